Source: an optimization exercise on an open RTL-to-GDS flow (aim: small area). Production flows keep margins and buffers that such runs may drop. Where RTL was checked, it was by simulation tests only, not by an equivalence proof against the original. The runs stand in the order in which they began. Some may have run side by side, so a run need not build on the results above it, and the first need not be the original design. Some runs may be left out. An edit can pass the tests and still lose a function that they never use. Function not checked in run 16: the RTL went through the layout flow alone.

==> design/flow/design.v <==
module filter_core #(
    parameter NMAX = 32
) (
    input  wire        clk,
    input  wire        rst_n,
    input  wire        cmd_valid,
    output wire        cmd_ready,
    input  wire [23:0] cmd_data,
    output wire        rsp_valid,
    input  wire        rsp_ready,
    output wire [31:0] rsp_data,
    output wire        fault_o
);
    localparam AW = $clog2(NMAX);
    localparam [1:0] M_CONFIG = 2'd0, M_RUN = 2'd1, M_FAULT = 2'd2;
    localparam [7:0] OP_RESET = 8'h01, OP_RDREG = 8'h02, OP_RDW  = 8'h03,
                     OP_RDK   = 8'h04, OP_WSET  = 8'h05, OP_SETN = 8'h10,
                     OP_SETLIM= 8'h11, OP_SETDTH= 8'h12, OP_WPUSH= 8'h13,
                     OP_KPUSH = 8'h14, OP_INIT  = 8'h15, OP_LIM  = 8'h21,
                     OP_MED   = 8'h22, OP_AVG   = 8'h23, OP_SAVG = 8'h24,
                     OP_MAVG  = 8'h25, OP_SMAVG = 8'h26, OP_CSAVG= 8'h27,
                     OP_WSAVG = 8'h28, OP_DITH  = 8'h29;
    localparam [7:0] E_NONE  = 8'h00, E_ILL   = 8'h01, E_MODE  = 8'h02,
                     E_LOCKED= 8'h03, E_IDX   = 8'h04, E_CAP   = 8'h05,
                     E_NLEN  = 8'h06, E_WFILL = 8'h07, E_KLEN  = 8'h08,
                     E_KSUM  = 8'h09, E_DTH   = 8'h0A, E_NTRIM = 8'h0B,
                     E_NOWGT = 8'h0C;
    localparam [2:0] S_IDLE = 3'd0, S_DEC = 3'd1, S_KSUM = 3'd2, S_MED = 3'd3,
                     S_SUM  = 3'd4, S_DIV = 3'd5, S_RESP = 3'd6, S_RST = 3'd7;
    reg [1:0]  mode;
    reg [12:1] err;
    reg [7:0]  fcode;
    reg [23:0] fcmd;
    reg [7:0]  n_r;
    reg [7:0]  limit_r;
    reg [15:0] dth;
    reg [7:0]  wcnt;
    reg [7:0]  kcnt;
    reg        kok;
    reg        dv;
    reg [23:0] acc;
    reg [15:0] kacc;
    reg [7:0]  minr;
    reg [7:0]  maxr;
    reg [7:0]  q1;
    reg [7:0]  res;
    reg [7:0]  dacc;
    reg [7:0]  dcand;
    reg [15:0] dcnt;
    reg [7:0]  wmem [0:NMAX-1];
    reg [7:0]  kmem [0:NMAX-1];
    reg [2:0]  state;
    reg [23:0] cmd_r;
    reg [31:0] rsp_r;
    reg [7:0]  ii;           
    reg [7:0]  jj;           
    reg [7:0]  cnt_lt;
    reg [7:0]  cnt_le;
    reg [23:0] sum_t;        
    reg [7:0]  mn, mx;
    reg        div_stage;    
    reg [23:0] div_dvd;      
    reg [16:0] div_rem;
    reg [15:0] div_dvs;
    reg [4:0]  div_cnt;
    assign cmd_ready = (state == S_IDLE);
    assign rsp_valid = (state == S_RESP);
    assign rsp_data  = rsp_r;
    assign fault_o   = (mode == M_FAULT);
    wire [7:0] op = cmd_r[23:16];
    wire [7:0] fb = cmd_r[15:8];
    wire [7:0] fa = cmd_r[7:0];
    reg legal;
    always @(*) begin
        case (op)
            OP_RESET, OP_MED, OP_AVG, OP_MAVG:
                legal = (fb == 8'd0) && (fa == 8'd0);
            OP_SETN, OP_SETLIM, OP_WPUSH, OP_KPUSH, OP_SAVG, OP_SMAVG,
            OP_CSAVG, OP_WSAVG, OP_DITH:
                legal = (fb == 8'd0);
            OP_RDREG, OP_RDW, OP_RDK:
                legal = (fa == 8'd0);
            OP_WSET, OP_LIM, OP_SETDTH:
                legal = 1'b1;
            OP_INIT:
                legal = (fb == 8'd0) && (fa[7:1] == 7'd0);
            default:
                legal = 1'b0;
        endcase
    end
    wire is_read    = (op == OP_RESET) || (op == OP_RDREG) || (op == OP_RDW) || (op == OP_RDK);
    wire cfg_only   = (op == OP_SETN) || (op == OP_SETLIM) || (op == OP_SETDTH) ||
                      (op == OP_WPUSH) || (op == OP_KPUSH) || (op == OP_INIT);
    wire run_only   = (op >= OP_LIM) && (op <= OP_DITH);
    reg [7:0] dec_fault;
    always @(*) begin
        dec_fault = E_NONE;
        if (!legal)
            dec_fault = E_ILL;
        else if (mode == M_FAULT && !is_read)
            dec_fault = E_LOCKED;
        else if ((mode == M_RUN && cfg_only) || (mode == M_CONFIG && run_only))
            dec_fault = E_MODE;
        else begin
            case (op)
                OP_RDREG: if (fb > 8'h13) dec_fault = E_IDX;
                OP_RDW, OP_WSET: if (fb >= wcnt) dec_fault = E_IDX;
                OP_RDK: if (fb >= kcnt) dec_fault = E_IDX;
                OP_WPUSH: if (wcnt >= NMAX) dec_fault = E_CAP;
                OP_KPUSH: if (kcnt >= NMAX) dec_fault = E_CAP;
                OP_INIT: begin
                    if (n_r < 8'd2 || n_r > NMAX) dec_fault = E_NLEN;
                    else if (wcnt != n_r)         dec_fault = E_WFILL;
                    else if (dth == 16'd0)        dec_fault = E_DTH;
                    else if (fa[0] && kcnt != n_r) dec_fault = E_KLEN;
                end
                OP_MAVG, OP_SMAVG: if (n_r < 8'd3) dec_fault = E_NTRIM;
                OP_WSAVG: if (!kok) dec_fault = E_NOWGT;
                default: ;
            endcase
        end
    end
    reg [23:0] rdreg_val;
    always @(*) begin
        case (fb[4:0])
            5'h00: rdreg_val = NMAX;
            5'h01: rdreg_val = {22'd0, mode};
            5'h02: rdreg_val = {8'd0, 3'd0, err, 1'b0};
            5'h03: rdreg_val = {16'd0, fcode};
            5'h04: rdreg_val = fcmd;
            5'h05: rdreg_val = {16'd0, n_r};
            5'h06: rdreg_val = {16'd0, limit_r};
            5'h07: rdreg_val = {8'd0, dth};
            5'h08: rdreg_val = {16'd0, wcnt};
            5'h09: rdreg_val = {16'd0, kcnt};
            5'h0A: rdreg_val = {22'd0, dv, kok};
            5'h0B: rdreg_val = acc;
            5'h0C: rdreg_val = {8'd0, kacc};
            5'h0D: rdreg_val = {16'd0, minr};
            5'h0E: rdreg_val = {16'd0, maxr};
            5'h0F: rdreg_val = {16'd0, q1};
            5'h10: rdreg_val = {16'd0, res};
            5'h11: rdreg_val = {16'd0, dacc};
            5'h12: rdreg_val = {16'd0, dcand};
            5'h13: rdreg_val = {8'd0, dcnt};
            default: rdreg_val = 24'd0;
        endcase
    end
    wire [7:0] w_newest = wmem[n_r[AW-1:0] - 1'b1];
    wire [7:0] lim_old  = (op == OP_CSAVG) ? w_newest : fb;
    wire [7:0] lim_diff = (fa >= lim_old) ? (fa - lim_old) : (lim_old - fa);
    wire [7:0] lim_out  = (lim_diff > limit_r) ? lim_old : fa;
    reg [7:0]  dith_cand;
    reg [15:0] dith_cnt;
    reg [7:0]  dith_acc0;
    always @(*) begin
        if (!dv) begin
            dith_cand = fa;
            dith_cnt  = 16'd1;
            dith_acc0 = fa;
        end else if (fa == dcand) begin
            dith_cand = dcand;
            dith_cnt  = (dcnt >= dth) ? dth : dcnt + 16'd1;
            dith_acc0 = dacc;
        end else begin
            dith_cand = fa;
            dith_cnt  = 16'd1;
            dith_acc0 = dacc;
        end
    end
    wire [7:0] dith_out = (dith_cnt >= dth) ? dith_cand : dith_acc0;
    wire [7:0] w_i = wmem[ii[AW-1:0]];
    wire [7:0] w_j = wmem[jj[AW-1:0]];
    wire [7:0] k_i = kmem[ii[AW-1:0]];
    wire [7:0] med_m   = (n_r - 8'd1) >> 1;
    wire [7:0] lt_next = cnt_lt + ((w_j <  w_i) ? 8'd1 : 8'd0);
    wire [7:0] le_next = cnt_le + ((w_j <= w_i) ? 8'd1 : 8'd0);
    wire        last_i  = (ii == n_r - 8'd1);
    wire [15:0] prod    = w_i * k_i;
    wire [23:0] sum_next = (op == OP_WSAVG) ? sum_t + {8'd0, prod} : sum_t + {16'd0, w_i};
    wire [7:0]  mn_next = (ii == 8'd0 || w_i < mn) ? w_i : mn;
    wire [7:0]  mx_next = (ii == 8'd0 || w_i > mx) ? w_i : mx;
    wire [16:0] rem_sh  = {div_rem[15:0], div_dvd[23]};
    wire        rem_ge  = (rem_sh >= {1'b0, div_dvs});
    wire [16:0] rem_nx  = rem_ge ? rem_sh - {1'b0, div_dvs} : rem_sh;
    wire [23:0] dvd_nx  = {div_dvd[22:0], rem_ge};
    wire [7:0]  n_m2      = n_r - 8'd2;
    wire [23:0] trim_u    = sum_next - {16'd0, mn_next} - {16'd0, mx_next};
    integer k;
    always @(posedge clk) begin
        if (!rst_n) begin
            state   <= S_RST;
            mode    <= M_CONFIG;
            err     <= 12'd0;
            fcode   <= 8'd0;
            fcmd    <= 24'd0;
            n_r     <= 8'd0;
            limit_r <= 8'd10;
            dth     <= 16'd10;
            wcnt    <= 8'd0;
            kcnt    <= 8'd0;
            kok     <= 1'b0;
            dv      <= 1'b0;
            acc     <= 24'd0;
            kacc    <= 16'd0;
            minr    <= 8'd0;
            maxr    <= 8'd0;
            q1      <= 8'd0;
            res     <= 8'd0;
            dacc    <= 8'd0;
            dcand   <= 8'd0;
            dcnt    <= 16'd0;
            cmd_r   <= 24'd0;
            rsp_r   <= 32'd0;
        end else begin
            case (state)
            S_IDLE: begin
                if (cmd_valid) begin
                    cmd_r <= cmd_data;
                    state <= S_DEC;
                end
            end
            S_DEC: begin
                if (dec_fault != E_NONE) begin
                    err[dec_fault[3:0]] <= 1'b1;
                    if (mode != M_FAULT) begin
                        fcode <= dec_fault;
                        fcmd  <= cmd_r;
                        mode  <= M_FAULT;
                    end
                    rsp_r <= {dec_fault, 24'd0};
                    state <= S_RESP;
                end else begin
                    state <= S_RESP;
                    case (op)
                    OP_RESET: begin
                        mode    <= M_CONFIG;
                        err     <= 12'd0;
                        fcode   <= 8'd0;
                        fcmd    <= 24'd0;
                        n_r     <= 8'd0;
                        limit_r <= 8'd10;
                        dth     <= 16'd10;
                        wcnt    <= 8'd0;
                        kcnt    <= 8'd0;
                        kok     <= 1'b0;
                        dv      <= 1'b0;
                        acc     <= 24'd0;
                        kacc    <= 16'd0;
                        minr    <= 8'd0;
                        maxr    <= 8'd0;
                        q1      <= 8'd0;
                        res     <= 8'd0;
                        dacc    <= 8'd0;
                        dcand   <= 8'd0;
                        dcnt    <= 16'd0;
                        rsp_r   <= 32'd0;
                    end
                    OP_RDREG: rsp_r <= {8'd0, rdreg_val};
                    OP_RDW:   rsp_r <= {24'd0, wmem[fb[AW-1:0]]};
                    OP_RDK:   rsp_r <= {24'd0, kmem[fb[AW-1:0]]};
                    OP_WSET:  rsp_r <= {24'd0, fa};
                    OP_SETN: begin
                        n_r   <= fa;
                        rsp_r <= {24'd0, fa};
                    end
                    OP_SETLIM: begin
                        limit_r <= fa;
                        rsp_r   <= {24'd0, fa};
                    end
                    OP_SETDTH: begin
                        dth   <= {fb, fa};
                        rsp_r <= {16'd0, fb, fa};
                    end
                    OP_WPUSH: begin
                        wcnt  <= wcnt + 8'd1;
                        rsp_r <= {24'd0, wcnt + 8'd1};
                    end
                    OP_KPUSH: begin
                        kcnt  <= kcnt + 8'd1;
                        rsp_r <= {24'd0, kcnt + 8'd1};
                    end
                    OP_INIT: begin
                        if (fa[0]) begin
                            ii    <= 8'd0;
                            sum_t <= 24'd0;
                            state <= S_KSUM;
                        end else begin
                            kacc  <= 16'd0;
                            kok   <= 1'b0;
                            dv    <= 1'b0;
                            mode  <= M_RUN;
                            rsp_r <= {24'd0, n_r};
                        end
                    end
                    OP_LIM: begin
                        res   <= lim_out;
                        rsp_r <= {24'd0, lim_out};
                    end
                    OP_DITH: begin
                        dv    <= 1'b1;
                        dcand <= dith_cand;
                        dcnt  <= dith_cnt;
                        dacc  <= dith_out;
                        res   <= dith_out;
                        rsp_r <= {24'd0, dith_out};
                    end
                    OP_MED: begin
                        ii     <= 8'd0;
                        jj     <= 8'd0;
                        cnt_lt <= 8'd0;
                        cnt_le <= 8'd0;
                        state  <= S_MED;
                    end
                    default: begin
                        ii    <= 8'd0;
                        sum_t <= 24'd0;
                        state <= S_SUM;
                    end
                    endcase
                end
            end
            S_KSUM: begin
                sum_t <= sum_t + {16'd0, kmem[ii[AW-1:0]]};
                ii    <= ii + 8'd1;
                if (ii == n_r) begin
                    if (sum_t == 24'd0) begin
                        err[E_KSUM[3:0]] <= 1'b1;
                        fcode <= E_KSUM;
                        fcmd  <= cmd_r;
                        mode  <= M_FAULT;
                        rsp_r <= {E_KSUM, 24'd0};
                    end else begin
                        kacc  <= sum_t[15:0];
                        kok   <= 1'b1;
                        dv    <= 1'b0;
                        mode  <= M_RUN;
                        rsp_r <= {24'd0, n_r};
                    end
                    state <= S_RESP;
                end
            end
            S_MED: begin
                if (jj == n_r - 8'd1) begin
                    if (lt_next <= med_m && med_m < le_next) begin
                        res   <= w_i;
                        rsp_r <= {24'd0, w_i};
                        state <= S_RESP;
                    end else begin
                        ii <= ii + 8'd1;
                    end
                    jj     <= 8'd0;
                    cnt_lt <= 8'd0;
                    cnt_le <= 8'd0;
                end else begin
                    jj     <= jj + 8'd1;
                    cnt_lt <= lt_next;
                    cnt_le <= le_next;
                end
            end
            S_SUM: begin
                sum_t <= sum_next;
                mn    <= mn_next;
                mx    <= mx_next;
                ii    <= ii + 8'd1;
                if (last_i) begin
                    acc       <= sum_next;
                    div_stage <= 1'b0;
                    div_rem   <= 17'd0;
                    div_cnt   <= 5'd0;
                    state     <= S_DIV;
                    case (op)
                    OP_MAVG, OP_SMAVG: begin
                        minr    <= mn_next;
                        maxr    <= mx_next;
                        div_dvd <= trim_u + {17'd0, n_m2[7:1]};
                        div_dvs <= {8'd0, n_m2};
                    end
                    OP_WSAVG: begin
                        div_dvd <= sum_next + {9'd0, kacc[15:1]};
                        div_dvs <= kacc;
                    end
                    default: begin
                        div_dvd <= sum_next + {17'd0, n_r[7:1]};
                        div_dvs <= {8'd0, n_r};
                    end
                    endcase
                end
            end
            S_DIV: begin
                div_rem <= rem_nx;
                div_dvd <= dvd_nx;
                div_cnt <= div_cnt + 5'd1;
                if (div_cnt == 5'd23) begin
                    if (op == OP_WSAVG && !div_stage) begin
                        q1        <= dvd_nx[7:0];
                        div_stage <= 1'b1;
                        div_rem   <= 17'd0;
                        div_cnt   <= 5'd0;
                        div_dvd   <= {16'd0, dvd_nx[7:0]} + {17'd0, n_r[7:1]};
                        div_dvs   <= {8'd0, n_r};
                    end else begin
                        res   <= dvd_nx[7:0];
                        rsp_r <= {24'd0, dvd_nx[7:0]};
                        state <= S_RESP;
                    end
                end
            end
            S_RESP: begin
                if (rsp_ready)
                    state <= S_IDLE;
            end
            default: state <= S_IDLE;    
            endcase
        end
    end
    always @(posedge clk) begin
        if (rst_n && state == S_DEC && dec_fault == E_NONE) begin
            case (op)
            OP_WSET:  wmem[fb[AW-1:0]]   <= fa;
            OP_WPUSH: wmem[wcnt[AW-1:0]] <= fa;
            OP_KPUSH: kmem[kcnt[AW-1:0]] <= fa;
            OP_SAVG, OP_SMAVG, OP_CSAVG, OP_WSAVG: begin
                for (k = 0; k < NMAX - 1; k = k + 1)
                    if (k < n_r - 1)
                        wmem[k] <= wmem[k+1];
                wmem[n_r[AW-1:0] - 1'b1] <= (op == OP_CSAVG) ? lim_out : fa;
            end
            default: ;
            endcase
        end
    end
endmodule
==> design/flow/run.sh <==
#!/bin/bash
# synth_recipe.tcl (not shown) runs the flow's synth.tcl, then flattens the netlist and writes it again
# the make line also repeats each setting of config.mk as NAME=value (left out here)
make -C /OpenROAD-flow-scripts/flow DESIGN_CONFIG=/design/flow/config.mk WORK_HOME=/design/flow/orfs CLKGATE_MAP_FILE= SYNTH_SCRIPT=/design/flow/synth_recipe.tcl finish
==> design/flow/config.mk <==
export PLATFORM = sky130hd
export DESIGN_NAME = filter_core
export DESIGN_NICKNAME = filter_core
export VERILOG_FILES = /design/flow/design.v
export SDC_FILE = /design/flow/constraint.sdc
export NUM_CORES = 4
export LEC_CHECK = 0
export CAP_MARGIN = 20
export CORE_MARGIN = 2
export CORE_UTILIZATION = 40
export SLEW_MARGIN = 20
==> design/flow/constraint.sdc <==
create_clock -name core_clock -period 12.0 [get_ports {clk}]
set_input_delay 2.4000 -clock core_clock [delete_from_list [all_inputs] [get_ports {clk}]]
set_output_delay 2.4000 -clock core_clock [all_outputs]
set_load 0.01 [all_outputs]
==> flow_metrics.env, run 1 <==
export IMPL_run_status="finished clean"
export IMPL_synthTopCellsByArea="sky130_fd_sc_hd__edfxtp_1 (31%), sky130_fd_sc_hd__mux4_2 (17%), sky130_fd_sc_hd__dfxtp_1 (8.5%)"
export IMPL_arrival_ps=10940
export IMPL_cell_types_with_the_highest_counts_after_synthesis="sky130_fd_sc_hd__edfxtp_1 (646), sky130_fd_sc_hd__mux4_2 (474), sky130_fd_sc_hd__nor2_1 (436)"
export IMPL_via_count_of_the_first_global_routing_pass=47483
export IMPL_synthDistinctLibCells=95
export IMPL_report_final_slew_viol_count=0
export IMPL_cap_viol_max_count=0
export IMPL_number_of_cells_produced_by_synthesis=5491
export IMPL_max_slew_margin_pct=22.1
export IMPL_finalNonFillerCells=7618
export IMPL_core_sq_um=156000
export IMPL_post_cts_resized=0
export IMPL_gr_total_overflow=0
export IMPL_number_of_synthesized_register_bits=912
export IMPL_die_h_microns=400
export IMPL_floorplan_die_area_sq_um=160000
export IMPL_clock_tree_buffer_depth=3
export IMPL_timing_reg2reg_worst_path_depth=30
export IMPL_final_min_period_over_clock_period_pct=87.1
export IMPL_globalplace_congestion=0.999
export IMPL_grt_first_pass_wirelength_microns=345000
export IMPL_vias_per_cell=6.54
export IMPL_groute_usage_overall_pct=29.7
export IMPL_area_added_between_synthesis_and_finish_pct=11.4
export IMPL_netlist_area_leader_share_pct=31.0
export IMPL_worstSetupEndpointType="flop"
export IMPL_hold_class="flop to flop"
export IMPL_skew_ps=84.3
export IMPL_post_synth_top_count_cell="sky130_fd_sc_hd__edfxtp_1"
export IMPL_cts_repair_timing_setup_buffer_count=0
export IMPL_postSynth_asyncResetShare_pct=0
export IMPL_number_of_nets_at_the_end_of_the_flow=5833
export IMPL_cts_tree="built"
export IMPL_hold_viol=0
export IMPL_detail_route_wirelength_microns=241000
export IMPL_worst_setup_path_start_kind="flop"
export IMPL_critical_path_class="flop to flop"
export IMPL_synth_enable_flop_cells=646
export IMPL_detailed_place_hpwl_microns=176000
export IMPL_worst_setup_hold_path_clk_slew_ps=60
export IMPL_pin_count=63
export IMPL_synth_cell_area_sq_um=62700
export IMPL_report_final_setup_viol=0
export IMPL_ys_flop_type="sky130_fd_sc_hd__edfxtp_1"
export IMPL_clkSinkCount=912
export IMPL_grt_max_degree=119
export IMPL_drive_gt1_share_pct=22.3
export IMPL_grt_setup_unrepaired="no"
export IMPL_number_of_antenna_violations_at_the_first_check_in_global_routing=6
export IMPL_worst_setup_path_endpoint="div_dvd[20]$_DFFE_PP_"
export IMPL_drt_pass1_iter_count=6
export IMPL_cts_buffers=105
export IMPL_row_count=145
export IMPL_synth_warning_count=1
export IMPL_worst_endpoint_required_ps=12490
export IMPL_cp_slowest_stage_delay_ps=800
export IMPL_ff2ff_setup_slack_ps=1550
export IMPL_post_place_cells=7412
export IMPL_synth_area_per_cell_sq_um=11.4
export IMPL_clk_insertion_delay_late_ps=790
export IMPL_start_util_pct=40.2
export IMPL_crit_fanout=31
export IMPL_post_cts_hold_fix_bufs=0
export IMPL_synth_yosys_seq_area_share_pct=39.5
export IMPL_cts_max_level=3
export IMPL_clock_root_buffer="sky130_fd_sc_hd__clkbuf_16"
export IMPL_max_slew_worst_pin_slew_ps=1160
export IMPL_io_buffers=58
export IMPL_initialDrtViolationCount=6927
export IMPL_drt_drc_violations_left=0
export IMPL_final_period_minus_worst_setup_slack_ps=10450
export IMPL_die_x_microns=400
export IMPL_end_of_the_worst_register_to_register_path="div_dvd[20]$_DFFE_PP_"
export IMPL_synth_largest_area_cell="sky130_fd_sc_hd__edfxtp_1"
export IMPL_critPathSlowestCell="sky130_fd_sc_hd__dfxtp_4"
export IMPL_avgRoutedWirePerCell_microns=31.6
export IMPL_max_freq_mhz=95.7
export IMPL_totalNegativeSetupSlack_ps=0
export IMPL_drt_antenna_violating_nets=0
export IMPL_detailroute_via_count=49843
[metal layers]
layer / part of all wire [%] / global-route usage [%]
met3: 11 / 6.69
met5: 0.017 / 0
met2: 44 / 45.3
met1: 39 / 40.0
met4: 5.5 / 14.6
[placed cells by master (no fill, tap or decap), types with 48 or more instances in the layout]
cell                              instances
sky130_fd_sc_hd__edfxtp_1               646
sky130_fd_sc_hd__mux4_2                 474
sky130_fd_sc_hd__nor2_1                 426
sky130_fd_sc_hd__nand2_1                398
sky130_fd_sc_hd__inv_1                  288
sky130_fd_sc_hd__a21oi_1                286
sky130_fd_sc_hd__mux2_2                 283
sky130_fd_sc_hd__ha_1                   265
sky130_fd_sc_hd__dfxtp_1                247
sky130_fd_sc_hd__o21ai_0                199
sky130_fd_sc_hd__buf_4                  166
sky130_fd_sc_hd__nand3_1                154
sky130_fd_sc_hd__xnor2_1                130
sky130_fd_sc_hd__clkbuf_16              108
sky130_fd_sc_hd__a22oi_1                107
sky130_fd_sc_hd__nor3_1                  78
sky130_fd_sc_hd__mux2i_1                 76
sky130_fd_sc_hd__fa_1                    72
sky130_fd_sc_hd__xor2_1                  70
sky130_fd_sc_hd__clkdlybuf4s50_1         57
sky130_fd_sc_hd__nand4_1                 55
sky130_fd_sc_hd__nor2b_1                 52
sky130_fd_sc_hd__a22o_1                  52
sky130_fd_sc_hd__a31oi_1                 49
sky130_fd_sc_hd__o22ai_1                 48
[sequential cells by signal, indices dropped and copies added, names as in the netlist, 24 cells and up, named ones only]
signal   count
kmem       256
wmem       256
rsp_r       28
acc         24
cmd_r       24
div_dvd     24
fcmd        24
sum_t       24
[metrics by stage]
stage                     hold slack (ps)  util (%)  instance area (sq um)  worst slack [ps]
after CTS                             453      44.8                  69700              1580
after detailed placement              445      42.4                  66100              1590
after global placement                438      42.4                  66000              1660
after floorplan                       425         -                  62700              2050
final                                 451      44.8                  69800              1550
after global routing                  475      44.8                  69800               894
[logic make-up (layout without fill, tap and decap cells)]
kind of cell	Yosys count	count (layout)	share of synthesized area (%)
multiplexers	842	842	23.5
buffers and inverters	659	724	4.09
flip-flops	912	912	39.5
adder cells (fa/ha/maj)	338	338	7.61
AND/OR/NAND/NOR	1428	1428	10.7
XOR/XNOR	209	209	3.05
AO/OA/AOI/OAI	1102	1102	11.6
other	1	5	0.00598
[worst min path at each step]
stage | from | end | slack (ps) | cells past startpoint
after floorplan | err[1]$_SDFFE_PN0P_ | err[1]$_SDFFE_PN0P_ | 420 | 2
after global routing | rsp_r[14]$_SDFFE_PN0P_ | rsp_r[14]$_SDFFE_PN0P_ | 470 | 2
after detailed placement | maxr[2]$_SDFFE_PN0P_ | maxr[2]$_SDFFE_PN0P_ | 450 | 2
after global placement | maxr[2]$_SDFFE_PN0P_ | maxr[2]$_SDFFE_PN0P_ | 440 | 2
final | rsp_r[21]$_SDFFE_PN0P_ | rsp_r[21]$_SDFFE_PN0P_ | 450 | 2
after CTS | rsp_r[21]$_SDFFE_PN0P_ | rsp_r[21]$_SDFFE_PN0P_ | 450 | 2
[worst max-delay path, delay by kind of cell (launching register included)]
kind	cells	cell delay [ps]
adders and majority gates	8	3320
AOI/OAI and AO/OA	7	2170
muxes	3	1440
and+or+nand+nor	6	1360
buffers and inverters	5	860
DFF	1	800
xor gates and xnor gates	1	160
[cell type report]
type / instances / area [sq um]
Tap cell: 2058 / 2570
Timing Repair Buffer: 234 / 1980
Inverter: 291 / 1100
Sequential cell: 912 / 24800
Clock inverter: 73 / 846
Antenna cell: 1 / 2.50
Multi-Input combinational cell: 3923 / 35700
Fill cell: 14281 / 86000
Clock buffer: 126 / 2840
Power of run 1 is not shown: the default activity estimate is doubtful for this run.
==> run 2: changes to the inputs <==
==> design/flow/design.v (replaced) <==
module filter_core #(
    parameter NMAX = 32
) (
    input  wire        clk,
    input  wire        rst_n,
    input  wire        cmd_valid,
    output wire        cmd_ready,
    input  wire [23:0] cmd_data,
    output wire        rsp_valid,
    input  wire        rsp_ready,
    output wire [31:0] rsp_data,
    output wire        fault_o
);
    localparam [1:0] M_CONFIG = 2'd0, M_RUN = 2'd1, M_FAULT = 2'd2;
    localparam [7:0] OP_RESET = 8'h01, OP_RDREG = 8'h02, OP_RDW  = 8'h03,
                     OP_RDK   = 8'h04, OP_WSET  = 8'h05, OP_SETN = 8'h10,
                     OP_SETLIM= 8'h11, OP_SETDTH= 8'h12, OP_WPUSH= 8'h13,
                     OP_KPUSH = 8'h14, OP_INIT  = 8'h15, OP_LIM  = 8'h21,
                     OP_MED   = 8'h22, OP_AVG   = 8'h23, OP_SAVG = 8'h24,
                     OP_MAVG  = 8'h25, OP_SMAVG = 8'h26, OP_CSAVG= 8'h27,
                     OP_WSAVG = 8'h28, OP_DITH  = 8'h29;
    localparam [3:0] E_NONE  = 4'h0, E_ILL   = 4'h1, E_MODE  = 4'h2,
                     E_LOCKED= 4'h3, E_IDX   = 4'h4, E_CAP   = 4'h5,
                     E_NLEN  = 4'h6, E_WFILL = 4'h7, E_KLEN  = 4'h8,
                     E_KSUM  = 4'h9, E_DTH   = 4'hA, E_NTRIM = 4'hB,
                     E_NOWGT = 4'hC;
    localparam [5:0] S_RST  = 6'd0,  S_IDLE = 6'd1,  S_DEC  = 6'd2,  S_RESP = 6'd3,
                     S_RDW  = 6'd4,  S_RDK  = 6'd5,  S_WW   = 6'd6,  S_KW   = 6'd7,
                     S_KS0  = 6'd8,  S_KS1  = 6'd9,  S_KCHK = 6'd10, S_L1   = 6'd11,
                     S_L2   = 6'd12, S_CSR  = 6'd13, S_CPY  = 6'd14, S_SLW  = 6'd15,
                     S_SUM0 = 6'd16, S_SUM1 = 6'd17, S_MAX0 = 6'd18, S_MAX1 = 6'd19,
                     S_V0   = 6'd20, S_V1   = 6'd21, S_V2   = 6'd22, S_V3   = 6'd23,
                     S_V4   = 6'd24, S_V5   = 6'd25, S_V6   = 6'd26, S_V7   = 6'd27,
                     S_V8   = 6'd28, S_Q0   = 6'd29, S_Q1   = 6'd30, S_Q2   = 6'd31,
                     S_WS0  = 6'd32, S_WA   = 6'd33, S_WB   = 6'd34, S_WC   = 6'd35,
                     S_D0   = 6'd36, S_D1   = 6'd37, S_D1B  = 6'd38, S_D2   = 6'd39,
                     S_D3   = 6'd40, S_M1   = 6'd41, S_M2   = 6'd42, S_M3   = 6'd43,
                     S_M4   = 6'd44;
    reg [1:0]  mode;
    reg [12:1] err;
    reg [3:0]  fcode;
    reg [23:0] fcmd;
    reg [7:0]  n_r;
    reg [7:0]  limit_r;
    reg [15:0] dth;
    reg [5:0]  wcnt;
    reg [5:0]  kcnt;
    reg        kok;
    reg        dv;
    reg [20:0] acc;
    reg [12:0] kacc;
    reg [7:0]  minr;
    reg [7:0]  maxr;
    reg [7:0]  q1;
    reg [7:0]  res;
    reg [7:0]  dacc;
    reg [7:0]  dcand;
    reg [15:0] dcnt;
    reg [5:0]  state;
    reg [23:0] cmd_r;
    reg [3:0]  rcode;
    reg [4:0]  lc;
    reg [9:0]  mreg;
    reg [255:0] wring;
    reg [255:0] kring;
    reg [4:0]   wh;
    reg [4:0]   kh;
    wire [7:0]  whd = wring[7:0];
    wire [7:0]  khd = kring[7:0];
    reg         w_we, w_hold, k_we;
    always @(posedge clk) begin
        wring <= {(w_we ? mreg[7:0] : wring[7:0]), wring[255:8]};
        kring <= {(k_we ? mreg[7:0] : kring[7:0]), kring[255:8]};
    end
    always @(posedge clk) begin
        if (!rst_n) begin
            wh <= 5'd0;
            kh <= 5'd0;
        end else begin
            if (!w_hold)
                wh <= wh + 5'd1;
            kh <= kh + 5'd1;
        end
    end
    assign cmd_ready = (state == S_IDLE);
    assign rsp_valid = (state == S_RESP);
    assign fault_o   = (mode == M_FAULT);
    wire [7:0] op = cmd_r[23:16];
    wire [7:0] fb = cmd_r[15:8];
    wire [7:0] fa = cmd_r[7:0];
    reg legal;
    always @(*) begin
        case (op)
            OP_RESET, OP_MED, OP_AVG, OP_MAVG:
                legal = (fb == 8'd0) && (fa == 8'd0);
            OP_SETN, OP_SETLIM, OP_WPUSH, OP_KPUSH, OP_SAVG, OP_SMAVG,
            OP_CSAVG, OP_WSAVG, OP_DITH:
                legal = (fb == 8'd0);
            OP_RDREG, OP_RDW, OP_RDK:
                legal = (fa == 8'd0);
            OP_WSET, OP_LIM, OP_SETDTH:
                legal = 1'b1;
            OP_INIT:
                legal = (fb == 8'd0) && (fa[7:1] == 7'd0);
            default:
                legal = 1'b0;
        endcase
    end
    wire is_read  = (op == OP_RESET) || (op == OP_RDREG) || (op == OP_RDW) || (op == OP_RDK);
    wire cfg_only = (op == OP_SETN) || (op == OP_SETLIM) || (op == OP_SETDTH) ||
                    (op == OP_WPUSH) || (op == OP_KPUSH) || (op == OP_INIT);
    wire run_only = (op >= OP_LIM) && (op <= OP_DITH);
    reg [3:0] dec_fault;
    always @(*) begin
        dec_fault = E_NONE;
        if (!legal)
            dec_fault = E_ILL;
        else if (mode == M_FAULT && !is_read)
            dec_fault = E_LOCKED;
        else if ((mode == M_RUN && cfg_only) || (mode == M_CONFIG && run_only))
            dec_fault = E_MODE;
        else begin
            case (op)
                OP_RDREG: if (fb > 8'h13) dec_fault = E_IDX;
                OP_RDW, OP_WSET: if (fb >= {2'd0, wcnt}) dec_fault = E_IDX;
                OP_RDK: if (fb >= {2'd0, kcnt}) dec_fault = E_IDX;
                OP_WPUSH: if (wcnt[5]) dec_fault = E_CAP;
                OP_KPUSH: if (kcnt[5]) dec_fault = E_CAP;
                OP_INIT: begin
                    if (n_r < 8'd2 || n_r > 8'd32)      dec_fault = E_NLEN;
                    else if ({2'd0, wcnt} != n_r)        dec_fault = E_WFILL;
                    else if (dth == 16'd0)               dec_fault = E_DTH;
                    else if (fa[0] && {2'd0, kcnt} != n_r) dec_fault = E_KLEN;
                end
                OP_MAVG, OP_SMAVG: if (n_r < 8'd3) dec_fault = E_NTRIM;
                OP_WSAVG: if (!kok) dec_fault = E_NOWGT;
                default: ;
            endcase
        end
    end
    reg [4:0] rsel;
    always @(*) begin
        case (op)
            OP_RDREG:                rsel = fb[4:0];
            OP_RESET:                rsel = 5'h03;
            OP_RDW, OP_RDK, OP_WSET: rsel = 5'h14;
            OP_SETN, OP_INIT:        rsel = 5'h05;
            OP_SETLIM:               rsel = 5'h06;
            OP_SETDTH:               rsel = 5'h07;
            OP_WPUSH:                rsel = 5'h08;
            OP_KPUSH:                rsel = 5'h09;
            default:                 rsel = 5'h10;
        endcase
    end
    reg [23:0] rval;
    always @(*) begin
        case (rsel)
            5'h00: rval = NMAX;
            5'h01: rval = {22'd0, mode};
            5'h02: rval = {11'd0, err, 1'b0};
            5'h03: rval = {20'd0, fcode};
            5'h04: rval = fcmd;
            5'h05: rval = {16'd0, n_r};
            5'h06: rval = {16'd0, limit_r};
            5'h07: rval = {8'd0, dth};
            5'h08: rval = {18'd0, wcnt};
            5'h09: rval = {18'd0, kcnt};
            5'h0A: rval = {22'd0, dv, kok};
            5'h0B: rval = {3'd0, acc};
            5'h0C: rval = {11'd0, kacc};
            5'h0D: rval = {16'd0, minr};
            5'h0E: rval = {16'd0, maxr};
            5'h0F: rval = {16'd0, q1};
            5'h10: rval = {16'd0, res};
            5'h11: rval = {16'd0, dacc};
            5'h12: rval = {16'd0, dcand};
            5'h13: rval = {8'd0, dcnt};
            5'h14: rval = {16'd0, mreg[7:0]};
            default: rval = 24'd0;
        endcase
    end
    assign rsp_data = {4'd0, rcode, (rcode != 4'd0) ? 24'd0 : rval};
    localparam [2:0] A_ZERO = 3'd0, A_ACC = 3'd1, A_KACC = 3'd2, A_MREG = 3'd3, A_DCNT = 3'd4;
    localparam [3:0] B_ZERO = 4'd0, B_WH = 4'd1, B_KH = 4'd2, B_Q1 = 4'd3, B_D = 4'd4,
                     B_HALF = 4'd5, B_MINR = 4'd6, B_MAXR = 4'd7, B_FA = 4'd8,
                     B_FB = 4'd9, B_LIM = 4'd10, B_DTH = 4'd11, B_RES = 4'd12,
                     B_N = 4'd13, B_NH = 4'd14;
    wire is_mavg  = (op == OP_MAVG) || (op == OP_SMAVG);
    wire is_wsavg = (op == OP_WSAVG);
    wire is_med   = (op == OP_MED);
    wire [5:0]  n6   = n_r[5:0];
    wire [5:0]  nsub = n6 - (is_mavg ? 6'd2 : (is_med ? 6'd1 : 6'd0));
    wire [12:0] dv_d = is_wsavg ? kacc : {7'd0, nsub};
    wire [4:0]  nm1  = n_r[4:0] - 5'd1;
    wire wmask = n_r[5] || (wh < n_r[4:0]);
    wire kmask = n_r[5] || (kh < n_r[4:0]);
    reg [2:0] asel;
    reg [3:0] bsel;
    reg       binv, bcin;
    always @(*) begin
        asel = A_ZERO;
        bsel = B_ZERO;
        binv = 1'b0;
        bcin = 1'b0;
        case (state)
            S_DEC:  bsel = (op == OP_LIM) ? B_FB : B_FA;
            S_RDW, S_CSR: bsel = B_WH;
            S_RDK, S_WB:  bsel = B_KH;
            S_KS1: begin asel = A_KACC; bsel = kmask ? B_KH : B_ZERO; end
            S_KCHK: asel = A_KACC;
            S_L1:  begin asel = A_MREG; bsel = B_FA; binv = 1'b1; bcin = 1'b1; end
            S_L2:  begin asel = A_MREG; bsel = B_LIM; binv = ~mreg[9]; end
            S_CPY, S_V4: bsel = B_RES;
            S_SUM1: begin asel = (wh == 5'd0) ? A_ZERO : A_ACC; bsel = wmask ? B_WH : B_ZERO; end
            S_V0:  begin asel = A_ACC; bsel = B_MINR; binv = 1'b1; bcin = 1'b1; end
            S_V1:  begin asel = A_ACC; bsel = B_MAXR; binv = 1'b1; bcin = 1'b1; end
            S_V2:  begin asel = A_ACC; bsel = B_HALF; end
            S_V3:  begin asel = A_ACC; bsel = B_D; binv = 1'b1; bcin = 1'b1; end
            S_V5:  begin asel = A_ACC; bsel = B_D; end
            S_V6:  begin asel = A_ACC; bsel = B_HALF; binv = 1'b1; bcin = 1'b1; end
            S_V7:  begin asel = A_ACC; bsel = B_MINR; end
            S_V8:  begin asel = A_ACC; bsel = B_MAXR; end
            S_Q0:  bsel = B_Q1;
            S_Q1:  begin asel = A_MREG; bsel = B_NH; end
            S_Q2:  begin asel = A_MREG; bsel = B_N; binv = 1'b1; bcin = 1'b1; end
            S_WC:  begin asel = A_ACC; bsel = B_Q1; end
            S_M1:  bsel = B_HALF;
            S_D0:  bcin = 1'b1;
            S_D1, S_D2: begin asel = A_DCNT; bsel = B_DTH; binv = 1'b1; bcin = 1'b1; end
            S_D1B: begin asel = A_DCNT; bcin = 1'b1; end
            default: ;
        endcase
    end
    reg [21:0] alu_a, alu_b;
    always @(*) begin
        case (asel)
            A_ACC:  alu_a = {1'b0, acc};
            A_KACC: alu_a = {9'd0, kacc};
            A_MREG: alu_a = {{12{mreg[9]}}, mreg};
            A_DCNT: alu_a = {6'd0, dcnt};
            default: alu_a = 22'd0;
        endcase
        case (bsel)
            B_WH:   alu_b = {14'd0, whd};
            B_KH:   alu_b = {14'd0, khd};
            B_Q1:   alu_b = {14'd0, q1};
            B_D:    alu_b = {9'd0, dv_d};
            B_HALF: alu_b = {10'd0, dv_d[12:1]};
            B_MINR: alu_b = {14'd0, minr};
            B_MAXR: alu_b = {14'd0, maxr};
            B_FA:   alu_b = {14'd0, fa};
            B_FB:   alu_b = {14'd0, fb};
            B_LIM:  alu_b = {14'd0, limit_r};
            B_DTH:  alu_b = {6'd0, dth};
            B_RES:  alu_b = {14'd0, res};
            B_N:    alu_b = {16'd0, n6};
            B_NH:   alu_b = {17'd0, n6[5:1]};
            default: alu_b = 22'd0;
        endcase
    end
    wire [21:0] alu_r   = alu_a + (alu_b ^ {22{binv}}) + {21'd0, bcin};
    wire        alu_neg = alu_r[21];
    wire        alu_z   = (alu_r == 22'd0);
    wire [7:0] cmp_x  = (state == S_M3) ? res : ((state == S_SUM1) ? minr : maxr);
    wire       hd_lt  = whd < cmp_x;
    wire       hd_gt  = whd > cmp_x;
    wire       mz       = (mreg == 10'd0);
    wire [9:0] mreg_dec = mreg - 10'd1;
    wire       wh_hit   = (wh == lc);
    wire       kh_hit   = (kh == lc);
    wire       wh_last  = (wh == 5'd31);
    wire       kh_last  = (kh == 5'd31);
    wire       dmatch   = dv && (fa == dcand);
    always @(*) begin
        w_we   = 1'b0;
        w_hold = 1'b0;
        k_we   = 1'b0;
        if (rst_n) begin
            if (state == S_WW && wh_hit) w_we = 1'b1;
            if (state == S_SLW && wh_hit) begin w_we = 1'b1; w_hold = 1'b1; end
            if (state == S_KW && kh_hit) k_we = 1'b1;
        end
    end
    wire do_reset = (state == S_DEC) && (dec_fault == E_NONE) && (op == OP_RESET);
    always @(posedge clk) begin
        if (!rst_n || do_reset) begin
            mode    <= M_CONFIG;
            err     <= 12'd0;
            fcode   <= 4'd0;
            fcmd    <= 24'd0;
            n_r     <= 8'd0;
            limit_r <= 8'd10;
            dth     <= 16'd10;
            wcnt    <= 6'd0;
            kcnt    <= 6'd0;
            kok     <= 1'b0;
            dv      <= 1'b0;
            acc     <= 21'd0;
            kacc    <= 13'd0;
            minr    <= 8'd0;
            maxr    <= 8'd0;
            q1      <= 8'd0;
            res     <= 8'd0;
            dacc    <= 8'd0;
            dcand   <= 8'd0;
            dcnt    <= 16'd0;
        end
        if (!rst_n) begin
            state <= S_RST;
        end else begin
            case (state)
            S_IDLE: begin
                if (cmd_valid) begin
                    cmd_r <= cmd_data;
                    state <= S_DEC;
                end
            end
            S_DEC: begin
                rcode <= dec_fault;
                state <= S_RESP;
                if (dec_fault != E_NONE) begin
                    err[dec_fault] <= 1'b1;
                    if (mode != M_FAULT) begin
                        fcode <= dec_fault;
                        fcmd  <= cmd_r;
                        mode  <= M_FAULT;
                    end
                end else begin
                    case (op)
                    OP_RDW: begin lc <= fb[4:0]; state <= S_RDW; end
                    OP_RDK: begin lc <= fb[4:0]; state <= S_RDK; end
                    OP_WSET: begin lc <= fb[4:0]; mreg <= alu_r[9:0]; state <= S_WW; end
                    OP_SETN:   n_r <= fa;
                    OP_SETLIM: limit_r <= fa;
                    OP_SETDTH: dth <= {fb, fa};
                    OP_WPUSH: begin
                        lc   <= wcnt[4:0];
                        mreg <= alu_r[9:0];
                        wcnt <= wcnt + 6'd1;
                        state <= S_WW;
                    end
                    OP_KPUSH: begin
                        lc   <= kcnt[4:0];
                        mreg <= alu_r[9:0];
                        kcnt <= kcnt + 6'd1;
                        state <= S_KW;
                    end
                    OP_INIT: begin
                        if (fa[0]) begin
                            state <= S_KS0;
                        end else begin
                            kok  <= 1'b0;
                            dv   <= 1'b0;
                            mode <= M_RUN;
                        end
                    end
                    OP_LIM: begin
                        res   <= fb;
                        mreg  <= alu_r[9:0];
                        state <= S_L1;
                    end
                    OP_MED: begin
                        res   <= 8'd0;
                        lc    <= 5'd7;
                        state <= S_M1;
                    end
                    OP_AVG, OP_MAVG: state <= S_SUM0;
                    OP_SAVG, OP_SMAVG, OP_WSAVG: begin
                        mreg  <= alu_r[9:0];
                        lc    <= n_r[4:0];
                        state <= S_SLW;
                    end
                    OP_CSAVG: begin
                        lc    <= nm1;
                        state <= S_CSR;
                    end
                    OP_DITH: state <= S_D0;
                    default: ;    
                    endcase
                end
            end
            S_RDW: if (wh_hit) begin mreg <= alu_r[9:0]; state <= S_RESP; end
            S_RDK: if (kh_hit) begin mreg <= alu_r[9:0]; state <= S_RESP; end
            S_WW:  if (wh_hit) state <= S_RESP;
            S_KW:  if (kh_hit) state <= S_RESP;
            S_KS0: if (kh_last) state <= S_KS1;
            S_KS1: begin
                kacc <= alu_r[12:0];
                if (kh_last) state <= S_KCHK;
            end
            S_KCHK: begin
                if (alu_z) begin
                    err[E_KSUM] <= 1'b1;
                    fcode <= E_KSUM;
                    fcmd  <= cmd_r;
                    mode  <= M_FAULT;
                    rcode <= E_KSUM;
                end else begin
                    kok  <= 1'b1;
                    dv   <= 1'b0;
                    mode <= M_RUN;
                end
                state <= S_RESP;
            end
            S_CSR: if (wh_hit) begin
                res   <= whd;
                mreg  <= alu_r[9:0];
                state <= S_L1;
            end
            S_L1: begin
                mreg  <= alu_r[9:0];
                state <= S_L2;
            end
            S_L2: begin
                if (mreg[9] ? !alu_neg : alu_neg)
                    res <= fa;
                if (op == OP_LIM) begin
                    state <= S_RESP;
                end else begin
                    lc    <= n_r[4:0];
                    state <= S_CPY;
                end
            end
            S_CPY: begin
                mreg  <= alu_r[9:0];
                state <= S_SLW;
            end
            S_SLW: if (wh_hit) begin
                if (is_wsavg) state <= S_WS0;
                else          state <= S_SUM0;
            end
            S_SUM0: if (wh_last) state <= S_SUM1;
            S_SUM1: begin
                acc <= alu_r[20:0];
                if (is_mavg && (wh == 5'd0 || (wmask && hd_lt)))
                    minr <= whd;
                if (wh_last) state <= is_mavg ? S_MAX0 : S_V2;
            end
            S_MAX0: if (wh_last) state <= S_MAX1;
            S_MAX1: begin
                if (wh == 5'd0 || (wmask && hd_gt))
                    maxr <= whd;
                if (wh_last) state <= S_V0;
            end
            S_V0: begin acc <= alu_r[20:0]; state <= S_V1; end
            S_V1: begin acc <= alu_r[20:0]; state <= S_V2; end
            S_V2: begin
                acc   <= alu_r[20:0];
                res   <= 8'd0;
                state <= S_V3;
            end
            S_V3: begin
                if (!alu_neg) begin
                    acc <= alu_r[20:0];
                    res <= res + 8'd1;
                end else
                    state <= S_V4;
            end
            S_V4: begin
                mreg <= alu_r[9:0];
                if (is_wsavg) q1 <= res;
                state <= S_V5;
            end
            S_V5: begin
                if (!mz) begin
                    acc  <= alu_r[20:0];
                    mreg <= mreg_dec;
                end else
                    state <= S_V6;
            end
            S_V6: begin
                acc <= alu_r[20:0];
                if (is_mavg)       state <= S_V7;
                else if (is_wsavg) state <= S_Q0;
                else               state <= S_RESP;
            end
            S_V7: begin acc <= alu_r[20:0]; state <= S_V8; end
            S_V8: begin acc <= alu_r[20:0]; state <= S_RESP; end
            S_Q0: begin mreg <= alu_r[9:0]; state <= S_Q1; end
            S_Q1: begin mreg <= alu_r[9:0]; res <= 8'd0; state <= S_Q2; end
            S_Q2: begin
                if (!alu_neg) begin
                    mreg <= alu_r[9:0];
                    res  <= res + 8'd1;
                end else
                    state <= S_RESP;
            end
            S_WS0: begin
                acc   <= alu_r[20:0];
                lc    <= nm1;
                state <= S_WA;
            end
            S_WA: if (wh_hit) begin q1 <= whd; state <= S_WB; end
            S_WB: if (kh_hit) begin mreg <= alu_r[9:0]; state <= S_WC; end
            S_WC: begin
                if (!mz) begin
                    acc  <= alu_r[20:0];
                    mreg <= mreg_dec;
                end else if (lc == 5'd0) begin
                    state <= S_V2;
                end else begin
                    lc    <= lc - 5'd1;
                    state <= S_WA;
                end
            end
            S_M1: begin
                res[lc[2:0]] <= 1'b1;
                mreg  <= alu_r[9:0];
                state <= S_M2;
            end
            S_M2: if (wh_last) state <= S_M3;
            S_M3: begin
                if (wmask && hd_lt) mreg <= mreg_dec;
                if (wh_last) state <= S_M4;
            end
            S_M4: begin
                if (mreg[9]) res[lc[2:0]] <= 1'b0;
                if (lc == 5'd0) state <= S_RESP;
                else begin
                    lc    <= lc - 5'd1;
                    state <= S_M1;
                end
            end
            S_D0: begin
                if (!dmatch) begin
                    dcand <= fa;
                    dcnt  <= alu_r[15:0];
                    if (!dv) dacc <= fa;
                    state <= S_D2;
                end else
                    state <= S_D1;
            end
            S_D1: state <= alu_z ? S_D2 : S_D1B;
            S_D1B: begin dcnt <= alu_r[15:0]; state <= S_D2; end
            S_D2: begin
                if (alu_z) dacc <= dcand;
                state <= S_D3;
            end
            S_D3: begin
                res   <= dacc;
                dv    <= 1'b1;
                state <= S_RESP;
            end
            S_RESP: if (rsp_ready) state <= S_IDLE;
            default: state <= S_IDLE;    
            endcase
        end
    end
endmodule
==> run 2 against run 1 <==
Against the previous run: cell area decreased by 52%; clock-buffer cell count down 25; register-to-register slack better by 1800 ps; still clean on timing, DRC and antenna.
==> flow_metrics.env, run 2 <==
export IMPL_max_slew_margin_pct=15.3
export IMPL_number_of_nets_at_the_end_of_the_flow=3156
export IMPL_start_util_pct=40.4
export IMPL_nFillCells=6939
export IMPL_synth_largest_area_cell="sky130_fd_sc_hd__dfxtp_1"
export IMPL_cts_buffers=76
export IMPL_cap_viol_max_count=0
export IMPL_hold_class="flop to flop"
export IMPL_detailed_place_hpwl_microns=87100
export IMPL_crit_fanout=22
export IMPL_clock_root_buffer="sky130_fd_sc_hd__clkbuf_16"
export IMPL_vias_per_cell=6.23
export IMPL_gr_total_overflow=0
export IMPL_max_slew_worst_pin_slew_ps=1270
export IMPL_io_buffers=58
export IMPL_synth_warning_count=1
export IMPL_synthDistinctLibCells=108
export IMPL_die_x_microns=275
export IMPL_post_synth_top_count_cell="sky130_fd_sc_hd__dfxtp_1"
export IMPL_hold_viol=0
export IMPL_path_buf_inv=2
export IMPL_groute_usage_overall_pct=31.2
export IMPL_synth_comb_area_leader="compound AO/OA/AOI/OAI gates"
export IMPL_die_h_microns=275
export IMPL_worst_setup_hold_path_clk_slew_ps=70
export IMPL_grt_setup_unrepaired="no"
export IMPL_synth_fa_ha_area_share_pct=3.26
export IMPL_floorplan_die_area_sq_um=75900
export IMPL_crit_family="simple AND/OR/NAND/NOR gates"
export IMPL_arrival_ps=8950
export IMPL_core_sq_um=73000
export IMPL_cts_max_level=3
export IMPL_drt_drc_violations_left=0
export IMPL_cts_tree="built"
export IMPL_synthTopCellsByArea="sky130_fd_sc_hd__dfxtp_1 (49%), sky130_fd_sc_hd__edfxtp_1 (4.4%), sky130_fd_sc_hd__a21oi_1 (3.6%)"
export IMPL_cell_types_with_the_highest_counts_after_synthesis="sky130_fd_sc_hd__dfxtp_1 (714), sky130_fd_sc_hd__nand2_1 (272), sky130_fd_sc_hd__a21oi_1 (212)"
export IMPL_pin_count=63
export IMPL_clock_tree_buffer_depth=3
export IMPL_area_added_between_synthesis_and_finish_pct=14.4
export IMPL_mostFrequentLayoutCells="sky130_fd_sc_hd__dfxtp_1 (714), sky130_fd_sc_hd__nand2_1 (272), sky130_fd_sc_hd__a21oi_1 (212)"
export IMPL_final_common_cell="sky130_fd_sc_hd__dfxtp_1"
export IMPL_synth_cell_area_sq_um=29500
export IMPL_post_cts_hold_fix_bufs=0
export IMPL_ys_flop_type="sky130_fd_sc_hd__dfxtp_1"
export IMPL_clk_insertion_delay_late_ps=650
export IMPL_number_of_synthesized_register_bits=757
export IMPL_antennaDiodeCount=0
export IMPL_timing_hold_worst_path_depth=0
export IMPL_initialDrtViolationCount=3518
export IMPL_number_of_cells_produced_by_synthesis=3012
export IMPL_postSynth_asyncResetShare_pct=0
export IMPL_synth_enable_flop_cells=43
export IMPL_synth_mux_area_share_pct=0.769
export IMPL_yosys_area_share_xor_xnor_pct=2.85
export IMPL_worstSetupEndpointType="flop"
export IMPL_clkSinkCount=757
export IMPL_synth_compound_gate_area_share_pct=20.7
export IMPL_cp_slowest_stage_delay_ps=920
export IMPL_run_status="finished clean"
export IMPL_detail_route_wirelength_microns=119000
export IMPL_critPathSlowestCell="sky130_fd_sc_hd__nor4b_2"
export IMPL_critical_path_cell_chain="buf_4, nand2b_1, nor3_2, buf_4, nand2_1, nand3_1, a221oi_1, nor4b_2, a221oi_1, and3_1, xnor2_1, ha_1, a21oi_1, o21ai_0, nand2_1, nand4b_1, o22ai_2, xnor2_2, a2111oi_4, and2_1, and3_1, o21a_1"
export IMPL_avgRoutedWirePerCell_microns=29.3
export IMPL_post_cts_resized=0
export IMPL_totalNegativeSetupSlack_ps=0
export IMPL_worst_setup_path_start_kind="flop"
export IMPL_detailroute_via_count=25324
export IMPL_final_min_period_over_clock_period_pct=71.7
export IMPL_drive_gt1_share_pct=9.54
export IMPL_critical_path_class="flop to flop"
export IMPL_report_final_setup_viol=0
export IMPL_grt_first_pass_wirelength_microns=171000
export IMPL_timing_reg2reg_worst_path_depth=22
export IMPL_row_count=99
export IMPL_worst_endpoint_required_ps=12350
export IMPL_drt_antenna_violating_nets=0
export IMPL_yosys_area_share_simple_pct=16.0
export IMPL_grt_max_degree=50
export IMPL_max_freq_mhz=116
export IMPL_report_final_slew_viol_count=0
export IMPL_globalplace_congestion=0.994
export IMPL_synth_area_per_cell_sq_um=9.78
export IMPL_worst_path_stages=22
export IMPL_synth_yosys_seq_area_share_pct=52.9
export IMPL_number_of_antenna_violations_at_the_first_check_in_global_routing=3
export IMPL_netlist_area_leader_share_pct=48.5
export IMPL_cts_repair_timing_setup_buffer_count=0
export IMPL_final_period_minus_worst_setup_slack_ps=8600
export IMPL_skew_ps=47.6
export IMPL_via_count_of_the_first_global_routing_pass=23634
export IMPL_drt_pass1_iter_count=10
-- run 2: changes by cell type after synthesis, sizes merged, moves of 77 or more --
| cell | previous run | this run |
|---|---|---|
| a21oi | 293 | 214 |
| ha | 266 | 72 |
| inv | 290 | 59 |
| nor2 | 440 | 204 |
| mux2 | 283 | 13 |
| edfxtp | 646 | 43 |
| dfxtp | 266 | 714 |
| mux2i | 85 | 8 |
| mux4 | 474 | 0 |
| clkbuf | 251 | 136 |
| nand2 | 399 | 272 |
-- run 2: area by class of cell --
| type | instances | area (sq um) | area share (%) |
|---|---|---|---|
| Clock buffer | 101 | 2130 | 6.31 |
| Clock inverter | 28 | 353 | 1.05 |
| Inverter | 60 | 225 | 0.668 |
| Multi-Input combinational cell | 2006 | 12900 | 38.4 |
| Sequential cell | 757 | 15600 | 46.2 |
| Tap cell | 959 | 1200 | 3.56 |
| Timing Repair Buffer | 152 | 1290 | 3.82 |
-- run 2: path summary, 6_finish.rpt --
path / start / endpoint / slack (ps)
worst max-delay path: state[0]$_SDFFE_PN0P_ / rcode[3]$_SDFFCE_PP1P_ / 3400
worst min-delay path: kring[150]$_DFF_P_ / kring[142]$_DFF_P_ / 300
worst max register to register: state[0]$_SDFFE_PN0P_ / rcode[3]$_SDFFCE_PP1P_ / 3400
worst min register to register: kring[150]$_DFF_P_ / kring[142]$_DFF_P_ / 300
-- run 2: cells by family (layout without fill, tap and decap cells) --
kind of cell,Yosys count,count (layout)
other,1,4
and+or+nand+nor,946,946
DFF,757,757
muxes,21,21
buffers and inverters,252,341
AOI/OAI and AO/OA,865,865
adders and majority gates,75,75
xor gates and xnor gates,95,95
-- run 2: per-stage QoR --
step	hold slack [ps]	instance area, sq um	utilization [%]	cells	worst slack (ps)
2_1_floorplan	310	29500	-	3015	5930
3_3_place_gp	310	31200	42.8	3933	3820
3_5_place_dp	312	31200	42.8	3933	3650
4_1_cts	292	33700	46.2	4062	3620
5_1_grt	306	33700	46.2	4063	2990
6_report	302	33700	46.2	4063	3400
-- run 2: per-layer routing --
layer  wire length, microns  part of all wire, %  up-vias  GRT usage [%]
met5                      0                    0        -              0
met4                   8670                  7.3        0           19.3
met3                  11600                  9.7      339           6.34
met2                  49200                   41     1433           45.0
met1                  49700                   42    12369           42.6
li1                       -                    -    11183              -
Power of run 2 is not shown: the default activity estimate is doubtful for this run.
==> run 3: changes to the inputs <==
--- a/design/flow/config.mk
+++ b/design/flow/config.mk
@@ -10,2 +10,3 @@
 export CORE_UTILIZATION = 40
+export CTS_BUF_LIST = sky130_fd_sc_hd__clkbuf_4
 export SLEW_MARGIN = 20
==> run 3 against run 2 <==
Against the previous run: core utilization fell by 0.074 points; non-clock buffer count fell by 1; synthesized cell count did not move; cell count rose by 5.0%; register-to-register slack barely moved; cell area fell by 0.16%; still clean; worst setup slack improved by 6.8 ps; highest routed layer is now met5; via count rose by 2.6%; critical path depth did not move; area after synthesis did not move; clock-buffer cell count rose by 175.
==> flow_metrics.env, run 3 <==
export IMPL_run_status="finished clean"
export IMPL_grt_max_degree=50
export IMPL_detailroute_via_count=25993
export IMPL_gr_total_overflow=0
export IMPL_whs_ps=273
export IMPL_clock_root_buffer="sky130_fd_sc_hd__clkbuf_4"
export IMPL_die_h_microns=275
export IMPL_max_freq_mhz=116
export IMPL_cts_buffers=184
export IMPL_arrival_ps=9320
export IMPL_worst_setup_hold_path_clk_slew_ps=80
export IMPL_synth_enable_flop_cells=43
export IMPL_avgRoutedWirePerCell_microns=28.2
export IMPL_clock_tree_buffer_depth=3
export IMPL_max_slew_worst_pin_slew_ps=1340
export IMPL_detail_route_wirelength_microns=120000
export IMPL_synth_area_per_cell_sq_um=9.78
export IMPL_skew_ps=116
export IMPL_layout_area_seq_sq_um=15600
export IMPL_max_slew_margin_pct=9.82
export IMPL_globalplace_congestion=0.994
export IMPL_area_added_between_synthesis_and_finish_pct=14.3
export IMPL_cts_repair_timing_setup_buffer_count=0
export IMPL_detailroute_wirelength_met2_microns=49900
export IMPL_detailed_place_hpwl_microns=87100
export IMPL_met3_length_microns=12000
export IMPL_area_of_the_multi_input_gates_sq_um=12900
export IMPL_postSynth_asyncResetShare_pct=0
export IMPL_post_synth_top_count_cell="sky130_fd_sc_hd__dfxtp_1"
export IMPL_drt_antenna_violating_nets=0
export IMPL_groute_usage_overall_pct=31.6
export IMPL_number_of_antenna_violations_at_the_first_check_in_global_routing=6
export IMPL_critical_path_class="flop to flop"
export IMPL_synth_largest_area_cell="sky130_fd_sc_hd__dfxtp_1"
export IMPL_crit_fanout=22
export IMPL_met1_length_microns=50000
export IMPL_die_x_microns=275
export IMPL_drt_pass1_iter_count=8
export IMPL_final_common_cell="sky130_fd_sc_hd__dfxtp_1"
export IMPL_worstSetupEndpointType="flop"
export IMPL_post_cts_resized=0
export IMPL_grt_setup_unrepaired="no"
export IMPL_totalNegativeSetupSlack_ps=0
export IMPL_final_min_period_over_clock_period_pct=71.6
export IMPL_hold_viol=0
export IMPL_clk_insertion_delay_late_ps=1070
export IMPL_cts_tree="built"
export IMPL_number_of_synthesized_register_bits=757
export IMPL_number_of_nets_at_the_end_of_the_flow=3263
export IMPL_row_count=99
export IMPL_report_final_setup_viol=0
export IMPL_final_period_minus_worst_setup_slack_ps=8590
export IMPL_topRoutingLayerUsed="met5"
export IMPL_worst_endpoint_required_ps=12730
export IMPL_netlist_area_leader_share_pct=48.5
export IMPL_report_final_slew_viol_count=0
export IMPL_start_util_pct=40.4
export IMPL_cap_viol_max_count=0
export IMPL_synth_yosys_seq_area_share_pct=52.9
export IMPL_drive_gt1_share_pct=14.4
export IMPL_initialDrtViolationCount=3272
export IMPL_drt_drc_violations_left=0
export IMPL_synthTopCellsByArea="sky130_fd_sc_hd__dfxtp_1 (49%), sky130_fd_sc_hd__edfxtp_1 (4.4%), sky130_fd_sc_hd__a21oi_1 (3.6%)"
export IMPL_mostFrequentLayoutCells="sky130_fd_sc_hd__dfxtp_1 (714), sky130_fd_sc_hd__clkbuf_4 (276), sky130_fd_sc_hd__nand2_1 (272)"
export IMPL_grt_first_pass_wirelength_microns=173000
export IMPL_io_buffers=58
export IMPL_hold_class="flop to flop"
export IMPL_number_of_cells_produced_by_synthesis=3012
export IMPL_worst_setup_path_start_kind="flop"
export IMPL_vias_per_cell=6.09
export IMPL_floorplan_die_area_sq_um=75900
export IMPL_core_sq_um=73000
export IMPL_synthDistinctLibCells=108
export IMPL_cell_types_with_the_highest_counts_after_synthesis="sky130_fd_sc_hd__dfxtp_1 (714), sky130_fd_sc_hd__nand2_1 (272), sky130_fd_sc_hd__a21oi_1 (212)"
export IMPL_via_count_of_the_first_global_routing_pass=24630
export IMPL_post_cts_hold_fix_bufs=0
export IMPL_clkSinkCount=757
export IMPL_synth_warning_count=1
export IMPL_nFillCells=7066
export IMPL_cts_max_level=4
export IMPL_ys_flop_type="sky130_fd_sc_hd__dfxtp_1"
export IMPL_pin_count=63
export IMPL_synth_cell_area_sq_um=29500
run 3: critical path: stages, from the launching register on:
cell and delay (ps):
sky130_fd_sc_hd__dfxtp_1 810, sky130_fd_sc_hd__buf_4 380, sky130_fd_sc_hd__nand2b_1 420, sky130_fd_sc_hd__nor3_2 80
sky130_fd_sc_hd__buf_4 210, sky130_fd_sc_hd__nand2_1 110, sky130_fd_sc_hd__nand3_1 90, sky130_fd_sc_hd__a221oi_1 610
sky130_fd_sc_hd__nor4b_2 900, sky130_fd_sc_hd__a221oi_1 270, sky130_fd_sc_hd__and3_1 250, sky130_fd_sc_hd__xnor2_1 130
sky130_fd_sc_hd__ha_1 400, sky130_fd_sc_hd__a21oi_1 100, sky130_fd_sc_hd__o21ai_0 640, sky130_fd_sc_hd__nand2_1 150
sky130_fd_sc_hd__nand4b_1 270, sky130_fd_sc_hd__o22ai_2 180, sky130_fd_sc_hd__xnor2_2 360, sky130_fd_sc_hd__a2111oi_4 790
sky130_fd_sc_hd__and2_1 510, sky130_fd_sc_hd__and3_1 310, sky130_fd_sc_hd__o21a_1 240
run 3: metal layers:
layer  global-route usage, %  vias up
met2                    45.0     1525
li1                        -    11520
met4                    20.7        2
met1                    42.3    12612
met5                       0        -
met3                    7.94      334
run 3: logic make-up (layout without fill, tap and decap cells):
group / after synthesis / count (layout) / share of synthesized area [%]
xor gates and xnor gates: 95 / 95 / 2.85
buffers and inverters: 252 / 542 / 3.50
DFF: 757 / 757 / 52.9
and+or+nand+nor: 946 / 946 / 16.0
AOI/OAI and AO/OA: 865 / 865 / 20.7
adders and majority gates: 75 / 75 / 3.26
other: 1 / 7 / 0.0127
muxes: 21 / 21 / 0.769
run 3: cell type report:
| type | instances | share of cell area (%) |
|---|---|---|
| well taps | 959 | 3.56 |
| multi-input cells | 2006 | 38.4 |
| clock buffers | 276 | 6.15 |
| clock inverters | 55 | 1.07 |
| diodes | 3 | 0.0223 |
| inverters | 60 | 0.669 |
| flip-flops and latches | 757 | 46.3 |
| repair buffers | 151 | 3.78 |
run 3: final timing paths:
| check | from | to | slack, ps | cells after the start |
|---|---|---|---|---|
| setup reg to reg | state[0]$_SDFFE_PN0P_ | rcode[2]$_SDFFCE_PP0P_ | 3410 | 22 |
| setup / recovery | state[0]$_SDFFE_PN0P_ | rcode[2]$_SDFFCE_PP0P_ | 3410 | 22 |
| hold / removal | wring[23]$_DFF_P_ | wring[15]$_DFF_P_ | 270 | 0 |
| hold reg to reg | wring[23]$_DFF_P_ | wring[15]$_DFF_P_ | 270 | 0 |
run 3: per-stage QoR:
stage                     std cells  util [%]  setup WS [ps]  cell area [sq um]
after global placement         3933      42.8           3820              31200
after CTS                      4264      46.1           3450              33700
after floorplan                3015         -           5930              29500
after global routing           4267      46.1           2930              33700
after detailed placement       3933      42.8           3650              31200
final                          4267      46.1           3410              33700
Power of run 3 is not shown: the default activity estimate is doubtful for this run.
==> run 4: changes to the inputs <==
==> design/flow/design.v (replaced) <==
module filter_core #(
    parameter NMAX = 32
) (
    input  wire        clk,
    input  wire        rst_n,
    input  wire        cmd_valid,
    output wire        cmd_ready,
    input  wire [23:0] cmd_data,
    output wire        rsp_valid,
    input  wire        rsp_ready,
    output wire [31:0] rsp_data,
    output wire        fault_o
);
    localparam [1:0] M_CONFIG = 2'd0, M_RUN = 2'd1, M_FAULT = 2'd2;
    localparam [7:0] OP_RESET = 8'h01, OP_RDREG = 8'h02, OP_RDW  = 8'h03,
                     OP_RDK   = 8'h04, OP_WSET  = 8'h05, OP_SETN = 8'h10,
                     OP_SETLIM= 8'h11, OP_SETDTH= 8'h12, OP_WPUSH= 8'h13,
                     OP_KPUSH = 8'h14, OP_INIT  = 8'h15, OP_LIM  = 8'h21,
                     OP_MED   = 8'h22, OP_AVG   = 8'h23, OP_SAVG = 8'h24,
                     OP_MAVG  = 8'h25, OP_SMAVG = 8'h26, OP_CSAVG= 8'h27,
                     OP_WSAVG = 8'h28, OP_DITH  = 8'h29;
    localparam [3:0] E_NONE  = 4'h0, E_ILL   = 4'h1, E_MODE  = 4'h2,
                     E_LOCKED= 4'h3, E_IDX   = 4'h4, E_CAP   = 4'h5,
                     E_NLEN  = 4'h6, E_WFILL = 4'h7, E_KLEN  = 4'h8,
                     E_KSUM  = 4'h9, E_DTH   = 4'hA, E_NTRIM = 4'hB,
                     E_NOWGT = 4'hC;
    localparam [5:0] K_ERRL  = 6'd32, K_ERRH  = 6'd33, K_FCODE = 6'd34,
                     K_FCMD0 = 6'd35, K_FCMD1 = 6'd36, K_FCMD2 = 6'd37,
                     K_LIMIT = 6'd38, K_MINR  = 6'd39, K_MAXR  = 6'd40,
                     K_Q1    = 6'd41, K_DCAND = 6'd42, K_DACC  = 6'd43;
    localparam [6:0] S_RST  = 7'd0,  S_HR1  = 7'd1,  S_IDLE = 7'd2,  S_DEC  = 7'd3,
                     S_WR   = 7'd4,  S_RESP = 7'd5,  S_FLT0 = 7'd6,  S_FLT1 = 7'd7,
                     S_FZ   = 7'd8,  S_CLR0 = 7'd9,  S_CLR1 = 7'd10, S_RDR1 = 7'd11,
                     S_RDR2 = 7'd12, S_RDR3 = 7'd13, S_KWS  = 7'd14, S_RDW  = 7'd15,
                     S_RDK  = 7'd16, S_WW   = 7'd17, S_KW   = 7'd18, S_KS0  = 7'd19,
                     S_KS1  = 7'd20, S_KCHK = 7'd21, S_CSR  = 7'd22, S_L1   = 7'd23,
                     S_L2   = 7'd24, S_CPY  = 7'd25, S_SLW  = 7'd26, S_SUM0 = 7'd27,
                     S_SUM1 = 7'd28, S_MIN0 = 7'd29, S_MIN1 = 7'd30, S_WMIN = 7'd31,
                     S_MAX0 = 7'd32, S_MAX1 = 7'd33, S_WMAX = 7'd34, S_VZ   = 7'd35,
                     S_V0   = 7'd36, S_V1   = 7'd37, S_V2   = 7'd38, S_V3   = 7'd39,
                     S_V4   = 7'd40, S_WQ1  = 7'd41, S_V5   = 7'd42, S_V6   = 7'd43,
                     S_V7   = 7'd44, S_V8   = 7'd45, S_Q1   = 7'd46, S_Q2   = 7'd47,
                     S_QF   = 7'd48, S_WS0  = 7'd49, S_WA   = 7'd50, S_WB   = 7'd51,
                     S_WC   = 7'd52, S_M1   = 7'd53, S_M2   = 7'd54, S_M3   = 7'd55,
                     S_M4   = 7'd56, S_M5   = 7'd57, S_M6   = 7'd58, S_M7   = 7'd59,
                     S_M8   = 7'd60, S_M9   = 7'd61, S_D0   = 7'd62, S_D1   = 7'd63,
                     S_D1B  = 7'd64, S_D2   = 7'd65, S_D3   = 7'd66, S_L3   = 7'd67,
                     S_WD   = 7'd68;
    reg [1:0]  mode;
    reg [7:0]  n_r;
    reg [15:0] dth;
    reg [5:0]  wcnt;
    reg [5:0]  kcnt;
    reg        kok;
    reg        dv;
    reg [20:0] acc;
    reg [12:0] kacc;
    reg [7:0]  res;
    reg [15:0] dcnt;
    reg [6:0]  state;
    reg [23:0] cmd_r;
    reg [3:0]  rcode;
    reg [4:0]  lc;
    reg [9:0]  mreg;
    reg        fl;
    reg [255:0] wring;
    reg [351:0] kring;
    reg [4:0]   wh;
    reg [5:0]   kh;
    wire [7:0]  whd = wring[7:0];
    wire [7:0]  wtl = wring[255:248];    
    wire [7:0]  khd = kring[7:0];
    reg         w_we, w_hold, k_we;
    wire [23:0] alu_r;
    always @(posedge clk) begin
        wring <= {(w_we ? alu_r[7:0] : wring[7:0]), wring[255:8]};
        kring <= {(k_we ? alu_r[7:0] : kring[7:0]), kring[351:8]};
    end
    wire kh_last = (kh == 6'd43);
    wire kh31    = (kh == 6'd31);
    always @(posedge clk) begin
        if (!rst_n) begin
            wh <= 5'd0;
            kh <= 6'd0;
        end else begin
            if (!w_hold)
                wh <= wh + 5'd1;
            kh <= kh_last ? 6'd0 : kh + 6'd1;
        end
    end
    assign cmd_ready = (state == S_IDLE);
    assign rsp_valid = (state == S_RESP);
    assign fault_o   = (mode == M_FAULT);
    assign rsp_data  = {4'd0, rcode, cmd_r};
    wire [7:0] op = cmd_r[23:16];
    wire [7:0] fb = cmd_r[15:8];
    wire [7:0] fa = cmd_r[7:0];
    reg legal;
    always @(*) begin
        case (op)
            OP_RESET, OP_MED, OP_AVG, OP_MAVG:
                legal = (fb == 8'd0) && (fa == 8'd0);
            OP_SETN, OP_SETLIM, OP_WPUSH, OP_KPUSH, OP_SAVG, OP_SMAVG,
            OP_CSAVG, OP_WSAVG, OP_DITH:
                legal = (fb == 8'd0);
            OP_RDREG, OP_RDW, OP_RDK:
                legal = (fa == 8'd0);
            OP_WSET, OP_LIM, OP_SETDTH:
                legal = 1'b1;
            OP_INIT:
                legal = (fb == 8'd0) && (fa[7:1] == 7'd0);
            default:
                legal = 1'b0;
        endcase
    end
    wire is_read  = (op == OP_RESET) || (op == OP_RDREG) || (op == OP_RDW) || (op == OP_RDK);
    wire cfg_only = (op == OP_SETN) || (op == OP_SETLIM) || (op == OP_SETDTH) ||
                    (op == OP_WPUSH) || (op == OP_KPUSH) || (op == OP_INIT);
    wire run_only = (op >= OP_LIM) && (op <= OP_DITH);
    reg [3:0] dec_fault;
    always @(*) begin
        dec_fault = E_NONE;
        if (!legal)
            dec_fault = E_ILL;
        else if (mode == M_FAULT && !is_read)
            dec_fault = E_LOCKED;
        else if ((mode == M_RUN && cfg_only) || (mode == M_CONFIG && run_only))
            dec_fault = E_MODE;
        else begin
            case (op)
                OP_RDREG: if (fb > 8'h13) dec_fault = E_IDX;
                OP_RDW, OP_WSET: if (fb >= {2'd0, wcnt}) dec_fault = E_IDX;
                OP_RDK: if (fb >= {2'd0, kcnt}) dec_fault = E_IDX;
                OP_WPUSH: if (wcnt[5]) dec_fault = E_CAP;
                OP_KPUSH: if (kcnt[5]) dec_fault = E_CAP;
                OP_INIT: begin
                    if (n_r < 8'd2 || n_r > 8'd32)        dec_fault = E_NLEN;
                    else if ({2'd0, wcnt} != n_r)          dec_fault = E_WFILL;
                    else if (dth == 16'd0)                 dec_fault = E_DTH;
                    else if (fa[0] && {2'd0, kcnt} != n_r) dec_fault = E_KLEN;
                end
                OP_MAVG, OP_SMAVG: if (n_r < 8'd3) dec_fault = E_NTRIM;
                OP_WSAVG: if (!kok) dec_fault = E_NOWGT;
                default: ;
            endcase
        end
    end
    wire [4:0] sel = fb[4:0];
    wire       rd_ring = (sel == 5'h02) || (sel == 5'h03) || (sel == 5'h04) ||
                         (sel == 5'h06) || (sel == 5'h0D) || (sel == 5'h0E) ||
                         (sel == 5'h0F) || (sel == 5'h11) || (sel == 5'h12);
    wire [5:0] rd_slot = (sel == 5'h02) ? K_ERRL  :
                         (sel == 5'h03) ? K_FCODE :
                         (sel == 5'h04) ? K_FCMD0 :
                         (sel == 5'h06) ? K_LIMIT :
                         (sel == 5'h0D) ? K_MINR  :
                         (sel == 5'h0E) ? K_MAXR  :
                         (sel == 5'h0F) ? K_Q1    :
                         (sel == 5'h11) ? K_DACC  : K_DCAND;
    localparam [2:0] A_ZERO = 3'd0, A_ACC = 3'd1, A_KACC = 3'd2, A_MREG = 3'd3,
                     A_DCNT = 3'd4, A_RES = 3'd5, A_ERR = 3'd6, A_ONES = 3'd7;
    localparam [4:0] B_ZERO = 5'd0, B_WH = 5'd1, B_KH = 5'd2, B_D = 5'd3,
                     B_HALF = 5'd4, B_FA = 5'd5, B_FB = 5'd6, B_DTH = 5'd7,
                     B_RES = 5'd8, B_N = 5'd9, B_NH = 5'd10, B_MREG = 5'd11,
                     B_NMAX = 5'd12, B_MODE = 5'd13, B_WCNT = 5'd14, B_KCNT = 5'd15,
                     B_FLAGS = 5'd16, B_RCODE = 5'd17, B_CMDB = 5'd18, B_TEN = 5'd19,
                     B_WT = 5'd20, B_LC = 5'd21;
    wire is_mavg  = (op == OP_MAVG) || (op == OP_SMAVG);
    wire is_wsavg = (op == OP_WSAVG);
    wire is_med   = (op == OP_MED);
    wire [5:0]  n6   = n_r[5:0];
    wire [5:0]  nsub = n6 - (is_mavg ? 6'd2 : (is_med ? 6'd1 : 6'd0));
    wire [12:0] dv_d = is_wsavg ? kacc : {7'd0, nsub};
    wire wmask = n_r[5] || (wh < n_r[4:0]);
    wire kmask = !kh[5] && (n_r[5] || (kh[4:0] < n_r[4:0]));
    wire first   = (mode != M_FAULT);
    wire dmatch  = dv && (fa == khd);
    reg [12:1] rc_hot;
    integer ci;
    always @(*)
        for (ci = 1; ci <= 12; ci = ci + 1)
            rc_hot[ci] = (rcode == ci);
    wire [7:0] err_set = ((kh == K_ERRL) ? {rc_hot[7:1], 1'b0} : {3'd0, rc_hot[12:8]}) & ~khd;
    wire [2:0] rr_asel = (sel == 5'h0B) ? A_ACC  :
                         (sel == 5'h0C) ? A_KACC :
                         (sel == 5'h10) ? A_RES  :
                         (sel == 5'h13) ? A_DCNT : A_ZERO;
    wire [4:0] rr_bsel = (sel == 5'h00) ? B_NMAX  :
                         (sel == 5'h01) ? B_MODE  :
                         (sel == 5'h05) ? B_N     :
                         (sel == 5'h07) ? B_DTH   :
                         (sel == 5'h08) ? B_WCNT  :
                         (sel == 5'h09) ? B_KCNT  :
                         (sel == 5'h0A) ? B_FLAGS : B_ZERO;
    reg [2:0] asel;
    reg [4:0] bsel;
    reg       binv, bcin;
    always @(*) begin
        asel = A_ZERO;
        bsel = B_ZERO;
        binv = 1'b0;
        bcin = 1'b0;
        case (state)
            S_DEC: begin
                case (op)
                    OP_WPUSH: bsel = B_WCNT;
                    OP_KPUSH: bsel = B_KCNT;
                    OP_MED, OP_SAVG, OP_SMAVG, OP_CSAVG, OP_WSAVG: bsel = B_N;
                    default:  bsel = B_FB;
                endcase
            end
            S_WW, S_L3: bsel = B_FA;
            S_SLW: if (op == OP_CSAVG) asel = A_RES; else bsel = B_FA;
            S_CSR: bsel = B_WT;
            S_WD, S_M9: begin asel = A_ONES; bsel = B_LC; end
            S_HR1, S_CLR1: bsel = (kh == K_LIMIT) ? B_TEN : B_ZERO;
            S_FLT1: begin
                if (kh == K_ERRL || kh == K_ERRH) begin asel = A_ERR; bsel = B_KH; end
                else if (kh == K_FCODE) bsel = B_RCODE;
                else bsel = B_CMDB;
            end
            S_KWS, S_KW: bsel = B_FA;
            S_RDW, S_WA, S_M1: bsel = B_WH;
            S_RDK, S_WB: bsel = B_KH;
            S_KS1: begin asel = A_KACC; bsel = kmask ? B_KH : B_ZERO; end
            S_KCHK: asel = A_KACC;
            S_L1:  begin asel = A_MREG; bsel = B_FA; binv = 1'b1; bcin = 1'b1; end
            S_L2:  begin asel = A_MREG; bsel = B_KH; binv = ~mreg[9]; end
            S_WMIN, S_WMAX, S_WQ1: asel = A_RES;
            S_SUM1: begin asel = (wh == 5'd0) ? A_ZERO : A_ACC; bsel = wmask ? B_WH : B_ZERO; end
            S_MIN1, S_MAX1: bsel = B_WH;
            S_V0, S_V1: begin asel = A_ACC; bsel = B_KH; binv = 1'b1; bcin = 1'b1; end
            S_V2:  begin asel = A_ACC; bsel = B_HALF; end
            S_V3:  begin asel = A_ACC; bsel = B_D; binv = 1'b1; bcin = 1'b1; end
            S_V4, S_QF: begin bsel = B_MREG; binv = 1'b1; bcin = 1'b1; end
            S_V5:  begin asel = A_ACC; bsel = B_D; end
            S_V6:  begin asel = A_ACC; bsel = B_HALF; binv = 1'b1; bcin = 1'b1; end
            S_V7, S_V8: begin asel = A_ACC; bsel = B_KH; end
            S_Q1:  begin asel = A_RES; bsel = B_NH; binv = 1'b1; bcin = ~n6[0]; end
            S_Q2:  begin asel = A_RES; bsel = B_N; binv = 1'b1; bcin = 1'b1; end
            S_WC:  begin asel = A_ACC; bsel = B_RES; end
            S_M2:  bsel = B_HALF;
            S_D0:  bsel = dmatch ? B_KH : B_FA;
            S_D1:  begin
                if (fl) begin asel = A_DCNT; bsel = B_DTH; binv = 1'b1; end
                bcin = 1'b1;
            end
            S_D2:  begin asel = A_DCNT; bsel = B_DTH; binv = 1'b1; bcin = 1'b1; end
            S_D1B: begin asel = A_DCNT; bcin = 1'b1; end
            S_D3:  bsel = fl ? B_MREG : (dv ? B_KH : B_FA);
            S_WR: begin
                case (op)
                    OP_RDREG: begin
                        asel = rr_asel;
                        bsel = rr_bsel;
                    end
                    OP_WSET, OP_SETN, OP_SETLIM: bsel = B_FA;
                    OP_SETDTH: bsel = B_DTH;
                    OP_WPUSH:  begin bsel = B_WCNT; bcin = 1'b1; end
                    OP_KPUSH:  begin bsel = B_KCNT; bcin = 1'b1; end
                    OP_INIT:   bsel = B_N;
                    OP_RESET:  ;
                    default:   asel = A_RES;
                endcase
            end
            default: ;
        endcase
    end
    reg [23:0] alu_a, alu_b;
    always @(*) begin
        case (asel)
            A_ACC:  alu_a = {3'd0, acc};
            A_KACC: alu_a = {11'd0, kacc};
            A_MREG: alu_a = {{14{mreg[9]}}, mreg};
            A_DCNT: alu_a = {8'd0, dcnt};
            A_RES:  alu_a = {16'd0, res};
            A_ERR:  alu_a = {16'd0, err_set};
            A_ONES: alu_a = 24'hFFFFFF;
            default: alu_a = 24'd0;
        endcase
        case (bsel)
            B_WH:    alu_b = {16'd0, whd};
            B_KH:    alu_b = {16'd0, khd};
            B_D:     alu_b = {11'd0, dv_d};
            B_HALF:  alu_b = {12'd0, dv_d[12:1]};
            B_FA:    alu_b = {16'd0, fa};
            B_FB:    alu_b = {16'd0, fb};
            B_DTH:   alu_b = {8'd0, dth};
            B_RES:   alu_b = {16'd0, res};
            B_N:     alu_b = {16'd0, n_r};
            B_NH:    alu_b = {19'd0, n6[5:1]};
            B_MREG:  alu_b = {{14{mreg[9]}}, mreg};
            B_NMAX:  alu_b = NMAX;
            B_MODE:  alu_b = {22'd0, mode};
            B_WCNT:  alu_b = {18'd0, wcnt};
            B_KCNT:  alu_b = {18'd0, kcnt};
            B_FLAGS: alu_b = {22'd0, dv, kok};
            B_RCODE: alu_b = {20'd0, rcode};
            B_CMDB:  alu_b = {16'd0, (kh == K_FCMD0) ? cmd_r[7:0] :
                                     ((kh == K_FCMD1) ? cmd_r[15:8] : cmd_r[23:16])};
            B_TEN:   alu_b = 24'd10;
            B_WT:    alu_b = {16'd0, wtl};
            B_LC:    alu_b = {19'd0, lc};
            default: alu_b = 24'd0;
        endcase
    end
    assign alu_r = alu_a + (alu_b ^ {24{binv}}) + {23'd0, bcin};
    wire   alu_neg = alu_r[23];
    wire   alu_z   = (alu_r == 24'd0);
    wire hd_lt = whd < res;
    wire hd_gt = whd > res;
    wire hd_eq = !hd_lt && !hd_gt;
    wire       mz       = (mreg == 10'd0);
    wire [9:0] mreg_dec = mreg - 10'd1;
    wire       wh_hit   = (wh == lc);
    wire       kh_hit   = (kh == {1'b0, lc});
    wire       wh_last  = (wh == 5'd31);
    always @(*) begin
        w_we   = 1'b0;
        w_hold = 1'b0;
        k_we   = 1'b0;
        if (rst_n) begin
            case (state)
                S_WW:  w_we = wh_hit;
                S_SLW: begin w_we = wh_hit; w_hold = wh_hit; end
                S_KW:  k_we = kh_hit;
                S_HR1, S_CLR1: k_we = kh[5];
                S_FLT1: k_we = (kh == K_ERRL) || (kh == K_ERRH) || first;
                S_KWS: k_we = (kh == K_LIMIT);
                S_WMIN: k_we = (kh == K_MINR);
                S_WMAX: k_we = (kh == K_MAXR);
                S_WQ1: k_we = (kh == K_Q1);
                S_D0:  k_we = (kh == K_DCAND);
                S_D3:  k_we = (kh == K_DACC);
                default: ;
            endcase
        end
    end
    wire do_reset = (state == S_DEC) && (dec_fault == E_NONE) && (op == OP_RESET);
    always @(posedge clk) begin
        if (!rst_n || do_reset) begin
            mode    <= M_CONFIG;
            n_r     <= 8'd0;
            dth     <= 16'd10;
            wcnt    <= 6'd0;
            kcnt    <= 6'd0;
            kok     <= 1'b0;
            dv      <= 1'b0;
            acc     <= 21'd0;
            kacc    <= 13'd0;
            res     <= 8'd0;
            dcnt    <= 16'd0;
        end
        if (!rst_n) begin
            state <= S_RST;
        end else begin
            case (state)
            S_RST:  if (kh31) state <= S_HR1;
            S_HR1:  if (kh_last) state <= S_IDLE;
            S_CLR0: if (kh31) state <= S_CLR1;
            S_CLR1: if (kh_last) state <= S_WR;
            S_IDLE: begin
                if (cmd_valid) begin
                    cmd_r <= cmd_data;
                    state <= S_DEC;
                end
            end
            S_DEC: begin
                rcode <= dec_fault;
                state <= S_WR;
                if (dec_fault != E_NONE) begin
                    state <= S_FLT0;
                end else begin
                    case (op)
                    OP_RESET: state <= S_CLR0;
                    OP_RDREG: begin
                        fl <= (fb[4:0] == 5'h04);
                        if (rd_ring) state <= S_RDR1;
                    end
                    OP_RDW: begin lc <= alu_r[4:0]; state <= S_RDW; end
                    OP_RDK: begin lc <= alu_r[4:0]; state <= S_RDK; end
                    OP_WSET: begin lc <= alu_r[4:0]; state <= S_WW; end
                    OP_SETN:   n_r <= fa;
                    OP_SETLIM: state <= S_KWS;
                    OP_SETDTH: dth <= {fb, fa};
                    OP_WPUSH: begin
                        lc    <= alu_r[4:0];
                        state <= S_WW;
                    end
                    OP_KPUSH: begin
                        lc    <= alu_r[4:0];
                        state <= S_KW;
                    end
                    OP_INIT: begin
                        if (fa[0]) begin
                            state <= S_KS0;
                        end else begin
                            kok  <= 1'b0;
                            dv   <= 1'b0;
                            mode <= M_RUN;
                        end
                    end
                    OP_LIM: begin
                        res   <= alu_r[7:0];
                        mreg  <= alu_r[9:0];
                        state <= S_L1;
                    end
                    OP_MED: begin
                        lc    <= alu_r[4:0];
                        state <= S_M9;
                    end
                    OP_AVG, OP_MAVG: state <= S_SUM0;
                    OP_SAVG, OP_SMAVG, OP_WSAVG: begin
                        lc    <= alu_r[4:0];
                        state <= S_SLW;
                    end
                    OP_CSAVG: begin
                        lc    <= alu_r[4:0];
                        state <= S_CSR;
                    end
                    OP_DITH: state <= S_D0;
                    default: ;    
                    endcase
                end
            end
            S_WR: begin
                cmd_r <= alu_r;
                if (op == OP_WPUSH) wcnt <= alu_r[5:0];
                if (op == OP_KPUSH) kcnt <= alu_r[5:0];
                state <= S_RESP;
            end
            S_RESP: if (rsp_ready) state <= S_IDLE;
            S_FLT0: if (kh31) state <= S_FLT1;
            S_FLT1: if (kh == K_FCMD2) state <= S_FZ;
            S_FZ: begin
                if (first) mode <= M_FAULT;
                cmd_r <= alu_r;
                state <= S_RESP;
            end
            S_RDR1: if (kh == rd_slot) begin
                cmd_r <= {khd, cmd_r[23:8]};
                state <= S_RDR2;
            end
            S_RDR2: begin
                cmd_r <= {((cmd_r[7:0] == 8'h02 || cmd_r[7:0] == 8'h04) ? khd : 8'd0), cmd_r[23:8]};
                state <= S_RDR3;
            end
            S_RDR3: begin
                cmd_r <= {(fl ? khd : 8'd0), cmd_r[23:8]};
                state <= S_RESP;
            end
            S_KWS: if (kh == K_LIMIT) state <= S_WR;
            S_RDW: if (wh_hit) begin cmd_r <= alu_r; state <= S_RESP; end
            S_RDK: if (kh_hit) begin cmd_r <= alu_r; state <= S_RESP; end
            S_WW:  if (wh_hit) state <= S_WR;
            S_KW:  if (kh_hit) state <= S_WR;
            S_KS0: if (kh_last) state <= S_KS1;
            S_KS1: begin
                kacc <= alu_r[12:0];
                if (kh_last) state <= S_KCHK;
            end
            S_KCHK: begin
                if (alu_z) begin
                    rcode <= E_KSUM;
                    state <= S_FLT0;
                end else begin
                    kok   <= 1'b1;
                    dv    <= 1'b0;
                    mode  <= M_RUN;
                    state <= S_WR;
                end
            end
            S_CSR: if (wh_hit) begin
                res   <= alu_r[7:0];
                mreg  <= alu_r[9:0];
                state <= S_L1;
            end
            S_L1: begin
                mreg  <= alu_r[9:0];
                state <= S_L2;
            end
            S_L2: if (kh == K_LIMIT) begin
                fl    <= mreg[9] ? !alu_neg : alu_neg;    
                state <= S_L3;
            end
            S_L3: begin
                if (fl) res <= alu_r[7:0];
                state <= (op == OP_LIM) ? S_WR : S_SLW;
            end
            S_SLW: if (wh_hit) begin
                if (is_wsavg) state <= S_WS0;
                else          state <= S_SUM0;
            end
            S_SUM0: if (wh_last) state <= S_SUM1;
            S_SUM1: begin
                acc <= alu_r[20:0];
                if (wh_last) state <= is_mavg ? S_MIN0 : S_VZ;
            end
            S_MIN0: if (wh_last) state <= S_MIN1;
            S_MIN1: begin
                if (wh == 5'd0 || (wmask && hd_lt))
                    res <= alu_r[7:0];
                if (wh_last) state <= S_WMIN;
            end
            S_WMIN: if (kh == K_MINR) state <= S_MAX0;
            S_MAX0: if (wh_last) state <= S_MAX1;
            S_MAX1: begin
                if (wh == 5'd0 || (wmask && hd_gt))
                    res <= alu_r[7:0];
                if (wh_last) state <= S_WMAX;
            end
            S_WMAX: if (kh == K_MAXR) state <= S_VZ;
            S_VZ: begin mreg <= alu_r[9:0]; state <= is_mavg ? S_V0 : S_V2; end
            S_V0: if (kh == K_MINR) begin acc <= alu_r[20:0]; state <= S_V1; end
            S_V1: if (kh == K_MAXR) begin acc <= alu_r[20:0]; state <= S_V2; end
            S_V2: begin
                acc   <= alu_r[20:0];
                state <= S_V3;
            end
            S_V3: begin
                if (!alu_neg) begin
                    acc  <= alu_r[20:0];
                    mreg <= mreg_dec;
                end else
                    state <= S_V4;
            end
            S_V4: begin
                mreg  <= alu_r[9:0];
                res   <= alu_r[7:0];
                state <= is_wsavg ? S_WQ1 : S_V5;
            end
            S_WQ1: if (kh == K_Q1) state <= S_V5;
            S_V5: begin
                if (!mz) begin
                    acc  <= alu_r[20:0];
                    mreg <= mreg_dec;
                end else
                    state <= S_V6;
            end
            S_V6: begin
                acc <= alu_r[20:0];
                if (is_mavg)       state <= S_V7;
                else if (is_wsavg) state <= S_Q1;
                else               state <= S_WR;
            end
            S_V7: if (kh == K_MINR) begin acc <= alu_r[20:0]; state <= S_V8; end
            S_V8: if (kh == K_MAXR) begin acc <= alu_r[20:0]; state <= S_WR; end
            S_Q1, S_Q2: begin
                if (!alu_neg) begin
                    res   <= alu_r[7:0];
                    mreg  <= mreg_dec;
                    state <= S_Q2;
                end else
                    state <= S_QF;
            end
            S_QF: begin
                res   <= alu_r[7:0];
                state <= S_WR;
            end
            S_WS0: begin
                acc   <= alu_r[20:0];
                state <= S_WD;
            end
            S_WD: begin
                lc    <= alu_r[4:0];
                state <= S_WA;
            end
            S_WA: if (wh_hit) begin res <= alu_r[7:0]; state <= S_WB; end
            S_WB: if (kh_hit) begin mreg <= alu_r[9:0]; state <= S_WC; end
            S_WC: begin
                if (!mz) begin
                    acc  <= alu_r[20:0];
                    mreg <= mreg_dec;
                end else if (lc == 5'd0) begin
                    state <= S_VZ;
                end else begin
                    state <= S_WD;
                end
            end
            S_M1: if (wh_hit) begin
                res   <= alu_r[7:0];
                state <= S_M2;
            end
            S_M2: begin
                mreg  <= alu_r[9:0];
                state <= S_M3;
            end
            S_M3: if (wh_last) state <= S_M4;
            S_M4: begin
                if (wmask && hd_lt) mreg <= mreg_dec;
                if (wh_last) state <= S_M5;
            end
            S_M5: state <= mreg[9] ? S_M9 : S_M6;
            S_M6: if (wh_last) state <= S_M7;
            S_M7: begin
                if (wmask && hd_eq) mreg <= mreg_dec;
                if (wh_last) state <= S_M8;
            end
            S_M8: state <= mreg[9] ? S_WR : S_M9;
            S_M9: begin
                lc    <= alu_r[4:0];
                state <= S_M1;
            end
            S_D0: if (kh == K_DCAND) begin
                mreg  <= alu_r[9:0];
                fl    <= dmatch;
                state <= S_D1;
            end
            S_D1: begin
                if (!fl) begin
                    dcnt  <= alu_r[15:0];
                    state <= S_D2;
                end else
                    state <= alu_z ? S_D2 : S_D1B;
            end
            S_D1B: begin dcnt <= alu_r[15:0]; state <= S_D2; end
            S_D2: begin
                fl    <= alu_z;
                state <= S_D3;
            end
            S_D3: if (kh == K_DACC) begin
                res   <= alu_r[7:0];
                dv    <= 1'b1;
                state <= S_WR;
            end
            default: state <= S_RST;
            endcase
        end
    end
endmodule
==> design/flow/flow/run.sh (new file) <==
#!/bin/bash
# Own layout flow: the standard layout (standard.sh), except that the
# synthesis maps the combinational logic with an area-oriented ABC script
# (flow/abc_area_map.script) instead of ORFS's delay-oriented one. The
# synthesis is otherwise ORFS's, run through the standard flow's synth_recipe.tcl, so the
# registers and their names are those of the standard synthesis.
set -euo pipefail
W=$(pwd)
S=$FLOW_HOME/scripts
mkdir -p "$W/mysynth"
sed -e "s#\$::env(SCRIPTS_DIR)/abc_speed.script#$W/flow/abc_area_map.script#" \
    -e "s#\$::env(SCRIPTS_DIR)/abc_area.script#$W/flow/abc_area_map.script#" \
    "$S/synth_preamble.tcl" > "$W/mysynth/synth_preamble.tcl"
sed -e "s#\$::env(SCRIPTS_DIR)/synth_preamble.tcl#$W/mysynth/synth_preamble.tcl#" \
    "$S/synth.tcl" > "$W/mysynth/synth.tcl"
sed -e "s#\$::env(SCRIPTS_DIR)/synth.tcl#$W/mysynth/synth.tcl#" \
    "$W/synth_recipe.tcl" > "$W/mysynth/synth_recipe.tcl"
sed -E "s#SYNTH_SCRIPT=[^ ]+#SYNTH_SCRIPT=$W/mysynth/synth_recipe.tcl#" \
    "$W/standard.sh" > "$W/mysynth/standard.sh"
grep -q "abc_area_map.script" "$W/mysynth/synth_preamble.tcl"
grep -q "mysynth/synth_preamble.tcl" "$W/mysynth/synth.tcl"
grep -q "mysynth/synth.tcl" "$W/mysynth/synth_recipe.tcl"
grep -q "mysynth/synth_recipe.tcl" "$W/mysynth/standard.sh"
bash "$W/mysynth/standard.sh" > "$W/flow_make.log" 2>&1
==> design/flow/flow/abc_area_map.script (new file) <==
&get -n
&st
&syn2
&dch -f
&nf -R 1000 -p
&st
&syn2
&dch -f
&nf -R 1000 -p
&put
topo
==> design/flow/standard.sh (new file) <==
#!/bin/bash
# synth_recipe.tcl (not shown) runs the flow's synth.tcl, then flattens the netlist and writes it again
# the make line also repeats each setting of config.mk as NAME=value (left out here)
make -C /OpenROAD-flow-scripts/flow DESIGN_CONFIG=/design/flow/config.mk WORK_HOME=/design/flow/orfs CLKGATE_MAP_FILE= SYNTH_SCRIPT=/design/flow/synth_recipe.tcl "${@:-finish}"
--- a/design/flow/config.mk
+++ b/design/flow/config.mk
@@ -10,3 +10,5 @@
 export CORE_UTILIZATION = 40
-export CTS_BUF_LIST = sky130_fd_sc_hd__clkbuf_4
+export CTS_BUF_LIST = sky130_fd_sc_hd__clkbuf_16
+export CTS_CLUSTER_DIAMETER = 80
+export CTS_CLUSTER_SIZE = 30
 export SLEW_MARGIN = 20
removed: design/flow/run.sh
==> run 4 against run 3 <==
Against the previous run: non-clock buffer count is 36 lower; clock skew down 67 ps; core utilization is 0.15 points lower; critical path depth up 5; wire length down 25%.
==> flow_metrics.env, run 4 <==
export IMPL_cts_tree="built"
export IMPL_detailroute_via_count=19520
export IMPL_clkSinkCount=768
export IMPL_floorplan_die_area_sq_um=64900
export IMPL_hold_viol=0
export IMPL_core_sq_um=61900
export IMPL_critPathSlowestCell="sky130_fd_sc_hd__nor3_1"
export IMPL_ys_flop_type="sky130_fd_sc_hd__dfxtp_1"
export IMPL_synth_enable_flop_cells=44
export IMPL_start_util_pct=40.6
export IMPL_largest_register_ff_count=352
export IMPL_post_synth_top_count_cell="sky130_fd_sc_hd__dfxtp_1"
export IMPL_arrival_ps=9810
export IMPL_grt_max_degree=35
export IMPL_avgRoutedWirePerCell_microns=26.8
export IMPL_path_buf_inv=0
export IMPL_drt_drc_violations_left=0
export IMPL_row_count=91
export IMPL_worst_setup_hold_path_clk_slew_ps=100
export IMPL_report_final_slew_viol_count=0
export IMPL_report_final_setup_viol=0
export IMPL_detail_route_wirelength_microns=89900
export IMPL_nFillCells=5912
export IMPL_area_added_between_synthesis_and_finish_pct=13.2
export IMPL_whs_ps=322
export IMPL_pin_count=63
export IMPL_drive_gt1_share_pct=5.09
export IMPL_cts_max_level=2
export IMPL_via_count_of_the_first_global_routing_pass=18615
export IMPL_max_freq_mhz=105
export IMPL_post_cts_hold_fix_bufs=0
export IMPL_cts_repair_timing_setup_buffer_count=0
export IMPL_synth_warning_count=1
export IMPL_synthTopCellsByArea="sky130_fd_sc_hd__dfxtp_1 (58%), sky130_fd_sc_hd__edfxtp_1 (5.2%), sky130_fd_sc_hd__nand2_1 (4.3%)"
export IMPL_clk_insertion_delay_late_ps=620
export IMPL_worst_setup_path_start_kind="flop"
export IMPL_grt_setup_unrepaired="no"
export IMPL_clock_root_buffer="sky130_fd_sc_hd__clkbuf_16"
export IMPL_io_buffers=58
export IMPL_netlist_area_leader_share_pct=57.6
export IMPL_final_min_period_over_clock_period_pct=79.7
export IMPL_worstSetupEndpointType="flop"
export IMPL_synth_yosys_seq_area_share_pct=62.8
export IMPL_run_status="finished clean"
export IMPL_die_x_microns=255
export IMPL_most_flop_heavy_register="kring"
export IMPL_final_period_minus_worst_setup_slack_ps=9560
export IMPL_synth_largest_area_cell="sky130_fd_sc_hd__dfxtp_1"
export IMPL_number_of_synthesized_register_bits=768
export IMPL_cts_buffers=38
export IMPL_globalplace_congestion=0.987
export IMPL_gr_total_overflow=0
export IMPL_crit_family="simple AND/OR/NAND/NOR gates"
export IMPL_drt_antenna_violating_nets=0
export IMPL_cp_slowest_stage_delay_ps=900
export IMPL_mostFrequentLayoutCells="sky130_fd_sc_hd__dfxtp_1 (724), sky130_fd_sc_hd__nand2_1 (287), sky130_fd_sc_hd__nor2_1 (179)"
export IMPL_final_common_cell="sky130_fd_sc_hd__dfxtp_1"
export IMPL_drt_pass1_iter_count=6
export IMPL_post_cts_resized=0
export IMPL_number_of_antenna_violations_at_the_first_check_in_global_routing=4
export IMPL_skew_ps=49.0
export IMPL_postSynth_asyncResetShare_pct=0
export IMPL_synthDistinctLibCells=67
export IMPL_hold_class="flop to flop"
export IMPL_crit_fanout=15
export IMPL_grt_first_pass_wirelength_microns=130000
export IMPL_number_of_cells_produced_by_synthesis=2348
export IMPL_synth_area_per_cell_sq_um=10.7
export IMPL_worst_endpoint_required_ps=12250
export IMPL_critical_path_class="flop to flop"
export IMPL_max_slew_worst_pin_slew_ps=1140
export IMPL_cell_types_with_the_highest_counts_after_synthesis="sky130_fd_sc_hd__dfxtp_1 (724), sky130_fd_sc_hd__nand2_1 (287), sky130_fd_sc_hd__nor2_1 (181)"
export IMPL_synth_cell_area_sq_um=25200
export IMPL_groute_usage_overall_pct=27.6
export IMPL_totalNegativeSetupSlack_ps=0
export IMPL_max_slew_margin_pct=23.9
export IMPL_die_h_microns=255
export IMPL_cap_viol_max_count=0
export IMPL_detailed_place_hpwl_microns=67600
export IMPL_clock_tree_buffer_depth=3
export IMPL_initialDrtViolationCount=1989
export IMPL_number_of_nets_at_the_end_of_the_flow=2592
export IMPL_vias_per_cell=5.82
-- run 4: worst reg2reg max path, cell delays in order, from the launching register on --
cell and delay [ps]:
sky130_fd_sc_hd__edfxtp_1 670, sky130_fd_sc_hd__nand2b_1 290, sky130_fd_sc_hd__nor3_1 130, sky130_fd_sc_hd__nand2_1 170, sky130_fd_sc_hd__nand2_1 140, sky130_fd_sc_hd__o31a_1 330, sky130_fd_sc_hd__o21ai_0 460, sky130_fd_sc_hd__nor3_1 230
sky130_fd_sc_hd__or3_1 420, sky130_fd_sc_hd__or2_0 330, sky130_fd_sc_hd__nor3_1 900, sky130_fd_sc_hd__o21ai_0 250, sky130_fd_sc_hd__o311ai_0 150, sky130_fd_sc_hd__nor2_1 140, sky130_fd_sc_hd__xnor2_1 170, sky130_fd_sc_hd__fa_1 470
sky130_fd_sc_hd__fa_1 480, sky130_fd_sc_hd__nand3_1 110, sky130_fd_sc_hd__nand2_1 100, sky130_fd_sc_hd__a21boi_0 290, sky130_fd_sc_hd__xnor2_1 340, sky130_fd_sc_hd__or4_1 470, sky130_fd_sc_hd__or4_1 510, sky130_fd_sc_hd__nor4_1 230
sky130_fd_sc_hd__nand4b_1 140, sky130_fd_sc_hd__or4_1 680, sky130_fd_sc_hd__and2_0 320, sky130_fd_sc_hd__nor2_1 290
-- run 4: cell type report --
class | instances | area (sq um) | area share (%)
well taps | 837 | 1050 | 3.68
diodes | 2 | 5.00 | 0.0176
repair buffers | 115 | 1010 | 3.54
flip-flops and latches | 768 | 15800 | 55.5
inverters | 53 | 199 | 0.698
multi-input cells | 1526 | 9220 | 32.4
clock buffers | 38 | 951 | 3.34
clock inverters | 17 | 244 | 0.856
-- run 4: path summary, 6_finish.rpt --
path | startpoint | endpoint | slack (ps) | cells past startpoint
worst max-delay path | cmd_r[16]$_DFFE_PP_ | rcode[2]$_SDFFCE_PP0P_ | 2440 | 27
worst min-delay path | kring[39]$_DFF_P_ | kring[31]$_DFF_P_ | 320 | 0
worst max register to register | cmd_r[16]$_DFFE_PP_ | rcode[2]$_SDFFCE_PP0P_ | 2440 | 27
worst min register to register | kring[39]$_DFF_P_ | kring[31]$_DFF_P_ | 320 | 0
-- run 4: metrics by stage --
stage	setup WS [ps]	std cells	utilization, %	instance area (sq um)
3_5_place_dp	2800	3298	44.0	27300
3_3_place_gp	2850	3297	44.0	27200
2_1_floorplan	4280	2351	-	25200
5_1_grt	2050	3355	46.0	28500
4_1_cts	2710	3353	45.9	28500
6_report	2440	3356	46.0	28500
-- run 4: cells by family (layout without fill, tap and decap cells) --
family                     after synthesis  after routing  share of synthesized area, %
and+or+nand+nor                        829            829                          15.4
DFF                                    768            768                          62.8
AOI/OAI and AO/OA                      550            550                          14.8
xor gates and xnor gates                77             77                          2.68
adders and majority gates               62             62                          3.17
buffers and inverters                   57            223                         0.910
muxes                                    4              4                         0.179
other                                    1              6                        0.0149
-- run 4: per-layer routing --
metal	global-route usage [%]	wire, microns	up-vias
met5	0	0	-
met4	13.0	4490	0
met3	4.92	7060	220
met2	43.3	40200	919
met1	37.1	38200	9579
li1	-	-	8802
Power of run 4 is not shown: the default activity estimate is doubtful for this run.
==> run 5: changes to the inputs <==
--- a/design/flow/config.mk
+++ b/design/flow/config.mk
@@ -10,5 +10,5 @@
 export CORE_UTILIZATION = 40
-export CTS_BUF_LIST = sky130_fd_sc_hd__clkbuf_16
-export CTS_CLUSTER_DIAMETER = 80
-export CTS_CLUSTER_SIZE = 30
+export CTS_BUF_LIST = sky130_fd_sc_hd__clkbuf_8
+export CTS_CLUSTER_DIAMETER = 60
+export CTS_CLUSTER_SIZE = 16
 export SLEW_MARGIN = 20
==> run 5 against run 4 <==
Against the previous run: still clean; clock-buffer cell count grew 24; synthesized cell count is the same; worst hold slack lost 44 ps; wire length grew 0.38%; critical path depth shrank 1; via count grew 0.53%; clock skew grew 18 ps; largest cell class unchanged; highest routed layer is now met5.
==> flow_metrics.env, run 5 <==
export IMPL_run_status="finished clean"
export IMPL_synth_fa_ha_area_share_pct=3.17
export IMPL_whs_ps=278
export IMPL_grt_first_pass_wirelength_microns=131000
export IMPL_final_period_minus_worst_setup_slack_ps=9480
export IMPL_cts_tree="built"
export IMPL_netlist_area_leader_share_pct=57.6
export IMPL_post_cts_resized=0
export IMPL_synth_area_per_cell_sq_um=10.7
export IMPL_worst_endpoint_required_ps=12400
export IMPL_floorplan_die_area_sq_um=64900
export IMPL_drive_gt1_share_pct=5.90
export IMPL_max_freq_mhz=105
export IMPL_initialDrtViolationCount=2057
export IMPL_hold_viol=0
export IMPL_synth_cell_area_sq_um=25200
export IMPL_drt_drc_violations_left=0
export IMPL_skew_ps=66.7
export IMPL_die_x_microns=255
export IMPL_area_added_between_synthesis_and_finish_pct=12.6
export IMPL_cts_buffers=60
export IMPL_critical_path_class="flop to flop"
export IMPL_clock_tree_buffer_depth=3
export IMPL_number_of_antenna_violations_at_the_first_check_in_global_routing=3
export IMPL_largest_register_ff_count=352
export IMPL_yosys_area_share_simple_pct=15.4
export IMPL_gr_total_overflow=0
export IMPL_clkSinkCount=768
export IMPL_report_final_setup_viol=0
export IMPL_die_h_microns=255
export IMPL_pin_count=63
export IMPL_synthDistinctLibCells=67
export IMPL_synth_compound_gate_area_share_pct=14.8
export IMPL_worst_setup_hold_path_clk_slew_ps=110
export IMPL_globalplace_congestion=0.987
export IMPL_number_of_nets_at_the_end_of_the_flow=2614
export IMPL_cap_viol_max_count=0
export IMPL_ys_flop_type="sky130_fd_sc_hd__dfxtp_1"
export IMPL_detail_route_wirelength_microns=90200
export IMPL_most_flop_heavy_register="kring"
export IMPL_synth_yosys_seq_area_share_pct=62.8
export IMPL_detailroute_via_count=19623
export IMPL_report_final_slew_viol_count=0
export IMPL_worstReg2RegStart="cmd_r[20]$_DFFE_PP_"
export IMPL_cp_slowest_stage_delay_ps=890
export IMPL_final_min_period_over_clock_period_pct=79.0
export IMPL_ff2ff_setup_slack_ps=2520
export IMPL_cts_max_level=2
export IMPL_start_util_pct=40.6
export IMPL_worstSetupStartpoint="cmd_r[20]$_DFFE_PP_"
export IMPL_vias_per_cell=5.80
export IMPL_max_slew_worst_pin_slew_ps=1170
export IMPL_synth_enable_flop_cells=44
export IMPL_number_of_cells_produced_by_synthesis=2348
export IMPL_nFillCells=5954
export IMPL_postSynth_asyncResetShare_pct=0
export IMPL_synth_comb_area_leader="simple AND/OR/NAND/NOR gates"
export IMPL_totalNegativeSetupSlack_ps=0
export IMPL_hold_class="flop to flop"
export IMPL_area_of_the_multi_input_gates_sq_um=9220
export IMPL_worst_setup_path_endpoint="rcode[2]$_SDFFCE_PP0P_"
export IMPL_yosys_area_share_xor_xnor_pct=2.68
export IMPL_detailed_place_hpwl_microns=67600
export IMPL_cts_repair_timing_setup_buffer_count=0
export IMPL_grt_max_degree=35
export IMPL_mostFrequentLayoutCells="sky130_fd_sc_hd__dfxtp_1 (724), sky130_fd_sc_hd__nand2_1 (287), sky130_fd_sc_hd__nor2_1 (179)"
export IMPL_drt_pass1_iter_count=9
export IMPL_synth_largest_area_cell="sky130_fd_sc_hd__dfxtp_1"
export IMPL_cell_types_with_the_highest_counts_after_synthesis="sky130_fd_sc_hd__dfxtp_1 (724), sky130_fd_sc_hd__nand2_1 (287), sky130_fd_sc_hd__nor2_1 (181)"
export IMPL_final_common_cell="sky130_fd_sc_hd__dfxtp_1"
export IMPL_via_count_of_the_first_global_routing_pass=18873
export IMPL_timing_critical_path_mode_cell="sky130_fd_sc_hd__or4_1"
export IMPL_drt_antenna_violating_nets=0
export IMPL_worst_setup_path_start_kind="flop"
export IMPL_core_sq_um=61900
export IMPL_worstSetupEndpointType="flop"
export IMPL_io_buffers=58
export IMPL_synth_warning_count=1
export IMPL_max_slew_margin_pct=21.9
export IMPL_layout_area_seq_sq_um=15800
export IMPL_clk_insertion_delay_late_ps=730
export IMPL_timing_reg2reg_worst_path_depth=26
export IMPL_number_of_synthesized_register_bits=768
export IMPL_crit_fanout=11
export IMPL_end_of_the_worst_register_to_register_path="rcode[2]$_SDFFCE_PP0P_"
export IMPL_grt_setup_unrepaired="no"
export IMPL_groute_usage_overall_pct=27.8
export IMPL_avgRoutedWirePerCell_microns=26.7
export IMPL_synth_mux_area_share_pct=0.179
export IMPL_post_cts_hold_fix_bufs=0
export IMPL_synthTopCellsByArea="sky130_fd_sc_hd__dfxtp_1 (58%), sky130_fd_sc_hd__edfxtp_1 (5.2%), sky130_fd_sc_hd__nand2_1 (4.3%)"
export IMPL_row_count=91
export IMPL_clock_root_buffer="sky130_fd_sc_hd__clkbuf_8"
export IMPL_critPathSlowestCell="sky130_fd_sc_hd__nor3_1"
export IMPL_arrival_ps=9880
export IMPL_post_synth_top_count_cell="sky130_fd_sc_hd__dfxtp_1"
==> run 5: changes by cell type in the layout (fill, tap and decap cells not counted), sizes merged <==
cell | previous run | this run
inv | 9 | 16
clkinv | 61 | 57
clkbuf | 38 | 62
diode | 2 | 1
==> run 5: metrics by stage <==
stage | worst slack, ps | util, % | std cells | area [sq um]
after global routing | 2100 | 45.7 | 3381 | 28300
final | 2520 | 45.8 | 3382 | 28300
after floorplan | 4280 | - | 2351 | 25200
after detailed placement | 2800 | 44.0 | 3298 | 27300
after global placement | 2850 | 44.0 | 3297 | 27200
after CTS | 2770 | 45.7 | 3380 | 28300
==> run 5: area by class of cell <==
cell class	instances	area share [%]
antenna	1	0.00883
tap	837	3.70
inverter	53	0.702
timing repair buffer	115	3.55
multi-input combinational	1526	32.5
sequential	768	55.8
clock inverter	20	0.675
clock buffer	62	3.01
==> run 5: critical path: cells and delay by family, from the launching register on <==
kind / cells / cell delay (ps)
flip-flops: 1 / 640
AO/OA/AOI/OAI: 4 / 930
adder cells (fa/ha/maj): 2 / 940
AND/OR/NAND/NOR: 18 / 6110
XOR/XNOR: 2 / 500
==> run 5: worst min-delay path by stage <==
stage,from,endpoint,cells after the start
after global placement,wring[212]$_DFF_P_,wring[204]$_DFF_P_,0
after floorplan,kring[8]$_DFF_P_,kring[0]$_DFF_P_,0
after global routing,wring[11]$_DFF_P_,wring[3]$_DFF_P_,0
after detailed placement,kring[138]$_DFF_P_,kring[130]$_DFF_P_,0
final,wring[11]$_DFF_P_,wring[3]$_DFF_P_,0
after CTS,wring[11]$_DFF_P_,wring[3]$_DFF_P_,0
==> run 5: logic make-up after synthesis <==
logic type | Yosys count
AO/OA/AOI/OAI | 550
XOR/XNOR | 77
adder cells (fa/ha/maj) | 62
buffers and inverters | 57
flip-flops | 768
multiplexers | 4
other | 1
AND/OR/NAND/NOR | 829
==> run 5: routing by layer <==
metal  wire (microns)  up-vias  GRT usage, %
met1            37900     9521          36.9
met3             7520      253          5.50
met2            40200     1007          43.5
li1                 -     8840             -
met4             4650        2          13.3
met5               12        -             0
Power of run 5 is not shown: the default activity estimate is doubtful for this run.
==> run 6: changes to the inputs <==
--- a/design/flow/flow/run.sh
+++ b/design/flow/flow/run.sh
@@ -5,3 +5,4 @@
 # synthesis is otherwise ORFS's, run through the standard flow's synth_recipe.tcl, so the
-# registers and their names are those of the standard synthesis.
+# registers and their names are those of the standard synthesis. The port
+# buffers that the standard flow inserts are plain buf_1 cells.
 set -euo pipefail
@@ -17,3 +18,3 @@
     "$W/synth_recipe.tcl" > "$W/mysynth/synth_recipe.tcl"
-sed -E "s#SYNTH_SCRIPT=[^ ]+#SYNTH_SCRIPT=$W/mysynth/synth_recipe.tcl#" \
+sed -E "s#SYNTH_SCRIPT=[^ ]+#SYNTH_SCRIPT=$W/mysynth/synth_recipe.tcl 'BUFFER_PORTS_ARGS=-buffer_cell sky130_fd_sc_hd__buf_1'#" \
     "$W/standard.sh" > "$W/mysynth/standard.sh"
@@ -22,3 +23,3 @@
 grep -q "mysynth/synth.tcl" "$W/mysynth/synth_recipe.tcl"
-grep -q "mysynth/synth_recipe.tcl" "$W/mysynth/standard.sh"
+grep -q "mysynth/synth_recipe.tcl 'BUFFER_PORTS_ARGS" "$W/mysynth/standard.sh"
 bash "$W/mysynth/standard.sh" > "$W/flow_make.log" 2>&1
--- a/design/flow/config.mk
+++ b/design/flow/config.mk
@@ -7,3 +7,3 @@
 export LEC_CHECK = 0
-export CAP_MARGIN = 20
+export CAP_MARGIN = 0
 export CORE_MARGIN = 2
@@ -13,2 +13,3 @@
 export CTS_CLUSTER_SIZE = 16
-export SLEW_MARGIN = 20
+export GPL_TIMING_DRIVEN = 0
+export SLEW_MARGIN = 0
==> run 6 against run 5 <==
Against the previous run: the layout now fails its checks (capacitance limit); via count fell by 1.8%; fmax decreased by 8.4%; clock-buffer cell count is 2 lower; worst setup slack got worse by 870 ps; register-to-register slack worse by 870 ps; die area stayed put; clock skew grew 9.9 ps; cell count is 1.2% lower; wire length is 5.0% lower; critical path type unchanged; critical endpoint is now rcode[0]$_SDFFCE_PP1P_; largest cell class unchanged.
==> flow_metrics.env, run 6 <==
export IMPL_final_period_minus_worst_setup_slack_ps=10350
export IMPL_cts_tree="built"
export IMPL_synth_enable_flop_cells=44
export IMPL_worst_endpoint_required_ps=12430
export IMPL_final_common_cell="sky130_fd_sc_hd__dfxtp_1"
export IMPL_detailed_place_hpwl_microns=63700
export IMPL_floorplan_die_area_sq_um=64900
export IMPL_die_h_microns=255
export IMPL_number_of_cells_produced_by_synthesis=2348
export IMPL_worst_setup_hold_path_clk_slew_ps=100
export IMPL_cts_max_level=2
export IMPL_most_flop_heavy_register="kring"
export IMPL_worst_setup_path_start_kind="flop"
export IMPL_skew_ps=76.7
export IMPL_post_cts_resized=0
export IMPL_critical_path_class="flop to flop"
export IMPL_run_status="finished with violations"
export IMPL_drive_gt1_share_pct=4.51
export IMPL_number_of_nets_at_the_end_of_the_flow=2576
export IMPL_io_buffers=58
export IMPL_via_count_of_the_first_global_routing_pass=18608
export IMPL_timing_critical_path_mode_cell="sky130_fd_sc_hd__or4_1"
export IMPL_post_place_cells=3261
export IMPL_core_sq_um=61900
export IMPL_number_of_antenna_violations_at_the_first_check_in_global_routing=3
export IMPL_detail_route_wirelength_microns=85700
export IMPL_globalplace_congestion=0.943
export IMPL_max_slew_margin_pct=-1.89
export IMPL_vias_per_cell=5.76
export IMPL_crit_fanout=17
export IMPL_synth_warning_count=1
export IMPL_largest_register_ff_count=352
export IMPL_cp_slowest_stage_delay_ps=1140
export IMPL_grt_setup_unrepaired="no"
export IMPL_final_min_period_over_clock_period_pct=86.3
export IMPL_clk_insertion_delay_late_ps=770
export IMPL_mostFrequentLayoutCells="sky130_fd_sc_hd__dfxtp_1 (724), sky130_fd_sc_hd__nand2_1 (287), sky130_fd_sc_hd__nor2_1 (177)"
export IMPL_drt_pass1_iter_count=8
export IMPL_clock_root_buffer="sky130_fd_sc_hd__clkbuf_8"
export IMPL_hold_class="flop to flop"
export IMPL_gr_total_overflow=0
export IMPL_synth_yosys_seq_area_share_pct=62.8
export IMPL_critPathSlowestCell="sky130_fd_sc_hd__o311ai_0"
export IMPL_drt_antenna_violating_nets=0
export IMPL_grt_max_degree=35
export IMPL_post_cts_hold_fix_bufs=0
export IMPL_clock_tree_buffer_depth=3
export IMPL_cts_repair_timing_setup_buffer_count=0
export IMPL_ys_flop_type="sky130_fd_sc_hd__dfxtp_1"
export IMPL_netlist_area_leader_share_pct=57.6
export IMPL_nFillCells=5967
export IMPL_detailroute_via_count=19266
export IMPL_pin_count=63
export IMPL_synth_largest_area_cell="sky130_fd_sc_hd__dfxtp_1"
export IMPL_drt_drc_violations_left=0
export IMPL_cts_buffers=60
export IMPL_die_x_microns=255
export IMPL_cell_types_with_the_highest_counts_after_synthesis="sky130_fd_sc_hd__dfxtp_1 (724), sky130_fd_sc_hd__nand2_1 (287), sky130_fd_sc_hd__nor2_1 (181)"
export IMPL_synthDistinctLibCells=67
export IMPL_max_slew_worst_pin_slew_ps=1520
export IMPL_synth_cell_area_sq_um=25200
export IMPL_number_of_synthesized_register_bits=768
export IMPL_so_faults="capacitance limit"
export IMPL_avgRoutedWirePerCell_microns=25.7
export IMPL_worstSetupEndpointType="flop"
export IMPL_arrival_ps=10790
export IMPL_cap_viol_max_count=1
export IMPL_clkSinkCount=768
export IMPL_start_util_pct=40.6
export IMPL_post_synth_top_count_cell="sky130_fd_sc_hd__dfxtp_1"
export IMPL_synth_area_per_cell_sq_um=10.7
export IMPL_grt_first_pass_wirelength_microns=125000
export IMPL_max_freq_mhz=96.6
export IMPL_groute_usage_overall_pct=26.3
export IMPL_report_final_slew_viol_count=9
export IMPL_totalNegativeSetupSlack_ps=0
export IMPL_report_final_setup_viol=0
export IMPL_hold_viol=0
export IMPL_postSynth_asyncResetShare_pct=0
export IMPL_row_count=91
export IMPL_finalNonFillerCells=3342
export IMPL_initialDrtViolationCount=2114
export IMPL_area_added_between_synthesis_and_finish_pct=10.3
export IMPL_synthTopCellsByArea="sky130_fd_sc_hd__dfxtp_1 (58%), sky130_fd_sc_hd__edfxtp_1 (5.2%), sky130_fd_sc_hd__nand2_1 (4.3%)"
export IMPL_antennaDiodeCount=0
run 6: cell counts after synthesis:
Identical to the previous run, type by type.
run 6: routing by layer:
metal / up-vias / GRT usage (%) / routed length (microns)
met3: 246 / 3.79 / 5690
met5: - / 0 / 0
met4: 0 / 13.0 / 4510
met1: 9441 / 36.0 / 37600
li1: 8746 / - / -
met2: 833 / 40.8 / 38000
run 6: through the flow:
| step | instance area (sq um) | setup slack [ps] | hold slack (ps) | utilization (%) |
|---|---|---|---|---|
| finish | 27800 | 1650 | 283 | 44.8 |
| floorplan | 25200 | 4280 | 310 | - |
| detailed placement | 26700 | 1910 | 312 | 43.1 |
| global route | 27800 | 1150 | 297 | 44.8 |
| CTS | 27800 | 1840 | 283 | 44.8 |
| global placement | 26400 | -2710 | 310 | 42.7 |
run 6: worst max-delay path: cells and delay by family, from the launching register on:
family,cells,cell delay [ps]
AND/OR/NAND/NOR,18,6070
flip-flops,1,500
XOR/XNOR,2,520
adder cells (fa/ha/maj),2,970
AO/OA/AOI/OAI,5,1970
run 6: layout make-up:
type / instances / area (sq um) / area share, %
Sequential cell: 768 / 15800 / 57.0
Multi-Input combinational cell: 1526 / 9210 / 33.2
Tap cell: 837 / 1050 / 3.77
Clock buffer: 60 / 826 / 2.97
Timing Repair Buffer: 73 / 384 / 1.38
Clock inverter: 21 / 248 / 0.892
Inverter: 53 / 199 / 0.717
Buffer: 4 / 30.0 / 0.108
run 6: path summary, 6_finish.rpt:
path	start	endpoint	slack, ps	cells past startpoint
hold reg to reg	wring[187]$_DFF_P_	wring[179]$_DFF_P_	280	0
hold / removal	wring[187]$_DFF_P_	wring[179]$_DFF_P_	280	0
setup reg to reg	state[4]$_SDFFE_PN0P_	rcode[0]$_SDFFCE_PP1P_	1650	27
setup / recovery	state[4]$_SDFFE_PN0P_	rcode[0]$_SDFFCE_PP1P_	1650	27
run 6: logic make-up (layout without fill, tap and decap cells):
| group | Yosys count | in the layout | synth area share (%) |
|---|---|---|---|
| adders and majority gates | 62 | 62 | 3.17 |
| and+or+nand+nor | 829 | 829 | 15.4 |
| xor gates and xnor gates | 77 | 77 | 2.68 |
| muxes | 4 | 4 | 0.179 |
| AOI/OAI and AO/OA | 550 | 550 | 14.8 |
| buffers and inverters | 57 | 211 | 0.910 |
| DFF | 768 | 768 | 62.8 |
| other | 1 | 4 | 0.0149 |
Power of run 6 is not shown: the default activity estimate is doubtful for this run.
==> run 7: changes to the inputs <==
==> design/flow/flow/abc_area_map.script (replaced) <==
&get -n
&st
&syn2
&dch -f
&nf -R 1000 -p -C 32 -F 8 -A 4
&st
&syn2
&dch -f
&nf -R 1000 -p -C 32 -F 8 -A 4
&st
&syn2
&dch -f
&nf -R 1000 -p -C 32 -F 8 -A 4
&st
&syn2
&dch -f
&nf -R 1000 -p -C 32 -F 8 -A 4
&put
topo
--- a/design/flow/config.mk
+++ b/design/flow/config.mk
@@ -7,3 +7,3 @@
 export LEC_CHECK = 0
-export CAP_MARGIN = 0
+export CAP_MARGIN = 20
 export CORE_MARGIN = 2
@@ -14,2 +14,2 @@
 export GPL_TIMING_DRIVEN = 0
-export SLEW_MARGIN = 0
+export SLEW_MARGIN = 20
==> run 7 against run 6 <==
Against the previous run: now clean on timing, DRC and antenna; non-clock buffer count up 4; clock-buffer cell count up 2; worst setup slack worse by 650 ps; cell area down 0.49%; sequential cell count unchanged; critical path depth up 8; sequential share of layout area up 0.28 points; synthesized cell count down 2.3%; core utilization about the same; first-iteration DRC count down 3.8%; area after synthesis down 1.3%.
==> flow_metrics.env, run 7 <==
export IMPL_cts_buffers=60
export IMPL_worst_endpoint_required_ps=12620
export IMPL_crit_fanout=16
export IMPL_detail_route_wirelength_microns=82400
export IMPL_drt_pass1_iter_count=8
export IMPL_via_count_of_the_first_global_routing_pass=18118
export IMPL_start_util_pct=40.3
export IMPL_clock_root_buffer="sky130_fd_sc_hd__clkbuf_8"
export IMPL_synthDistinctLibCells=63
export IMPL_synth_cell_area_sq_um=24800
export IMPL_cell_types_with_the_highest_counts_after_synthesis="sky130_fd_sc_hd__dfxtp_1 (724), sky130_fd_sc_hd__nand2_1 (236), sky130_fd_sc_hd__o21ai_0 (196)"
export IMPL_synth_warning_count=1
export IMPL_cp_slowest_stage_delay_ps=900
export IMPL_max_freq_mhz=90.9
export IMPL_core_sq_um=61600
export IMPL_worstSetupEndpointType="flop"
export IMPL_row_count=91
export IMPL_final_common_cell="sky130_fd_sc_hd__dfxtp_1"
export IMPL_worst_setup_path_start_kind="flop"
export IMPL_critical_path_class="flop to flop"
export IMPL_vias_per_cell=5.78
export IMPL_drt_antenna_violating_nets=0
export IMPL_placed_cell_area_sq_um=26600
export IMPL_ys_flop_type="sky130_fd_sc_hd__dfxtp_1"
export IMPL_clk_insertion_delay_late_ps=710
export IMPL_number_of_antenna_violations_at_the_first_check_in_global_routing=1
export IMPL_utilization_pct=44.9
export IMPL_detailed_place_hpwl_microns=60600
export IMPL_number_of_cells_produced_by_synthesis=2295
export IMPL_critPathSlowestCell="sky130_fd_sc_hd__nor4bb_1"
export IMPL_antennaDiodeCount=0
export IMPL_post_place_cells=3212
export IMPL_crit_family="simple AND/OR/NAND/NOR gates"
export IMPL_max_slew_worst_pin_slew_ps=1180
export IMPL_grt_setup_unrepaired="no"
export IMPL_avgRoutedWirePerCell_microns=25.0
export IMPL_max_slew_margin_pct=21.0
export IMPL_postSynth_asyncResetShare_pct=0
export IMPL_post_cts_hold_fix_bufs=0
export IMPL_path_buf_inv=1
export IMPL_drt_drc_violations_left=0
export IMPL_mostFrequentLayoutCells="sky130_fd_sc_hd__dfxtp_1 (724), sky130_fd_sc_hd__nand2_1 (236), sky130_fd_sc_hd__o21ai_0 (194)"
export IMPL_globalplace_congestion=0.990
export IMPL_area_added_between_synthesis_and_finish_pct=11.2
export IMPL_clkSinkCount=768
export IMPL_final_min_period_over_clock_period_pct=91.7
export IMPL_pin_count=63
export IMPL_hold_viol=0
export IMPL_worst_setup_hold_path_clk_slew_ps=120
export IMPL_post_cts_resized=0
export IMPL_final_period_minus_worst_setup_slack_ps=11000
export IMPL_cap_viol_max_count=0
export IMPL_grt_first_pass_wirelength_microns=121000
export IMPL_groute_usage_overall_pct=25.6
export IMPL_gr_total_overflow=0
export IMPL_synthTopCellsByArea="sky130_fd_sc_hd__dfxtp_1 (58%), sky130_fd_sc_hd__edfxtp_1 (5.3%), sky130_fd_sc_hd__o21ai_0 (3.9%)"
export IMPL_largest_register_ff_count=352
export IMPL_clock_tree_buffer_depth=3
export IMPL_most_flop_heavy_register="kring"
export IMPL_run_status="finished clean"
export IMPL_cts_repair_timing_setup_buffer_count=0
export IMPL_synth_area_per_cell_sq_um=10.8
export IMPL_number_of_synthesized_register_bits=768
export IMPL_netlist_area_leader_share_pct=58.4
export IMPL_grt_max_degree=33
export IMPL_synth_yosys_seq_area_share_pct=63.7
export IMPL_report_final_setup_viol=0
export IMPL_synth_largest_area_cell="sky130_fd_sc_hd__dfxtp_1"
export IMPL_floorplan_die_area_sq_um=64100
export IMPL_cts_max_level=2
export IMPL_arrival_ps=11620
export IMPL_hold_class="flop to flop"
export IMPL_post_synth_top_count_cell="sky130_fd_sc_hd__dfxtp_1"
export IMPL_die_h_microns=253
export IMPL_cts_tree="built"
export IMPL_die_x_microns=253
export IMPL_skew_ps=40.4
export IMPL_totalNegativeSetupSlack_ps=0
export IMPL_detailroute_via_count=19009
export IMPL_initialDrtViolationCount=2033
export IMPL_number_of_nets_at_the_end_of_the_flow=2527
export IMPL_finalNonFillerCells=3291
export IMPL_drive_gt1_share_pct=5.50
export IMPL_final_area_sq_um=27600
export IMPL_synth_enable_flop_cells=44
export IMPL_report_final_slew_viol_count=0
export IMPL_io_buffers=58
[run 7: cell types whose count changed after synthesis, sizes merged, moves of 8 or more]
cell,before,now
o21ai,125,196
nand3,88,101
nor3,74,64
a21oi,135,117
nor2,181,143
and2,29,7
nor4,25,36
clkinv,53,68
a22o,57,25
a31oi,18,26
nand4,18,33
nand2,287,236
xnor2,48,36
[run 7: worst paths after layout]
| kind | startpoint | endpoint | depth (start not counted) | slack, ps |
|---|---|---|---|---|
| worst max-delay path | cmd_r[21]$_DFFE_PP_ | state[3]$_SDFFE_PN0P_ | 35 | 1000 |
| worst max register to register | cmd_r[21]$_DFFE_PP_ | state[3]$_SDFFE_PN0P_ | 35 | 1000 |
| worst min register to register | wring[15]$_DFF_P_ | wring[7]$_DFF_P_ | 0 | 300 |
| worst min-delay path | wring[15]$_DFF_P_ | wring[7]$_DFF_P_ | 0 | 300 |
[run 7: cell families (layout without fill, tap and decap cells)]
logic type	count (synthesis)	in the layout	synth area share [%]
flip-flops	768	768	63.7
AND/OR/NAND/NOR	735	735	14.1
AO/OA/AOI/OAI	580	580	15.1
XOR/XNOR	72	72	2.54
buffers and inverters	72	228	1.15
adder cells (fa/ha/maj)	62	62	3.21
multiplexers	5	5	0.207
other	1	4	0.0151
[run 7: final cells by class]
type / count / area [sq um]
fillers: 5856 / 34000
flip-flops and latches: 768 / 15800
multi-input cells: 1458 / 8950
well taps: 837 / 1050
clock buffers: 62 / 853
repair buffers: 77 / 482
inverters: 68 / 255
clock inverters: 17 / 190
plain buffers: 4 / 30.0
[run 7: layer usage]
layer,wire [microns],vias to the layer above,track usage [%]
li1,-,8641,-
met3,6150,221,4.18
met2,36400,872,40.0
met1,35900,9275,34.7
met5,0,-,0
met4,3910,0,11.7
[run 7: stage by stage]
stage	hold WS, ps	setup WS [ps]
after floorplan	310	3240
after global placement	310	-3040
after detailed placement	312	1380
after CTS	308	1280
after global routing	319	582
final	305	997
Power of run 7 is not shown: the default activity estimate is doubtful for this run.
==> run 8: changes to the inputs <==
--- a/design/flow/flow/run.sh
+++ b/design/flow/flow/run.sh
@@ -6,3 +6,4 @@
 # registers and their names are those of the standard synthesis. The port
-# buffers that the standard flow inserts are plain buf_1 cells.
+# buffers that the standard flow inserts are plain buf_1 cells, and clock tree
+# synthesis adds no dummy loads.
 set -euo pipefail
@@ -18,3 +19,3 @@
     "$W/synth_recipe.tcl" > "$W/mysynth/synth_recipe.tcl"
-sed -E "s#SYNTH_SCRIPT=[^ ]+#SYNTH_SCRIPT=$W/mysynth/synth_recipe.tcl 'BUFFER_PORTS_ARGS=-buffer_cell sky130_fd_sc_hd__buf_1'#" \
+sed -E "s#SYNTH_SCRIPT=[^ ]+#SYNTH_SCRIPT=$W/mysynth/synth_recipe.tcl 'BUFFER_PORTS_ARGS=-buffer_cell sky130_fd_sc_hd__buf_1' 'CTS_ARGS=-sink_clustering_enable -repair_clock_nets -sink_clustering_size 16 -sink_clustering_max_diameter 60 -buf_list sky130_fd_sc_hd__clkbuf_8 -dont_use_dummy_load'#" \
     "$W/standard.sh" > "$W/mysynth/standard.sh"
@@ -23,3 +24,3 @@
 grep -q "mysynth/synth.tcl" "$W/mysynth/synth_recipe.tcl"
-grep -q "mysynth/synth_recipe.tcl 'BUFFER_PORTS_ARGS" "$W/mysynth/standard.sh"
+grep -q "mysynth/synth_recipe.tcl 'BUFFER_PORTS_ARGS.*dont_use_dummy_load'" "$W/mysynth/standard.sh"
 bash "$W/mysynth/standard.sh" > "$W/flow_make.log" 2>&1
--- a/design/flow/config.mk
+++ b/design/flow/config.mk
@@ -9,3 +9,3 @@
 export CORE_MARGIN = 2
-export CORE_UTILIZATION = 40
+export CORE_UTILIZATION = 50
 export CTS_BUF_LIST = sky130_fd_sc_hd__clkbuf_8
==> run 8 against run 7 <==
Against the previous run: register-to-register slack worse by 50 ps; worst hold slack worse by 19 ps; clock-buffer cell count is 5 lower; worst setup slack got worse by 45 ps; core utilization is 11 points higher; wire length decreased by 3.6%; first-iteration DRC count grew 9.0%; via count is 1.1% lower; largest cell class unchanged; synthesized cell count unchanged; still clean on timing, DRC and antenna; area after synthesis unchanged; global-route usage is 5.4 points higher.
==> flow_metrics.env, run 8 <==
export IMPL_run_status="finished clean"
export IMPL_io_buffers=58
export IMPL_ys_flop_type="sky130_fd_sc_hd__dfxtp_1"
export IMPL_max_slew_worst_pin_slew_ps=1180
export IMPL_timing_critical_path_mode_cell="sky130_fd_sc_hd__o21ai_0"
export IMPL_die_x_microns=227
export IMPL_postSynth_asyncResetShare_pct=0
export IMPL_worst_setup_path_start_kind="flop"
export IMPL_die_h_microns=227
export IMPL_drt_pass1_iter_count=9
export IMPL_final_min_period_over_clock_period_pct=92.1
export IMPL_initialDrtViolationCount=2216
export IMPL_worst_endpoint_required_ps=12550
export IMPL_post_cts_resized=0
export IMPL_critPathSlowestCell="sky130_fd_sc_hd__nor4bb_1"
export IMPL_synth_cell_area_sq_um=24800
export IMPL_drive_gt1_share_pct=4.73
export IMPL_synthTopCellsByArea="sky130_fd_sc_hd__dfxtp_1 (58%), sky130_fd_sc_hd__edfxtp_1 (5.3%), sky130_fd_sc_hd__o21ai_0 (3.9%)"
export IMPL_drt_drc_violations_left=0
export IMPL_via_count_of_the_first_global_routing_pass=17674
export IMPL_number_of_nets_at_the_end_of_the_flow=2525
export IMPL_cell_types_with_the_highest_counts_after_synthesis="sky130_fd_sc_hd__dfxtp_1 (724), sky130_fd_sc_hd__nand2_1 (236), sky130_fd_sc_hd__o21ai_0 (196)"
export IMPL_final_common_cell="sky130_fd_sc_hd__dfxtp_1"
export IMPL_vias_per_cell=6.07
export IMPL_crit_fanout=16
export IMPL_whs_ps=286
export IMPL_row_count=81
export IMPL_cts_repair_timing_setup_buffer_count=0
export IMPL_final_period_minus_worst_setup_slack_ps=11050
export IMPL_synth_largest_area_cell="sky130_fd_sc_hd__dfxtp_1"
export IMPL_max_slew_margin_pct=20.4
export IMPL_drt_antenna_violating_nets=0
export IMPL_cap_viol_max_count=0
export IMPL_largest_register_ff_count=352
export IMPL_most_flop_heavy_register="kring"
export IMPL_synth_warning_count=1
export IMPL_cts_buffers=57
export IMPL_utilization_pct=55.4
export IMPL_max_freq_mhz=90.5
export IMPL_avgRoutedWirePerCell_microns=25.6
export IMPL_detailroute_via_count=18803
export IMPL_core_sq_um=49000
export IMPL_clock_tree_buffer_depth=3
export IMPL_hold_class="flop to flop"
export IMPL_totalNegativeSetupSlack_ps=0
export IMPL_detailed_place_hpwl_microns=58200
export IMPL_grt_setup_unrepaired="no"
export IMPL_synth_enable_flop_cells=44
export IMPL_skew_ps=108
export IMPL_cp_slowest_stage_delay_ps=1060
export IMPL_post_cts_hold_fix_bufs=0
export IMPL_critical_path_class="flop to flop"
export IMPL_cts_tree="built"
export IMPL_synthDistinctLibCells=63
export IMPL_netlist_area_leader_share_pct=58.4
export IMPL_clk_insertion_delay_late_ps=720
export IMPL_groute_usage_overall_pct=31.0
export IMPL_number_of_cells_produced_by_synthesis=2295
export IMPL_detail_route_wirelength_microns=79400
export IMPL_grt_max_degree=33
export IMPL_synth_yosys_seq_area_share_pct=63.7
export IMPL_floorplan_die_area_sq_um=51500
export IMPL_finalNonFillerCells=3097
export IMPL_hold_viol=0
export IMPL_gr_total_overflow=0
export IMPL_cts_max_level=2
export IMPL_arrival_ps=11590
export IMPL_mostFrequentLayoutCells="sky130_fd_sc_hd__dfxtp_1 (724), sky130_fd_sc_hd__nand2_1 (236), sky130_fd_sc_hd__o21ai_0 (195)"
export IMPL_worst_setup_hold_path_clk_slew_ps=90
export IMPL_pin_count=63
export IMPL_post_synth_top_count_cell="sky130_fd_sc_hd__dfxtp_1"
export IMPL_number_of_synthesized_register_bits=768
export IMPL_report_final_slew_viol_count=0
export IMPL_post_place_cells=3039
export IMPL_antennaDiodeCount=0
export IMPL_worstSetupEndpointType="flop"
export IMPL_globalplace_congestion=1.02
export IMPL_clock_root_buffer="sky130_fd_sc_hd__clkbuf_8"
export IMPL_clkSinkCount=768
export IMPL_number_of_antenna_violations_at_the_first_check_in_global_routing=0
export IMPL_start_util_pct=50.7
export IMPL_area_added_between_synthesis_and_finish_pct=9.14
export IMPL_report_final_setup_viol=0
export IMPL_grt_first_pass_wirelength_microns=117000
export IMPL_synth_area_per_cell_sq_um=10.8
## run 8: layout make-up
| cell class | instances | area [sq um] |
|---|---|---|
| inverter | 68 | 255 |
| sequential | 768 | 15800 |
| timing repair buffer | 78 | 465 |
| buffer | 4 | 30.0 |
| multi-input combinational | 1458 | 8930 |
| clock buffer | 57 | 785 |
| tap | 664 | 831 |
| fill | 4217 | 21800 |
## run 8: final timing paths
check | to | slack [ps] | cells past startpoint | start
max | state[2]$_SDFFE_PN0P_ | 950 | 35 | cmd_r[23]$_DFFE_PP_
max reg2reg | state[2]$_SDFFE_PN0P_ | 950 | 35 | cmd_r[23]$_DFFE_PP_
min reg2reg | kring[202]$_DFF_P_ | 290 | 0 | kring[210]$_DFF_P_
min | kring[202]$_DFF_P_ | 290 | 0 | kring[210]$_DFF_P_
## run 8: stage by stage
stage          cell area, sq um  worst slack [ps]
4_1_cts                   27100              1110
6_report                  27100               951
3_5_place_dp              26300              1250
5_1_grt                   27100               533
3_3_place_gp              25900             -2000
2_1_floorplan             24800              3240
## run 8: routing by layer
| metal | global-route usage (%) | vias to the layer above | share of wire (%) |
|---|---|---|---|
| li1 | - | 8592 | - |
| met1 | 41.6 | 8980 | 42 |
| met2 | 46.8 | 965 | 44 |
| met3 | 5.48 | 266 | 8.2 |
| met4 | 18.2 | 0 | 6.6 |
| met5 | 0 | - | 0 |
## run 8: kinds of logic after synthesis
kind of cell,after synthesis,synth area share [%]
flops,768,63.7
simple gates,735,14.1
compound gates,580,15.1
xor+xnor,72,2.54
buf+inv,72,1.15
fa+ha+maj,62,3.21
mux,5,0.207
other cells,1,0.0151
## run 8: critical path: cells and delay by family, from the launching register on
family          cells  cell delay (ps)
fa+ha+maj           1              390
flops               1              600
buf+inv             1              190
xor+xnor            1              170
simple gates       18             6210
compound gates     14             3340
Power of run 8 is not shown: the default activity estimate is doubtful for this run.
==> run 9: changes to the inputs <==
--- a/design/flow/config.mk
+++ b/design/flow/config.mk
@@ -9,3 +9,3 @@
 export CORE_MARGIN = 2
-export CORE_UTILIZATION = 50
+export CORE_UTILIZATION = 40
 export CTS_BUF_LIST = sky130_fd_sc_hd__clkbuf_8
@@ -14,2 +14,2 @@
 export GPL_TIMING_DRIVEN = 0
-export SLEW_MARGIN = 20
+export SLEW_MARGIN = 5
==> run 9 against run 8 <==
Against the previous run: register-to-register slack worse by 140 ps; clock-buffer cell count is 2 higher; critical path depth stayed put.
==> flow_metrics.env, run 9 <==
export IMPL_final_period_minus_worst_setup_slack_ps=11190
export IMPL_min_from="kring[45]$_DFF_P_"
export IMPL_number_of_nets_at_the_end_of_the_flow=2536
export IMPL_cell_types_with_the_highest_counts_after_synthesis="sky130_fd_sc_hd__dfxtp_1 (724), sky130_fd_sc_hd__nand2_1 (236), sky130_fd_sc_hd__o21ai_0 (196)"
export IMPL_synthDistinctLibCells=63
export IMPL_run_status="finished clean"
export IMPL_post_cts_resized=0
export IMPL_min_delay_worst_endpoint="kring[37]$_DFF_P_"
export IMPL_max_slew_worst_pin_slew_ps=1150
export IMPL_drt_antenna_violating_nets=0
export IMPL_row_count=91
export IMPL_hold_class="flop to flop"
export IMPL_synthTopCellsByArea="sky130_fd_sc_hd__dfxtp_1 (58%), sky130_fd_sc_hd__edfxtp_1 (5.3%), sky130_fd_sc_hd__o21ai_0 (3.9%)"
export IMPL_critPathSlowestCell="sky130_fd_sc_hd__nor4bb_1"
export IMPL_post_cts_hold_fix_bufs=0
export IMPL_gr_total_overflow=0
export IMPL_detailed_place_hpwl_microns=60200
export IMPL_number_of_antenna_violations_at_the_first_check_in_global_routing=2
export IMPL_clock_root_buffer="sky130_fd_sc_hd__clkbuf_8"
export IMPL_synth_warning_count=1
export IMPL_io_buffers=58
export IMPL_utilization_pct=44.3
export IMPL_worst_setup_hold_path_clk_slew_ps=90
export IMPL_globalplace_congestion=0.990
export IMPL_die_x_microns=253
export IMPL_end_of_the_worst_register_to_register_path="state[3]$_SDFFE_PN0P_"
export IMPL_number_of_synthesized_register_bits=768
export IMPL_antennaDiodeCount=0
export IMPL_netlist_area_leader_share_pct=58.4
export IMPL_cap_viol_max_count=0
export IMPL_skew_ps=98.8
export IMPL_mostFrequentLayoutCells="sky130_fd_sc_hd__dfxtp_1 (724), sky130_fd_sc_hd__nand2_1 (236), sky130_fd_sc_hd__o21ai_0 (195)"
export IMPL_avgRoutedWirePerCell_microns=25.2
export IMPL_initialDrtViolationCount=1999
export IMPL_drive_gt1_share_pct=4.62
export IMPL_groute_usage_overall_pct=25.6
export IMPL_synth_area_per_cell_sq_um=10.8
export IMPL_ff2ff_setup_slack_ps=810
export IMPL_whs_ps=279
export IMPL_ys_flop_type="sky130_fd_sc_hd__dfxtp_1"
export IMPL_die_h_microns=253
export IMPL_timing_hold_worst_path_depth=0
export IMPL_synth_enable_flop_cells=44
export IMPL_report_final_setup_viol=0
export IMPL_report_final_slew_viol_count=0
export IMPL_cts_buffers=59
export IMPL_synth_cell_area_sq_um=24800
export IMPL_detail_route_wirelength_microns=82700
export IMPL_synth_yosys_seq_area_share_pct=63.7
export IMPL_detailroute_via_count=18986
export IMPL_final_common_cell="sky130_fd_sc_hd__dfxtp_1"
export IMPL_crit_fanout=13
export IMPL_core_sq_um=61600
export IMPL_timing_reg2reg_worst_path_depth=35
export IMPL_final_area_sq_um=27300
export IMPL_arrival_ps=11730
export IMPL_placed_cell_area_sq_um=26500
export IMPL_floorplan_die_area_sq_um=64100
export IMPL_clkSinkCount=768
export IMPL_worstSetupEndpointType="flop"
export IMPL_largest_register_ff_count=352
export IMPL_drt_pass1_iter_count=7
export IMPL_max_slew_margin_pct=22.8
export IMPL_postSynth_asyncResetShare_pct=0
export IMPL_pin_count=63
export IMPL_most_flop_heavy_register="kring"
export IMPL_vias_per_cell=5.79
export IMPL_grt_max_degree=38
export IMPL_worst_setup_path_start_kind="flop"
export IMPL_clock_tree_buffer_depth=3
export IMPL_area_added_between_synthesis_and_finish_pct=9.98
export IMPL_number_of_cells_produced_by_synthesis=2295
export IMPL_via_count_of_the_first_global_routing_pass=18124
export IMPL_synth_largest_area_cell="sky130_fd_sc_hd__dfxtp_1"
export IMPL_critical_path_class="flop to flop"
export IMPL_cts_max_level=2
export IMPL_cts_repair_timing_setup_buffer_count=0
export IMPL_drt_drc_violations_left=0
export IMPL_worst_endpoint_required_ps=12540
export IMPL_worstReg2RegStart="cmd_r[21]$_DFFE_PP_"
export IMPL_max_freq_mhz=89.4
export IMPL_cp_slowest_stage_delay_ps=880
export IMPL_totalNegativeSetupSlack_ps=0
export IMPL_cts_tree="built"
export IMPL_hold_viol=0
export IMPL_grt_setup_unrepaired="no"
export IMPL_post_synth_top_count_cell="sky130_fd_sc_hd__dfxtp_1"
export IMPL_clk_insertion_delay_late_ps=710
export IMPL_start_util_pct=40.3
export IMPL_grt_first_pass_wirelength_microns=122000
export IMPL_worstSetupStartpoint="cmd_r[21]$_DFFE_PP_"
export IMPL_final_min_period_over_clock_period_pct=93.2
==> run 9: cell type report <==
cell class / count / area, sq um
Buffer: 4 / 30.0
Timing Repair Buffer: 87 / 490
Inverter: 68 / 255
Multi-Input combinational cell: 1458 / 8870
Sequential cell: 768 / 15800
Clock buffer: 59 / 812
Fill cell: 5877 / 34300
Tap cell: 837 / 1050
==> run 9: stage by stage <==
stage / setup WS, ps / instances
2_1_floorplan: 3240 / 2298
3_3_place_gp: -3040 / 3193
3_5_place_dp: 1240 / 3218
4_1_cts: 1130 / 3277
5_1_grt: 349 / 3281
6_report: 813 / 3281
==> run 9: logic make-up after synthesis <==
group	Yosys count	synth area share [%]
AO/OA/AOI/OAI	580	15.1
AND/OR/NAND/NOR	735	14.1
multiplexers	5	0.207
XOR/XNOR	72	2.54
buffers and inverters	72	1.15
other	1	0.0151
flip-flops	768	63.7
adder cells (fa/ha/maj)	62	3.21
==> run 9: routing by layer <==
layer	wire [microns]	part of all wire [%]	vias to the layer above	track usage, %
met5	13	0.016	-	0
met4	4000	4.8	2	11.8
met3	6180	7.5	224	3.88
met2	36700	44	926	40.1
met1	35800	43	9212	35.0
li1	-	-	8622	-
==> run 9: worst max-delay path by stage <==
stage	to	cells past startpoint	slack, ps
2_1_floorplan	acc[0]$_DFF_P_	29	3240
3_3_place_gp	acc[15]$_DFF_P_	28	-3040
3_5_place_dp	state[2]$_SDFFE_PN0P_	35	1240
4_1_cts	state[3]$_SDFFE_PN0P_	35	1130
5_1_grt	state[3]$_SDFFE_PN0P_	35	350
6_report	state[3]$_SDFFE_PN0P_	35	810
==> run 9: critical path, delay by kind of cell, from the launching register on <==
kind / cells / cell delay, ps
AO/OA/AOI/OAI: 14 / 3650
XOR/XNOR: 1 / 190
buffers and inverters: 1 / 230
flip-flops: 1 / 680
adder cells (fa/ha/maj): 1 / 380
AND/OR/NAND/NOR: 18 / 5940
Power of run 9 is not shown: the default activity estimate is doubtful for this run.
==> run 10: changes to the inputs <==
--- a/design/flow/config.mk
+++ b/design/flow/config.mk
@@ -14,2 +14,2 @@
 export GPL_TIMING_DRIVEN = 0
-export SLEW_MARGIN = 5
+export SLEW_MARGIN = 20
==> run 10 against run 9 <==
Against the previous run: cell count shrank 0.27%; cell area increased by 0.34%; largest cell class unchanged; clock skew grew 31 ps; first-iteration DRC count fell by 1.7%; via count is 0.35% lower; global-route usage shrank 0.13 points; worst hold slack got worse by 13 ps; still clean on timing, DRC and antenna; core utilization up 0.15 points; critical endpoint unchanged; wire length fell by 0.32%; sequential share of layout area down 0.20 points.
==> flow_metrics.env, run 10 <==
export IMPL_run_status="finished clean"
export IMPL_drt_pass1_iter_count=8
export IMPL_postSynth_asyncResetShare_pct=0
export IMPL_core_sq_um=61600
export IMPL_skew_ps=129
export IMPL_clk_insertion_delay_late_ps=710
export IMPL_topRoutingLayerUsed="met4"
export IMPL_hold_class="flop to flop"
export IMPL_post_cts_hold_fix_bufs=0
export IMPL_hold_viol=0
export IMPL_area_added_between_synthesis_and_finish_pct=10.4
export IMPL_grt_max_degree=33
export IMPL_start_util_pct=40.3
export IMPL_synth_warning_count=1
export IMPL_cell_types_with_the_highest_counts_after_synthesis="sky130_fd_sc_hd__dfxtp_1 (724), sky130_fd_sc_hd__nand2_1 (236), sky130_fd_sc_hd__o21ai_0 (196)"
export IMPL_critPathSlowestCell="sky130_fd_sc_hd__nor2_1"
export IMPL_drt_antenna_violating_nets=0
export IMPL_report_final_slew_viol_count=0
export IMPL_groute_usage_overall_pct=25.5
export IMPL_initialDrtViolationCount=1965
export IMPL_max_slew_margin_pct=19.2
export IMPL_post_cts_resized=0
export IMPL_synth_enable_flop_cells=44
export IMPL_netlist_area_leader_share_pct=58.4
export IMPL_synthTopCellsByArea="sky130_fd_sc_hd__dfxtp_1 (58%), sky130_fd_sc_hd__edfxtp_1 (5.3%), sky130_fd_sc_hd__o21ai_0 (3.9%)"
export IMPL_synth_area_per_cell_sq_um=10.8
export IMPL_ys_flop_type="sky130_fd_sc_hd__dfxtp_1"
export IMPL_worst_setup_path_start_kind="flop"
export IMPL_die_h_microns=253
export IMPL_drive_gt1_share_pct=4.93
export IMPL_synth_compound_gate_area_share_pct=15.1
export IMPL_synth_comb_area_leader="compound AO/OA/AOI/OAI gates"
export IMPL_detailed_place_hpwl_microns=60600
export IMPL_detailroute_wirelength_met2_microns=36400
export IMPL_synth_fa_ha_area_share_pct=3.21
export IMPL_yosys_area_share_xor_xnor_pct=2.54
export IMPL_cts_buffers=60
export IMPL_ff2ff_setup_slack_ps=980
export IMPL_gr_total_overflow=0
export IMPL_clock_tree_buffer_depth=3
export IMPL_die_x_microns=253
export IMPL_detail_route_wirelength_microns=82400
export IMPL_via_count_of_the_first_global_routing_pass=18101
export IMPL_antennaDiodeCount=0
export IMPL_end_of_the_worst_register_to_register_path="state[3]$_SDFFE_PN0P_"
export IMPL_crit_fanout=21
export IMPL_number_of_nets_at_the_end_of_the_flow=2527
export IMPL_worst_endpoint_required_ps=12510
export IMPL_met3_length_microns=6050
export IMPL_worstSetupStartpoint="state[0]$_SDFFE_PN0P_"
export IMPL_number_of_synthesized_register_bits=768
export IMPL_layout_area_seq_sq_um=15800
export IMPL_worstReg2RegStart="state[0]$_SDFFE_PN0P_"
export IMPL_synth_mux_area_share_pct=0.207
export IMPL_vias_per_cell=5.78
export IMPL_final_period_minus_worst_setup_slack_ps=11020
export IMPL_synthDistinctLibCells=63
export IMPL_final_common_cell="sky130_fd_sc_hd__dfxtp_1"
export IMPL_worst_setup_hold_path_clk_slew_ps=90
export IMPL_arrival_ps=11530
export IMPL_floorplan_die_area_sq_um=64100
export IMPL_yosys_area_share_simple_pct=14.1
export IMPL_grt_first_pass_wirelength_microns=121000
export IMPL_final_min_period_over_clock_period_pct=91.8
export IMPL_synth_yosys_seq_area_share_pct=63.7
export IMPL_number_of_antenna_violations_at_the_first_check_in_global_routing=1
export IMPL_detailroute_via_count=18919
export IMPL_critical_path_class="flop to flop"
export IMPL_nFillCells=5871
export IMPL_finalNonFillerCells=3272
export IMPL_report_final_setup_viol=0
export IMPL_largest_register_ff_count=352
export IMPL_max_freq_mhz=90.7
export IMPL_cp_slowest_stage_delay_ps=1050
export IMPL_post_synth_top_count_cell="sky130_fd_sc_hd__dfxtp_1"
export IMPL_drt_drc_violations_left=0
export IMPL_avgRoutedWirePerCell_microns=25.2
export IMPL_min_delay_worst_endpoint="kring[208]$_DFF_P_"
export IMPL_row_count=91
export IMPL_met1_length_microns=36100
export IMPL_clock_root_buffer="sky130_fd_sc_hd__clkbuf_8"
export IMPL_area_of_the_multi_input_gates_sq_um=8950
export IMPL_cap_viol_max_count=0
export IMPL_min_from="kring[216]$_DFF_P_"
export IMPL_cts_tree="built"
export IMPL_cts_max_level=2
export IMPL_cts_repair_timing_setup_buffer_count=0
export IMPL_worstSetupEndpointType="flop"
export IMPL_number_of_cells_produced_by_synthesis=2295
export IMPL_synth_cell_area_sq_um=24800
export IMPL_timing_hold_worst_path_depth=0
export IMPL_io_buffers=58
export IMPL_globalplace_congestion=0.990
export IMPL_max_slew_worst_pin_slew_ps=1200
export IMPL_post_place_cells=3212
export IMPL_pin_count=63
export IMPL_clkSinkCount=768
export IMPL_synth_largest_area_cell="sky130_fd_sc_hd__dfxtp_1"
export IMPL_most_flop_heavy_register="kring"
export IMPL_mostFrequentLayoutCells="sky130_fd_sc_hd__dfxtp_1 (724), sky130_fd_sc_hd__nand2_1 (236), sky130_fd_sc_hd__o21ai_0 (194)"
export IMPL_grt_setup_unrepaired="no"
export IMPL_timing_reg2reg_worst_path_depth=32
[run 10: cell counts after synthesis]
Identical to the previous run, type by type.
[run 10: cell type report]
cell class	instances	area share [%]
plain buffers	4	0.110
clock buffers	60	3.01
inverters	68	0.931
multi-input cells	1458	32.7
flip-flops and latches	768	57.7
well taps	837	3.82
repair buffers	77	1.76
[run 10: kinds of logic after synthesis]
group,count (synthesis)
compound gates,580
flops,768
simple gates,735
mux,5
other cells,1
xor+xnor,72
fa+ha+maj,62
buf+inv,72
[run 10: metal layers]
layer / global-route usage, % / vias up
li1: - / 8613
met2: 39.9 / 866
met1: 34.6 / 9237
met5: 0 / -
met4: 11.6 / 0
met3: 4.39 / 203
[run 10: worst max path at each step]
stage,cells past startpoint,to
after CTS,35,state[3]$_SDFFE_PN0P_
final,32,state[3]$_SDFFE_PN0P_
after global routing,30,mode[1]$_DFF_P_
after detailed placement,35,state[2]$_SDFFE_PN0P_
after global placement,28,acc[15]$_DFF_P_
after floorplan,29,acc[0]$_DFF_P_
[run 10: critical path, delay by kind of cell, from the launching register on]
kind                       cells  cell delay (ps)
buffers and inverters          1              210
adders and majority gates      1              510
xor gates and xnor gates       1              150
DFF                            1              990
AOI/OAI and AO/OA             12             2770
and+or+nand+nor               17             6280
[run 10: metrics by stage]
step	util [%]	cell area [sq um]	worst slack, ps	hold WS [ps]	TNS (ps)
floorplan	-	24800	3240	310	0
global placement	42.4	26100	-3040	310	-83820
CTS	44.5	27400	1260	274	0
finish	44.5	27400	980	267	0
detailed placement	43.1	26600	1380	312	0
global route	44.5	27400	559	275	0
Power of run 10 is not shown: the default activity estimate is doubtful for this run.
==> run 11: changes to the inputs <==
--- a/design/flow/flow/run.sh
+++ b/design/flow/flow/run.sh
@@ -19,3 +19,3 @@
     "$W/synth_recipe.tcl" > "$W/mysynth/synth_recipe.tcl"
-sed -E "s#SYNTH_SCRIPT=[^ ]+#SYNTH_SCRIPT=$W/mysynth/synth_recipe.tcl 'BUFFER_PORTS_ARGS=-buffer_cell sky130_fd_sc_hd__buf_1' 'CTS_ARGS=-sink_clustering_enable -repair_clock_nets -sink_clustering_size 16 -sink_clustering_max_diameter 60 -buf_list sky130_fd_sc_hd__clkbuf_8 -dont_use_dummy_load'#" \
+sed -E "s#SYNTH_SCRIPT=[^ ]+#SYNTH_SCRIPT=$W/mysynth/synth_recipe.tcl 'BUFFER_PORTS_ARGS=-buffer_cell sky130_fd_sc_hd__buf_1' 'CTS_ARGS=-sink_clustering_enable -repair_clock_nets -sink_clustering_size 18 -sink_clustering_max_diameter 55 -buf_list sky130_fd_sc_hd__clkbuf_8 -dont_use_dummy_load'#" \
     "$W/standard.sh" > "$W/mysynth/standard.sh"
--- a/design/flow/config.mk
+++ b/design/flow/config.mk
@@ -11,5 +11,5 @@
 export CTS_BUF_LIST = sky130_fd_sc_hd__clkbuf_8
-export CTS_CLUSTER_DIAMETER = 60
-export CTS_CLUSTER_SIZE = 16
+export CTS_CLUSTER_DIAMETER = 55
+export CTS_CLUSTER_SIZE = 18
 export GPL_TIMING_DRIVEN = 0
-export SLEW_MARGIN = 20
+export SLEW_MARGIN = 5
==> run 11 against run 10 <==
Against the previous run: sequential share of layout area increased by 0.29 points; global-route usage hardly changed; clock skew is 9.8 ps lower; via count is 0.50% lower; area after synthesis unchanged; first-iteration DRC count down 6.5%; die area did not move; clock-buffer cell count is 4 lower; non-clock buffer count is 10 higher; synthesized cell count unchanged; cell area down 0.49%; critical path depth up 3; largest cell class unchanged.
==> flow_metrics.env, run 11 <==
export IMPL_core_sq_um=61600
export IMPL_arrival_ps=11730
export IMPL_detailed_place_hpwl_microns=60200
export IMPL_vias_per_cell=5.74
export IMPL_whs_ps=263
export IMPL_floorplan_die_area_sq_um=64100
export IMPL_cap_viol_max_count=0
export IMPL_worst_setup_hold_path_clk_slew_ps=100
export IMPL_start_util_pct=40.3
export IMPL_critical_path_class="flop to flop"
export IMPL_drive_gt1_share_pct=4.51
export IMPL_drt_drc_violations_left=0
export IMPL_cts_max_level=2
export IMPL_post_cts_hold_fix_bufs=0
export IMPL_cts_tree="built"
export IMPL_number_of_antenna_violations_at_the_first_check_in_global_routing=3
export IMPL_worst_endpoint_required_ps=12530
export IMPL_number_of_cells_produced_by_synthesis=2295
export IMPL_largest_register_ff_count=352
export IMPL_area_added_between_synthesis_and_finish_pct=9.82
export IMPL_postSynth_asyncResetShare_pct=0
export IMPL_detailroute_via_count=18824
export IMPL_cts_repair_timing_setup_buffer_count=0
export IMPL_skew_ps=120
export IMPL_clock_tree_buffer_depth=3
export IMPL_synth_cell_area_sq_um=24800
export IMPL_synth_enable_flop_cells=44
export IMPL_run_status="finished clean"
export IMPL_die_x_microns=253
export IMPL_max_slew_worst_pin_slew_ps=1210
export IMPL_avgRoutedWirePerCell_microns=25.1
export IMPL_grt_first_pass_wirelength_microns=121000
export IMPL_gr_total_overflow=0
export IMPL_row_count=91
export IMPL_most_flop_heavy_register="kring"
export IMPL_synth_yosys_seq_area_share_pct=63.7
export IMPL_clock_root_buffer="sky130_fd_sc_hd__clkbuf_8"
export IMPL_synth_warning_count=1
export IMPL_initialDrtViolationCount=1838
export IMPL_antennaDiodeCount=0
export IMPL_groute_usage_overall_pct=25.6
export IMPL_clkSinkCount=768
export IMPL_synth_largest_area_cell="sky130_fd_sc_hd__dfxtp_1"
export IMPL_hold_viol=0
export IMPL_worstSetupEndpointType="flop"
export IMPL_post_place_cells=3218
export IMPL_netlist_area_leader_share_pct=58.4
export IMPL_cp_slowest_stage_delay_ps=920
export IMPL_worst_setup_path_start_kind="flop"
export IMPL_post_synth_top_count_cell="sky130_fd_sc_hd__dfxtp_1"
export IMPL_hold_class="flop to flop"
export IMPL_grt_max_degree=38
export IMPL_final_common_cell="sky130_fd_sc_hd__dfxtp_1"
export IMPL_synthTopCellsByArea="sky130_fd_sc_hd__dfxtp_1 (58%), sky130_fd_sc_hd__edfxtp_1 (5.3%), sky130_fd_sc_hd__o21ai_0 (3.9%)"
export IMPL_report_final_setup_viol=0
export IMPL_crit_fanout=13
export IMPL_globalplace_congestion=0.990
export IMPL_critPathSlowestCell="sky130_fd_sc_hd__nor4bb_1"
export IMPL_die_h_microns=253
export IMPL_final_min_period_over_clock_period_pct=93.4
export IMPL_grt_setup_unrepaired="no"
export IMPL_synth_area_per_cell_sq_um=10.8
export IMPL_timing_reg2reg_worst_path_depth=35
export IMPL_report_final_slew_viol_count=0
export IMPL_via_count_of_the_first_global_routing_pass=18096
export IMPL_post_cts_resized=0
export IMPL_synthDistinctLibCells=63
export IMPL_drt_antenna_violating_nets=0
export IMPL_clk_insertion_delay_late_ps=710
export IMPL_cts_buffers=56
export IMPL_finalNonFillerCells=3278
export IMPL_max_slew_margin_pct=18.9
export IMPL_max_freq_mhz=89.3
export IMPL_final_period_minus_worst_setup_slack_ps=11200
export IMPL_drt_pass1_iter_count=8
export IMPL_mostFrequentLayoutCells="sky130_fd_sc_hd__dfxtp_1 (724), sky130_fd_sc_hd__nand2_1 (236), sky130_fd_sc_hd__o21ai_0 (195)"
export IMPL_ys_flop_type="sky130_fd_sc_hd__dfxtp_1"
export IMPL_io_buffers=58
export IMPL_number_of_synthesized_register_bits=768
export IMPL_timing_hold_worst_path_depth=0
export IMPL_number_of_nets_at_the_end_of_the_flow=2533
export IMPL_detail_route_wirelength_microns=82200
export IMPL_pin_count=63
export IMPL_cell_types_with_the_highest_counts_after_synthesis="sky130_fd_sc_hd__dfxtp_1 (724), sky130_fd_sc_hd__nand2_1 (236), sky130_fd_sc_hd__o21ai_0 (196)"
[run 11: cell counts after synthesis]
No cell type changed its count.
[run 11: kinds of logic (layout without fill, tap and decap cells)]
family,after synthesis,count (layout),synth area share [%]
xor gates and xnor gates,72,72,2.54
other,1,4,0.0151
adders and majority gates,62,62,3.21
and+or+nand+nor,735,735,14.1
muxes,5,5,0.207
buffers and inverters,72,215,1.15
AOI/OAI and AO/OA,580,580,15.1
DFF,768,768,63.7
[run 11: per-layer routing]
layer  vias up  global-route usage [%]  wire [microns]
li1       8617                       -               -
met1      9135                    34.7           35700
met2       855                    39.9           36400
met3       213                    3.84            5980
met4         4                    12.4            4110
met5         -                       0              26
[run 11: worst max-delay path: cells and delay by family (launching register included)]
family                   cells  cell delay, ps
AND/OR/NAND/NOR             18            5960
AO/OA/AOI/OAI               14            3600
adder cells (fa/ha/maj)      1             380
XOR/XNOR                     1             190
flip-flops                   1             670
buffers and inverters        1             230
[run 11: layout make-up]
class | count | area [sq um]
plain buffers | 4 | 30.0
fillers | 5875 | 34300
flip-flops and latches | 768 | 15800
multi-input cells | 1458 | 8870
inverters | 68 | 255
well taps | 837 | 1050
repair buffers | 87 | 490
clock buffers | 56 | 771
[run 11: path summary, 6_finish.rpt]
check                 startpoint               endpoint  slack (ps)
max reg2reg  cmd_r[21]$_DFFE_PP_  state[3]$_SDFFE_PN0P_         800
max          cmd_r[21]$_DFFE_PP_  state[3]$_SDFFE_PN0P_         800
min            kring[45]$_DFF_P_      kring[37]$_DFF_P_         260
min reg2reg    kring[45]$_DFF_P_      kring[37]$_DFF_P_         260
[run 11: metrics by stage]
step	cell area [sq um]	setup TNS [ps]	setup WS [ps]	util, %
after floorplan	24800	0	3240	-
after global placement	26100	-83820	-3040	42.4
after detailed placement	26500	0	1240	43.0
after CTS	27200	0	1130	44.2
after global routing	27300	0	439	44.3
final	27300	0	796	44.3
Power of run 11 is not shown: the default activity estimate is doubtful for this run.
==> run 12: changes to the inputs <==
--- a/design/flow/flow/run.sh
+++ b/design/flow/flow/run.sh
@@ -19,3 +19,3 @@
     "$W/synth_recipe.tcl" > "$W/mysynth/synth_recipe.tcl"
-sed -E "s#SYNTH_SCRIPT=[^ ]+#SYNTH_SCRIPT=$W/mysynth/synth_recipe.tcl 'BUFFER_PORTS_ARGS=-buffer_cell sky130_fd_sc_hd__buf_1' 'CTS_ARGS=-sink_clustering_enable -repair_clock_nets -sink_clustering_size 18 -sink_clustering_max_diameter 55 -buf_list sky130_fd_sc_hd__clkbuf_8 -dont_use_dummy_load'#" \
+sed -E "s#SYNTH_SCRIPT=[^ ]+#SYNTH_SCRIPT=$W/mysynth/synth_recipe.tcl 'BUFFER_PORTS_ARGS=-buffer_cell sky130_fd_sc_hd__buf_1' 'CTS_ARGS=-sink_clustering_enable -repair_clock_nets -sink_clustering_size 18 -sink_clustering_max_diameter 55 -buf_list sky130_fd_sc_hd__clkbuf_8 -sink_clustering_buffer sky130_fd_sc_hd__clkbuf_8 -root_buf sky130_fd_sc_hd__clkbuf_4 -tree_buf sky130_fd_sc_hd__clkbuf_4 -dont_use_dummy_load'#" \
     "$W/standard.sh" > "$W/mysynth/standard.sh"
==> run 12 against run 11 <==
Against the previous run: via count increased by 0.37%; cell count about the same; critical path type unchanged; sequential share of layout area increased by 0.056 points; non-clock buffer count is the same; wire length grew 0.50%; worst hold slack worse by 44 ps; highest routed layer unchanged; critical path depth shrank 4; register-to-register slack better by 30 ps; fmax increased by 0.26%; worst setup slack improved by 29 ps.
==> flow_metrics.env, run 12 <==
export IMPL_hold_class="flop to flop"
export IMPL_core_sq_um=61600
export IMPL_ys_flop_type="sky130_fd_sc_hd__dfxtp_1"
export IMPL_cell_types_with_the_highest_counts_after_synthesis="sky130_fd_sc_hd__dfxtp_1 (724), sky130_fd_sc_hd__nand2_1 (236), sky130_fd_sc_hd__o21ai_0 (196)"
export IMPL_most_flop_heavy_register="kring"
export IMPL_synth_cell_area_sq_um=24800
export IMPL_detailed_place_hpwl_microns=60200
export IMPL_synth_largest_area_cell="sky130_fd_sc_hd__dfxtp_1"
export IMPL_critPathSlowestCell="sky130_fd_sc_hd__nor2_1"
export IMPL_number_of_nets_at_the_end_of_the_flow=2533
export IMPL_worst_setup_path_start_kind="flop"
export IMPL_start_util_pct=40.3
export IMPL_netlist_area_leader_share_pct=58.4
export IMPL_clock_root_buffer="sky130_fd_sc_hd__clkbuf_4"
export IMPL_final_setup_slack_of_the_worst_path_ps=825
export IMPL_report_final_setup_viol=0
export IMPL_area_of_the_multi_input_gates_sq_um=8870
export IMPL_post_synth_top_count_cell="sky130_fd_sc_hd__dfxtp_1"
export IMPL_crit_fanout=21
export IMPL_grt_max_degree=38
export IMPL_synth_warning_count=1
export IMPL_pre_cts_slack_ps=1240
export IMPL_number_of_antenna_violations_at_the_first_check_in_global_routing=5
export IMPL_utilization_pct=44.2
export IMPL_drt_antenna_violating_nets=0
export IMPL_skew_ps=156
export IMPL_cap_viol_max_count=0
export IMPL_run_status="finished clean"
export IMPL_max_slew_worst_pin_slew_ps=1240
export IMPL_grt_first_pass_wirelength_microns=121000
export IMPL_final_min_period_over_clock_period_pct=93.1
export IMPL_row_count=91
export IMPL_area_added_between_synthesis_and_finish_pct=9.71
export IMPL_floorplan_die_area_sq_um=64100
export IMPL_whs_ps=219
export IMPL_grt_setup_unrepaired="no"
export IMPL_die_x_microns=253
export IMPL_detail_route_wirelength_microns=82600
export IMPL_initialDrtViolationCount=1882
export IMPL_drt_pass1_iter_count=7
export IMPL_via_count_of_the_first_global_routing_pass=18073
export IMPL_synth_area_per_cell_sq_um=10.8
export IMPL_post_cts_resized=0
export IMPL_number_of_cells_produced_by_synthesis=2295
export IMPL_post_cts_hold_fix_bufs=0
export IMPL_hold_viol=0
export IMPL_nFillCells=5878
export IMPL_final_common_cell="sky130_fd_sc_hd__dfxtp_1"
export IMPL_layout_area_seq_sq_um=15800
export IMPL_postSynth_asyncResetShare_pct=0
export IMPL_synth_yosys_seq_area_share_pct=63.7
export IMPL_max_slew_margin_pct=16.7
export IMPL_clk_insertion_delay_late_ps=920
export IMPL_totalNegativeSetupSlack_ps=0
export IMPL_drive_gt1_share_pct=4.51
export IMPL_groute_usage_overall_pct=25.6
export IMPL_drt_drc_violations_left=0
export IMPL_report_final_slew_viol_count=0
export IMPL_largest_register_ff_count=352
export IMPL_max_freq_mhz=89.5
export IMPL_final_period_minus_worst_setup_slack_ps=11180
export IMPL_io_buffers=58
export IMPL_cts_buffers=56
export IMPL_globalplace_congestion=0.990
export IMPL_number_of_synthesized_register_bits=768
export IMPL_synth_enable_flop_cells=44
export IMPL_detailroute_via_count=18894
export IMPL_synthTopCellsByArea="sky130_fd_sc_hd__dfxtp_1 (58%), sky130_fd_sc_hd__edfxtp_1 (5.3%), sky130_fd_sc_hd__o21ai_0 (3.9%)"
export IMPL_clkSinkCount=768
export IMPL_worst_endpoint_required_ps=12710
export IMPL_cts_tree="built"
export IMPL_clock_tree_buffer_depth=3
export IMPL_mostFrequentLayoutCells="sky130_fd_sc_hd__dfxtp_1 (724), sky130_fd_sc_hd__nand2_1 (236), sky130_fd_sc_hd__o21ai_0 (195)"
export IMPL_worstSetupEndpointType="flop"
export IMPL_avgRoutedWirePerCell_microns=25.2
export IMPL_timing_critical_path_mode_cell="sky130_fd_sc_hd__nor2_1"
export IMPL_cp_slowest_stage_delay_ps=1050
export IMPL_pin_count=63
export IMPL_worst_setup_hold_path_clk_slew_ps=110
export IMPL_cts_repair_timing_setup_buffer_count=0
export IMPL_die_h_microns=253
export IMPL_cts_max_level=2
export IMPL_critical_path_class="flop to flop"
export IMPL_vias_per_cell=5.76
export IMPL_synthDistinctLibCells=63
export IMPL_arrival_ps=11880
export IMPL_gr_total_overflow=0
run 12: cell count changes in the layout (fill, tap and decap cells not counted), sizes merged:
cell / before / now
buf: 90 / 89
clkbuf: 57 / 58
diode: 0 / 2
run 12: layer usage:
layer,GRT usage [%],wire length (microns),up-vias
met5,0,26,-
met4,11.5,3760,4
met3,3.82,6100,222
met2,40.2,36800,918
met1,34.8,35900,9130
li1,-,-,8620
run 12: critical path: cells and delay by family, from the launching register on:
family,cells,cell delay [ps]
compound gates,13,3240
xor+xnor,1,370
fa+ha+maj,1,300
flops,1,970
simple gates,16,6120
run 12: kinds of logic after synthesis:
family                   share of synthesized area [%]
buffers and inverters                             1.15
other                                           0.0151
multiplexers                                     0.207
AO/OA/AOI/OAI                                     15.1
adder cells (fa/ha/maj)                           3.21
flip-flops                                        63.7
AND/OR/NAND/NOR                                   14.1
XOR/XNOR                                          2.54
run 12: area by class of cell:
type	count	area share (%)
well taps	837	3.84
clock buffers	56	2.71
plain buffers	4	0.110
flip-flops and latches	768	58.0
repair buffers	87	1.80
inverters	68	0.937
diodes	2	0.0184
multi-input cells	1458	32.5
run 12: through the flow:
stage	instances	area, sq um
detailed placement	3218	26500
finish	3280	27200
global placement	3193	26100
floorplan	2298	24800
CTS	3274	27200
global route	3280	27200
run 12: path summary, 6_finish.rpt:
path | from | endpoint | slack, ps | cells past startpoint
worst max-delay path | state[0]$_SDFFE_PN0P_ | state[3]$_SDFFE_PN0P_ | 820 | 31
worst max register to register | state[0]$_SDFFE_PN0P_ | state[3]$_SDFFE_PN0P_ | 820 | 31
worst min register to register | kring[45]$_DFF_P_ | kring[37]$_DFF_P_ | 220 | 0
worst min-delay path | kring[45]$_DFF_P_ | kring[37]$_DFF_P_ | 220 | 0
Power of run 12 is not shown: the default activity estimate is doubtful for this run.
==> run 13: changes to the inputs <==
--- a/design/flow/config.mk
+++ b/design/flow/config.mk
@@ -14,2 +14,3 @@
 export GPL_TIMING_DRIVEN = 0
+export PLACE_DENSITY = 0.8
 export SLEW_MARGIN = 5
==> run 13 against run 12 <==
Against the previous run: critical endpoint is now state[6]$_SDFFE_PN0P_; clock skew decreased by 40 ps; cell count down 0.15%; non-clock buffer count is 1 lower; largest cell class unchanged; highest routed layer unchanged; first-iteration DRC count increased by 45%; sequential cell count is the same; critical path type unchanged; die area is the same; wire length decreased by 6.5%; sequential share of layout area rose by 0.18 points.
==> flow_metrics.env, run 13 <==
export IMPL_cp_slowest_stage_delay_ps=850
export IMPL_skew_ps=115
export IMPL_drt_drc_violations_left=0
export IMPL_hold_class="flop to flop"
export IMPL_post_synth_top_count_cell="sky130_fd_sc_hd__dfxtp_1"
export IMPL_worstSetupEndpointType="flop"
export IMPL_groute_usage_overall_pct=23.6
export IMPL_drt_pass1_iter_count=8
export IMPL_cap_viol_max_count=0
export IMPL_max_slew_margin_pct=20.9
export IMPL_number_of_cells_produced_by_synthesis=2295
export IMPL_globalplace_congestion=1.03
export IMPL_worst_endpoint_required_ps=12670
export IMPL_netlist_area_leader_share_pct=58.4
export IMPL_floorplan_die_area_sq_um=64100
export IMPL_postSynth_asyncResetShare_pct=0
export IMPL_io_buffers=58
export IMPL_grt_first_pass_wirelength_microns=114000
export IMPL_max_freq_mhz=90.3
export IMPL_critPathSlowestCell="sky130_fd_sc_hd__nor4bb_1"
export IMPL_number_of_synthesized_register_bits=768
export IMPL_row_count=91
export IMPL_drt_antenna_violating_nets=0
export IMPL_cts_buffers=52
export IMPL_synth_warning_count=1
export IMPL_pin_count=63
export IMPL_synth_yosys_seq_area_share_pct=63.7
export IMPL_crit_fanout=9
export IMPL_area_added_between_synthesis_and_finish_pct=9.38
export IMPL_vias_per_cell=5.88
export IMPL_post_cts_hold_fix_bufs=0
export IMPL_ys_flop_type="sky130_fd_sc_hd__dfxtp_1"
export IMPL_final_min_period_over_clock_period_pct=92.3
export IMPL_synth_enable_flop_cells=44
export IMPL_clock_tree_buffer_depth=3
export IMPL_die_x_microns=253
export IMPL_number_of_nets_at_the_end_of_the_flow=2528
export IMPL_arrival_ps=11750
export IMPL_run_status="finished clean"
export IMPL_worst_setup_path_start_kind="flop"
export IMPL_critical_path_class="flop to flop"
export IMPL_placed_cell_area_sq_um=26400
export IMPL_synthTopCellsByArea="sky130_fd_sc_hd__dfxtp_1 (58%), sky130_fd_sc_hd__edfxtp_1 (5.3%), sky130_fd_sc_hd__o21ai_0 (3.9%)"
export IMPL_start_util_pct=40.3
export IMPL_drive_gt1_share_pct=4.15
export IMPL_clock_root_buffer="sky130_fd_sc_hd__clkbuf_4"
export IMPL_worst_setup_hold_path_clk_slew_ps=100
export IMPL_avgRoutedWirePerCell_microns=23.6
export IMPL_gr_total_overflow=0
export IMPL_number_of_antenna_violations_at_the_first_check_in_global_routing=5
export IMPL_core_sq_um=61600
export IMPL_detail_route_wirelength_microns=77200
export IMPL_synth_cell_area_sq_um=24800
export IMPL_report_final_slew_viol_count=0
export IMPL_final_common_cell="sky130_fd_sc_hd__dfxtp_1"
export IMPL_initialDrtViolationCount=2730
export IMPL_grt_setup_unrepaired="no"
export IMPL_cts_repair_timing_setup_buffer_count=0
export IMPL_cts_max_level=2
export IMPL_cts_tree="built"
export IMPL_hold_viol=0
export IMPL_most_flop_heavy_register="kring"
export IMPL_synth_largest_area_cell="sky130_fd_sc_hd__dfxtp_1"
export IMPL_clkSinkCount=768
export IMPL_mostFrequentLayoutCells="sky130_fd_sc_hd__dfxtp_1 (724), sky130_fd_sc_hd__nand2_1 (236), sky130_fd_sc_hd__o21ai_0 (195)"
export IMPL_largest_register_ff_count=352
export IMPL_cell_types_with_the_highest_counts_after_synthesis="sky130_fd_sc_hd__dfxtp_1 (724), sky130_fd_sc_hd__nand2_1 (236), sky130_fd_sc_hd__o21ai_0 (196)"
export IMPL_detailroute_via_count=19241
export IMPL_final_area_sq_um=27200
export IMPL_max_slew_worst_pin_slew_ps=1180
export IMPL_final_period_minus_worst_setup_slack_ps=11080
export IMPL_die_h_microns=253
export IMPL_synthDistinctLibCells=63
export IMPL_via_count_of_the_first_global_routing_pass=18128
export IMPL_post_cts_resized=0
export IMPL_grt_max_degree=41
export IMPL_synth_area_per_cell_sq_um=10.8
export IMPL_detailed_place_hpwl_microns=56200
export IMPL_report_final_setup_viol=0
export IMPL_clk_insertion_delay_late_ps=850
[run 13: routing by layer]
layer	global-route usage, %	vias up	part of all wire [%]	wire [microns]
met1	31.4	9103	40	31100
met4	12.5	8	6.0	4670
li1	-	8609	-	-
met5	0	-	0.061	47
met2	35.0	1202	42	32100
met3	6.54	319	12	9200
[run 13: through the flow]
stage          hold slack (ps)  instances  utilization [%]  setup TNS, ps  setup slack [ps]
2_1_floorplan              310       2298                -              0              3240
3_3_place_gp               310       3193             42.4         -45460             -2100
3_5_place_dp               312       3216             42.9              0              1490
4_1_cts                    227       3268             44.0              0              1400
5_1_grt                    250       3274             44.1              0               471
6_report                   265       3275             44.1              0               923
[run 13: worst max-delay path, delay by kind of cell (launching register included)]
kind / cells / cell delay [ps]
DFF: 1 / 600
AOI/OAI and AO/OA: 14 / 3490
buffers and inverters: 1 / 230
xor gates and xnor gates: 1 / 180
and+or+nand+nor: 18 / 6040
adders and majority gates: 1 / 380
[run 13: layout make-up]
cell class	instances	area, sq um
antenna	2	5.00
buffer	4	30.0
clock buffer	52	684
fill	5779	34400
inverter	68	255
multi-input combinational	1458	8840
sequential	768	15800
tap	837	1050
timing repair buffer	86	493
[run 13: path summary, 6_finish.rpt]
path | from | to | slack (ps) | cells after the start
worst max-delay path | cmd_r[21]$_DFFE_PP_ | state[6]$_SDFFE_PN0P_ | 920 | 35
worst min-delay path | kring[232]$_DFF_P_ | kring[224]$_DFF_P_ | 260 | 0
worst max register to register | cmd_r[21]$_DFFE_PP_ | state[6]$_SDFFE_PN0P_ | 920 | 35
worst min register to register | kring[232]$_DFF_P_ | kring[224]$_DFF_P_ | 260 | 0
[run 13: logic make-up after synthesis]
| kind of cell | synth area share, % |
|---|---|
| other cells | 0.0151 |
| mux | 0.207 |
| flops | 63.7 |
| compound gates | 15.1 |
| fa+ha+maj | 3.21 |
| simple gates | 14.1 |
| xor+xnor | 2.54 |
| buf+inv | 1.15 |
Power of run 13 is not shown: the default activity estimate is doubtful for this run.
==> run 14: changes to the inputs <==
--- a/design/flow/config.mk
+++ b/design/flow/config.mk
@@ -14,3 +14,3 @@
 export GPL_TIMING_DRIVEN = 0
-export PLACE_DENSITY = 0.8
+export PLACE_DENSITY = 0.9
 export SLEW_MARGIN = 5
==> run 14 against run 13 <==
Against the previous run: still clean; global-route usage shrank 0.13 points; worst setup slack gained 210 ps; sequential cell count is the same; first-iteration DRC count grew 9.8%; cell count shrank 0.12%; cell area is essentially flat; wire length grew 0.70%; critical path type unchanged.
==> flow_metrics.env, run 14 <==
export IMPL_run_status="finished clean"
export IMPL_final_min_period_over_clock_period_pct=90.6
export IMPL_detailed_place_hpwl_microns=56400
export IMPL_globalplace_congestion=1.02
export IMPL_floorplan_die_area_sq_um=64100
export IMPL_synth_largest_area_cell="sky130_fd_sc_hd__dfxtp_1"
export IMPL_max_slew_margin_pct=15.6
export IMPL_whs_ps=254
export IMPL_clkSinkCount=768
export IMPL_synth_cell_area_sq_um=24800
export IMPL_report_final_setup_viol=0
export IMPL_synth_yosys_seq_area_share_pct=63.7
export IMPL_final_period_minus_worst_setup_slack_ps=10870
export IMPL_synth_enable_flop_cells=44
export IMPL_cts_max_level=2
export IMPL_cell_types_with_the_highest_counts_after_synthesis="sky130_fd_sc_hd__dfxtp_1 (724), sky130_fd_sc_hd__nand2_1 (236), sky130_fd_sc_hd__o21ai_0 (196)"
export IMPL_post_cts_resized=0
export IMPL_synthDistinctLibCells=63
export IMPL_detail_route_wirelength_microns=77800
export IMPL_cts_repair_timing_setup_buffer_count=0
export IMPL_postSynth_asyncResetShare_pct=0
export IMPL_finalNonFillerCells=3271
export IMPL_netlist_area_leader_share_pct=58.4
export IMPL_die_h_microns=253
export IMPL_detailroute_via_count=19631
export IMPL_number_of_antenna_violations_at_the_first_check_in_global_routing=7
export IMPL_row_count=91
export IMPL_drive_gt1_share_pct=4.07
export IMPL_most_flop_heavy_register="kring"
export IMPL_post_place_cells=3210
export IMPL_critPathSlowestCell="sky130_fd_sc_hd__nor4bb_1"
export IMPL_area_added_between_synthesis_and_finish_pct=9.37
export IMPL_grt_first_pass_wirelength_microns=114000
export IMPL_skew_ps=102
export IMPL_cts_tree="built"
export IMPL_grt_max_degree=41
export IMPL_largest_register_ff_count=352
export IMPL_number_of_cells_produced_by_synthesis=2295
export IMPL_clk_insertion_delay_late_ps=870
export IMPL_gr_total_overflow=0
export IMPL_worst_setup_hold_path_clk_slew_ps=100
export IMPL_hold_class="flop to flop"
export IMPL_post_synth_top_count_cell="sky130_fd_sc_hd__dfxtp_1"
export IMPL_initialDrtViolationCount=2998
export IMPL_pin_count=63
export IMPL_worst_endpoint_required_ps=12720
export IMPL_drt_antenna_violating_nets=0
export IMPL_clock_tree_buffer_depth=3
export IMPL_number_of_synthesized_register_bits=768
export IMPL_via_count_of_the_first_global_routing_pass=18322
export IMPL_clock_root_buffer="sky130_fd_sc_hd__clkbuf_4"
export IMPL_cts_buffers=53
export IMPL_final_common_cell="sky130_fd_sc_hd__dfxtp_1"
export IMPL_worstSetupEndpointType="flop"
export IMPL_cp_slowest_stage_delay_ps=970
export IMPL_totalNegativeSetupSlack_ps=0
export IMPL_hold_viol=0
export IMPL_worst_setup_path_start_kind="flop"
export IMPL_cap_viol_max_count=0
export IMPL_report_final_slew_viol_count=0
export IMPL_drt_pass1_iter_count=11
export IMPL_start_util_pct=40.3
export IMPL_groute_usage_overall_pct=23.5
export IMPL_avgRoutedWirePerCell_microns=23.8
export IMPL_synth_area_per_cell_sq_um=10.8
export IMPL_vias_per_cell=6.00
export IMPL_nFillCells=5686
export IMPL_critical_path_class="flop to flop"
export IMPL_ys_flop_type="sky130_fd_sc_hd__dfxtp_1"
export IMPL_mostFrequentLayoutCells="sky130_fd_sc_hd__dfxtp_1 (724), sky130_fd_sc_hd__nand2_1 (236), sky130_fd_sc_hd__o21ai_0 (195)"
export IMPL_arrival_ps=11590
export IMPL_drt_drc_violations_left=0
export IMPL_die_x_microns=253
export IMPL_io_buffers=58
export IMPL_crit_fanout=9
export IMPL_core_sq_um=61600
export IMPL_max_slew_worst_pin_slew_ps=1260
export IMPL_max_freq_mhz=92.0
export IMPL_grt_setup_unrepaired="no"
export IMPL_post_cts_hold_fix_bufs=0
export IMPL_synth_warning_count=1
export IMPL_utilization_pct=44.1
export IMPL_number_of_nets_at_the_end_of_the_flow=2524
export IMPL_synthTopCellsByArea="sky130_fd_sc_hd__dfxtp_1 (58%), sky130_fd_sc_hd__edfxtp_1 (5.3%), sky130_fd_sc_hd__o21ai_0 (3.9%)"
[run 14: final timing paths]
kind	slack, ps	depth (start not counted)	from	end
hold reg to reg	250	0	wring[185]$_DFF_P_	wring[177]$_DFF_P_
hold / removal	250	0	wring[185]$_DFF_P_	wring[177]$_DFF_P_
setup / recovery	1130	35	cmd_r[21]$_DFFE_PP_	state[6]$_SDFFE_PN0P_
setup reg to reg	1130	35	cmd_r[21]$_DFFE_PP_	state[6]$_SDFFE_PN0P_
[run 14: metrics by stage]
stage / instance area (sq um) / setup WS (ps)
finish: 27200 / 1130
detailed placement: 26400 / 1550
CTS: 27100 / 1510
global route: 27200 / 897
global placement: 26100 / -2150
floorplan: 24800 / 3240
[run 14: logic make-up after synthesis]
family | share of synthesized area [%]
simple gates | 14.1
compound gates | 15.1
xor+xnor | 2.54
buf+inv | 1.15
other cells | 0.0151
flops | 63.7
mux | 0.207
fa+ha+maj | 3.21
[run 14: metal layers]
metal,track usage (%),vias up,wire length [microns]
li1,-,8608,-
met1,30.8,9313,30700
met2,34.7,1346,32600
met3,6.91,358,9540
met4,13.0,6,4860
met5,0,-,46
[run 14: area by class of cell]
cell class                 instances  area (sq um)  area share, %
sequential                       768         15800           58.2
multi-input combinational       1458          8840           32.5
tap                              837          1050           3.86
clock buffer                      53           698           2.57
timing repair buffer              81           477           1.75
inverter                          68           255          0.940
buffer                             4          30.0          0.111
antenna                            2          5.00         0.0184
[run 14: critical path: cells and delay by family, from the launching register on]
kind | cells | cell delay (ps)
AO/OA/AOI/OAI | 14 | 3390
buffers and inverters | 1 | 240
XOR/XNOR | 1 | 180
adder cells (fa/ha/maj) | 1 | 380
AND/OR/NAND/NOR | 18 | 6010
flip-flops | 1 | 560
Power of run 14 is not shown: the default activity estimate is doubtful for this run.
==> run 15: changes to the inputs <==
--- a/design/flow/config.mk
+++ b/design/flow/config.mk
@@ -14,3 +14,3 @@
 export GPL_TIMING_DRIVEN = 0
-export PLACE_DENSITY = 0.9
-export SLEW_MARGIN = 5
+export PLACE_DENSITY = 0.8
+export SLEW_MARGIN = 0
==> run 15 against run 14 <==
Against the previous run: critical path type unchanged; still clean on timing, DRC and antenna; area after synthesis stayed put; clock skew is 6.9 ps higher; fmax is 0.51% lower; first-iteration DRC count is 13% lower; cell area hardly changed; worst hold slack better by 37 ps; largest cell class unchanged; sequential cell count stayed put.
==> flow_metrics.env, run 15 <==
export IMPL_synth_comb_area_leader="compound AO/OA/AOI/OAI gates"
export IMPL_avgRoutedWirePerCell_microns=23.5
export IMPL_final_min_period_over_clock_period_pct=91.0
export IMPL_synth_warning_count=1
export IMPL_clock_root_buffer="sky130_fd_sc_hd__clkbuf_4"
export IMPL_synthTopCellsByArea="sky130_fd_sc_hd__dfxtp_1 (58%), sky130_fd_sc_hd__edfxtp_1 (5.3%), sky130_fd_sc_hd__o21ai_0 (3.9%)"
export IMPL_area_added_between_synthesis_and_finish_pct=9.39
export IMPL_io_buffers=58
export IMPL_vias_per_cell=5.84
export IMPL_drt_antenna_violating_nets=0
export IMPL_run_status="finished clean"
export IMPL_pre_cts_slack_ps=1550
export IMPL_number_of_cells_produced_by_synthesis=2295
export IMPL_hold_viol=0
export IMPL_grt_met2_usage_pct=35.6
export IMPL_worst_setup_hold_path_clk_slew_ps=100
export IMPL_cts_repair_timing_setup_buffer_count=0
export IMPL_via_count_of_the_first_global_routing_pass=17936
export IMPL_post_cts_hold_fix_bufs=0
export IMPL_gr_total_overflow=0
export IMPL_synth_mux_area_share_pct=0.207
export IMPL_worstSetupEndpointType="flop"
export IMPL_clkSinkCount=768
export IMPL_mostFrequentLayoutCells="sky130_fd_sc_hd__dfxtp_1 (724), sky130_fd_sc_hd__nand2_1 (236), sky130_fd_sc_hd__o21ai_0 (195)"
export IMPL_max_freq_mhz=91.6
export IMPL_pin_count=63
export IMPL_report_final_slew_viol_count=0
export IMPL_initialDrtViolationCount=2600
export IMPL_detailed_place_hpwl_microns=55900
export IMPL_worst_setup_path_start_kind="flop"
export IMPL_cts_max_level=2
export IMPL_skew_ps=109
export IMPL_cap_viol_max_count=0
export IMPL_start_util_pct=40.3
export IMPL_worstSetupStartpoint="cmd_r[16]$_DFFE_PP_"
export IMPL_grt_setup_unrepaired="no"
export IMPL_cts_buffers=51
export IMPL_groute_usage_overall_pct=23.6
export IMPL_cp_slowest_stage_delay_ps=1060
export IMPL_detailroute_via_count=19124
export IMPL_detail_route_wirelength_microns=76900
export IMPL_most_flop_heavy_register="kring"
export IMPL_cell_types_with_the_highest_counts_after_synthesis="sky130_fd_sc_hd__dfxtp_1 (724), sky130_fd_sc_hd__nand2_1 (236), sky130_fd_sc_hd__o21ai_0 (196)"
export IMPL_drt_drc_violations_left=0
export IMPL_final_setup_slack_of_the_worst_path_ps=1080
export IMPL_synth_area_per_cell_sq_um=10.8
export IMPL_hold_class="flop to flop"
export IMPL_netlist_area_leader_share_pct=58.4
export IMPL_critical_path_class="flop to flop"
export IMPL_gr_usage_met3_pct=5.81
export IMPL_final_period_minus_worst_setup_slack_ps=10920
export IMPL_synthDistinctLibCells=63
export IMPL_synth_enable_flop_cells=44
export IMPL_max_slew_margin_pct=15.7
export IMPL_worstReg2RegStart="cmd_r[16]$_DFFE_PP_"
export IMPL_arrival_ps=11640
export IMPL_max_slew_worst_pin_slew_ps=1260
export IMPL_top_usage_layer="met2"
export IMPL_synth_compound_gate_area_share_pct=15.1
export IMPL_ys_flop_type="sky130_fd_sc_hd__dfxtp_1"
export IMPL_row_count=91
export IMPL_floorplan_die_area_sq_um=64100
export IMPL_worst_endpoint_required_ps=12710
export IMPL_number_of_nets_at_the_end_of_the_flow=2527
export IMPL_number_of_antenna_violations_at_the_first_check_in_global_routing=5
export IMPL_report_final_setup_viol=0
export IMPL_synth_largest_area_cell="sky130_fd_sc_hd__dfxtp_1"
export IMPL_nFillCells=5826
export IMPL_yosys_area_share_xor_xnor_pct=2.54
export IMPL_drt_pass1_iter_count=9
export IMPL_final_common_cell="sky130_fd_sc_hd__dfxtp_1"
export IMPL_crit_fanout=24
export IMPL_post_cts_resized=0
export IMPL_yosys_area_share_simple_pct=14.1
export IMPL_min_from="kring[79]$_DFF_P_"
export IMPL_grt_max_degree=43
export IMPL_grt_first_pass_wirelength_microns=114000
export IMPL_critPathSlowestCell="sky130_fd_sc_hd__edfxtp_1"
export IMPL_globalplace_congestion=1.03
export IMPL_cts_tree="built"
export IMPL_clk_insertion_delay_late_ps=850
export IMPL_synth_yosys_seq_area_share_pct=63.7
export IMPL_post_synth_top_count_cell="sky130_fd_sc_hd__dfxtp_1"
export IMPL_postSynth_asyncResetShare_pct=0
export IMPL_number_of_synthesized_register_bits=768
export IMPL_clock_tree_buffer_depth=3
export IMPL_synth_cell_area_sq_um=24800
export IMPL_die_x_microns=253
export IMPL_largest_register_ff_count=352
export IMPL_die_h_microns=253
export IMPL_synth_fa_ha_area_share_pct=3.21
export IMPL_core_sq_um=61600
export IMPL_drive_gt1_share_pct=4.07
export IMPL_global_route_usage_met1_pct=31.5
## run 15: cell counts after synthesis
No cell type changed its count.
## run 15: worst paths after layout
kind              depth (start not counted)                    end  slack [ps]
setup reg to reg                         34  state[1]$_SDFFE_PN0P_        1080
hold reg to reg                           0      kring[71]$_DFF_P_         290
setup / recovery                         34  state[1]$_SDFFE_PN0P_        1080
hold / removal                            0      kring[71]$_DFF_P_         290
## run 15: layer usage
metal	routed length [microns]	part of all wire (%)
met4	4590	6.0
met3	8690	11
met2	32500	42
met1	31200	40
met5	27	0.035
## run 15: cell families (layout without fill, tap and decap cells)
logic type / count (synthesis) / after routing
compound gates: 580 / 580
xor+xnor: 72 / 72
fa+ha+maj: 62 / 62
buf+inv: 72 / 209
flops: 768 / 768
mux: 5 / 5
other cells: 1 / 7
simple gates: 735 / 735
## run 15: worst max-delay path, delay by kind of cell, from the launching register on
family	cells	cell delay, ps
buffers and inverters	1	240
DFF	1	1060
AOI/OAI and AO/OA	14	3520
adders and majority gates	1	370
and+or+nand+nor	17	5470
xor gates and xnor gates	1	190
## run 15: per-stage QoR
stage / std cells / hold WS [ps] / TNS [ps] / area, sq um / utilization, %
finish: 3275 / 290 / 0 / 27200 / 44.1
global route: 3274 / 283 / 0 / 27200 / 44.1
CTS: 3266 / 282 / 0 / 27100 / 44.0
detailed placement: 3215 / 312 / 0 / 26400 / 42.9
global placement: 3193 / 310 / -45460 / 26100 / 42.4
floorplan: 2298 / 310 / 0 / 24800 / -
## run 15: layout make-up
cell class | count | area, sq um | share of cell area (%)
multi-input combinational | 1458 | 8830 | 32.5
inverter | 68 | 255 | 0.940
sequential | 768 | 15800 | 58.2
clock buffer | 51 | 671 | 2.47
tap | 837 | 1050 | 3.85
antenna | 3 | 7.51 | 0.0276
timing repair buffer | 86 | 508 | 1.87
buffer | 4 | 30.0 | 0.111
Power of run 15 is not shown: the default activity estimate is doubtful for this run.
==> run 16: changes to the inputs <==
--- a/design/flow/design.v
+++ b/design/flow/design.v
@@ -119,2 +119,4 @@
     wire run_only = (op >= OP_LIM) && (op <= OP_DITH);
+    wire [5:0] icnt    = (op == OP_RDK) ? kcnt : wcnt;
+    wire       idx_bad = (fb >= {2'd0, icnt});
     reg [3:0] dec_fault;
@@ -131,4 +133,3 @@
                 OP_RDREG: if (fb > 8'h13) dec_fault = E_IDX;
-                OP_RDW, OP_WSET: if (fb >= {2'd0, wcnt}) dec_fault = E_IDX;
-                OP_RDK: if (fb >= {2'd0, kcnt}) dec_fault = E_IDX;
+                OP_RDW, OP_WSET, OP_RDK: if (idx_bad) dec_fault = E_IDX;
                 OP_WPUSH: if (wcnt[5]) dec_fault = E_CAP;
--- a/design/flow/config.mk
+++ b/design/flow/config.mk
@@ -15,2 +15,2 @@
 export PLACE_DENSITY = 0.8
-export SLEW_MARGIN = 0
+export SLEW_MARGIN = 5
==> run 16 against run 15 <==
Against the previous run: wire length shrank 2.7%; sequential share of layout area rose by 0.12 points; die area down 0.34%; critical path type unchanged; synthesized cell count fell by 0.39%; non-clock buffer count increased by 1; global-route usage down 0.43 points; fmax down 0.53%; area after synthesis is 0.35% lower; largest cell class unchanged; first-iteration DRC count grew 4.0%; sequential cell count is the same.
==> flow_metrics.env, run 16 <==
export IMPL_nFillCells=5788
export IMPL_drt_drc_violations_left=0
export IMPL_report_final_setup_viol=0
export IMPL_arrival_ps=11390
export IMPL_drt_pass1_iter_count=9
export IMPL_number_of_nets_at_the_end_of_the_flow=2517
export IMPL_detailroute_via_count=19007
export IMPL_netlist_area_leader_share_pct=58.6
export IMPL_worst_setup_hold_path_clk_slew_ps=110
export IMPL_cts_max_level=2
export IMPL_clock_root_buffer="sky130_fd_sc_hd__clkbuf_4"
export IMPL_vias_per_cell=5.90
export IMPL_core_sq_um=61500
export IMPL_max_freq_mhz=91.1
export IMPL_globalplace_congestion=1.06
export IMPL_most_flop_heavy_register="kring"
export IMPL_clock_tree_buffer_depth=3
export IMPL_cap_viol_max_count=0
export IMPL_detailed_place_hpwl_microns=54300
export IMPL_synthTopCellsByArea="sky130_fd_sc_hd__dfxtp_1 (59%), sky130_fd_sc_hd__edfxtp_1 (5.3%), sky130_fd_sc_hd__nand2_1 (3.5%)"
export IMPL_min_from="kring[345]$_DFF_P_"
export IMPL_max_slew_worst_pin_slew_ps=1220
export IMPL_worstReg2RegStart="cmd_r[21]$_DFFE_PP_"
export IMPL_timing_reg2reg_worst_path_depth=28
export IMPL_grt_max_degree=41
export IMPL_number_of_synthesized_register_bits=768
export IMPL_skew_ps=142
export IMPL_hold_viol=0
export IMPL_report_final_slew_viol_count=0
export IMPL_synth_cell_area_sq_um=24700
export IMPL_row_count=91
export IMPL_post_cts_resized=0
export IMPL_utilization_pct=44.1
export IMPL_final_min_period_over_clock_period_pct=91.5
export IMPL_totalNegativeSetupSlack_ps=0
export IMPL_synth_comb_area_leader="compound AO/OA/AOI/OAI gates"
export IMPL_groute_usage_overall_pct=23.2
export IMPL_cts_repair_timing_setup_buffer_count=0
export IMPL_number_of_antenna_violations_at_the_first_check_in_global_routing=3
export IMPL_via_count_of_the_first_global_routing_pass=18109
export IMPL_die_h_microns=253
export IMPL_synth_yosys_seq_area_share_pct=63.9
export IMPL_worst_setup_path_start_kind="flop"
export IMPL_synth_warning_count=1
export IMPL_clkSinkCount=768
export IMPL_cts_tree="built"
export IMPL_cp_slowest_stage_delay_ps=980
export IMPL_postSynth_asyncResetShare_pct=0
export IMPL_post_cts_hold_fix_bufs=0
export IMPL_number_of_cells_produced_by_synthesis=2286
export IMPL_critical_path_class="flop to flop"
export IMPL_timing_hold_worst_path_depth=0
export IMPL_final_area_sq_um=27100
export IMPL_yosys_area_share_simple_pct=14.2
export IMPL_cts_buffers=55
export IMPL_io_buffers=58
export IMPL_synth_largest_area_cell="sky130_fd_sc_hd__dfxtp_1"
export IMPL_area_added_between_synthesis_and_finish_pct=9.54
export IMPL_gr_total_overflow=0
export IMPL_initialDrtViolationCount=2703
export IMPL_synth_fa_ha_area_share_pct=2.92
export IMPL_cell_types_with_the_highest_counts_after_synthesis="sky130_fd_sc_hd__dfxtp_1 (724), sky130_fd_sc_hd__nand2_1 (231), sky130_fd_sc_hd__nor2_1 (177)"
export IMPL_final_period_minus_worst_setup_slack_ps=10980
export IMPL_ys_flop_type="sky130_fd_sc_hd__dfxtp_1"
export IMPL_max_slew_margin_pct=18.6
export IMPL_yosys_area_share_xor_xnor_pct=2.80
export IMPL_clk_insertion_delay_late_ps=880
export IMPL_mostFrequentLayoutCells="sky130_fd_sc_hd__dfxtp_1 (724), sky130_fd_sc_hd__nand2_1 (231), sky130_fd_sc_hd__nor2_1 (176)"
export IMPL_floorplan_die_area_sq_um=63900
export IMPL_largest_register_ff_count=352
export IMPL_grt_setup_unrepaired="no"
export IMPL_run_status="finished clean"
export IMPL_drt_antenna_violating_nets=0
export IMPL_synthDistinctLibCells=63
export IMPL_drive_gt1_share_pct=4.24
export IMPL_crit_fanout=11
export IMPL_start_util_pct=40.3
export IMPL_detail_route_wirelength_microns=74900
export IMPL_grt_first_pass_wirelength_microns=112000
export IMPL_die_x_microns=253
export IMPL_critPathSlowestCell="sky130_fd_sc_hd__nor4_2"
export IMPL_timing_critical_path_mode_cell="sky130_fd_sc_hd__nor2_1"
export IMPL_layout_area_seq_sq_um=15800
export IMPL_avgRoutedWirePerCell_microns=23.2
export IMPL_synth_compound_gate_area_share_pct=14.8
export IMPL_synth_mux_area_share_pct=0.536
export IMPL_worst_endpoint_required_ps=12410
export IMPL_worstSetupStartpoint="cmd_r[21]$_DFFE_PP_"
export IMPL_placed_cell_area_sq_um=26400
export IMPL_final_common_cell="sky130_fd_sc_hd__dfxtp_1"
export IMPL_hold_class="flop to flop"
export IMPL_ff2ff_setup_slack_ps=1020
export IMPL_pin_count=63
export IMPL_worstSetupEndpointType="flop"
export IMPL_post_synth_top_count_cell="sky130_fd_sc_hd__dfxtp_1"
export IMPL_synth_area_per_cell_sq_um=10.8
export IMPL_synth_enable_flop_cells=44
export IMPL_area_of_the_multi_input_gates_sq_um=8820
[run 16: path summary, 6_finish.rpt]
kind | endpoint
setup / recovery | rcode[0]$_SDFFCE_PP1P_
hold / removal | kring[337]$_DFF_P_
setup reg to reg | rcode[0]$_SDFFCE_PP1P_
hold reg to reg | kring[337]$_DFF_P_
[run 16: cells by family (layout without fill, tap and decap cells)]
group,count (synthesis),in the layout
flip-flops,768,768
buffers and inverters,55,197
multiplexers,13,13
adder cells (fa/ha/maj),56,56
other,1,5
XOR/XNOR,79,79
AND/OR/NAND/NOR,750,750
AO/OA/AOI/OAI,564,564
[run 16: area by class of cell]
class / instances / area share (%)
Antenna cell: 1 / 0.00923
Buffer: 4 / 0.111
Clock buffer: 55 / 2.68
Inverter: 51 / 0.706
Multi-Input combinational cell: 1466 / 32.5
Sequential cell: 768 / 58.3
Tap cell: 790 / 3.65
Timing Repair Buffer: 87 / 1.98
[run 16: per-layer routing]
metal  GRT usage [%]  part of all wire, %
met5               0                0.016
met4            13.6                  6.8
met3            4.53                   10
met2            34.5                   42
met1            31.2                   41
[run 16: worst max-delay path, delay by kind of cell (launching register included)]
kind	cells	cell delay [ps]
AND/OR/NAND/NOR	19	5870
AO/OA/AOI/OAI	5	1740
XOR/XNOR	1	970
adder cells (fa/ha/maj)	2	910
flip-flops	1	660
buffers and inverters	1	300
[run 16: stage by stage]
step           std cells  hold WS, ps  worst slack (ps)
2_1_floorplan       2289          310              3030
3_3_place_gp        3137          310             -2190
3_5_place_dp        3162          312              1210
4_1_cts             3217          277              1160
5_1_grt             3222          277               621
6_report            3222          275              1020
Power of run 16 is not shown: the default activity estimate is doubtful for this run.

==> port drivers added, routing unchanged <==
The flow's constraints put no driver on any port. The routed layouts listed below were extracted and timed again, unchanged, in two steps. Step 1, drivers: a clkbuf_16 drives clk and a buf_2 each remaining input, both assumed. Step 2 also shifts input and output timing later by t, the mid clock arrival at the registers, as if the neighbouring blocks saw the same clock. a / b / c = ideal / step 1 / step 2; a / b = the first two.
| run | t (ns) | slack for setup (ns) | cell pins on the clock port's net |
|---|---|---|---|
| run 1 | 0.830 | 1.553 / 1.553 / 1.553 | 1 |
| run 2 | 0.691 | 3.401 / 3.401 / 3.401 | 1 |
| run 3 | 1.079 | 3.408 / 3.381 / 3.408 | 1 |
| run 4 | 0.650 | 2.440 / 2.440 / 2.440 | 1 |
| run 5 | 0.751 | 2.520 / 2.520 / 2.520 | 1 |
| run 6 | 0.792 | 1.646 / 1.646 / 1.646 | 1 |
| run 7 | 0.746 | 0.997 / 0.997 / 0.997 | 1 |
| run 8 | 0.716 | 0.951 / 0.951 / 0.951 | 1 |
| run 9 | 0.719 | 0.813 / 0.813 / 0.813 | 1 |
| run 10 | 0.703 | 0.980 / 0.980 / 0.980 | 1 |
| run 11 | 0.705 | 0.796 / 0.796 / 0.796 | 1 |
| run 12 | 0.899 | 0.825 / 0.825 / 0.825 | 1 |
| run 13 | 0.849 | 0.923 / 0.923 / 0.923 | 1 |
| run 14 | 0.865 | 1.133 / 1.133 / 1.133 | 1 |
| run 15 | 0.847 | 1.077 / 1.077 / 1.077 | 1 |
| run 16 | 0.864 | 1.019 / 1.019 / 1.019 | 1 |
